Context: an optimization exercise on an open-source flow, tuned for small area, a short achievable clock period and few clock cycles per item. The choices shown serve that exercise and are no tape-out recipe. Where RTL was checked, it was by simulation tests only, not by an equivalence proof against the original. The runs stand in the order in which they began. Some may have run side by side, so a run need not build on the results above it, and the first need not be the original design. The series may have gaps, and a smaller design here may also do less where the tests do not look. The RTL of runs 3, 8, 10, 12, 16 and 22 was laid out without a check of its function. Power is estimated from default activity; no workload was simulated.

## flow/run.sh

```bash
#!/bin/bash
# synth_recipe.tcl (not shown) runs the flow's synth.tcl, then flattens the netlist and writes it again
# the make line also repeats each setting of config.mk as NAME=value (left out here)
make -C /OpenROAD-flow-scripts/flow DESIGN_CONFIG=/design/flow/config.mk WORK_HOME=/design/flow/orfs CLKGATE_MAP_FILE= SYNTH_SCRIPT=/design/flow/synth_recipe.tcl finish
```

## flow/config.mk

```make
export PLATFORM = sky130hd
export DESIGN_NAME = pha_engine
export DESIGN_NICKNAME = pha_engine
export VERILOG_FILES = /design/flow/design.v
export SDC_FILE = /design/flow/constraint.sdc
export NUM_CORES = 4
export LEC_CHECK = 0
export CAP_MARGIN = 20
export CORE_MARGIN = 2
export CORE_UTILIZATION = 40
export PLACE_DENSITY = 0.6
export SLEW_MARGIN = 20
```

## flow/constraint.sdc

```tcl
create_clock -name core_clock -period 28.0 [get_ports {clk}]
set_input_delay 5.6000 -clock core_clock [delete_from_list [all_inputs] [get_ports {clk}]]
set_output_delay 5.6000 -clock core_clock [all_outputs]
set_load 0.01 [all_outputs]
```

## flow/design.v

```verilog
module pha_engine (
    input  wire        clk,
    input  wire        rst,
    input  wire        cmd_valid,
    output wire        cmd_ready,
    input  wire [31:0] cmd,
    output wire        rsp_valid,
    output wire [1:0]  rsp_status,
    output wire [13:0] rsp_result,
    output wire [3:0]  rsp_bpe,
    output wire [8:0]  rsp_pal_len,
    output wire        mem_en,
    output reg         mem_we,
    output reg  [10:0] mem_addr,
    output wire [63:0] mem_wdata,
    input  wire [63:0] mem_rdata
);
    localparam [3:0] OP_INIT = 4'h1;
    localparam [3:0] OP_GET  = 4'h2;
    localparam [3:0] OP_SET  = 4'h3;
    localparam [3:0] OP_PEEK = 4'h4;
    localparam [1:0] ST_OK       = 2'd0;
    localparam [1:0] ST_ILLEGAL  = 2'd1;
    localparam [1:0] ST_REJECTED = 2'd2;
    localparam [2:0] S_CLR  = 3'd0;   
    localparam [2:0] S_IDLE = 3'd1;   
    localparam [2:0] S_SH   = 3'd2;   
    localparam [2:0] S_SP   = 3'd3;   
    localparam [2:0] S_SR   = 3'd4;   
    localparam [2:0] S_SC   = 3'd5;   
    localparam [2:0] S_SRD  = 3'd6;   
    localparam [2:0] S_SCMP = 3'd7;   
    reg [2:0]  state;
    reg [8:0]  pal_len;
    reg        direct;
    reg        fault;
    reg [3:0]  epoch;
    reg [10:0] ctr;       
    reg        app;       
    reg        sw;        
    reg        t1;        
    reg        t2;        
    reg        t_get;
    reg [1:0]  t_slot;
    reg        rv;        
    reg [1:0]  rst_q;     
    wire [3:0]  op   = cmd[3:0];
    wire [1:0]  slot = cmd[5:4];
    wire [9:0]  cwrd = cmd[15:6];
    wire [13:0] v    = cmd[29:16];
    wire        v_nz = |v;
    reg legal;
    always @(*) begin
        case (op)
            OP_INIT: legal = (cmd[31:4] == 28'd0);
            OP_GET:  legal = (cmd[31:16] == 16'd0);
            OP_SET:  legal = (cmd[31:30] == 2'd0);
            OP_PEEK: legal = (cmd[31:16] == 16'd0);
            default: legal = 1'b0;
        endcase
    end
    wire [3:0] r_ep = {mem_rdata[63], mem_rdata[47], mem_rdata[31], mem_rdata[15]};
    wire       r_ok = (r_ep == epoch);
    wire [15:0] t_sv = mem_rdata[16*t_slot +: 16];
    wire [13:0] t_val = r_ok ? t_sv[13:0] : 14'd0;
    wire        t_raw = r_ok & t_sv[14];
    wire        t_np  = t1 & ~t_raw & (|t_val[7:0]) & (t_get | direct);
    reg        b_hit;
    reg [7:0]  b_k;
    reg        b_full;
    reg [1:0]  b_free;
    integer j;
    always @(*) begin
        b_hit  = 1'b0;
        b_k    = 8'd0;
        b_full = 1'b1;
        b_free = 2'd3;
        for (j = 3; j >= 0; j = j - 1) begin
            if (r_ok && mem_rdata[16*j+5 +: 8] != 8'd0) begin
                if (mem_rdata[16*j +: 5] == v[13:9]) begin
                    b_hit = 1'b1;
                    b_k   = mem_rdata[16*j+5 +: 8];
                end
            end else begin
                b_full = 1'b0;
                b_free = j[1:0];
            end
        end
    end
    wire b_ovf = r_ok & mem_rdata[62];
    wire pal_full = pal_len[8];
    reg        w_keep;
    reg [1:0]  w_sel;
    reg        w_raw;
    reg [13:0] w_val;
    always @(*) begin
        w_keep = 1'b0;
        w_sel  = 2'd0;
        w_raw  = 1'b0;
        w_val  = v;
        case (state)
            S_SC: begin
                w_keep = r_ok;
                w_sel  = slot;
                w_raw  = direct | sw;
                w_val  = (direct | sw) ? v : (v_nz ? {6'd0, ctr[7:0]} : 14'd0);
            end
            S_SH: begin
                w_keep = r_ok;
                w_sel  = b_free;
                w_raw  = b_full;
                w_val  = {1'b0, pal_len[7:0], v[13:9]};
            end
            S_CLR: w_val = 14'd0;
            default: ;
        endcase
    end
    genvar g;
    generate
        for (g = 0; g < 4; g = g + 1) begin : wslot
            assign mem_wdata[16*g +: 16] =
                (w_sel == g) ? {epoch[g], w_raw, w_val} :
                w_keep       ? mem_rdata[16*g +: 16] :
                               {epoch[g], 15'd0};
        end
    endgenerate
    wire stall   = t_np;
    wire go      = (state == S_IDLE) & cmd_valid & ~stall;
    wire run     = ~fault & legal;
    wire is_set  = (op == OP_SET);
    wire set_h   = ~direct & v_nz;    
    wire sh_cell = b_hit | (~b_ovf & pal_full);         
    wire sh_ins  = ~b_hit & ~b_ovf & ~pal_full;         
    assign cmd_ready = ((state == S_IDLE) & ~stall & ~(run & is_set)) |
                       (state == S_SC);
    assign mem_en = 1'b1;
    always @(*) begin
        mem_we   = 1'b0;
        mem_addr = {1'b0, cwrd};
        case (state)
            S_CLR: begin
                mem_we   = 1'b1;
                mem_addr = ctr;
            end
            S_IDLE: begin
                if (stall)
                    mem_addr = {3'b110, t_val[7:0]};
                else if (is_set & set_h)
                    mem_addr = {2'b10, v[8:0]};
            end
            S_SH: begin
                if (!sh_cell) begin
                    mem_we   = sh_ins;
                    mem_addr = {2'b10, v[8:0]};
                end
            end
            S_SP: begin
                mem_we   = 1'b1;
                mem_addr = {3'b110, ctr[7:0]};
            end
            S_SC: mem_we = 1'b1;
            S_SRD: mem_addr = {3'b110, ctr[7:0]};
            default: ;
        endcase
    end
    assign rsp_valid   = rv | (t1 & ~t_np) | t2;
    assign rsp_status  = rst_q;
    assign rsp_result  = t2 ? mem_rdata[13:0] : (t1 ? t_val : 14'd0);
    assign rsp_pal_len = pal_len;
    assign rsp_bpe     = direct          ? 4'd14 :
                         (pal_len > 128) ? 4'd8  :
                         (pal_len > 64)  ? 4'd7  :
                         (pal_len > 32)  ? 4'd6  :
                         (pal_len > 16)  ? 4'd5  : 4'd4;
    always @(posedge clk) begin
        rv <= 1'b0;
        t1 <= 1'b0;
        t2 <= t_np;
        if (rst) begin
            state   <= S_CLR;
            ctr     <= 11'd0;
            epoch   <= 4'd0;
            pal_len <= 9'd1;
            direct  <= 1'b0;
            fault   <= 1'b0;
            app     <= 1'b0;
            sw      <= 1'b0;
            t2      <= 1'b0;
            rst_q   <= ST_OK;
        end else begin
            case (state)
                S_CLR: begin
                    ctr <= ctr + 11'd1;
                    if (ctr == 11'd1535) state <= S_IDLE;
                end
                S_IDLE: begin
                    if (go) begin
                        rst_q <= ST_OK;
                        if (fault) begin
                            rv    <= 1'b1;
                            rst_q <= ST_REJECTED;
                        end else if (!legal) begin
                            rv    <= 1'b1;
                            rst_q <= ST_ILLEGAL;
                            fault <= 1'b1;
                        end else begin
                            case (op)
                                OP_INIT: begin
                                    rv      <= 1'b1;
                                    pal_len <= 9'd1;
                                    direct  <= 1'b0;
                                    epoch   <= epoch + 4'd1;
                                    if (epoch == 4'd15) begin
                                        ctr   <= 11'd0;
                                        state <= S_CLR;
                                    end
                                end
                                OP_SET: begin
                                    state <= set_h ? S_SH : S_SC;
                                end
                                default: begin  
                                    t1     <= 1'b1;
                                    t_get  <= (op == OP_GET);
                                    t_slot <= slot;
                                end
                            endcase
                        end
                    end
                end
                S_SH: begin
                    if (b_hit) begin
                        ctr[7:0] <= b_k;
                        state    <= S_SC;
                    end else if (b_ovf) begin
                        ctr   <= 11'd1;
                        state <= S_SRD;
                    end else if (pal_full) begin
                        sw    <= 1'b1;
                        state <= S_SC;
                    end else begin
                        ctr[7:0] <= pal_len[7:0];
                        state    <= S_SP;
                    end
                end
                S_SP: begin
                    app   <= 1'b1;
                    state <= S_SR;
                end
                S_SR: state <= S_SC;
                S_SC: begin
                    rv    <= 1'b1;
                    app   <= 1'b0;
                    sw    <= 1'b0;
                    state <= S_IDLE;
                    if (app) pal_len <= pal_len + 9'd1;
                    if (sw) begin
                        direct  <= 1'b1;
                        pal_len <= 9'd0;
                    end
                end
                S_SRD: state <= S_SCMP;
                S_SCMP: begin
                    if (mem_rdata[13:0] == v) begin
                        state <= S_SR;
                    end else if ({1'b0, ctr[7:0]} + 9'd1 == pal_len) begin
                        if (pal_full) begin
                            sw    <= 1'b1;
                            state <= S_SR;
                        end else begin
                            ctr[7:0] <= pal_len[7:0];
                            state    <= S_SP;
                        end
                    end else begin
                        ctr   <= ctr + 11'd1;
                        state <= S_SRD;
                    end
                end
                default: state <= S_IDLE;
            endcase
        end
    end
endmodule
```

==> qor.csv, run 1 <==
metric,value,unit
status,timing/DRC/antenna clean,
FF-to-FF path depth,7,
hold_buf cts,0,
Synth top area share,13.0,%
GRT overflow,0,
fin crit share,54.1,%
async set-reset flop share out of synthesis,0,%
Min-Delay Path Class,reg2reg,
wire length on met3,3.05,mm
port buffer count,205,
worst hold endpoint,rst_q[0]$_SDFFE_PP0N_,
clk latency of the worst-skew pair,0.29,ns
hold_sp,rst_q[0]$_SDFFE_PP0N_,
largest area contributor in the netlist,dfxtp_1,
Die ar.,14800,µm²
residual DRC count,0,
Synth area leaders,"dfxtp_1 13%, nand3_1 7.6%, o21ai_0 7.3%, xnor2_1 5.7%, mux4_1 4.8%",
FF-to-FF Start,t_slot[0]$_DFFE_PP_,
largest net degree at the start of global routing,62,
Clock Tree Buf Depth,2,
worst-margin pin slew,1.16,ns
number of core rows,42,
peak supply drop,0.0366,mV
Comb pwr share,24.6,%
Final nets,1018,
Final GP Congestion,1.04,
met2 wire length,12.2,mm
fmax,66.0,MHz
synth-to-layout area growth,39.7,%
fin cells,1092,
CTS tree,done,
wire length per cell,24.4,µm
synthesized area per cell,7.18,µm²
num ports,207,
"Req. time, crit path",22.40,ns
"Seq/Total Area, Yosys",14.7,%
Final Skew,0.00615,ns
CP Max Fanout,10,
Hold Path Depth,2,
Sink Count,39,
pins over their slew limit,0,
Tmin final,15.16,ns
RSZ-0062 raised after global routing,false,
area of the multi-input gates,4330,µm²
Final ANT Viol Nets,0,
power after layout,0.177,mW
final setup fails,0,
switch share,27.2,%
Post-DP HPWL,20.4,mm
Worst R2R End,ctr[6]$_SDFFE_PP0P_,
number of global-route vias before repair,6832,
wl on met1,10.2,mm
first-pass GRT wire length,39.5,mm
clock share of power,42.7,%
Std-Cell Core Area,13300,µm²
switching power,0.0481,mW
Post-synth EDFFs,3,
"Cell Area, Synth",5520,µm²
Main synth FF type,dfxtp_1,
Internal,0.129,mW
Synth Warn #,1,
Starting Density,41.4,%
CP Capture Type,output pin,
Power Dens Cells,23.0,nW/µm²
DR vias/cell,6.78,
Mapped Cells,769,
clock-pin slew on the worst setup and hold paths,0.06,ns
sequential share of power,32.7,%
Synthesized Nets,872,
Startpoint Class,input pin,
"Arr. time, crit path",9.56,ns
Initial DRC Count,950,
Slew headroom,22.4,%
Via Count,7401,
cts repair resizes,0,
Placed Instances,1084,
Hold Fails Final Rpt,0,
post-CTS setup repair buffer count,0,
CTS Root Cell,clkbuf_16,
H-tree levels,2,
Die Span Y,122,µm
WS Path Type,in2out,
initial antenna violation count,0,
final wirelength,26.7,mm
worst hold slack,0.477,ns
r2r setup slk,24.24,ns
first-pass detailed-route iteration total,9,
Yosys cell types,74,
Leak,2.53,nW
Chip Width,122,µm
CTS Buf Count,5,
Final TNS setup,0,ns
#FFs+latches synth,39,
share of cells above drive strength 1,4.26,%
# fillers,1263,
Max Used Layer,met4,
total track usage,34.7,%
max_cap viols,0,
antenna cells,0,
Reg area,811,µm²
[synth_stat cells (8+ instances only)]
library cell,instances
dfxtp_1,36
xor2_1,18
a22oi_1,16
mux4_1,10
buf_2,14
nor3_1,18
nand2_1,55
nor3b_1,8
o21ai_0,81
nor4_1,17
a221oi_1,10
a21oi_1,37
nand4_1,12
inv_1,15
xnor2_1,36
clkbuf_1,48
nand3_1,84
a22o_1,15
a222oi_1,13
a31oi_1,8
nor2_1,56
nand2b_1,8
[routing by layer]
| metal | up-vias | global-route usage, % |
|---|---|---|
| met5 | - | 0 |
| met4 | 0 | 14.8 |
| met3 | 103 | 7.24 |
| met2 | 567 | 57.1 |
| met1 | 3460 | 44.0 |
| li1 | 3271 | - |
[per-stage QoR]
stage          utilization [%]  instance area, µm²  setup slack, ns
2_1_floorplan                -                5520            14.61
6_report                  57.8                7710            12.84
4_1_cts                   57.7                7700            12.95
5_1_grt                   57.8                7710            12.65
3_3_place_gp              56.3                7510            13.14
3_5_place_dp              56.3                7510            12.97
[kinds of logic (layout without fill, tap and decap cells)]
kind of cell | after synthesis | after routing | share of synthesized area [%]
compound gates | 249 | 249 | 30.6
xor+xnor | 54 | 54 | 8.56
fa+ha+maj | 4 | 4 | 0.906
buf+inv | 89 | 236 | 7.27
flops | 39 | 39 | 14.7
mux | 22 | 22 | 8.07
other cells | 1 | 1 | 0.0679
simple gates | 311 | 311 | 29.8
[worst max path at each step]
stage	cells after the start	startpoint	endpoint
CTS	10	mem_rdata[11]	mem_addr[3]
floorplan	8	mem_rdata[9]	mem_addr[1]
finish	10	mem_rdata[11]	mem_addr[4]
detailed placement	10	mem_rdata[11]	mem_addr[3]
global placement	10	mem_rdata[11]	mem_addr[5]
global route	10	mem_rdata[10]	mem_addr[4]
[cells in the final DEF (no fill, tap or decap), drive strengths merged, types with 12 or more instances in the layout]
cell type | synthesis | layout
inv | 15 | 16
nand3 | 84 | 84
nor4 | 22 | 22
nor3 | 19 | 19
a22o | 15 | 15
clkdlybuf4s50 | 0 | 205
nor2 | 56 | 56
xnor2 | 36 | 36
o21ai | 87 | 87
dfxtp | 36 | 36
xor2 | 18 | 18
nand4 | 12 | 12
mux4 | 15 | 15
nand2 | 55 | 55
a21oi | 37 | 37
a221oi | 12 | 12
a22oi | 16 | 16
a222oi | 13 | 13
[cell type report]
class | instances | area share (%)
Clock buffer | 5 | 1.62
Sequential cell | 39 | 10.5
Multi-Input combinational cell | 641 | 56.1
Inverter | 17 | 0.827
Clock inverter | 3 | 0.860
Timing Repair Buffer | 211 | 27.2
Tap cell | 176 | 2.85
[registers in the layout (all words and copies together) (netlist names)]
register and cells:
rv 1, fault 1, state 3, direct 1, epoch 4, rst_q 2, app 1, t1 1
ctr 11, t_get 1, sw 1, t_slot 2, pal_len 9, t2 1
[power groups by stage]
stage / clock (mW) / combinational [mW] / sequential, mW
3_3_place_gp: 0 / 0.0419 / 0.0591
5_1_grt: 0.0783 / 0.0452 / 0.0580
3_5_place_dp: 0 / 0.0420 / 0.0591
4_1_cts: 0.0762 / 0.0423 / 0.0579
2_1_floorplan: 0 / 0.0169 / 0.0579
6_report: 0.0757 / 0.0435 / 0.0579
[worst max-delay path, stage by stage]
cell             delay, ns
clkdlybuf4s50_1       0.61
or4_1                 0.57
nor2_1                0.23
nor4_2                0.16
nor4_2                0.77
nand3_1               0.16
o21ai_1               0.46
a22oi_1               0.24
a21oi_1               0.20
clkdlybuf4s50_1       0.56
Testbench counts, summed over its fixed seeds: cycles 76,895, cmds 28,816.
==> run 2, diff against run 1 <==
==> flow/design.v (replaced) <==
module pha_engine (
    input  wire        clk,
    input  wire        rst,
    input  wire        cmd_valid,
    output wire        cmd_ready,
    input  wire [31:0] cmd,
    output wire        rsp_valid,
    output wire [1:0]  rsp_status,
    output wire [13:0] rsp_result,
    output wire [3:0]  rsp_bpe,
    output wire [8:0]  rsp_pal_len,
    output wire        mem_en,
    output reg         mem_we,
    output reg  [10:0] mem_addr,
    output wire [63:0] mem_wdata,
    input  wire [63:0] mem_rdata
);
    localparam integer HB = 8;                      
    localparam [10:0]  CLR_LAST = 11'd1023 + (11'd1 << HB);
    localparam [3:0] OP_INIT = 4'h1;
    localparam [3:0] OP_GET  = 4'h2;
    localparam [3:0] OP_SET  = 4'h3;
    localparam [3:0] OP_PEEK = 4'h4;
    localparam [1:0] ST_OK       = 2'd0;
    localparam [1:0] ST_ILLEGAL  = 2'd1;
    localparam [1:0] ST_REJECTED = 2'd2;
    localparam [2:0] S_CLR  = 3'd0;   
    localparam [2:0] S_IDLE = 3'd1;   
    localparam [2:0] S_SH   = 3'd2;   
    localparam [2:0] S_SR   = 3'd3;   
    localparam [2:0] S_SC   = 3'd4;   
    reg [2:0]  state;
    reg [8:0]  pal_len;
    reg        direct;
    reg        fault;
    reg [3:0]  epoch;
    reg [10:0] ctr;       
    reg [13:0] vq;        
    reg        app;       
    reg        sw;        
    reg        t1;        
    reg        t2;        
    reg        t_peek;
    reg [1:0]  t_slot;
    reg        rv;        
    reg [1:0]  rst_q;     
    wire [3:0]  op   = cmd[3:0];
    wire [1:0]  slot = cmd[5:4];
    wire [9:0]  cwrd = cmd[15:6];
    wire [13:0] v    = cmd[29:16];
    wire        v_nz = |v;
    reg legal;
    always @(*) begin
        case (op)
            OP_INIT: legal = (cmd[31:4] == 28'd0);
            OP_GET:  legal = (cmd[31:16] == 16'd0);
            OP_SET:  legal = (cmd[31:30] == 2'd0);
            OP_PEEK: legal = (cmd[31:16] == 16'd0);
            default: legal = 1'b0;
        endcase
    end
    wire [3:0] r_ep = {mem_rdata[63], mem_rdata[47], mem_rdata[31], mem_rdata[15]};
    wire       r_ok = (r_ep == epoch);
    wire [15:0] t_sv  = mem_rdata[16*t_slot +: 16];
    wire [13:0] t_val = r_ok ? t_sv[13:0] : 14'd0;
    wire        t_np  = t1 & t_peek & ~direct & (|t_val);
    wire [13:0] e0_v = mem_rdata[13:0];
    wire [7:0]  e0_k = mem_rdata[23:16];
    wire [13:0] e1_v = mem_rdata[45:32];
    wire [7:0]  e1_k = mem_rdata[55:48];
    wire        e0_u = r_ok & (|e0_k);
    wire        e1_u = r_ok & (|e1_k);
    wire        m0   = e0_u & (e0_v == vq);
    wire        m1   = e1_u & (e1_v == vq);
    wire        b_hit  = m0 | m1;
    wire [7:0]  b_k    = m0 ? e0_k : e1_k;
    wire        b_full = e0_u & e1_u;
    wire        pal_full = pal_len[8];
    wire        t2_miss = t2 & ~b_hit & b_full;    
    wire        w_cell = (state == S_SC);
    wire        w_bkt  = (state == S_SH);
    wire        w_keep = r_ok & (w_cell | w_bkt);
    reg  [3:0]  w_sel;
    always @(*) begin
        w_sel = 4'd0;
        if (w_cell) w_sel = 4'd1 << slot;
        if (w_bkt)  w_sel = e0_u ? 4'b1100 : 4'b0011;
    end
    wire [13:0] w_odd = w_bkt ? {6'd0, pal_len[7:0]} : vq;
    genvar g;
    generate
        for (g = 0; g < 4; g = g + 1) begin : wslot
            assign mem_wdata[16*g +: 16] =
                w_sel[g] ? {epoch[g], 1'b0, (g % 2 == 1) ? w_odd : vq} :
                w_keep   ? mem_rdata[16*g +: 16] :
                           {epoch[g], 15'd0};
        end
    endgenerate
    wire stall  = t_np | t2_miss;
    wire go     = (state == S_IDLE) & cmd_valid & ~stall;
    wire run    = ~fault & legal;
    wire is_set = (op == OP_SET);
    wire set_h  = ~direct & v_nz;    
    wire [HB-1:0] nxt_b = ctr[HB-1:0] + 1'b1;
    assign cmd_ready = ((state == S_IDLE) & ~stall & ~(run & is_set)) |
                       (state == S_SC);
    assign mem_en = 1'b1;
    always @(*) begin
        mem_we   = 1'b0;
        mem_addr = {1'b0, cwrd};
        case (state)
            S_CLR: begin
                mem_we   = 1'b1;
                mem_addr = ctr;
            end
            S_IDLE: begin
                if (t_np)
                    mem_addr = {1'b1, {(10-HB){1'b0}}, t_val[HB-1:0]};
                else if (t2_miss)
                    mem_addr = {1'b1, {(10-HB){1'b0}}, nxt_b};
                else if (is_set & set_h)
                    mem_addr = {1'b1, {(10-HB){1'b0}}, v[HB-1:0]};
            end
            S_SH: begin
                if (!b_hit && b_full)
                    mem_addr = {1'b1, {(10-HB){1'b0}}, nxt_b};
                else if (!b_hit && !pal_full) begin
                    mem_we   = 1'b1;
                    mem_addr = {1'b1, {(10-HB){1'b0}}, ctr[HB-1:0]};
                end
            end
            S_SC: mem_we = 1'b1;
            default: ;
        endcase
    end
    assign rsp_valid   = rv | (t1 & ~t_np) | (t2 & ~t2_miss);
    assign rsp_status  = rst_q;
    assign rsp_result  = t1 ? t_val : (t2 & b_hit) ? {6'd0, b_k} : 14'd0;
    assign rsp_pal_len = pal_len;
    assign rsp_bpe     = direct          ? 4'd14 :
                         (pal_len > 128) ? 4'd8  :
                         (pal_len > 64)  ? 4'd7  :
                         (pal_len > 32)  ? 4'd6  :
                         (pal_len > 16)  ? 4'd5  : 4'd4;
    always @(posedge clk) begin
        rv <= 1'b0;
        t1 <= 1'b0;
        t2 <= t_np | t2_miss;
        if (t_np) begin
            vq  <= t_val;
            ctr <= {{(11-HB){1'b0}}, t_val[HB-1:0]};
        end
        if (t2_miss)
            ctr <= {{(11-HB){1'b0}}, nxt_b};
        if (rst) begin
            state   <= S_CLR;
            ctr     <= 11'd0;
            epoch   <= 4'd0;
            pal_len <= 9'd1;
            direct  <= 1'b0;
            fault   <= 1'b0;
            app     <= 1'b0;
            sw      <= 1'b0;
            t2      <= 1'b0;
            rst_q   <= ST_OK;
        end else begin
            case (state)
                S_CLR: begin
                    ctr <= ctr + 11'd1;
                    if (ctr == CLR_LAST) state <= S_IDLE;
                end
                S_IDLE: begin
                    if (go) begin
                        rst_q <= ST_OK;
                        if (fault) begin
                            rv    <= 1'b1;
                            rst_q <= ST_REJECTED;
                        end else if (!legal) begin
                            rv    <= 1'b1;
                            rst_q <= ST_ILLEGAL;
                            fault <= 1'b1;
                        end else begin
                            case (op)
                                OP_INIT: begin
                                    rv      <= 1'b1;
                                    pal_len <= 9'd1;
                                    direct  <= 1'b0;
                                    epoch   <= epoch + 4'd1;
                                    if (epoch == 4'd15) begin
                                        ctr   <= 11'd0;
                                        state <= S_CLR;
                                    end
                                end
                                OP_SET: begin
                                    vq    <= v;
                                    ctr   <= {{(11-HB){1'b0}}, v[HB-1:0]};
                                    state <= set_h ? S_SH : S_SC;
                                end
                                default: begin  
                                    t1     <= 1'b1;
                                    t_peek <= (op == OP_PEEK);
                                    t_slot <= slot;
                                end
                            endcase
                        end
                    end
                end
                S_SH: begin
                    if (b_hit) begin
                        state <= S_SC;
                    end else if (b_full) begin
                        ctr <= {{(11-HB){1'b0}}, nxt_b};
                    end else if (pal_full) begin
                        sw    <= 1'b1;
                        state <= S_SC;
                    end else begin
                        app   <= 1'b1;
                        state <= S_SR;
                    end
                end
                S_SR: state <= S_SC;
                S_SC: begin
                    rv    <= 1'b1;
                    app   <= 1'b0;
                    sw    <= 1'b0;
                    state <= S_IDLE;
                    if (app) pal_len <= pal_len + 9'd1;
                    if (sw) begin
                        direct  <= 1'b1;
                        pal_len <= 9'd0;
                    end
                end
                default: state <= S_IDLE;
            endcase
        end
    end
endmodule
==> flow/flow/run.sh (new file) <==
#!/bin/bash
# Standard layout, with plain buf_1 cells as the port buffers.
set -o pipefail
cp standard.sh standard.sh.txt 2>/dev/null
export BUFFER_PORTS_ARGS="-buffer_cell sky130_fd_sc_hd__buf_1"
bash standard.sh > standard.log 2>&1
==> flow/standard.sh (new file) <==
#!/bin/bash
# synth_recipe.tcl (not shown) runs the flow's synth.tcl, then flattens the netlist and writes it again
# the make line also repeats each setting of config.mk as NAME=value (left out here)
make -C /OpenROAD-flow-scripts/flow DESIGN_CONFIG=/design/flow/config.mk WORK_HOME=/design/flow/orfs CLKGATE_MAP_FILE= SYNTH_SCRIPT=/design/flow/synth_recipe.tcl "${@:-finish}"
removed: flow/run.sh
==> run 2 against run 1 <==
  * Synthesized cell count rose by 3.3%
  * Maximum frequency rose by 4.6%
  * Flip-flop and latch count rose by 14
  * Hold slack improved by 0.011 ns
  * First-iteration DRC count fell by 35%
  * Sequential power rose by 35%
  * Clock power fell by 13%
  * Sequential share of layout area rose by 6.1 points
  * Largest cell class unchanged
  * Worst setup slack improved by 0.66 ns
  * Via count fell by 7.4%
==> qor.csv, run 2 <==
metric,value,unit
status,timing/DRC/antenna clean,
DR vias/cell,6.12,
async set-reset flop share out of synthesis,0,%
pins over their slew limit,0,
residual DRC count,0,
Post-synth top cells,"123 x nand2_1, 69 x o21ai_0, 57 x nor2_1, 53 x clkbuf_1",
final wirelength,22.7,mm
antenna cells,0,
clock-pin slew on the worst setup and hold paths,0.08,ns
Final TNS setup,0,ns
RSZ-0062 raised after global routing,false,
cts repair resizes,0,
CP Max Fanout,18,
Synth area leaders,"dfxtp_1 18%, nand2_1 8.1%, mux2i_1 6.2%, o21ai_0 6.1%, mux4_2 5.6%",
#FFs+latches synth,53,
worst-margin pin slew,1.21,ns
first-pass GRT wire length,33.6,mm
Slew headroom,18.8,%
"Cell Area, Synth",5680,µm²
Main synth FF type,dfxtp_1,
Synth top area share,17.6,%
max_cap viols,0,
GRT overflow,0,
Post-DP HPWL,17.4,mm
Leak,2.38,nW
"Arr. time, crit path",8.90,ns
Biggest register,vq,
CTS tree,done,
post-CTS setup repair buffer count,0,
num ports,207,
Sink Count,53,
Starting Density,40.9,%
Yosys cell types,70,
max reg flops,14,
hold_buf cts,0,
"Seq/Total Area, Yosys",19.2,%
first-pass detailed-route iteration total,5,
Initial DRC Count,619,
most frequent cells in the layout,"205 x buf_1, 123 x nand2_1, 68 x o21ai_0",
largest area contributor in the netlist,dfxtp_1,
Via Count,6856,
Final Core Density,47.5,%
port buffer count,205,
synth-to-layout area growth,16.0,%
Chip Width,123,µm
Final ANT Viol Nets,0,
peak supply drop,0.0230,mV
Final Skew,0.0103,ns
"Req. time, crit path",22.40,ns
WS Path Type,in2out,
Die ar.,15200,µm²
# fillers,1517,
CP Capture Type,output pin,
initial antenna violation count,0,
Min-Delay Path Class,reg2reg,
synthesized area per cell,7.15,µm²
number of core rows,43,
fin crit share,51.8,%
H-tree levels,2,
CTS Buf Count,5,
Clock Tree Buf Depth,2,
fmax,69.0,MHz
wire length per cell,20.2,µm
Synth Warn #,1,
Startpoint Class,input pin,
Hold Fails Final Rpt,0,
clk latency of the worst-skew pair,0.30,ns
Die Span Y,123,µm
CTS Root Cell,clkbuf_16,
total track usage,28.7,%
Std-Cell Core Area,13900,µm²
share of cells above drive strength 1,5.42,%
"commonest non-fill, non-tap cell in the layout",buf_1,
Final GP Congestion,0.957,
Post-synth EDFFs,3,
number of global-route vias before repair,5971,
Power Dens Cells,26.1,nW/µm²
largest net degree at the start of global routing,51,
Mapped Cells,794,
Largest regs,"vq: 14 flops, ctr: 11 flops, pal_len: 9 flops",
Final nets,1043,
most frequent cell after synthesis,nand2_1,
Synthesized Nets,897,
final setup fails,0,
Tmin final,14.50,ns
==> run 2: changes by cell type after synthesis, sizes merged, moves of 14 or more <==
cell   before  now
and3        5   23
dfxtp      36   50
mux2i       7   35
nand2      55  124
nand3      84   42
o21ai      87   72
xnor2      36   19
==> run 2: metrics by stage <==
stage	hold WS, ns	setup WS [ns]	cells	power [mW]	cell area [µm²]
2_1_floorplan	0.473	14.51	794	0.0927	5680
3_3_place_gp	0.481	13.56	1113	0.107	6420
3_5_place_dp	0.476	13.45	1113	0.107	6420
4_1_cts	0.490	13.45	1121	0.174	6580
5_1_grt	0.565	13.28	1121	0.179	6590
6_report	0.488	13.50	1121	0.172	6590
==> run 2: worst max-delay path: stages <==
cell,delay [ns]
buf_1,0.08
xnor2_1,0.16
and4_1,0.61
nand2_1,0.43
o211ai_1,0.31
buf_4,0.25
nand2_1,0.14
o21ai_0,0.75
a222oi_1,0.26
o21ai_0,0.12
buf_1,0.18
==> run 2: cell families after synthesis <==
| group | after synthesis | synth area share [%] |
|---|---|---|
| other | 1 | 0.0661 |
| buffers and inverters | 84 | 6.55 |
| XOR/XNOR | 41 | 6.33 |
| AO/OA/AOI/OAI | 216 | 24.6 |
| AND/OR/NAND/NOR | 340 | 29.3 |
| flip-flops | 53 | 19.2 |
| multiplexers | 54 | 12.8 |
| adder cells (fa/ha/maj) | 5 | 1.06 |
==> run 2: layout make-up <==
class                           count  area (µm²)  area share [%]
Sequential cell                    53        1090            16.6
Clock buffer                        5         125            1.90
Multi-Input combinational cell    657        4250            64.6
Clock inverter                      3        28.8           0.437
Timing Repair Buffer              212         822            12.5
Inverter                           11        41.3           0.627
Tap cell                          180         225            3.42
==> run 2: report_power, final <==
| group | total (mW) | internal [mW] | switching, mW | leakage, nW |
|---|---|---|---|---|
| combinational | 0.0279 | 0.0108 | 0.0171 | 1.87 |
| sequential | 0.0782 | 0.0766 | 0.00156 | 0.431 |
| clock | 0.0662 | 0.0344 | 0.0318 | 0.0763 |
==> run 2: final timing paths <==
kind | depth (start not counted) | from | to | slack, ns
min reg2reg | 2 | rst_q[0]$_SDFFE_PP0P_ | rst_q[0]$_SDFFE_PP0P_ | 0.49
max | 11 | mem_rdata[47] | mem_addr[1] | 13.50
min | 2 | rst_q[0]$_SDFFE_PP0P_ | rst_q[0]$_SDFFE_PP0P_ | 0.49
max reg2reg | 7 | t_slot[1]$_DFFE_PP_ | vq[11]$_DFF_P_ | 23.29
==> run 2: layer usage <==
metal  global-route usage (%)  up-vias  wire, µm
met5                        0        -         0
met4                     9.09        0       599
met3                     3.87       39      1940
met2                     46.7      366     10500
met1                     39.3     3233      9600
li1                         -     3218         -
Testbench counts for the RTL of run 2, summed over its fixed seeds: cycles 71,217, cmds 28,816.
==> run 3, diff against run 2 <==
==> flow/design.v (replaced) <==
module pha_engine (
    input  wire        clk,
    input  wire        rst,
    input  wire        cmd_valid,
    output wire        cmd_ready,
    input  wire [31:0] cmd,
    output reg         rsp_valid,
    output reg  [1:0]  rsp_status,
    output reg  [13:0] rsp_result,
    output reg  [3:0]  rsp_bpe,
    output reg  [8:0]  rsp_pal_len,
    output wire        mem_en,
    output reg         mem_we,
    output reg  [10:0] mem_addr,
    output reg  [63:0] mem_wdata,
    input  wire [63:0] mem_rdata
);
    localparam integer HB = 8;                      
    localparam [10:0]  CLR_LAST = 11'd1023 + (11'd1 << HB);
    localparam [3:0] OP_INIT = 4'h1;
    localparam [3:0] OP_GET  = 4'h2;
    localparam [3:0] OP_SET  = 4'h3;
    localparam [3:0] OP_PEEK = 4'h4;
    localparam [1:0] ST_OK       = 2'd0;
    localparam [1:0] ST_ILLEGAL  = 2'd1;
    localparam [1:0] ST_REJECTED = 2'd2;
    localparam [2:0] C_ILL  = 3'd0;
    localparam [2:0] C_INIT = 3'd1;
    localparam [2:0] C_GET  = 3'd2;
    localparam [2:0] C_SET  = 3'd3;
    localparam [2:0] C_PEEK = 3'd4;
    localparam [2:0] K_NONE  = 3'd0;
    localparam [2:0] K_GETC  = 3'd1;   
    localparam [2:0] K_PEEKC = 3'd2;   
    localparam [2:0] K_RSP   = 3'd3;   
    localparam [2:0] K_SETC  = 3'd4;   
    localparam [2:0] K_SETB  = 3'd5;   
    localparam [2:0] K_PKB   = 3'd6;   
    reg        rdy;
    reg        direct;
    reg        fault;
    reg [3:0]  epoch;
    reg        clr;
    reg [10:0] ctr;       
    reg [13:0] vq;        
    reg        cru;       
    reg [2:0]  cr_k;
    reg [1:0]  cr_slot;
    reg [9:0]  cr_word;
    reg [13:0] cr_v;
    reg        set_act;   
    reg        set_h;     
    reg [2:0]  s1k, s2k;
    reg [1:0]  s1a, s2a;
    assign cmd_ready = rdy;
    assign mem_en    = 1'b1;
    reg [2:0] in_k;
    always @(*) begin
        case (cmd[3:0])
            OP_INIT: in_k = (cmd[31:4]  == 28'd0) ? C_INIT : C_ILL;
            OP_GET:  in_k = (cmd[31:16] == 16'd0) ? C_GET  : C_ILL;
            OP_SET:  in_k = (cmd[31:30] == 2'd0)  ? C_SET  : C_ILL;
            OP_PEEK: in_k = (cmd[31:16] == 16'd0) ? C_PEEK : C_ILL;
            default: in_k = C_ILL;
        endcase
    end
    wire       acc    = rdy & cmd_valid;
    wire       c_av   = cru | acc;
    wire [2:0] c_k    = cru ? cr_k    : in_k;
    wire [1:0] c_slot = cru ? cr_slot : cmd[5:4];
    wire [9:0] c_word = cru ? cr_word : cmd[15:6];
    wire k_rej  = fault;
    wire k_ill  = ~fault & (c_k == C_ILL);
    wire k_init = ~fault & (c_k == C_INIT);
    wire k_set  = ~fault & (c_k == C_SET);
    wire k_peek = ~fault & (c_k == C_PEEK) & ~direct;
    wire k_get  = ~fault & ((c_k == C_GET) | ((c_k == C_PEEK) & direct));
    wire k_mem  = k_set | k_peek | k_get;
    wire [3:0] r_ep = {mem_rdata[63], mem_rdata[47], mem_rdata[31], mem_rdata[15]};
    wire       r_ok = (r_ep == epoch);
    wire [15:0] t_sv  = mem_rdata[16*s2a +: 16];
    wire [13:0] t_val = r_ok ? t_sv[13:0] : 14'd0;
    wire [13:0] e0_v = mem_rdata[13:0];
    wire [7:0]  e0_k = mem_rdata[23:16];
    wire [13:0] e1_v = mem_rdata[45:32];
    wire [7:0]  e1_k = mem_rdata[55:48];
    wire        e0_u = r_ok & (|e0_k);
    wire        e1_u = r_ok & (|e1_k);
    wire        m0   = e0_u & (e0_v == vq);
    wire        m1   = e1_u & (e1_v == vq);
    wire        b_hit  = m0 | m1;
    wire [7:0]  b_k    = m0 ? e0_k : e1_k;
    wire        b_full = e0_u & e1_u;
    wire is_setc = (s2k == K_SETC);
    wire is_setb = (s2k == K_SETB);
    wire is_peek = (s2k == K_PEEKC);
    wire is_pkb  = (s2k == K_PKB);
    wire dd_wc    = is_setc;                                 
    wire dd_pk    = is_peek & ~direct & (|t_val);            
    wire dd_pkp   = is_pkb & ~b_hit & b_full;                
    wire sb_probe = is_setb & ~b_hit & b_full;               
    wire sb_new   = is_setb & ~b_hit & ~b_full;              
    wire sb_ins   = sb_new & ~rsp_pal_len[8];                
    wire sb_sw    = sb_new &  rsp_pal_len[8];                
    wire dd_busy  = dd_wc | dd_pk | dd_pkp | sb_probe | sb_ins;
    wire phase_b  = (s1k == K_SETC);         
    wire setb_now = phase_b & ~direct & (|cr_v);
    wire set_done = set_act & ((is_setc & ~set_h) | (is_setb & ~sb_probe));
    wire busy_q  = (s1k != K_NONE) | (s2k != K_NONE) | set_act;
    wire blk     = clr | dd_busy | setb_now |
                   (set_act & ~set_done) |
                   (s1k == K_PEEKC) | (s1k == K_PKB) | is_pkb;
    wire start   = c_av & ~blk & ~(k_init & busy_q);
    wire        w_keep = r_ok & (dd_wc | sb_ins);
    reg  [3:0]  w_sel;
    always @(*) begin
        w_sel = 4'd0;
        if (dd_wc)  w_sel = 4'd1 << cr_slot;
        if (sb_ins) w_sel = e0_u ? 4'b1100 : 4'b0011;
    end
    wire [13:0] w_odd = sb_ins ? {6'd0, rsp_pal_len[7:0]} : vq;
    reg [63:0] wd;
    integer g;
    always @(*) begin
        for (g = 0; g < 4; g = g + 1) begin
            if (w_sel[g])
                wd[16*g +: 16] = {epoch[g], 1'b0, (g % 2 == 1) ? w_odd : vq};
            else if (w_keep)
                wd[16*g +: 16] = mem_rdata[16*g +: 16];
            else
                wd[16*g +: 16] = {epoch[g], 15'd0};
        end
    end
    wire [HB-1:0] nxt_b = ctr[HB-1:0] + 1'b1;
    localparam [10-HB:0] BKT = 1 << (10 - HB);       
    reg        cru_n;
    always @(*) cru_n = (cru & ~start) | (acc & ~start);
    always @(posedge clk) begin
        mem_wdata <= wd;
        s2k <= s1k;
        s2a <= s1a;
        rsp_valid  <= (s2k == K_GETC) | (is_peek & ~dd_pk) | (s2k == K_RSP) |
                      (is_pkb & ~dd_pkp) | set_done;
        rsp_status <= (s2k == K_RSP) ? s2a : ST_OK;
        rsp_result <= ((s2k == K_GETC) | is_peek) ? t_val :
                      (is_pkb & b_hit)           ? {6'd0, b_k} : 14'd0;
        mem_we   <= 1'b0;
        mem_addr <= {1'b0, c_word};
        s1k      <= K_NONE;
        s1a      <= c_slot;
        if (clr) begin
            mem_we   <= 1'b1;
            mem_addr <= ctr;
        end else if (dd_wc) begin
            mem_we   <= 1'b1;
            mem_addr <= {1'b0, cr_word};
        end else if (sb_ins) begin
            mem_we   <= 1'b1;
            mem_addr <= {BKT, ctr[HB-1:0]};
        end else if (sb_probe | dd_pkp) begin
            mem_addr <= {BKT, nxt_b};
            s1k      <= sb_probe ? K_SETB : K_PKB;
        end else if (dd_pk) begin
            mem_addr <= {BKT, t_val[HB-1:0]};
            s1k      <= K_PKB;
        end else if (setb_now) begin
            mem_addr <= {BKT, cr_v[HB-1:0]};
            s1k      <= K_SETB;
        end else if (start) begin
            if (k_get)       s1k <= K_GETC;
            else if (k_peek) s1k <= K_PEEKC;
            else if (k_set)  s1k <= K_SETC;
            else begin
                s1k <= K_RSP;
                s1a <= k_rej ? ST_REJECTED : k_ill ? ST_ILLEGAL : ST_OK;
            end
        end
        if (dd_pk) begin
            vq  <= t_val;
            ctr <= {{(11-HB){1'b0}}, t_val[HB-1:0]};
        end
        if (sb_probe | dd_pkp)
            ctr <= {{(11-HB){1'b0}}, nxt_b};
        if (phase_b) begin
            vq    <= cr_v;
            set_h <= setb_now;
            ctr   <= {{(11-HB){1'b0}}, cr_v[HB-1:0]};
        end
        if (acc) begin
            cr_k    <= in_k;
            cr_slot <= cmd[5:4];
            cr_word <= cmd[15:6];
            cr_v    <= cmd[29:16];
        end
        cru <= cru_n;
        if (rst) begin
            rdy         <= 1'b0;
            clr         <= 1'b1;
            ctr         <= 11'd0;
            epoch       <= 4'd0;
            rsp_pal_len <= 9'd1;
            rsp_bpe     <= 4'd4;
            direct      <= 1'b0;
            fault       <= 1'b0;
            cru         <= 1'b0;
            set_act     <= 1'b0;
            s1k         <= K_NONE;
            s2k         <= K_NONE;
            rsp_valid   <= 1'b0;
            mem_we      <= 1'b0;
        end else begin
            if (set_done) set_act <= 1'b0;
            if (sb_ins) begin
                rsp_pal_len <= rsp_pal_len + 9'd1;
                rsp_bpe     <= (rsp_pal_len >= 9'd128) ? 4'd8 :
                               (rsp_pal_len >= 9'd64)  ? 4'd7 :
                               (rsp_pal_len >= 9'd32)  ? 4'd6 :
                               (rsp_pal_len >= 9'd16)  ? 4'd5 : 4'd4;
            end
            if (sb_sw) begin
                direct      <= 1'b1;
                rsp_pal_len <= 9'd0;
                rsp_bpe     <= 4'd14;
            end
            if (start) begin
                if (k_ill) fault <= 1'b1;
                if (k_set) set_act <= 1'b1;
                if (k_init) begin
                    epoch       <= epoch + 4'd1;
                    rsp_pal_len <= 9'd1;
                    rsp_bpe     <= 4'd4;
                    direct      <= 1'b0;
                    if (epoch == 4'd15) begin
                        clr <= 1'b1;
                        ctr <= 11'd0;
                    end
                end
            end
            if (clr) begin
                ctr <= ctr + 11'd1;
                if (ctr == CLR_LAST) clr <= 1'b0;
            end
            rdy <= ~(clr & (ctr != CLR_LAST)) &
                   ~(start & k_init & (epoch == 4'd15)) &
                   ~cru_n & ~(start & k_set);
        end
    end
endmodule
==> run 3 against run 2 <==
  * Maximum frequency up 66%
  * Synthesized cell count up 0.63%
  * Core utilization up 1.0 points
  * Critical path type is now in2reg
  * Sequential power rose to 3.5 times the previous value
  * Design area up 49%
  * Clock skew up 0.00075 ns
  * Via count up 5.5%
  * Die area up 44%
  * First-iteration DRC count up 22%
==> qor.csv, run 3 <==
metric,value,unit
"Seq/Total Area, Yosys",49.2,%
"Req. time, crit path",28.32,ns
Initial DRC Count,755,
first-pass GRT wire length,39.3,mm
"Arr. time, crit path",9.04,ns
most frequent cell after synthesis,dfxtp_1,
Tmin final,8.72,ns
Leak,3.34,nW
Final GP Congestion,0.888,
Main synth FF type,dfxtp_1,
CP Depth,9,
clk latency of the worst-skew pair,0.43,ns
worst hold slack,0.324,ns
Synth Warn #,1,
max reg flops,64,
async set-reset flop share out of synthesis,0,%
fmax,115,MHz
port buffer count,205,
total track usage,23.5,%
largest area contributor in the netlist,dfxtp_1,
Synth area leaders,"dfxtp_1 33%, edfxtp_1 16%, a22o_1 4.4%, xor2_1 4.4%, mux2i_1 3.9%",
final wirelength,26.2,mm
H-tree levels,4,
Worst R2R End,mem_wdata[60]$_DFF_P_,
Power Dens Cells,55.9,nW/µm²
Post-synth top cells,"137 x dfxtp_1, 60 x nand2_1, 59 x nor2_1, 44 x edfxtp_1",
num ports,207,
post-CTS setup repair buffer count,0,
residual DRC count,0,
FF-to-FF path depth,8,
CP endpoint,mem_wdata[35]$_DFF_P_,
Yosys cell types,65,
CTS Root Cell,clkbuf_16,
GRT overflow,0,
fin crit share,31.1,%
fin cells,1263,
final setup fails,0,
Post-synth EDFFs,44,
max_cap viols,0,
clock-pin slew on the worst setup and hold paths,0.07,ns
hold_buf cts,0,
CP Max Fanout,25,
# fillers,1930,
DR vias/cell,5.73,
initial antenna violation count,0,
Mapped Cells,799,
#FFs+latches synth,181,
CTS tree,done,
Final nets,1083,
RSZ-0062 raised after global routing,false,
Sink Count,181,
Final Skew,0.0111,ns
antenna cells,0,
Final TNS setup,0,ns
crit-path max cell delay,0.69,ns
worst path buffer plus inverter count,1,
pins over their slew limit,0,
most frequent cells in the layout,"205 x buf_1, 136 x dfxtp_1, 60 x nand2_1",
Biggest register,mem_wdata,
hold_sp,s1a[1]$_DFF_P_,
"commonest non-fill, non-tap cell in the layout",buf_1,
r2r setup slk,24.44,ns
cell family contributing the most delay on the critical path,simple AND/OR/NAND/NOR gates,
status,timing/DRC/antenna clean,
Placed Instances,1231,
cts repair resizes,0,
WS Path Type,in2reg,
Synthesized Nets,902,
synthesized area per cell,10.3,µm²
share of cells above drive strength 1,7.96,%
Startpoint Class,input pin,
Hold Fails Final Rpt,0,
Die ar.,21800,µm²
first-pass detailed-route iteration total,8,
beginning of the critical path,mem_rdata[52],
Final ANT Viol Nets,0,
Slew headroom,32.8,%
number of global-route vias before repair,6730,
synth-to-layout area growth,18.6,%
Chip Width,148,µm
peak supply drop,0.0450,mV
Synth top area share,33.2,%
Clock Tree Buf Depth,2,
crit path max-delay cell type,nor4_1,
CTS Buf Count,17,
Std-Cell Core Area,20200,µm²
critical path's most frequent cell,a22o_1,
Post-DP HPWL,19.8,mm
largest net degree at the start of global routing,32,
FF-to-FF Start,vq[9]$_DFFE_PP_,
Via Count,7232,
number of core rows,52,
Starting Density,40.9,%
Die Span Y,148,µm
CP Capture Type,register,
"Cell Area, Synth",8270,µm²
worst-margin pin slew,1.00,ns
worst path cell trace,buf_1 -> nor4_1 -> nand2_1 -> and3_1 -> or3_4 -> nor2_4 -> a22o_1 -> nor2_2 -> a22o_1,
wire length per cell,20.7,µm
Min-Delay Path Class,reg2reg,
==> run 3: worst min path at each step <==
stage | depth (start not counted) | end | slack [ns]
after floorplan | 0 | s2a[0]$_DFF_P_ | 0.31
after global placement | 0 | s2a[1]$_DFF_P_ | 0.31
after detailed placement | 0 | s2a[1]$_DFF_P_ | 0.31
after CTS | 0 | s2a[1]$_DFF_P_ | 0.33
after global routing | 0 | s2a[1]$_DFF_P_ | 0.33
final | 0 | s2a[1]$_DFF_P_ | 0.32
==> run 3: logic make-up after synthesis <==
logic type                 Yosys count  synth area share, %
adders and majority gates            4                0.605
other                                1               0.0454
DFF                                181                 49.2
and+or+nand+nor                    267                 16.8
AOI/OAI and AO/OA                  188                 17.3
muxes                               46                 7.69
xor gates and xnor gates            46                 4.87
buffers and inverters               66                 3.48
==> run 3: where the power goes <==
part,internal (mW),switching (mW)
clock network,0.136,0.114
logic,0.0109,0.0170
registers,0.268,0.00231
==> run 3: metrics by stage <==
stage	instance area, µm²	power (mW)	setup WS (ns)	utilization, %
final	9810	0.548	19.28	48.5
after global routing	9810	0.563	19.10	48.5
after CTS	9810	0.550	19.36	48.5
after detailed placement	9200	0.303	18.91	45.4
after global placement	9200	0.304	19.00	45.4
after floorplan	8270	0.289	19.71	-
==> run 3: per-layer routing <==
metal  vias to the layer above  routed length (µm)  global-route usage, %
li1                       3361                   -                      -
met1                      3446               11500                   32.9
met2                       396               11900                   37.0
met3                        29                2310                   4.75
met4                         0                 405                   6.88
met5                         -                   0                      0
==> run 3: cell type report <==
class                           count  area (µm²)  area share, %
Inverter                           19        71.3          0.727
Tap cell                          270         338           3.44
Clock buffer                       17         425           4.34
Clock inverter                     15         184           1.88
Sequential cell                   181        4070           41.5
Timing Repair Buffer              209         800           8.15
Multi-Input combinational cell    552        3920           40.0
==> run 3: worst reg2reg max path, cell delays in order, from the launching register on <==
cell	delay (ns)
edfxtp_1	0.54
xor2_1	0.20
nor4_1	0.34
nand4_1	0.36
o22ai_2	0.42
nor2_4	0.23
a21oi_2	0.50
and2b_1	0.67
a22o_1	0.24
==> run 4, diff against run 3 <==
==> flow/design.v: back to that of run 2 <==
--- a/flow/config.mk
+++ b/flow/config.mk
@@ -5,6 +5,7 @@
 export SDC_FILE = /design/flow/constraint.sdc
 export NUM_CORES = 4
 export LEC_CHECK = 0
+export ABC_AREA = 1
 export CAP_MARGIN = 20
 export CORE_MARGIN = 2
 export CORE_UTILIZATION = 40
==> run 4 against run 3 <==
  * Clock power decreased by 74%
  * Core utilization decreased by 0.92 points
  * Largest power group unchanged
  * Die area decreased by 24%
  * Non-clock buffer count increased by 1
  * Largest cell class is now multi-input combinational cells
  * Critical path type is now in2out
  * Still clean
  * Critical path depth increased by 8
  * First-iteration DRC count decreased by 9.0%
  * Maximum frequency decreased by 36%
==> qor.csv, run 4 <==
metric,value,unit
Synth Warn #,1,
async set-reset flop share out of synthesis,0,%
worst hold slack,0.481,ns
fin crit share,48.8,%
final setup fails,0,
antenna cells,0,
hold_buf cts,0,
Chip Width,129,µm
WS Path Type,in2out,
Power Dens Cells,26.3,nW/µm²
Synthesized Nets,1238,
CP Capture Type,output pin,
Initial DRC Count,687,
"Arr. time, crit path",8.06,ns
pins over their slew limit,0,
Final nets,1410,
Via Count,8319,
Hold Fails Final Rpt,0,
max reg flops,14,
largest area contributor in the netlist,nand2_1,
"commonest non-fill, non-tap cell in the layout",nand2_1,
number of global-route vias before repair,7502,
CTS Buf Count,5,
"Seq/Total Area, Yosys",17.4,%
GRT overflow,0,
Post-synth top cells,"339 x nand2_1, 158 x inv_1, 122 x nor2_1, 69 x nand3_1, 57 x o22ai_1",
Mapped Cells,1135,
max_cap viols,0,
# fillers,1742,
Main synth FF type,dfxtp_1,
wire length per cell,17.2,µm
DP Area,7110,µm²
Starting Density,41.0,%
Die ar.,16700,µm²
fin cells,1519,
Final Cell Area,7250,µm²
Final TNS setup,0,ns
DR vias/cell,5.48,
residual DRC count,0,
H-tree levels,2,
cts repair resizes,0,
clock-pin slew on the worst setup and hold paths,0.07,ns
first-pass GRT wire length,39.7,mm
total track usage,30.4,%
clk latency of the worst-skew pair,0.31,ns
num ports,207,
Placed Instances,1511,
Synth area leaders,"nand2_1 20%, dfxtp_1 16%, inv_1 9.5%, nor2_1 7.3%, o22ai_1 5.7%",
Startpoint Class,input pin,
post-CTS setup repair buffer count,0,
power after layout,0.191,mW
CP Max Fanout,16,
Slew headroom,36.1,%
number of core rows,45,
Final Skew,0.00955,ns
Biggest register,vq,
Place WS,14.39,ns
worst-margin pin slew,0.959,ns
Yosys cell types,52,
port buffer count,205,
largest net degree at the start of global routing,32,
RSZ-0062 raised after global routing,false,
Clock Tree Buf Depth,2,
Min-Delay Path Class,reg2reg,
status,timing/DRC/antenna clean,
#FFs+latches synth,53,
"Req. time, crit path",22.40,ns
most frequent cells in the layout,"339 x nand2_1, 205 x buf_1, 158 x inv_1",
Post-synth EDFFs,3,
fmax,73.2,MHz
Tmin final,13.66,ns
share of cells above drive strength 1,6.12,%
"Cell Area, Synth",6260,µm²
Setup WS post-layout,14.34,ns
synthesized area per cell,5.51,µm²
final wirelength,26.1,mm
CTS Root Cell,clkbuf_16,
Post-DP HPWL,20.9,mm
peak supply drop,0.0257,mV
Leak,3.36,nW
Synth top area share,20.3,%
most frequent cell after synthesis,nand2_1,
CTS tree,done,
initial antenna violation count,0,
Final GP Congestion,0.977,
Std-Cell Core Area,15300,µm²
Largest regs,"vq: 14 flops, ctr: 11 flops, pal_len: 9 flops",
first-pass detailed-route iteration total,5,
Final Core Density,47.5,%
r2r setup slk,24.18,ns
Final ANT Viol Nets,0,
synth-to-layout area growth,15.9,%
Die Span Y,129,µm
Sink Count,53,
## run 4: routing by layer
| layer | global-route usage, % | vias to the layer above | wire [µm] |
|---|---|---|---|
| met5 | 0 | - | 0 |
| met4 | 10.0 | 0 | 742 |
| met3 | 3.63 | 58 | 2130 |
| met2 | 50.5 | 410 | 12000 |
| met1 | 41.3 | 3808 | 11300 |
| li1 | - | 4043 | - |
## run 4: cell type report
| type | instances | area, µm² | area share (%) |
|---|---|---|---|
| clock buffer | 6 | 129 | 1.78 |
| timing repair buffer | 210 | 807 | 11.1 |
| sequential | 53 | 1090 | 15.0 |
| inverter | 179 | 672 | 9.26 |
| tap | 211 | 264 | 3.64 |
| multi-input combinational | 858 | 4280 | 59.0 |
| clock inverter | 2 | 13.8 | 0.190 |
## run 4: kinds of logic after synthesis
family                     share of synthesized area (%)
AOI/OAI and AO/OA                                   21.2
xor gates and xnor gates                            2.24
adders and majority gates                          0.800
buffers and inverters                               14.3
DFF                                                 17.4
other                                             0.0599
and+or+nand+nor                                     44.0
## run 4: path summary, 6_finish.rpt
check | from | end | cells past startpoint
max | mem_rdata[31] | mem_addr[8] | 17
min | rst_q[0]$_SDFFE_PP0P_ | rst_q[0]$_SDFFE_PP0P_ | 2
max reg2reg | t_slot[0]$_DFFE_PP_ | t_peek$_DFFE_PP_ | 13
min reg2reg | rst_q[0]$_SDFFE_PP0P_ | rst_q[0]$_SDFFE_PP0P_ | 2
## run 4: power by group
part	switching [mW]	total [mW]	internal [mW]
Sequential	0.00188	0.0794	0.0775
Combinational	0.0321	0.0470	0.0150
Clock	0.0308	0.0641	0.0334
Total	0.0647	0.191	0.126
## run 4: worst max-delay path, stage by stage
cell and delay, ns:
buf_1 0.11, inv_1 0.06, nand2_1 0.07, nand2_2 0.07
nor2_4 0.22, nand2_4 0.11, nor2_4 0.11, nand3_2 0.32
nand2_1 0.32, nor2_1 0.15, nor2_1 0.17, nand2_1 0.14
nand2_1 0.18, a31o_2 0.15, nand2_1 0.05, o21ai_1 0.07
buf_1 0.16
Testbench counts for the RTL of run 4, summed over its fixed seeds: cycles 71,217, cmds 28,816.
==> run 5, diff against run 4 <==
--- a/flow/design.v
+++ b/flow/design.v
@@ -12,11 +12,12 @@
     output wire        mem_en,
     output reg         mem_we,
     output reg  [10:0] mem_addr,
-    output wire [63:0] mem_wdata,
+    output reg  [63:0] mem_wdata,
     input  wire [63:0] mem_rdata
 );
     localparam integer HB = 8;                      
     localparam [10:0]  CLR_LAST = 11'd1023 + (11'd1 << HB);
+    localparam [10-HB:0] BKT = 1 << (10 - HB);      
     localparam [3:0] OP_INIT = 4'h1;
     localparam [3:0] OP_GET  = 4'h2;
     localparam [3:0] OP_SET  = 4'h3;
@@ -29,11 +30,12 @@
     localparam [2:0] S_SH   = 3'd2;   
     localparam [2:0] S_SR   = 3'd3;   
     localparam [2:0] S_SC   = 3'd4;   
+    localparam [2:0] S_ACK  = 3'd5;   
     reg [2:0]  state;
     reg [8:0]  pal_len;
     reg        direct;
     reg        fault;
-    reg [3:0]  epoch;
+    reg [1:0]  epoch;
     reg [10:0] ctr;       
     reg [13:0] vq;        
     reg        app;       
@@ -48,7 +50,6 @@
     wire [1:0]  slot = cmd[5:4];
     wire [9:0]  cwrd = cmd[15:6];
     wire [13:0] v    = cmd[29:16];
-    wire        v_nz = |v;
     reg legal;
     always @(*) begin
         case (op)
@@ -59,51 +60,43 @@
             default: legal = 1'b0;
         endcase
     end
-    wire [3:0] r_ep = {mem_rdata[63], mem_rdata[47], mem_rdata[31], mem_rdata[15]};
-    wire       r_ok = (r_ep == epoch);
     wire [15:0] t_sv  = mem_rdata[16*t_slot +: 16];
-    wire [13:0] t_val = r_ok ? t_sv[13:0] : 14'd0;
-    wire        t_np  = t1 & t_peek & ~direct & (|t_val);
-    wire [13:0] e0_v = mem_rdata[13:0];
-    wire [7:0]  e0_k = mem_rdata[23:16];
-    wire [13:0] e1_v = mem_rdata[45:32];
-    wire [7:0]  e1_k = mem_rdata[55:48];
-    wire        e0_u = r_ok & (|e0_k);
-    wire        e1_u = r_ok & (|e1_k);
-    wire        m0   = e0_u & (e0_v == vq);
-    wire        m1   = e1_u & (e1_v == vq);
+    wire        t_ok  = (t_sv[15:14] == epoch);
+    wire [13:0] t_val = t_ok ? t_sv[13:0] : 14'd0;
+    wire        t_np  = t1 & t_peek & ~direct & t_ok & (|t_sv[13:0]);
+    wire        m0     = (mem_rdata[15:0]  == {epoch, vq});
+    wire        m1     = (mem_rdata[47:32] == {epoch, vq});
     wire        b_hit  = m0 | m1;
-    wire [7:0]  b_k    = m0 ? e0_k : e1_k;
-    wire        b_full = e0_u & e1_u;
+    wire [7:0]  b_k    = m0 ? mem_rdata[23:16] : mem_rdata[55:48];
+    wire        b_e0   = (mem_rdata[31:30] == epoch);    
+    wire        b_full = b_e0 & (mem_rdata[63:62] == epoch);
     wire        pal_full = pal_len[8];
-    wire        t2_miss = t2 & ~b_hit & b_full;    
-    wire        w_cell = (state == S_SC);
-    wire        w_bkt  = (state == S_SH);
-    wire        w_keep = r_ok & (w_cell | w_bkt);
+    wire        t2_miss  = t2 & ~b_hit & b_full;    
+    wire        w_clr = (state == S_CLR);
+    wire        w_bkt = (state == S_SH);
     reg  [3:0]  w_sel;
     always @(*) begin
-        w_sel = 4'd0;
-        if (w_cell) w_sel = 4'd1 << slot;
-        if (w_bkt)  w_sel = e0_u ? 4'b1100 : 4'b0011;
-    end
-    wire [13:0] w_odd = w_bkt ? {6'd0, pal_len[7:0]} : vq;
-    genvar g;
-    generate
-        for (g = 0; g < 4; g = g + 1) begin : wslot
-            assign mem_wdata[16*g +: 16] =
-                w_sel[g] ? {epoch[g], 1'b0, (g % 2 == 1) ? w_odd : vq} :
-                w_keep   ? mem_rdata[16*g +: 16] :
-                           {epoch[g], 15'd0};
-        end
-    endgenerate
+        w_sel = 4'b1111;
+        if (state == S_SC) w_sel = 4'b0001 << slot;
+        if (w_bkt)         w_sel = b_e0 ? 4'b1100 : 4'b0011;
+    end
+    wire [1:0]  w_ep   = w_clr ? 2'b11 : epoch;
+    wire [13:0] w_even = w_clr ? 14'd0 : vq;
+    wire [13:0] w_odd  = w_clr ? 14'd0 : w_bkt ? {6'd0, pal_len[7:0]} : vq;
+    integer g;
+    always @(*) begin
+        for (g = 0; g < 4; g = g + 1)
+            mem_wdata[16*g +: 16] = w_sel[g] ? {w_ep, (g % 2 == 1) ? w_odd : w_even}
+                                             : mem_rdata[16*g +: 16];
+    end
     wire stall  = t_np | t2_miss;
     wire go     = (state == S_IDLE) & cmd_valid & ~stall;
     wire run    = ~fault & legal;
     wire is_set = (op == OP_SET);
-    wire set_h  = ~direct & v_nz;    
+    wire set_h  = ~direct & (|v);    
     wire [HB-1:0] nxt_b = ctr[HB-1:0] + 1'b1;
-    assign cmd_ready = ((state == S_IDLE) & ~stall & ~(run & is_set)) |
-                       (state == S_SC);
+    assign cmd_ready = ((state == S_IDLE) & ~stall & ~is_set) |
+                       (state == S_SC) | (state == S_ACK);
     assign mem_en = 1'b1;
     always @(*) begin
         mem_we   = 1'b0;
@@ -115,18 +108,18 @@
             end
             S_IDLE: begin
                 if (t_np)
-                    mem_addr = {1'b1, {(10-HB){1'b0}}, t_val[HB-1:0]};
+                    mem_addr = {BKT, t_sv[HB-1:0]};
                 else if (t2_miss)
-                    mem_addr = {1'b1, {(10-HB){1'b0}}, nxt_b};
+                    mem_addr = {BKT, nxt_b};
                 else if (is_set & set_h)
-                    mem_addr = {1'b1, {(10-HB){1'b0}}, v[HB-1:0]};
+                    mem_addr = {BKT, v[HB-1:0]};
             end
             S_SH: begin
                 if (!b_hit && b_full)
-                    mem_addr = {1'b1, {(10-HB){1'b0}}, nxt_b};
+                    mem_addr = {BKT, nxt_b};
                 else if (!b_hit && !pal_full) begin
                     mem_we   = 1'b1;
-                    mem_addr = {1'b1, {(10-HB){1'b0}}, ctr[HB-1:0]};
+                    mem_addr = {BKT, ctr[HB-1:0]};
                 end
             end
             S_SC: mem_we = 1'b1;
@@ -145,17 +138,17 @@
     always @(posedge clk) begin
         rv <= 1'b0;
         t1 <= 1'b0;
-        t2 <= t_np | t2_miss;
+        t2 <= stall;
         if (t_np) begin
-            vq  <= t_val;
-            ctr <= {{(11-HB){1'b0}}, t_val[HB-1:0]};
+            vq  <= t_sv[13:0];
+            ctr <= {{(11-HB){1'b0}}, t_sv[HB-1:0]};
         end
         if (t2_miss)
             ctr <= {{(11-HB){1'b0}}, nxt_b};
         if (rst) begin
             state   <= S_CLR;
             ctr     <= 11'd0;
-            epoch   <= 4'd0;
+            epoch   <= 2'd0;
             pal_len <= 9'd1;
             direct  <= 1'b0;
             fault   <= 1'b0;
@@ -173,20 +166,23 @@
                     if (go) begin
                         rst_q <= ST_OK;
                         if (fault) begin
-                            rv    <= 1'b1;
+                            rv    <= ~is_set;
                             rst_q <= ST_REJECTED;
+                            if (is_set) state <= S_ACK;
                         end else if (!legal) begin
-                            rv    <= 1'b1;
+                            rv    <= ~is_set;
                             rst_q <= ST_ILLEGAL;
                             fault <= 1'b1;
+                            if (is_set) state <= S_ACK;
                         end else begin
                             case (op)
                                 OP_INIT: begin
                                     rv      <= 1'b1;
                                     pal_len <= 9'd1;
                                     direct  <= 1'b0;
-                                    epoch   <= epoch + 4'd1;
-                                    if (epoch == 4'd15) begin
+                                    epoch   <= epoch + 2'd1;
+                                    if (epoch == 2'd2) begin
+                                        epoch <= 2'd0;
                                         ctr   <= 11'd0;
                                         state <= S_CLR;
                                     end
@@ -230,6 +226,10 @@
                         pal_len <= 9'd0;
                     end
                 end
+                S_ACK: begin
+                    rv    <= 1'b1;
+                    state <= S_IDLE;
+                end
                 default: state <= S_IDLE;
             endcase
         end
--- a/flow/config.mk
+++ b/flow/config.mk
@@ -5,7 +5,6 @@
 export SDC_FILE = /design/flow/constraint.sdc
 export NUM_CORES = 4
 export LEC_CHECK = 0
-export ABC_AREA = 1
 export CAP_MARGIN = 20
 export CORE_MARGIN = 2
 export CORE_UTILIZATION = 40
==> run 5 against run 4 <==
  * Critical path depth shrank 8
  * Die area down 4.8%
  * Power shrank 4.9%
  * Core utilization grew 0.23 points
  * Clock skew down 0.0023 ns
  * Synthesized cell count fell by 27%
  * Cell count decreased by 23%
  * Worst setup slack worse by 0.78 ns
  * Largest cell class unchanged
  * Via count down 11%
  * Maximum frequency decreased by 5.4%
  * Area after synthesis down 5.0%
  * Global-route usage is 1.2 points higher
==> qor.csv, run 5 <==
metric,value,unit
max_cap viols,0,
Hold Fails Final Rpt,0,
post-CTS setup repair buffer count,0,
port buffer count,205,
crit path max-delay cell type,nand3_1,
H-tree levels,2,
initial antenna violation count,0,
Largest regs,"vq: 14 flops, ctr: 11 flops, pal_len: 9 flops",
crit-path max cell delay,1.07,ns
Post-synth top cells,"163 x nand2_1, 77 x o21ai_0, 48 x dfxtp_1, 47 x a21oi_1, 41 x clkbuf_1",
r2r setup slk,23.70,ns
Startpoint Class,input pin,
worst-margin pin slew,1.03,ns
CTS Buf Count,5,
"Seq/Total Area, Yosys",17.7,%
CTS Root Cell,clkbuf_16,
Synth area leaders,"dfxtp_1 16%, nand2_1 10%, o21ai_0 6.5%, xor2_1 5.2%, mux4_1 4.9%",
Synthesized Nets,931,
Synth top area share,16.2,%
# fillers,1599,
cts repair resizes,0,
synthesized area per cell,7.18,µm²
Die Span Y,126,µm
"Cell Area, Synth",5950,µm²
worst path buffer plus inverter count,2,
power after layout,0.181,mW
cell family contributing the most delay on the critical path,simple AND/OR/NAND/NOR gates,
Post-synth EDFFs,3,
final wirelength,26.0,mm
fin cells,1173,
largest area contributor in the netlist,dfxtp_1,
number of core rows,44,
Sink Count,51,
Post-DP HPWL,19.7,mm
final setup fails,0,
synth-to-layout area growth,16.7,%
Slew headroom,31.2,%
total track usage,31.7,%
number of global-route vias before repair,6903,
Leak,2.42,nW
async set-reset flop share out of synthesis,0,%
Final TNS setup,0,ns
Tmin final,14.44,ns
Main synth FF type,dfxtp_1,
Mapped Cells,829,
Yosys cell types,77,
wire length per cell,22.2,µm
"Arr. time, crit path",8.84,ns
Die ar.,15900,µm²
Initial DRC Count,930,
Final nets,1090,
fin crit share,51.6,%
Via Count,7420,
beginning of the critical path,mem_rdata[36],
hold_buf cts,0,
Biggest register,vq,
Final Skew,0.00727,ns
antenna cells,0,
GRT overflow,0,
FF-to-FF path depth,7,
Final ANT Viol Nets,0,
hold_sp,rst_q[0]$_SDFFE_PP0P_,
CP Max Fanout,21,
#FFs+latches synth,51,
largest net degree at the start of global routing,36,
first-pass GRT wire length,40.0,mm
Starting Density,40.9,%
max reg flops,14,
Hold Path Depth,2,
WS Path Type,in2out,
most frequent cell after synthesis,nand2_1,
Internal,0.129,mW
most frequent cells in the layout,"205 x buf_1, 163 x nand2_1, 76 x o21ai_0",
"commonest non-fill, non-tap cell in the layout",buf_1,
worst hold slack,0.461,ns
peak supply drop,0.0250,mV
share of cells above drive strength 1,5.16,%
Comb pwr share,17.0,%
CP Capture Type,output pin,
pins over their slew limit,0,
RSZ-0062 raised after global routing,false,
"Req. time, crit path",22.40,ns
num ports,207,
Min-Delay Path Class,reg2reg,
Final Core Density,47.8,%
Std-Cell Core Area,14500,µm²
clock share of power,39.6,%
Power Dens Cells,26.1,nW/µm²
switching power,0.0523,mW
clock-pin slew on the worst setup and hold paths,0.06,ns
Synth Warn #,1,
worst path cell trace,buf_1 -> xor2_1 -> nor4_1 -> nand4_1 -> nand3_1 -> nand3_1 -> a32oi_1 -> o221ai_1 -> buf_1,
Placed Instances,1165,
Clock Tree Buf Depth,2,
Chip Width,126,µm
status,timing/DRC/antenna clean,
clk latency of the worst-skew pair,0.31,ns
Final GP Congestion,0.956,
switch share,28.8,%
DR vias/cell,6.33,
sequential share of power,43.4,%
residual DRC count,0,
FF-to-FF Start,epoch[1]$_SDFFE_PP0P_,
CTS tree,done,
CP Depth,9,
first-pass detailed-route iteration total,7,
fmax,69.3,MHz
run 5: changes by cell type after synthesis, sizes merged, moves of 22 or more:
cell,previous run,this run
nand2,357,163
inv,176,15
nor2,134,35
o22ai,57,4
nand3,73,33
mux2i,0,27
o21ai,59,81
run 5: final timing paths:
path,end
worst min-delay path,rst_q[0]$_SDFFE_PP0P_
worst max-delay path,mem_addr[0]
worst max register to register,ctr[9]$_SDFF_PP0_
worst min register to register,rst_q[0]$_SDFFE_PP0P_
run 5: stage by stage:
stage	setup slack [ns]	cell area [µm²]
floorplan	14.86	5950
global placement	13.73	6770
detailed placement	13.64	6780
CTS	13.64	6940
global route	13.31	6940
finish	13.56	6940
run 5: cell families (layout without fill, tap and decap cells):
family	count (synthesis)	count (layout)	synth area share, %
DFF	51	51	17.7
adders and majority gates	4	4	0.799
muxes	49	49	12.1
other	1	1	0.0630
buffers and inverters	81	241	5.99
and+or+nand+nor	351	351	29.3
AOI/OAI and AO/OA	246	246	27.3
xor gates and xnor gates	46	46	6.77
run 5: tightest hold or removal path, delay by kind of cell (launching register included):
family / cells / cell delay, ns
DFF: 1 / 0.31
and+or+nand+nor: 1 / 0.05
AOI/OAI and AO/OA: 1 / 0.05
run 5: power groups by stage:
stage	logic, mW	registers (mW)	clock network (mW)
detailed placement	0.0297	0.0801	0
global route	0.0334	0.0788	0.0747
CTS	0.0300	0.0785	0.0722
floorplan	0.0166	0.0777	0
finish	0.0308	0.0786	0.0719
global placement	0.0297	0.0801	0
run 5: area by class of cell:
type / instances / area (µm²) / area share (%)
clock inverters: 1 / 30.0 / 0.432
inverters: 15 / 56.3 / 0.811
flip-flops and latches: 51 / 1050 / 15.1
multi-input cells: 697 / 4580 / 65.9
clock buffers: 7 / 133 / 1.91
repair buffers: 218 / 867 / 12.5
well taps: 184 / 230 / 3.32
run 5: layer usage:
| layer | part of all wire (%) | track usage, % | vias to the layer above |
|---|---|---|---|
| met5 | 0 | 0 | - |
| met4 | 3.9 | 11.4 | 0 |
| met3 | 10 | 7.01 | 81 |
| met2 | 44 | 48.9 | 444 |
| met1 | 42 | 43.6 | 3474 |
| li1 | - | - | 3421 |
Testbench counts for the RTL of run 5, summed over its fixed seeds: cycles 71,217, cmds 28,816.
==> run 6, diff against run 5 <==
==> flow/design.v: back to that of run 2 <==
--- a/flow/config.mk
+++ b/flow/config.mk
@@ -5,8 +5,8 @@
 export SDC_FILE = /design/flow/constraint.sdc
 export NUM_CORES = 4
 export LEC_CHECK = 0
-export CAP_MARGIN = 20
+export CAP_MARGIN = 60
 export CORE_MARGIN = 2
 export CORE_UTILIZATION = 40
 export PLACE_DENSITY = 0.6
-export SLEW_MARGIN = 20
+export SLEW_MARGIN = 75
==> run 6 against run 5 <==
  * Design area grew 0.31%
  * Non-clock buffer count rose by 26
  * Register-to-register slack gained 0.62 ns
  * Maximum frequency increased by 3.1%
  * Area after synthesis fell by 4.6%
  * Cell count is 1.7% lower
  * Sequential share of layout area up 0.80 points
  * Critical path type unchanged
==> qor.csv, run 6 <==
metric,value,unit
most frequent cell after synthesis,nand2_1,
antenna cells,0,
power after layout,0.174,mW
total track usage,29.4,%
pins over their slew limit,0,
Min-Delay Path Class,reg2reg,
Final Core Density,50.2,%
first-pass detailed-route iteration total,6,
initial antenna violation count,0,
switch share,29.8,%
post-CTS setup repair buffer count,0,
Sink Count,53,
Final ANT Viol Nets,0,
Internal,0.122,mW
Initial DRC Count,626,
sequential share of power,44.9,%
num ports,207,
Yosys cell types,70,
Starting Density,40.9,%
Via Count,6987,
number of core rows,43,
Std-Cell Core Area,13900,µm²
cts repair resizes,0,
Final Skew,0.0190,ns
async set-reset flop share out of synthesis,0,%
Die Span Y,123,µm
Mapped Cells,794,
Synth area leaders,"dfxtp_1 18%, nand2_1 8.1%, mux2i_1 6.2%, o21ai_0 6.1%, mux4_2 5.6%",
Synthesized Nets,897,
H-tree levels,2,
#FFs+latches synth,53,
clock-pin slew on the worst setup and hold paths,0.07,ns
CTS tree,done,
Leak,2.58,nW
"Seq/Total Area, Yosys",19.2,%
fmax,71.4,MHz
max reg flops,14,
clock share of power,38.4,%
Post-synth EDFFs,3,
status,timing/DRC/antenna clean,
"commonest non-fill, non-tap cell in the layout",buf_1,
worst hold slack,0.492,ns
Final TNS setup,0,ns
Place WS,14.09,ns
number of global-route vias before repair,6145,
port buffer count,205,
CP Capture Type,output pin,
largest net degree at the start of global routing,51,
Die ar.,15200,µm²
first-pass GRT wire length,34.5,mm
most frequent cells in the layout,"209 x buf_1, 119 x nand2_1, 67 x o21ai_0",
Chip Width,123,µm
"Cell Area, Synth",5680,µm²
RSZ-0062 raised after global routing,false,
fin crit share,50.0,%
Tmin final,14.00,ns
final wirelength,23.0,mm
Post-DP HPWL,18.1,mm
Clock Tree Buf Depth,2,
Power Dens Cells,25.0,nW/µm²
clk latency of the worst-skew pair,0.31,ns
hold_buf cts,0,
CP Max Fanout,16,
residual DRC count,0,
max_cap viols,0,
Synth Warn #,1,
Setup WS post-layout,14.00,ns
largest area contributor in the netlist,dfxtp_1,
peak supply drop,0.0208,mV
DR vias/cell,6.06,
"Req. time, crit path",22.40,ns
Final nets,1075,
share of cells above drive strength 1,12.4,%
Main synth FF type,dfxtp_1,
GRT overflow,0,
switching power,0.0518,mW
Hold Fails Final Rpt,0,
Largest regs,"vq: 14 flops, ctr: 11 flops, pal_len: 9 flops",
synthesized area per cell,7.15,µm²
CTS Root Cell,clkbuf_16,
wire length per cell,19.9,µm
synth-to-layout area growth,22.7,%
Startpoint Class,input pin,
Final GP Congestion,0.957,
"Arr. time, crit path",8.40,ns
CTS Buf Count,5,
WS Path Type,in2out,
Biggest register,vq,
Synth top area share,17.6,%
final setup fails,0,
Post-synth top cells,"123 x nand2_1, 69 x o21ai_0, 57 x nor2_1, 53 x clkbuf_1",
Comb pwr share,16.7,%
[run 6: changes by cell type after synthesis, sizes merged, moves of 12 or more]
cell	delta
xor2	-13
clkbuf	+13
nor2	+22
nand2	-39
a32o	-12
and3	+15
[run 6: routing by layer]
metal	share of wire [%]	wire length, µm	global-route usage (%)
met5	0	0	0
met4	3.4	784	10.5
met3	8.8	2030	5.17
met2	46	10500	47.4
met1	42	9640	39.5
[run 6: logic make-up (layout without fill, tap and decap cells)]
family                     Yosys count  in the layout  synth area share (%)
AOI/OAI and AO/OA                  216            216                  24.6
xor gates and xnor gates            41             41                  6.33
adders and majority gates            5              5                  1.06
buffers and inverters               84            263                  6.55
DFF                                 53             53                  19.2
muxes                               54             54                  12.8
other                                1              1                0.0661
and+or+nand+nor                    340            340                  29.3
[run 6: power by group through the flow]
stage	clock network, mW	registers (mW)	logic (mW)
final	0.0667	0.0781	0.0290
after global routing	0.0715	0.0782	0.0311
after CTS	0.0676	0.0780	0.0281
after detailed placement	0	0.0798	0.0279
after global placement	0	0.0799	0.0271
after floorplan	0	0.0787	0.0141
[run 6: cell type report]
type,instances,area [µm²]
Fill cell,1439,6920
Multi-Input combinational cell,657,4430
Sequential cell,53,1110
Timing Repair Buffer,244,1000
Tap cell,180,225
Clock buffer,5,125
Inverter,11,41.3
Clock inverter,3,28.8
[run 6: per-stage QoR]
step / instance area (µm²) / instances
finish: 6970 / 1153
global route: 6970 / 1153
CTS: 6930 / 1152
detailed placement: 6780 / 1144
global placement: 6420 / 1113
floorplan: 5680 / 794
[run 6: worst paths after layout]
kind                                            start                    end  slack (ns)  cells after the start
worst max register to register    t_slot[1]$_DFFE_PP_         vq[11]$_DFF_P_       24.32                     10
worst min register to register  rst_q[0]$_SDFFE_PP0P_  rst_q[0]$_SDFFE_PP0P_        0.49                      2
worst max-delay path                     mem_rdata[0]            mem_addr[2]       14.00                     11
worst min-delay path            rst_q[0]$_SDFFE_PP0P_  rst_q[0]$_SDFFE_PP0P_        0.49                      2
[run 6: critical path, stage by stage]
cell      delay, ns
buf_1          0.13
xnor2_1        0.28
nand4_1        0.12
or4_1          0.68
o211ai_1       0.23
buf_4          0.28
nand2_1        0.17
o221ai_1       0.30
nand2_1        0.09
a311o_1        0.38
buf_1          0.14
Testbench counts for the RTL of run 6, summed over its fixed seeds: cycles 71,217, cmds 28,816.
==> run 7, diff against run 6 <==
==> flow/design.v: back to that of run 5 <==
==> flow/flow/run.sh (replaced) <==
#!/bin/bash
# The standard layout (standard.sh) with two changes:
#  - plain buf_1 cells as the port buffers;
#  - synthesis maps logic with yosys's own ABC script for liberty cells
#    (flow/my_synth.tcl) instead of ORFS's delay script. The registers,
#    the -nofsm -noshare synth, the flattening and the renaming are as in
#    synth_recipe.tcl.
# Each tool's output goes to the ORFS logs under orfs/logs; make's own
# output goes to standard.log.
set -o pipefail
here=$(pwd)
sed "s#SYNTH_SCRIPT=[^ ]*synth_recipe.tcl#SYNTH_SCRIPT=$here/flow/my_synth.tcl#" standard.sh > my_standard.sh
export BUFFER_PORTS_ARGS="-buffer_cell sky130_fd_sc_hd__buf_1"
export MY_ABC_D=3000
bash my_standard.sh > standard.log 2>&1
==> flow/flow/my_synth.tcl (new file) <==
proc synth {args} { yosys synth -nofsm -noshare {*}$args }
# Technology mapping with yosys's own ABC script for liberty cells
# (instead of ORFS's delay script), with a delay target of MY_ABC_D ps.
proc abc {args} {
  set i [lsearch -exact $args -script]
  if {$i >= 0} { set args [lreplace $args $i [expr {$i + 1}]] }
  set i [lsearch -exact $args -D]
  if {$i >= 0} { set args [lreplace $args $i [expr {$i + 1}]] }
  if {[info exists ::env(MY_ABC_D)] && $::env(MY_ABC_D) ne ""} { lappend args -D $::env(MY_ABC_D) }
  yosys abc {*}$args
}
source $::env(SCRIPTS_DIR)/synth.tcl
# left out here: clear keep_hierarchy, flatten, clean up, hide names made inside functions, write 1_2_yosys.v
--- a/flow/config.mk
+++ b/flow/config.mk
@@ -5,8 +5,8 @@
 export SDC_FILE = /design/flow/constraint.sdc
 export NUM_CORES = 4
 export LEC_CHECK = 0
-export CAP_MARGIN = 60
+export CAP_MARGIN = 20
 export CORE_MARGIN = 2
 export CORE_UTILIZATION = 40
 export PLACE_DENSITY = 0.6
-export SLEW_MARGIN = 75
+export SLEW_MARGIN = 20
==> run 7 against run 6 <==
  * Worst setup slack got worse by 0.31 ns
  * Sequential power decreased by 4.9%
  * Still clean
  * Count of clock-buffer cells in the layout is 1 higher
  * Area after synthesis shrank 7.7%
  * Sequential share of layout area increased by 0.77 points
  * Global-route usage increased by 2.1 points
  * Routed wire length increased by 0.79%
==> qor.csv, run 7 <==
metric,value,unit
largest net degree at the start of global routing,33,
"commonest non-fill, non-tap cell in the layout",buf_1,
worst-margin pin slew,0.957,ns
RSZ-0062 raised after global routing,false,
number of global-route vias before repair,5972,
Synthesized Nets,878,
clk latency of the worst-skew pair,0.30,ns
Power Dens Cells,26.5,nW/µm²
switch share,29.0,%
simple-gate portion of the synthesized area,28.8,%
CTS Root Cell,clkbuf_16,
Clock Tree Buf Depth,2,
Synth Warn #,1,
residual DRC count,0,
antenna cells,0,
most frequent cells in the layout,"205 x buf_1, 109 x nand2_1, 108 x nor2_1",
met2 wire length,10.4,mm
Setup WS post-layout,13.69,ns
Via Count,6859,
status,timing/DRC/antenna clean,
fmax,69.9,MHz
H-tree levels,2,
hold_buf cts,0,
adder-cell share of the synthesized area,0.716,%
GRT overflow,0,
wl on met1,9.56,mm
Slew headroom,35.3,%
Die Span Y,118,µm
Synth area leaders,"dfxtp_1 18%, o21ai_0 8.7%, nand2_1 7.8%, nor2_1 7.7%, a21oi_1 6.5%",
fin cells,1120,
XOR/XNOR Fraction of Synth Area,5.85,%
DR vias/cell,6.12,
Post-DP HPWL,17.9,mm
share of cells above drive strength 1,5.06,%
number of core rows,41,
Final ANT Viol Nets,0,
Place WS,13.74,ns
wire length on met3,2.47,mm
Starting Density,41.2,%
proportion of synthesized area in mux cells,9.31,%
synth-to-layout area growth,20.1,%
"Arr. time, crit path",8.71,ns
fin crit share,51.1,%
Min-Delay Path Class,reg2reg,
first-pass detailed-route iteration total,8,
Final Skew,0.0137,ns
"Req. time, crit path",22.40,ns
DP Area,6120,µm²
Std-Cell Core Area,12700,µm²
num ports,207,
Post-synth top cells,"109 x nand2_1, 108 x nor2_1, 91 x o21ai_0, 68 x a21oi_1, 48 x dfxtp_1",
WS Path Type,in2out,
Chip Width,118,µm
total track usage,31.5,%
most frequent cell after synthesis,nand2_1,
Main synth FF type,dfxtp_1,
cts repair resizes,0,
#FFs+latches synth,51,
max_cap viols,0,
clock share of power,40.3,%
largest area contributor in the netlist,dfxtp_1,
max reg flops,14,
CP Max Fanout,25,
Mapped Cells,776,
Startpoint Class,input pin,
Largest regs,"vq: 14 flops, ctr: 11 flops, pal_len: 9 flops",
switching power,0.0484,mW
sequential share of power,44.5,%
Max Used Layer,met5,
async set-reset flop share out of synthesis,0,%
CP Capture Type,output pin,
peak supply drop,0.0265,mV
final wirelength,23.2,mm
initial antenna violation count,0,
Post-synth EDFFs,3,
Comb pwr share,15.1,%
Leak,2.21,nW
Final GP Congestion,0.995,
CTS tree,done,
first-pass GRT wire length,34.9,mm
Final TNS setup,0,ns
Synth top area share,18.3,%
clock-pin slew on the worst setup and hold paths,0.07,ns
complex-gate fraction of the synthesized area,29.8,%
Final Core Density,49.4,%
synthesized area per cell,6.75,µm²
Final Cell Area,6290,µm²
Tmin final,14.31,ns
wire length per cell,20.7,µm
pins over their slew limit,0,
Sink Count,51,
"Seq/Total Area, Yosys",20.1,%
Yosys cell types,62,
Internal,0.119,mW
Die ar.,14000,µm²
"Cell Area, Synth",5240,µm²
largest family of logic cells by synthesized area,compound AO/OA/AOI/OAI gates,
Placed Instances,1112,
final setup fails,0,
Final nets,1049,
Hold Fails Final Rpt,0,
Biggest register,vq,
port buffer count,205,
post-CTS setup repair buffer count,0,
CTS Buf Count,5,
Initial DRC Count,719,
## run 7: cell types whose count changed after synthesis, moves of 14 or more
cell / before / now
nor2_1: 57 / 108
nand3_1: 42 / 14
o21ai_0: 69 / 91
mux2i_1: 35 / 15
a21oi_1: 50 / 68
nand2_1: 123 / 109
## run 7: metrics by stage
step	hold WS, ns	total power [mW]
5_1_grt	0.523	0.172
6_report	0.491	0.167
3_3_place_gp	0.465	0.101
2_1_floorplan	0.451	0.0864
3_5_place_dp	0.479	0.100
4_1_cts	0.497	0.166
## run 7: path summary, 6_finish.rpt
path                        from          endpoint  cells after the start  slack (ns)
max                 mem_rdata[2]      mem_addr[10]                     10       13.69
min             app$_SDFFE_PP0P_  app$_SDFFE_PP0P_                      2        0.49
max reg2reg  t_slot[0]$_DFFE_PP_     vq[8]$_DFF_P_                      9       22.74
min reg2reg     app$_SDFFE_PP0P_  app$_SDFFE_PP0P_                      2        0.49
## run 7: logic make-up after synthesis
family	count (synthesis)
buffers and inverters	71
other	1
and+or+nand+nor	325
DFF	51
muxes	30
xor gates and xnor gates	35
AOI/OAI and AO/OA	260
adders and majority gates	3
## run 7: final cells by class
cell class	instances	area [µm²]
inverter	22	82.6
sequential	51	1050
clock inverter	2	16.3
multi-input combinational	654	3960
timing repair buffer	213	830
fill	1424	6430
clock buffer	6	139
tap	172	215
## run 7: worst max-delay path: stages
cell	delay, ns
buf_1	0.16
mux4_2	0.54
or4_1	0.52
nor4_1	0.37
nor3_2	0.08
buf_4	0.25
nor2_1	0.60
a21oi_1	0.15
a221o_1	0.30
buf_1	0.13
## run 7: routing by layer
layer / vias up / track usage, %
met5: - / 2.94
met2: 458 / 49.9
met3: 71 / 6.18
li1: 3184 / -
met4: 2 / 9.45
met1: 3144 / 43.1
## run 7: power by group through the flow
| stage | clock, mW | sequential [mW] | combinational, mW |
|---|---|---|---|
| final | 0.0674 | 0.0743 | 0.0253 |
| after global routing | 0.0705 | 0.0744 | 0.0269 |
| after CTS | 0.0670 | 0.0743 | 0.0244 |
| after detailed placement | 0 | 0.0760 | 0.0243 |
| after global placement | 0 | 0.0760 | 0.0245 |
| after floorplan | 0 | 0.0756 | 0.0109 |
Testbench counts for the RTL of run 7, summed over its fixed seeds: cycles 71,217, cmds 28,816.
==> run 8, diff against run 7 <==
--- a/flow/design.v
+++ b/flow/design.v
@@ -60,10 +60,18 @@
             default: legal = 1'b0;
         endcase
     end
+    wire [3:0] s_ok, s_nz;
+    genvar gs;
+    generate
+        for (gs = 0; gs < 4; gs = gs + 1) begin : rslot
+            assign s_ok[gs] = (mem_rdata[16*gs+14 +: 2] == epoch);
+            assign s_nz[gs] = |mem_rdata[16*gs +: 14];
+        end
+    endgenerate
+    wire [3:0]  s_lk  = s_ok & s_nz;
     wire [15:0] t_sv  = mem_rdata[16*t_slot +: 16];
-    wire        t_ok  = (t_sv[15:14] == epoch);
-    wire [13:0] t_val = t_ok ? t_sv[13:0] : 14'd0;
-    wire        t_np  = t1 & t_peek & ~direct & t_ok & (|t_sv[13:0]);
+    wire [13:0] t_val = s_ok[t_slot] ? t_sv[13:0] : 14'd0;
+    wire        t_np  = t1 & t_peek & ~direct & s_lk[t_slot];
     wire        m0     = (mem_rdata[15:0]  == {epoch, vq});
     wire        m1     = (mem_rdata[47:32] == {epoch, vq});
     wire        b_hit  = m0 | m1;
@@ -98,29 +106,25 @@
     assign cmd_ready = ((state == S_IDLE) & ~stall & ~is_set) |
                        (state == S_SC) | (state == S_ACK);
     assign mem_en = 1'b1;
+    wire [10:0] a_cell = {1'b0, cwrd};
+    wire [10:0] a_cur  = {BKT, ctr[HB-1:0]};
+    wire [10:0] a_nxt  = {BKT, nxt_b};
+    wire [10:0] a_tail = t2 ? a_nxt : {BKT, t_sv[HB-1:0]};
+    wire [10:0] a_head = (is_set & set_h) ? {BKT, v[HB-1:0]} : a_cell;
+    wire        sh_cell = b_hit | (~b_full & pal_full);
+    wire        sh_ins  = ~b_hit & ~b_full & ~pal_full;
     always @(*) begin
         mem_we   = 1'b0;
-        mem_addr = {1'b0, cwrd};
+        mem_addr = a_cell;
         case (state)
             S_CLR: begin
                 mem_we   = 1'b1;
                 mem_addr = ctr;
             end
-            S_IDLE: begin
-                if (t_np)
-                    mem_addr = {BKT, t_sv[HB-1:0]};
-                else if (t2_miss)
-                    mem_addr = {BKT, nxt_b};
-                else if (is_set & set_h)
-                    mem_addr = {BKT, v[HB-1:0]};
-            end
+            S_IDLE: mem_addr = stall ? a_tail : a_head;
             S_SH: begin
-                if (!b_hit && b_full)
-                    mem_addr = {BKT, nxt_b};
-                else if (!b_hit && !pal_full) begin
-                    mem_we   = 1'b1;
-                    mem_addr = {BKT, ctr[HB-1:0]};
-                end
+                mem_we   = sh_ins;
+                mem_addr = sh_cell ? a_cell : b_full ? a_nxt : a_cur;
             end
             S_SC: mem_we = 1'b1;
             default: ;
@@ -128,7 +132,7 @@
     end
     assign rsp_valid   = rv | (t1 & ~t_np) | (t2 & ~t2_miss);
     assign rsp_status  = rst_q;
-    assign rsp_result  = t1 ? t_val : (t2 & b_hit) ? {6'd0, b_k} : 14'd0;
+    assign rsp_result  = t1 ? t_val : t2 ? {6'd0, b_k} : 14'd0;
     assign rsp_pal_len = pal_len;
     assign rsp_bpe     = direct          ? 4'd14 :
                          (pal_len > 128) ? 4'd8  :
==> run 8 against run 7 <==
  * Combinational power grew about 10%
  * Highest routed layer is now met4
  * Still clean on timing, DRC and antenna
  * Critical endpoint is now mem_addr[4]
  * Synthesized cell count is 3.0% higher
  * Critical path depth is 1 higher
==> qor.csv, run 8 <==
metric,value,unit
H-tree levels,2,
number of core rows,42,
hold_buf cts,0,
Synth Warn #,1,
post-CTS setup repair buffer count,0,
port buffer count,205,
most frequent cells in the layout,"205 x buf_1, 144 x nand2_1, 107 x o21ai_0",
Worst R2R End,pal_len[6]$_SDFFE_PP0P_,
pins over their slew limit,0,
final wirelength,24.7,mm
Main synth FF type,dfxtp_1,
Synthesized Nets,901,
Final Core Density,48.6,%
crit path max-delay cell type,nor2_1,
Clock Tree Buf Depth,2,
synth-to-layout area growth,19.8,%
#FFs+latches synth,51,
Leak,2.15,nW
M1 GR Usage,47.1,%
num ports,207,
Chip Width,119,µm
final setup fails,0,
Yosys cell types,60,
status,timing/DRC/antenna clean,
first-pass detailed-route iteration total,5,
RSZ-0062 raised after global routing,false,
fin crit share,53.0,%
worst path cell trace,buf_1 -> xnor2_1 -> nand2_1 -> a2111oi_0 -> nand4_1 -> and4_1 -> nor2_1 -> a31o_2 -> nand2_1 -> o211ai_1 -> buf_1,
Sink Count,51,
Hold Fails Final Rpt,0,
CP Depth,11,
Post-synth EDFFs,3,
antenna cells,0,
cell family contributing the most delay on the critical path,simple AND/OR/NAND/NOR gates,
largest area contributor in the netlist,dfxtp_1,
Synth top area share,18.0,%
GRT overflow,0,
worst-margin pin slew,1.07,ns
Die ar.,14300,µm²
met2 Use GR,52.7,%
Largest regs,"vq: 14 flops, ctr: 11 flops, pal_len: 9 flops",
async set-reset flop share out of synthesis,0,%
"Arr. time, crit path",9.23,ns
Final ANT Viol Nets,0,
switching power,0.0505,mW
clk latency of the worst-skew pair,0.31,ns
switch share,29.8,%
max reg flops,14,
CTS Root Cell,clkbuf_16,
M3 GR Usage,6.18,%
synthesized area per cell,6.66,µm²
sequential share of power,43.9,%
crit-path max cell delay,0.84,ns
Post-synth top cells,"144 x nand2_1, 107 x o21ai_0, 80 x nor2_1, 48 x dfxtp_1, 43 x clkbuf_1",
Min-Delay Path Class,reg2reg,
Post-DP HPWL,19.6,mm
FF-to-FF Start,epoch[0]$_SDFFE_PP0P_,
Std-Cell Core Area,13100,µm²
"Req. time, crit path",22.40,ns
Startpoint Class,input pin,
Synth area leaders,"dfxtp_1 18%, nand2_1 10%, o21ai_0 10%, nor2_1 5.6%, mux4_2 5.1%",
first-pass GRT wire length,37.2,mm
CTS tree,done,
Setup WS post-layout,13.17,ns
wire length per cell,21.6,µm
clock-pin slew on the worst setup and hold paths,0.08,ns
largest net degree at the start of global routing,33,
"commonest non-fill, non-tap cell in the layout",buf_1,
r2r setup slk,23.51,ns
cts repair resizes,0,
most frequent cell after synthesis,nand2_1,
Initial DRC Count,744,
CP Capture Type,output pin,
DP Area,6200,µm²
"Seq/Total Area, Yosys",19.7,%
clock share of power,39.7,%
Biggest register,vq,
Comb pwr share,16.5,%
initial antenna violation count,0,
Hold Path Depth,2,
Power Dens Cells,26.5,nW/µm²
Final nets,1072,
fmax,67.4,MHz
max_cap viols,0,
DR vias/cell,6.14,
Final Skew,0.00761,ns
Final GP Congestion,1.02,
Mapped Cells,799,
FF-to-FF path depth,9,
Final TNS setup,0,ns
beginning of the critical path,mem_rdata[14],
peak supply drop,0.0295,mV
"Cell Area, Synth",5330,µm²
Via Count,7044,
residual DRC count,0,
CP endpoint,mem_addr[4],
Internal,0.119,mW
total track usage,33.6,%
CTS Buf Count,5,
share of cells above drive strength 1,4.33,%
Starting Density,40.5,%
CP Max Fanout,16,
Die Span Y,119,µm
Tmin final,14.83,ns
number of global-route vias before repair,6388,
Final Cell Area,6380,µm²
busiest grt layer,met2,
Place WS,13.31,ns
WS Path Type,in2out,
worst path buffer plus inverter count,2,
Slew headroom,28.6,%
## run 8: worst min path at each step
stage                                startpoint                     to  slack (ns)
after floorplan                app$_SDFFE_PP0P_       app$_SDFFE_PP0P_        0.45
after global placement         app$_SDFFE_PP0P_       app$_SDFFE_PP0P_        0.48
after detailed placement       app$_SDFFE_PP0P_       app$_SDFFE_PP0P_        0.48
after CTS                      app$_SDFFE_PP0P_       app$_SDFFE_PP0P_        0.49
after global routing           app$_SDFFE_PP0P_       app$_SDFFE_PP0P_        0.51
final                     rst_q[1]$_SDFFE_PP0P_  rst_q[1]$_SDFFE_PP0P_        0.49
## run 8: metal layers
layer	vias up	wire, µm
met5	-	0
met4	0	600
met3	45	2580
met2	448	11100
met1	3270	10400
li1	3281	-
## run 8: power groups by stage
stage               combinational [mW]  sequential (mW)  clock (mW)
finish                          0.0279           0.0743      0.0672
global route                    0.0292           0.0743      0.0707
floorplan                       0.0109           0.0757           0
CTS                             0.0269           0.0743      0.0680
detailed placement              0.0267           0.0760           0
global placement                0.0269           0.0760           0
## run 8: cell families after synthesis
| kind of cell | Yosys count | share of synthesized area [%] |
|---|---|---|
| muxes | 29 | 8.39 |
| AOI/OAI and AO/OA | 251 | 29.3 |
| xor gates and xnor gates | 40 | 6.58 |
| and+or+nand+nor | 344 | 29.5 |
| adders and majority gates | 3 | 0.705 |
| DFF | 51 | 19.7 |
| buffers and inverters | 80 | 5.78 |
| other | 1 | 0.0704 |
## run 8: stage by stage
stage	total power [mW]	cells	hold slack [ns]
6_report	0.169	1147	0.490
5_1_grt	0.174	1147	0.514
4_1_cts	0.169	1146	0.488
3_5_place_dp	0.103	1138	0.478
3_3_place_gp	0.103	1138	0.477
2_1_floorplan	0.0867	799	0.454
## run 8: cell type report
cell class / instances / area (µm²)
fill: 1449 / 6760
multi-input combinational: 668 / 4010
sequential: 51 / 1050
timing repair buffer: 212 / 822
tap: 176 / 220
clock buffer: 6 / 139
inverter: 32 / 120
clock inverter: 2 / 16.3
## run 8: worst min-delay path: cells and delay by family, from the launching register on
| family | cells | cell delay (ns) |
|---|---|---|
| flops | 1 | 0.31 |
| simple gates | 2 | 0.13 |
==> run 9, diff against run 8 <==
==> flow/design.v: back to that of run 5 <==
--- a/flow/flow/run.sh
+++ b/flow/flow/run.sh
@@ -12,4 +12,5 @@
 sed "s#SYNTH_SCRIPT=[^ ]*synth_recipe.tcl#SYNTH_SCRIPT=$here/flow/my_synth.tcl#" standard.sh > my_standard.sh
 export BUFFER_PORTS_ARGS="-buffer_cell sky130_fd_sc_hd__buf_1"
 export MY_ABC_D=3000
+export SETUP_SLACK_MARGIN=15
 bash my_standard.sh > standard.log 2>&1
==> flow/flow/my_synth.tcl (replaced) <==
proc synth {args} { yosys synth -nofsm -noshare {*}$args }
# Technology mapping with the ABC script named by MY_ABC_SCRIPT (yosys's
# own script for liberty cells if unset) instead of ORFS's delay script,
# with a delay target of MY_ABC_D ps if set.
proc abc {args} {
  set i [lsearch -exact $args -script]
  if {$i >= 0} { set args [lreplace $args $i [expr {$i + 1}]] }
  set i [lsearch -exact $args -D]
  if {$i >= 0} { set args [lreplace $args $i [expr {$i + 1}]] }
  if {[info exists ::env(MY_ABC_D)] && $::env(MY_ABC_D) ne ""} { lappend args -D $::env(MY_ABC_D) }
  if {[info exists ::env(MY_ABC_SCRIPT)] && $::env(MY_ABC_SCRIPT) ne ""} { set args [linsert $args 0 -script $::env(MY_ABC_SCRIPT)] }
  yosys abc {*}$args
}
source $::env(SCRIPTS_DIR)/synth.tcl
# left out here: clear keep_hierarchy, flatten, clean up, hide names made inside functions, write 1_2_yosys.v
==> run 9 against run 8 <==
  * Largest power group unchanged
  * Via count grew 1.8%
  * Synthesized cell count shrank 2.9%
  * First-iteration DRC count grew 22%
  * Clock power grew 3.6%
  * Area after synthesis shrank 1.6%
  * Maximum frequency grew 9.9%
  * Routed wire length grew 0.32%
  * Critical path type unchanged
  * Critical path depth grew 1
  * Clock skew grew 0.0072 ns
==> qor.csv, run 9 <==
metric,value,unit
Synth area leaders,"dfxtp_1 18%, o21ai_0 8.7%, nand2_1 7.8%, nor2_1 7.7%, a21oi_1 6.5%",
Power Dens Cells,24.4,nW/µm²
cell family contributing the most delay on the critical path,simple AND/OR/NAND/NOR gates,
complex-gate fraction of the synthesized area,29.8,%
power after layout,0.176,mW
synth-to-layout area growth,37.5,%
switching power,0.0499,mW
CP Capture Type,output pin,
CP endpoint,mem_addr[10],
CTS tree,done,
Via Count,7170,
first-pass detailed-route iteration total,7,
crit path max-delay cell type,nor4_4,
antenna cells,0,
worst-margin pin slew,0.964,ns
largest net degree at the start of global routing,33,
beginning of the critical path,mem_rdata[36],
synthesized area per cell,6.75,µm²
DR vias/cell,6.17,
"Req. time, crit path",22.40,ns
total track usage,33.4,%
initial antenna violation count,0,
CTS Buf Count,5,
adder-cell share of the synthesized area,0.716,%
hold_buf cts,0,
RSZ-0062 raised after global routing,true,
Die ar.,14000,µm²
final setup fails,0,
worst path buffer plus inverter count,3,
final wirelength,24.8,mm
Synth Warn #,1,
GRT overflow,0,
status,timing/DRC/antenna clean,
Largest regs,"vq: 14 flops, ctr: 11 flops, pal_len: 9 flops",
Internal,0.126,mW
Biggest register,vq,
max_cap viols,0,
Mapped Cells,776,
number of global-route vias before repair,6319,
CP Max Fanout,6,
Main synth FF type,dfxtp_1,
Post-synth top cells,"109 x nand2_1, 108 x nor2_1, 91 x o21ai_0, 68 x a21oi_1, 48 x dfxtp_1",
Post-DP HPWL,18.2,mm
Final Cell Area,7210,µm²
wire length per cell,21.3,µm
Leak,2.72,nW
peak supply drop,0.0197,mV
port buffer count,205,
Tmin final,13.49,ns
most frequent cells in the layout,"158 x buf_1, 104 x nand2_1, 97 x nor2_1",
Die Span Y,118,µm
# fillers,1311,
proportion of synthesized area in mux cells,9.31,%
Yosys cell types,62,
Final TNS setup,0,ns
Synth top area share,18.3,%
Clock Tree Buf Depth,2,
Post-synth EDFFs,3,
max reg flops,14,
worst path cell trace,buf_1 -> xor2_1 -> a221oi_2 -> nand4_1 -> nor4_4 -> or2_4 -> nor3_2 -> buf_4 -> nor2_4 -> a21oi_2 -> a221o_1 -> buf_2,
XOR/XNOR Fraction of Synth Area,5.85,%
H-tree levels,2,
Comb pwr share,18.1,%
Final nets,1092,
residual DRC count,0,
clock share of power,39.6,%
num ports,207,
crit-path max cell delay,0.40,ns
Hold Fails Final Rpt,0,
Placed Instances,1114,
Initial DRC Count,905,
r2r setup slk,22.62,ns
Final Core Density,56.6,%
Chip Width,118,µm
Final GP Congestion,0.985,
largest family of logic cells by synthesized area,compound AO/OA/AOI/OAI gates,
FF-to-FF path depth,12,
Slew headroom,34.8,%
simple-gate portion of the synthesized area,28.8,%
largest area contributor in the netlist,dfxtp_1,
"Seq/Total Area, Yosys",20.1,%
"commonest non-fill, non-tap cell in the layout",buf_1,
share of cells above drive strength 1,19.5,%
Starting Density,41.2,%
Final ANT Viol Nets,0,
fin cells,1163,
switch share,28.4,%
Final Skew,0.0148,ns
clock-pin slew on the worst setup and hold paths,0.07,ns
clk latency of the worst-skew pair,0.31,ns
"Cell Area, Synth",5240,µm²
Startpoint Class,input pin,
first-pass GRT wire length,36.8,mm
FF-to-FF Start,t_slot[0]$_DFFE_PP_,
"Arr. time, crit path",7.89,ns
CTS Root Cell,clkbuf_16,
WS Path Type,in2out,
DP Area,6300,µm²
async set-reset flop share out of synthesis,0,%
sequential share of power,42.2,%
fmax,74.1,MHz
Sink Count,51,
Synthesized Nets,878,
Std-Cell Core Area,12700,µm²
#FFs+latches synth,51,
number of core rows,41,
fin crit share,48.2,%
Worst R2R End,vq[8]$_DFF_P_,
pins over their slew limit,0,
CP Depth,12,
Min-Delay Path Class,reg2reg,
most frequent cell after synthesis,nand2_1,
run 9: changes by cell type after synthesis, moves of 9 or more:
cell	delta
a21oi_1	+28
inv_1	-10
o31ai_1	+9
a22oi_1	+10
nor3_1	-9
nand2_1	-35
o21ai_0	-16
nor4_1	-11
o32ai_1	-9
o22ai_1	+9
nor2_1	+28
run 9: power groups by stage:
stage                     clock [mW]  sequential, mW  combinational (mW)
after floorplan                    0          0.0756              0.0115
after global placement             0          0.0759              0.0254
after detailed placement           0          0.0758              0.0251
after CTS                     0.0712          0.0741              0.0280
after global routing          0.0734          0.0742              0.0335
final                         0.0696          0.0742              0.0319
run 9: per-stage QoR:
step,hold WS [ns],setup WS [ns]
after floorplan,0.451,14.79
final,0.511,14.51
after detailed placement,0.489,13.83
after CTS,0.507,14.47
after global routing,0.537,14.43
after global placement,0.482,13.85
run 9: how the worst min path moves through the flow:
| stage | depth (start not counted) | end | start |
|---|---|---|---|
| 3_3_place_gp | 2 | rst_q[1]$_SDFFE_PP0P_ | rst_q[1]$_SDFFE_PP0P_ |
| 4_1_cts | 2 | rst_q[1]$_SDFFE_PP0P_ | rst_q[1]$_SDFFE_PP0P_ |
| 5_1_grt | 2 | app$_SDFFE_PP0P_ | app$_SDFFE_PP0P_ |
| 3_5_place_dp | 2 | rst_q[1]$_SDFFE_PP0P_ | rst_q[1]$_SDFFE_PP0P_ |
| 6_report | 2 | rst_q[1]$_SDFFE_PP0P_ | rst_q[1]$_SDFFE_PP0P_ |
| 2_1_floorplan | 2 | app$_SDFFE_PP0P_ | app$_SDFFE_PP0P_ |
run 9: final cells by class:
type | instances | area (µm²) | area share (%)
timing repair buffer | 254 | 1340 | 18.6
sequential | 51 | 1050 | 14.6
multi-input combinational | 656 | 4350 | 60.4
clock inverter | 2 | 15.0 | 0.208
inverter | 22 | 82.6 | 1.15
clock buffer | 6 | 150 | 2.08
tap | 172 | 215 | 2.99
run 9: layer usage:
layer / share of wire (%) / GRT usage [%] / vias to the layer above
li1: - / - / 3289
met1: 40 / 44.9 / 3301
met2: 44 / 52.4 / 474
met3: 10 / 6.90 / 106
met4: 5.2 / 13.0 / 0
met5: 0 / 0 / -
run 9: kinds of logic after synthesis:
| group | Yosys count |
|---|---|
| other | 1 |
| adders and majority gates | 3 |
| AOI/OAI and AO/OA | 260 |
| muxes | 30 |
| buffers and inverters | 71 |
| DFF | 51 |
| xor gates and xnor gates | 35 |
| and+or+nand+nor | 325 |
run 9: worst reg2reg max path, delay by kind of cell, from the launching register on:
family / cells / cell delay (ns)
mux: 1 / 0.67
compound gates: 1 / 0.07
flops: 1 / 1.00
buf+inv: 3 / 0.37
simple gates: 7 / 3.12
run 9: repair_timing:
item | 4_1_cts | 5_1_grt
gates cloned | 1 | 1
resized for setup | 90 | 54
pin swaps | 22 | 24
setup buffers | 20 | 19
setup endpoints to repair | 25 | 32
Testbench counts for the RTL of run 9, summed over its fixed seeds: cycles 71,217, cmds 28,816.
==> run 10, diff against run 9 <==
==> flow/design.v: back to that of run 3 <==
--- a/flow/flow/run.sh
+++ b/flow/flow/run.sh
@@ -12,5 +12,5 @@
 sed "s#SYNTH_SCRIPT=[^ ]*synth_recipe.tcl#SYNTH_SCRIPT=$here/flow/my_synth.tcl#" standard.sh > my_standard.sh
 export BUFFER_PORTS_ARGS="-buffer_cell sky130_fd_sc_hd__buf_1"
 export MY_ABC_D=3000
-export SETUP_SLACK_MARGIN=15
+export SETUP_SLACK_MARGIN=21
 bash my_standard.sh > standard.log 2>&1
==> run 10 against run 9 <==
  * First-iteration DRC count decreased by 26%
  * Worst setup slack better by 5.5 ns
  * Via count increased by 9.6%
  * Design area up 58%
  * Register-to-register slack gained 1.9 ns
  * Power grew to 3.1 times the previous value
  * Critical path type is now in2reg
  * Maximum frequency rose by 68%
  * Clock skew is 0.0032 ns lower
  * Hold slack worse by 0.19 ns
  * Largest cell class unchanged
==> qor.csv, run 10 <==
metric,value,unit
pins over their slew limit,0,
Final Cell Area,11400,µm²
max reg flops,64,
clock share of power,43.4,%
Leak,4.12,nW
RSZ-0062 raised after global routing,true,
CTS Root Cell,clkbuf_16,
fin crit share,28.7,%
beginning of the critical path,mem_rdata[13],
total track usage,25.1,%
max_cap viols,0,
worst path buffer plus inverter count,2,
most frequent cell after synthesis,dfxtp_1,
crit path max-delay cell type,or4_4,
CTS Buf Count,17,
"Req. time, crit path",28.32,ns
Post-synth EDFFs,44,
clock-pin slew on the worst setup and hold paths,0.07,ns
Clock Tree Buf Depth,2,
residual DRC count,0,
Hold Path Depth,0,
FF-to-FF path depth,12,
Tmin final,8.03,ns
synth-to-layout area growth,38.6,%
H-tree levels,4,
"Seq/Total Area, Yosys",49.4,%
status,timing/DRC/antenna clean,
Synth Warn #,1,
final wirelength,28.4,mm
Synth area leaders,"dfxtp_1 33%, edfxtp_1 16%, mux2i_1 4.4%, nand2_1 4.3%, o21ai_0 4.0%",
fmax,124,MHz
Final nets,1186,
Final TNS setup,0,ns
Die Span Y,147,µm
Via Count,7857,
DP Area,9430,µm²
Comb pwr share,6.5,%
Post-DP HPWL,19.6,mm
CP Capture Type,register,
clk latency of the worst-skew pair,0.44,ns
largest area contributor in the netlist,dfxtp_1,
Chip Width,147,µm
number of core rows,52,
Biggest register,mem_wdata,
CP Max Fanout,12,
sequential share of power,50.0,%
Min-Delay Path Class,reg2reg,
Std-Cell Core Area,20200,µm²
Internal,0.411,mW
number of global-route vias before repair,7328,
Die ar.,21700,µm²
CTS tree,done,
final setup fails,0,
Hold Fails Final Rpt,0,
Initial DRC Count,667,
DR vias/cell,5.75,
Startpoint Class,input pin,
Final ANT Viol Nets,0,
#FFs+latches synth,181,
worst-margin pin slew,1.04,ns
worst path cell trace,buf_8 -> nor2b_4 -> or4_4 -> a2111oi_4 -> and4_4 -> nor3_4 -> o21ai_4 -> nand3_4 -> nor4_4 -> buf_6 -> a41oi_4 -> a32oi_1 -> nor2_1,
port buffer count,205,
Sink Count,181,
switching power,0.127,mW
initial antenna violation count,0,
peak supply drop,0.0426,mV
share of cells above drive strength 1,22.6,%
"Arr. time, crit path",8.36,ns
Final Skew,0.0116,ns
Synth top area share,33.3,%
WS Path Type,in2reg,
Slew headroom,30.4,%
hold_sp,s1a[0]$_DFF_P_,
Yosys cell types,60,
Mapped Cells,835,
first-pass GRT wire length,42.1,mm
FF-to-FF Start,s2a[0]$_DFF_P_,
num ports,207,
"commonest non-fill, non-tap cell in the layout",buf_1,
crit-path max cell delay,0.55,ns
async set-reset flop share out of synthesis,0,%
Post-synth top cells,"137 x dfxtp_1, 95 x nand2_1, 66 x o21ai_0, 55 x nor2_1, 44 x edfxtp_1",
CP Depth,13,
Synthesized Nets,938,
wire length per cell,20.8,µm
Main synth FF type,dfxtp_1,
most frequent cells in the layout,"188 x buf_1, 136 x dfxtp_1, 65 x nand2_1",
GRT overflow,0,
largest net degree at the start of global routing,32,
antenna cells,0,
Starting Density,40.7,%
"Cell Area, Synth",8230,µm²
hold_buf cts,0,
Final GP Congestion,0.935,
cell family contributing the most delay on the critical path,simple AND/OR/NAND/NOR gates,
synthesized area per cell,9.86,µm²
Power Dens Cells,47.2,nW/µm²
switch share,23.6,%
first-pass detailed-route iteration total,5,
-- run 10: cell types whose count changed after synthesis, sizes merged, moves of 24 or more --
cell,previous run,this run
a21oi,68,24
a22o,2,29
dfxtp,48,137
edfxtp,3,44
nor2,108,55
o21ai,91,67
-- run 10: through the flow --
stage	cells	util [%]	hold WS (ns)	total power [mW]	setup slack, ns
after global placement	1274	46.6	0.311	0.303	18.36
final	1366	56.4	0.323	0.539	19.97
after floorplan	835	-	0.310	0.289	19.72
after detailed placement	1274	46.6	0.315	0.303	18.29
after CTS	1359	54.2	0.326	0.537	19.84
after global routing	1366	56.4	0.342	0.553	19.84
-- run 10: repair_timing --
action / 4_1_cts / 5_1_grt
resized for setup: 104 / 121
pin swaps: 41 / 39
setup buffers: 49 / 6
cloned: 4 / 1
endpoints found under the hold margin: 0 / 0
setup endpoints to repair: 134 / 133
-- run 10: cell type report --
| cell class | instances | area, µm² |
|---|---|---|
| multi-input combinational | 593 | 4810 |
| timing repair buffer | 271 | 1570 |
| sequential | 181 | 4070 |
| tap | 270 | 338 |
| fill | 1760 | 8820 |
| clock buffer | 22 | 465 |
| inverter | 19 | 71.3 |
| clock inverter | 10 | 98.8 |
-- run 10: power groups by stage --
stage | clock network (mW) | registers [mW] | logic [mW]
after global placement | 0 | 0.275 | 0.0280
after CTS | 0.236 | 0.269 | 0.0313
after floorplan | 0 | 0.275 | 0.0147
final | 0.234 | 0.269 | 0.0353
after detailed placement | 0 | 0.275 | 0.0280
after global routing | 0.247 | 0.269 | 0.0375
-- run 10: cell families after synthesis --
family | synth area share (%)
other cells | 0.0455
xor+xnor | 3.72
flops | 49.4
compound gates | 16.5
mux | 8.21
buf+inv | 3.07
fa+ha+maj | 0.608
simple gates | 18.5
-- run 10: final timing paths --
check                      end  slack, ns
max reg2reg  ctr[9]$_SDFF_PP0_      24.54
min reg2reg     s2a[0]$_DFF_P_       0.32
max          ctr[9]$_SDFF_PP0_      19.97
min             s2a[0]$_DFF_P_       0.32
-- run 10: metal layers --
metal / global-route usage, % / wire length, µm / part of all wire [%] / up-vias
met1: 33.8 / 11700 / 41 / 3687
li1: - / - / - / 3598
met2: 39.8 / 13100 / 46 / 484
met4: 10.1 / 1060 / 3.8 / 0
met3: 5.09 / 2510 / 8.8 / 88
met5: 0 / 0 / 0 / -
==> run 11, diff against run 10 <==
==> flow/design.v: back to that of run 5 <==
==> flow/flow/run.sh (replaced) <==
#!/bin/bash
# The standard layout (standard.sh) with two changes:
#  - plain buf_1 cells as the port buffers;
#  - synthesis maps logic with an ABC script of our own
#    (flow/abc_area.script, run by flow/my_synth.tcl) instead of ORFS's
#    delay script. The registers, the -nofsm -noshare synth, the
#    flattening and the renaming are as in synth_recipe.tcl.
# Each tool's output goes to the ORFS logs under orfs/logs; make's own
# output goes to standard.log.
set -o pipefail
here=$(pwd)
sed "s#SYNTH_SCRIPT=[^ ]*synth_recipe.tcl#SYNTH_SCRIPT=$here/flow/my_synth.tcl#" standard.sh > my_standard.sh
export BUFFER_PORTS_ARGS="-buffer_cell sky130_fd_sc_hd__buf_1"
export MY_ABC_SCRIPT=$here/flow/abc_area.script
export MY_ABC_D=
bash my_standard.sh > standard.log 2>&1
==> flow/flow/abc_area.script (new file) <==
strash; &get -n; &fraig -x; &put; scorr; dc2; strash; &get -n; &dch -f; &nf -R 1000; &put
==> run 11 against run 10 <==
  * Still clean
  * Sequential power down 71%
  * Design area down 45%
  * Hold slack better by 0.17 ns
  * Synthesized cell count down 11%
  * Critical path type is now in2out
  * Largest power group unchanged
==> qor.csv, run 11 <==
metric,value,unit
Final nets,1061,
cts repair resizes,0,
GRT overflow,0,
final wirelength,22.6,mm
DP Area,6070,µm²
Tmin final,14.87,ns
synthesized area per cell,6.76,µm²
Final GP Congestion,0.924,
port buffer count,205,
Synth area leaders,"dfxtp_1 19%, o21ai_0 10%, nand2_1 9.0%, nor2_1 8.2%, a21oi_1 6.5%",
Final Skew,0.00429,ns
Min-Delay Path Class,reg2reg,
number of core rows,40,
"Arr. time, crit path",9.27,ns
share of cells above drive strength 1,4.06,%
CTS tree,done,
CTS Root Cell,clkbuf_16,
complex-gate fraction of the synthesized area,30.1,%
residual DRC count,0,
clock-pin slew on the worst setup and hold paths,0.07,ns
most frequent cell after synthesis,nand2_1,
clk latency of the worst-skew pair,0.29,ns
CP Max Fanout,21,
RSZ-0062 raised after global routing,false,
worst-margin pin slew,1.05,ns
largest area contributor in the netlist,dfxtp_1,
worst path buffer plus inverter count,2,
most frequent cells in the layout,"205 x buf_1, 120 x nand2_1, 109 x nor2_1",
first-pass detailed-route iteration total,5,
Mapped Cells,739,
num ports,207,
Post-synth EDFFs,3,
pins over their slew limit,0,
number of global-route vias before repair,5800,
Hold Fails Final Rpt,0,
Initial DRC Count,658,
Die ar.,13400,µm²
Chip Width,116,µm
fin crit share,53.1,%
CTS Buf Count,5,
worst path cell trace,buf_1 -> xnor2_1 -> nand4_1 -> a2111oi_0 -> nand4_1 -> o41ai_2 -> nor2_1 -> nand2_1 -> nand2_1 -> o31ai_1 -> buf_1,
Yosys cell types,53,
Final TNS setup,0,ns
Final Cell Area,6270,µm²
Slew headroom,29.7,%
Final ANT Viol Nets,0,
Final Core Density,51.8,%
"Req. time, crit path",22.40,ns
Main synth FF type,dfxtp_1,
Power Dens Cells,30.3,nW/µm²
hold_buf cts,0,
antenna cells,0,
proportion of synthesized area in mux cells,9.29,%
Startpoint Class,input pin,
Via Count,6747,
H-tree levels,2,
Std-Cell Core Area,12100,µm²
Post-DP HPWL,17.3,mm
Biggest register,vq,
simple-gate portion of the synthesized area,30.2,%
Sink Count,51,
max reg flops,14,
max_cap viols,0,
Synthesized Nets,841,
largest net degree at the start of global routing,33,
WS Path Type,in2out,
final setup fails,0,
Setup WS post-layout,13.13,ns
async set-reset flop share out of synthesis,0,%
post-CTS setup repair buffer count,0,
Leak,2.14,nW
Synth top area share,19.2,%
Synth Warn #,1,
Clock Tree Buf Depth,2,
fmax,67.3,MHz
wire length per cell,20.0,µm
Starting Density,41.3,%
"Seq/Total Area, Yosys",21.0,%
total track usage,32.3,%
peak supply drop,0.0252,mV
initial antenna violation count,0,
"Cell Area, Synth",5000,µm²
Die Span Y,116,µm
Post-synth top cells,"120 x nand2_1, 109 x nor2_1, 102 x o21ai_0, 65 x a21oi_1, 48 x dfxtp_1",
crit-path max cell delay,0.63,ns
synth-to-layout area growth,25.5,%
worst hold slack,0.496,ns
cell family contributing the most delay on the critical path,simple AND/OR/NAND/NOR gates,
Largest regs,"vq: 14 flops, ctr: 11 flops, pal_len: 9 flops",
XOR/XNOR Fraction of Synth Area,6.66,%
largest family of logic cells by synthesized area,simple AND/OR/NAND/NOR gates,
CP Capture Type,output pin,
first-pass GRT wire length,33.3,mm
Place WS,13.06,ns
adder-cell share of the synthesized area,0.751,%
"commonest non-fill, non-tap cell in the layout",buf_1,
status,timing/DRC/antenna clean,
# fillers,1332,
#FFs+latches synth,51,
crit path max-delay cell type,nand2_1,
DR vias/cell,5.98,
run 11: cell count changes after synthesis, sizes merged, moves of 35 or more:
cell / previous run / this run
dfxtp: 137 / 48
a21oi: 24 / 65
nor2: 55 / 109
clkbuf: 38 / 0
edfxtp: 44 / 3
o21ai: 67 / 102
run 11: through the flow:
| stage | std cells | total power [mW] |
|---|---|---|
| after floorplan | 739 | 0.0966 |
| after global placement | 1119 | 0.117 |
| after detailed placement | 1119 | 0.116 |
| after CTS | 1127 | 0.190 |
| after global routing | 1128 | 0.197 |
| final | 1128 | 0.190 |
run 11: worst paths after layout:
path / start / depth (start not counted) / slack, ns / to
setup / recovery: mem_rdata[0] / 11 / 13.13 / cmd_ready
hold / removal: app$_SDFFE_PP0P_ / 2 / 0.50 / app$_SDFFE_PP0P_
setup reg to reg: vq[0]$_DFF_P_ / 14 / 22.69 / ctr[10]$_SDFF_PP0_
hold reg to reg: app$_SDFFE_PP0P_ / 2 / 0.50 / app$_SDFFE_PP0P_
run 11: final cells by class:
cell class	count	area, µm²	share of cell area, %
Inverter	21	78.8	1.26
Clock inverter	2	38.8	0.618
Tap cell	168	210	3.35
Timing Repair Buffer	215	852	13.6
Clock buffer	6	139	2.21
Sequential cell	51	1050	16.8
Multi-Input combinational cell	665	3900	62.2
run 11: routing by layer:
metal | vias up | GRT usage (%) | wire length, µm
met5 | - | 0 | 0
met4 | 0 | 11.9 | 653
met3 | 43 | 3.35 | 2180
met2 | 414 | 53.1 | 10400
met1 | 3083 | 44.1 | 9320
li1 | 3207 | - | -
run 11: cells by family (layout without fill, tap and decap cells):
| kind of cell | after synthesis | count (layout) |
|---|---|---|
| AO/OA/AOI/OAI | 254 | 254 |
| XOR/XNOR | 38 | 38 |
| adder cells (fa/ha/maj) | 3 | 3 |
| buffers and inverters | 23 | 244 |
| flip-flops | 51 | 51 |
| multiplexers | 31 | 31 |
| other | 1 | 1 |
| AND/OR/NAND/NOR | 338 | 338 |
run 11: power by group:
part / switching [mW] / internal (mW)
Combinational: 0.0256 / 0.0137
Sequential: 0.00241 / 0.0743
Clock: 0.0290 / 0.0450
Total: 0.0570 / 0.133
run 11: worst register-to-register path, stage by stage (launching register included):
cell and delay (ns):
dfxtp_1 0.46, xnor2_1 0.19, nand4_1 0.12, a2111oi_0 0.48, nand4_1 0.49, o41ai_2 0.29
nor2_1 0.36, and2_0 0.34, nor2_1 0.57, and3_1 0.36, nand2_1 0.14, o21ai_0 0.55
nand3_1 0.44, a32oi_1 0.33, nor2_1 0.05
Testbench counts for the RTL of run 11, summed over its fixed seeds: cycles 71,217, cmds 28,816.
==> run 12, diff against run 11 <==
==> flow/design.v: back to that of run 8 <==
==> run 12 against run 11 <==
  * Cell count increased by 2.0%
  * Clock skew increased by 0.0048 ns
  * Die area increased by 2.6%
  * Critical path type unchanged
  * Power decreased by 10%
  * Maximum frequency increased by 1.8%
==> qor.csv, run 12 <==
metric,value,unit
Internal,0.121,mW
CTS Buf Count,5,
clock share of power,38.0,%
Die ar.,13700,µm²
total track usage,32.3,%
max reg flops,14,
initial antenna violation count,1,
area of the multi-input gates,3990,µm²
Starting Density,40.8,%
Initial DRC Count,725,
Via Count,6762,
Post-synth top cells,"140 x nand2_1, 109 x o21ai_0, 85 x nor2_1, 55 x a21oi_1, 48 x dfxtp_1",
Die Span Y,117,µm
first-pass GRT wire length,34.1,mm
Clock Tree Buf Depth,2,
fmax,68.5,MHz
Tmin final,14.61,ns
num ports,207,
Mapped Cells,756,
Startpoint Class,input pin,
# fillers,1371,
synthesized area per cell,6.79,µm²
Place WS,13.48,ns
Synth Warn #,1,
worst-margin pin slew,1.07,ns
port buffer count,205,
most frequent cells in the layout,"205 x buf_1, 140 x nand2_1, 107 x o21ai_0",
Final Core Density,50.6,%
hold_buf cts,0,
residual DRC count,0,
"Seq/Total Area, Yosys",20.5,%
status,timing/DRC/antenna clean,
DR vias/cell,5.88,
WS Path Type,in2out,
GRT overflow,0,
CP Max Fanout,19,
number of global-route vias before repair,6199,
final wirelength,22.3,mm
wire length per cell,19.4,µm
power after layout,0.170,mW
largest net degree at the start of global routing,33,
switch share,29.2,%
RSZ-0062 raised after global routing,false,
switching power,0.0498,mW
worst hold slack,0.501,ns
#FFs+latches synth,51,
clock-pin slew on the worst setup and hold paths,0.07,ns
post-CTS setup repair buffer count,0,
pins over their slew limit,0,
Final GP Congestion,0.949,
final setup fails,0,
Slew headroom,27.8,%
Final TNS setup,0,ns
Synth area leaders,"dfxtp_1 19%, o21ai_0 11%, nand2_1 10%, nor2_1 6.2%, mux4_2 5.7%",
max_cap viols,0,
most frequent cell after synthesis,nand2_1,
share of cells above drive strength 1,3.58,%
"Req. time, crit path",22.40,ns
H-tree levels,2,
"Cell Area, Synth",5130,µm²
FF-to-FF path depth,18,
Final nets,1079,
cts repair resizes,0,
Hold Path Depth,2,
Reg area,1050,µm²
number of core rows,41,
Hold Fails Final Rpt,0,
async set-reset flop share out of synthesis,0,%
Sink Count,51,
Biggest register,vq,
clk latency of the worst-skew pair,0.30,ns
Post-DP HPWL,17.8,mm
Comb pwr share,16.6,%
Main synth FF type,dfxtp_1,
first-pass detailed-route iteration total,5,
Final ANT Viol Nets,0,
Largest regs,"vq: 14 flops, ctr: 11 flops, pal_len: 9 flops",
Synthesized Nets,858,
CP Capture Type,output pin,
Synth top area share,18.7,%
synth-to-layout area growth,23.9,%
Setup WS post-layout,13.39,ns
Std-Cell Core Area,12600,µm²
Final Skew,0.00910,ns
Chip Width,117,µm
Power Dens Cells,26.8,nW/µm²
"commonest non-fill, non-tap cell in the layout",buf_1,
CTS Root Cell,clkbuf_16,
"Arr. time, crit path",9.01,ns
CTS tree,done,
sequential share of power,45.4,%
peak supply drop,0.0226,mV
Post-synth EDFFs,3,
antenna cells,0,
largest area contributor in the netlist,dfxtp_1,
Leak,2.11,nW
Min-Delay Path Class,reg2reg,
Yosys cell types,55,
fin crit share,52.2,%
-- run 12: changes by cell type after synthesis, moves of 7 or more --
| cell | delta |
|---|---|
| o21ai_0 | +7 |
| o22ai_1 | -7 |
| nand2_1 | +20 |
| nand3_1 | -7 |
| o31ai_1 | -7 |
| a21oi_1 | -10 |
| a31oi_1 | +8 |
| nor4_1 | +10 |
| nor2_1 | -24 |
| and2_0 | +13 |
-- run 12: logic make-up after synthesis --
logic type	after synthesis	synth area share, %
adders and majority gates	3	0.732
and+or+nand+nor	358	32.2
xor gates and xnor gates	37	6.32
other	1	0.0731
buffers and inverters	28	2.19
muxes	39	10.9
AOI/OAI and AO/OA	239	27.1
DFF	51	20.5
-- run 12: area by class of cell --
cell class              instances  share of cell area (%)
clock buffers                   7                    2.24
inverters                      26                    1.54
multi-input cells             677                    62.8
clock inverters                 1                  0.0787
well taps                     172                    3.39
repair buffers                216                    13.4
flip-flops and latches         51                    16.5
-- run 12: worst paths after layout --
check / start / end / slack, ns
max: mem_rdata[14] / mem_addr[0] / 13.39
min: rst_q[1]$_SDFFE_PP0P_ / rst_q[1]$_SDFFE_PP0P_ / 0.50
max reg2reg: epoch[0]$_SDFFE_PP0P_ / pal_len[8]$_SDFFE_PP0P_ / 22.58
min reg2reg: rst_q[1]$_SDFFE_PP0P_ / rst_q[1]$_SDFFE_PP0P_ / 0.50
-- run 12: metal layers --
layer	vias to the layer above	share of wire (%)	track usage, %
li1	3249	-	-
met1	3090	40	42.8
met2	372	48	54.1
met3	49	9.4	4.43
met4	2	2.7	10.9
met5	-	0.058	0
-- run 12: critical path: stages --
cell and delay (ns):
buf_1 0.09, xnor2_1 0.15, nand2_1 0.13, a2111o_1 0.40, nor3_1 0.24, a31oi_1 0.16, and2_0 0.33, nand2_1 0.27
nand2_1 0.44, o31ai_1 0.50, or2_0 0.30, a221oi_1 0.12, o21ai_0 0.10, buf_1 0.17
-- run 12: power by group through the flow --
stage	Sequential, mW	Combinational [mW]	Clock (mW)
2_1_floorplan	0.0777	0.0120	0
3_3_place_gp	0.0789	0.0276	0
3_5_place_dp	0.0789	0.0274	0
4_1_cts	0.0772	0.0276	0.0645
5_1_grt	0.0774	0.0304	0.0672
6_report	0.0773	0.0282	0.0648
-- run 12: per-stage QoR --
| stage | area, µm² | cells |
|---|---|---|
| after floorplan | 5130 | 756 |
| after global placement | 6200 | 1142 |
| after detailed placement | 6200 | 1142 |
| after CTS | 6350 | 1150 |
| after global routing | 6360 | 1150 |
| final | 6360 | 1150 |
==> run 13, diff against run 12 <==
--- a/flow/design.v
+++ b/flow/design.v
@@ -31,6 +31,7 @@
     localparam [2:0] S_SR   = 3'd3;   
     localparam [2:0] S_SC   = 3'd4;   
     localparam [2:0] S_ACK  = 3'd5;   
+    localparam [2:0] S_PR   = 3'd6;   
     reg [2:0]  state;
     reg [8:0]  pal_len;
     reg        direct;
@@ -41,6 +42,7 @@
     reg        app;       
     reg        sw;        
     reg        t1;        
+    reg        tq;        
     reg        t2;        
     reg        t_peek;
     reg [1:0]  t_slot;
@@ -60,18 +62,10 @@
             default: legal = 1'b0;
         endcase
     end
-    wire [3:0] s_ok, s_nz;
-    genvar gs;
-    generate
-        for (gs = 0; gs < 4; gs = gs + 1) begin : rslot
-            assign s_ok[gs] = (mem_rdata[16*gs+14 +: 2] == epoch);
-            assign s_nz[gs] = |mem_rdata[16*gs +: 14];
-        end
-    endgenerate
-    wire [3:0]  s_lk  = s_ok & s_nz;
     wire [15:0] t_sv  = mem_rdata[16*t_slot +: 16];
-    wire [13:0] t_val = s_ok[t_slot] ? t_sv[13:0] : 14'd0;
-    wire        t_np  = t1 & t_peek & ~direct & s_lk[t_slot];
+    wire        t_ok  = (t_sv[15:14] == epoch);
+    wire [13:0] t_val = t_ok ? t_sv[13:0] : 14'd0;
+    wire        t_np  = t1 & t_peek & ~direct & t_ok & (|t_sv[13:0]);
     wire        m0     = (mem_rdata[15:0]  == {epoch, vq});
     wire        m1     = (mem_rdata[47:32] == {epoch, vq});
     wire        b_hit  = m0 | m1;
@@ -80,6 +74,7 @@
     wire        b_full = b_e0 & (mem_rdata[63:62] == epoch);
     wire        pal_full = pal_len[8];
     wire        t2_miss  = t2 & ~b_hit & b_full;    
+    wire [10:0] nxt_b    = {ctr[10:HB], ctr[HB-1:0] + 1'b1};
     wire        w_clr = (state == S_CLR);
     wire        w_bkt = (state == S_SH);
     reg  [3:0]  w_sel;
@@ -97,20 +92,14 @@
             mem_wdata[16*g +: 16] = w_sel[g] ? {w_ep, (g % 2 == 1) ? w_odd : w_even}
                                              : mem_rdata[16*g +: 16];
     end
-    wire stall  = t_np | t2_miss;
+    wire stall  = t_np | tq | t2_miss;
     wire go     = (state == S_IDLE) & cmd_valid & ~stall;
-    wire run    = ~fault & legal;
     wire is_set = (op == OP_SET);
     wire set_h  = ~direct & (|v);    
-    wire [HB-1:0] nxt_b = ctr[HB-1:0] + 1'b1;
     assign cmd_ready = ((state == S_IDLE) & ~stall & ~is_set) |
                        (state == S_SC) | (state == S_ACK);
     assign mem_en = 1'b1;
     wire [10:0] a_cell = {1'b0, cwrd};
-    wire [10:0] a_cur  = {BKT, ctr[HB-1:0]};
-    wire [10:0] a_nxt  = {BKT, nxt_b};
-    wire [10:0] a_tail = t2 ? a_nxt : {BKT, t_sv[HB-1:0]};
-    wire [10:0] a_head = (is_set & set_h) ? {BKT, v[HB-1:0]} : a_cell;
     wire        sh_cell = b_hit | (~b_full & pal_full);
     wire        sh_ins  = ~b_hit & ~b_full & ~pal_full;
     always @(*) begin
@@ -121,18 +110,24 @@
                 mem_we   = 1'b1;
                 mem_addr = ctr;
             end
-            S_IDLE: mem_addr = stall ? a_tail : a_head;
+            S_IDLE: begin
+                if (tq)
+                    mem_addr = ctr;
+                else if (is_set & set_h)
+                    mem_addr = {BKT, v[HB-1:0]};
+            end
             S_SH: begin
-                mem_we   = sh_ins;
-                mem_addr = sh_cell ? a_cell : b_full ? a_nxt : a_cur;
+                mem_we = sh_ins;
+                if (!sh_cell) mem_addr = ctr;
             end
+            S_PR: mem_addr = ctr;
             S_SC: mem_we = 1'b1;
             default: ;
         endcase
     end
     assign rsp_valid   = rv | (t1 & ~t_np) | (t2 & ~t2_miss);
     assign rsp_status  = rst_q;
-    assign rsp_result  = t1 ? t_val : t2 ? {6'd0, b_k} : 14'd0;
+    assign rsp_result  = t1 ? t_val : (t2 & b_hit) ? {6'd0, b_k} : 14'd0;
     assign rsp_pal_len = pal_len;
     assign rsp_bpe     = direct          ? 4'd14 :
                          (pal_len > 128) ? 4'd8  :
@@ -142,13 +137,14 @@
     always @(posedge clk) begin
         rv <= 1'b0;
         t1 <= 1'b0;
-        t2 <= stall;
+        tq <= t_np | t2_miss;
+        t2 <= tq;
         if (t_np) begin
             vq  <= t_sv[13:0];
-            ctr <= {{(11-HB){1'b0}}, t_sv[HB-1:0]};
+            ctr <= {BKT, t_sv[HB-1:0]};
         end
         if (t2_miss)
-            ctr <= {{(11-HB){1'b0}}, nxt_b};
+            ctr <= nxt_b;
         if (rst) begin
             state   <= S_CLR;
             ctr     <= 11'd0;
@@ -158,6 +154,7 @@
             fault   <= 1'b0;
             app     <= 1'b0;
             sw      <= 1'b0;
+            tq      <= 1'b0;
             t2      <= 1'b0;
             rst_q   <= ST_OK;
         end else begin
@@ -193,7 +190,7 @@
                                 end
                                 OP_SET: begin
                                     vq    <= v;
-                                    ctr   <= {{(11-HB){1'b0}}, v[HB-1:0]};
+                                    ctr   <= {BKT, v[HB-1:0]};
                                     state <= set_h ? S_SH : S_SC;
                                 end
                                 default: begin  
@@ -209,7 +206,8 @@
                     if (b_hit) begin
                         state <= S_SC;
                     end else if (b_full) begin
-                        ctr <= {{(11-HB){1'b0}}, nxt_b};
+                        ctr   <= nxt_b;
+                        state <= S_PR;
                     end else if (pal_full) begin
                         sw    <= 1'b1;
                         state <= S_SC;
@@ -219,6 +217,7 @@
                     end
                 end
                 S_SR: state <= S_SC;
+                S_PR: state <= S_SH;
                 S_SC: begin
                     rv    <= 1'b1;
                     app   <= 1'b0;
==> flow/flow/run.sh (replaced) <==
#!/bin/bash
# The standard layout (standard.sh) with two changes:
#  - plain buf_1 cells as the port buffers;
#  - synthesis maps logic with yosys's own ABC script for liberty cells
#    (flow/my_synth.tcl) instead of ORFS's delay script. The registers,
#    the -nofsm -noshare synth, the flattening and the renaming are as in
#    synth_recipe.tcl.
# Each tool's output goes to the ORFS logs under orfs/logs; make's own
# output goes to standard.log.
set -o pipefail
here=$(pwd)
sed "s#SYNTH_SCRIPT=[^ ]*synth_recipe.tcl#SYNTH_SCRIPT=$here/flow/my_synth.tcl#" standard.sh > my_standard.sh
export BUFFER_PORTS_ARGS="-buffer_cell sky130_fd_sc_hd__buf_1"
export MY_ABC_D=3000
bash my_standard.sh > standard.log 2>&1
removed: flow/flow/abc_area.script
==> run 13 against run 12 <==
  * Maximum frequency is 1.2% higher
  * Via count down 5.5%
  * Clock skew fell by 0.0045 ns
  * Critical endpoint is now mem_addr[4]
  * Design area decreased by 7.5%
  * Die area decreased by 4.2%
  * Clock power decreased by 5.6%
==> qor.csv, run 13 <==
metric,value,unit
Final Core Density,48.9,%
pins over their slew limit,0,
FF-to-FF path depth,10,
Worst R2R End,ctr[9]$_SDFFE_PP0P_,
Initial DRC Count,464,
#FFs+latches synth,52,
beginning of the critical path,mem_rdata[13],
RSZ-0062 raised after global routing,false,
Via Count,6392,
Final TNS setup,0,ns
first-pass GRT wire length,33.2,mm
CP endpoint,mem_addr[4],
Startpoint Class,input pin,
port buffer count,205,
Sink Count,52,
worst hold slack,0.466,ns
CTS Buf Count,5,
largest area contributor in the netlist,dfxtp_1,
Mapped Cells,703,
Placed Instances,1017,
Final nets,979,
Synth top area share,20.0,%
number of global-route vias before repair,5973,
Min-Delay Path Class,reg2reg,
Yosys cell types,62,
r2r setup slk,23.17,ns
Slew headroom,30.9,%
Post-synth top cells,"107 x o21ai_0, 103 x nand2_1, 71 x nor2_1, 49 x dfxtp_1, 44 x a21oi_1",
Chip Width,115,µm
async set-reset flop share out of synthesis,0,%
number of core rows,40,
M3 GR Usage,4.38,%
CP Capture Type,output pin,
"Seq/Total Area, Yosys",21.8,%
DP Area,5730,µm²
busiest grt layer,met2,
Tmin final,14.43,ns
fin crit share,51.5,%
peak supply drop,0.0275,mV
Synth area leaders,"dfxtp_1 20%, o21ai_0 11%, nand2_1 7.9%, mux4_2 6.9%, nor2_1 5.4%",
antenna cells,0,
final setup fails,0,
share of cells above drive strength 1,3.87,%
largest net degree at the start of global routing,33,
clock-pin slew on the worst setup and hold paths,0.07,ns
most frequent cells in the layout,"205 x buf_1, 107 x o21ai_0, 103 x nand2_1",
Clock Tree Buf Depth,2,
Synthesized Nets,805,
GRT overflow,0,
fmax,69.3,MHz
"Cell Area, Synth",4910,µm²
fin cells,1025,
post-CTS setup repair buffer count,0,
Main synth FF type,dfxtp_1,
Leak,1.98,nW
CTS Root Cell,clkbuf_16,
H-tree levels,2,
WS Path Type,in2out,
hold_buf cts,0,
DR vias/cell,6.24,
Die Span Y,115,µm
Post-synth EDFFs,3,
met2 Use GR,53.9,%
Final Cell Area,5880,µm²
num ports,207,
wire length per cell,21.4,µm
"commonest non-fill, non-tap cell in the layout",buf_1,
total track usage,32.6,%
synth-to-layout area growth,19.8,%
Post-DP HPWL,17.7,mm
Starting Density,40.8,%
Synth Warn #,1,
CTS tree,done,
Final ANT Viol Nets,0,
most frequent cell after synthesis,o21ai_0,
cts repair resizes,0,
Largest regs,"vq: 14 flops, ctr: 11 flops, pal_len: 9 flops",
residual DRC count,0,
max_cap viols,0,
"Req. time, crit path",22.40,ns
clk latency of the worst-skew pair,0.30,ns
final wirelength,21.9,mm
Power Dens Cells,30.2,nW/µm²
CP Max Fanout,11,
Std-Cell Core Area,12000,µm²
FF-to-FF Start,t_slot[0]$_DFFE_PP_,
Hold Fails Final Rpt,0,
worst-margin pin slew,1.03,ns
Biggest register,vq,
synthesized area per cell,6.98,µm²
"Arr. time, crit path",8.83,ns
Die ar.,13200,µm²
Final Skew,0.00461,ns
initial antenna violation count,0,
first-pass detailed-route iteration total,5,
M1 GR Usage,44.0,%
# fillers,1283,
max reg flops,14,
status,timing/DRC/antenna clean,
Final GP Congestion,1.01,
run 13: changes by cell type after synthesis, sizes merged, moves of 7 or more:
cell,change
nand2,-37
clkbuf,+34
clkinv,-26
inv,+23
nor2,-14
and2,-13
a21oi,-10
mux2i,-10
and3,+8
nor3,-8
a222oi,+7
nor4,-7
run 13: power by group:
| part | leakage, nW | switching, mW | internal (mW) |
|---|---|---|---|
| Sequential | 0.424 | 0.00235 | 0.0758 |
| Clock | 0.0645 | 0.0282 | 0.0329 |
| Combinational | 1.49 | 0.0249 | 0.0132 |
run 13: worst min path at each step:
stage,cells after the start,start,to
2_1_floorplan,2,app$_SDFFE_PP0P_,app$_SDFFE_PP0P_
3_3_place_gp,2,app$_SDFFE_PP0P_,app$_SDFFE_PP0P_
3_5_place_dp,2,app$_SDFFE_PP0P_,app$_SDFFE_PP0P_
4_1_cts,2,app$_SDFFE_PP0P_,app$_SDFFE_PP0P_
5_1_grt,2,app$_SDFFE_PP0P_,app$_SDFFE_PP0P_
6_report,2,app$_SDFFE_PP0P_,app$_SDFFE_PP0P_
run 13: through the flow:
stage | power (mW) | setup slack (ns)
2_1_floorplan | 0.0981 | 14.37
3_3_place_gp | 0.117 | 13.76
3_5_place_dp | 0.117 | 13.60
4_1_cts | 0.177 | 13.59
5_1_grt | 0.185 | 13.26
6_report | 0.177 | 13.57
run 13: logic make-up (layout without fill, tap and decap cells):
kind of cell	after synthesis	in the layout	share of synthesized area (%)
simple gates	289	289	28.1
xor+xnor	37	37	6.61
fa+ha+maj	3	3	0.765
mux	27	27	9.33
flops	52	52	21.8
buf+inv	65	240	5.18
compound gates	229	229	28.1
other cells	1	1	0.0764
run 13: worst max-delay path, stage by stage:
cell and delay, ns:
buf_1 0.11, xor2_1 0.20, nor4_1 0.35, nand4_1 0.17
or3_1 0.56, nand2_1 0.21, nor2_1 0.11, o311ai_0 0.48
nand2_1 0.36, a222oi_1 0.46, inv_1 0.08, buf_1 0.13
run 13: area by class of cell:
class	instances	area, µm²	area share [%]
multi-input combinational	586	3600	61.2
sequential	52	1070	18.2
timing repair buffer	209	800	13.6
tap	147	184	3.13
clock buffer	6	129	2.19
inverter	23	86.3	1.47
clock inverter	2	11.3	0.192
run 13: metal layers:
| layer | wire length (µm) | vias up |
|---|---|---|
| met1 | 9130 | 3066 |
| met4 | 554 | 0 |
| met2 | 10400 | 350 |
| li1 | - | 2937 |
| met3 | 1840 | 39 |
| met5 | 0 | - |
Testbench counts for the RTL of run 13, summed over its fixed seeds: cycles 72,301, cmds 28,816.
==> run 14, diff against run 13 <==
--- a/flow/config.mk
+++ b/flow/config.mk
@@ -8,5 +8,6 @@
 export CAP_MARGIN = 20
 export CORE_MARGIN = 2
 export CORE_UTILIZATION = 40
+export CTS_BUF_LIST = sky130_fd_sc_hd__clkbuf_8
 export PLACE_DENSITY = 0.6
 export SLEW_MARGIN = 20
==> run 14 against run 13 <==
  * Still clean
  * Cell count is the same
  * Routed wire length grew 0.21%
  * Synthesized cell count is the same
  * Critical endpoint unchanged
  * Worst setup slack gained 0.016 ns
  * Largest cell class unchanged
  * Flip-flop and latch count is the same
  * Design area shrank 0.96%
  * Core utilization shrank 0.47 points
  * Sequential power is essentially flat
  * First-iteration DRC count grew 20%
  * Maximum frequency grew 0.11%
==> qor.csv, run 14 <==
metric,value,unit
Power Dens Cells,27.4,nW/µm²
Tmin final,14.41,ns
Initial DRC Count,559,
"commonest non-fill, non-tap cell in the layout",buf_1,
Final ANT Viol Nets,0,
Final GP Congestion,1.01,
switch share,33.5,%
Synth area leaders,"dfxtp_1 20%, o21ai_0 11%, nand2_1 7.9%, mux4_2 6.9%, nor2_1 5.4%",
DR vias/cell,6.24,
Biggest register,vq,
Final Skew,0.00717,ns
# fillers,1290,
Synth top area share,20.0,%
residual DRC count,0,
hold_sp,app$_SDFFE_PP0P_,
synth-to-layout area growth,18.7,%
CP Capture Type,output pin,
Hold Fails Final Rpt,0,
async set-reset flop share out of synthesis,0,%
power after layout,0.159,mW
num ports,207,
Slew headroom,33.2,%
most frequent cells in the layout,"205 x buf_1, 107 x o21ai_0, 103 x nand2_1",
Largest regs,"vq: 14 flops, ctr: 11 flops, pal_len: 9 flops",
Place WS,13.60,ns
final setup fails,0,
"Req. time, crit path",22.40,ns
fmax,69.4,MHz
Clock Tree Buf Depth,2,
Die Span Y,115,µm
GRT overflow,0,
most frequent cell after synthesis,o21ai_0,
number of global-route vias before repair,5975,
Synth Warn #,1,
synthesized area per cell,6.98,µm²
port buffer count,205,
sequential share of power,49.0,%
Final nets,979,
FF-to-FF Start,t_slot[0]$_DFFE_PP_,
CTS tree,done,
Main synth FF type,dfxtp_1,
fin crit share,51.5,%
beginning of the critical path,mem_rdata[13],
CTS Buf Count,5,
total track usage,32.5,%
clock-pin slew on the worst setup and hold paths,0.10,ns
Startpoint Class,input pin,
clock share of power,27.1,%
Die ar.,13200,µm²
final wirelength,22.0,mm
Min-Delay Path Class,reg2reg,
fin cells,1025,
initial antenna violation count,0,
Yosys cell types,62,
clk latency of the worst-skew pair,0.32,ns
Comb pwr share,23.9,%
Synthesized Nets,805,
peak supply drop,0.0192,mV
Post-synth top cells,"107 x o21ai_0, 103 x nand2_1, 71 x nor2_1, 49 x dfxtp_1, 44 x a21oi_1",
first-pass detailed-route iteration total,6,
"Cell Area, Synth",4910,µm²
worst-margin pin slew,0.995,ns
antenna cells,0,
max reg flops,14,
Final Core Density,48.5,%
post-CTS setup repair buffer count,0,
first-pass GRT wire length,33.2,mm
Placed Instances,1017,
Chip Width,115,µm
#FFs+latches synth,52,
Final Cell Area,5820,µm²
worst hold slack,0.467,ns
Sink Count,52,
Final TNS setup,0,ns
RSZ-0062 raised after global routing,false,
Internal,0.106,mW
share of cells above drive strength 1,3.87,%
Std-Cell Core Area,12000,µm²
hold_buf cts,0,
largest area contributor in the netlist,dfxtp_1,
Via Count,6391,
CP Max Fanout,11,
WS Path Type,in2out,
DP Area,5730,µm²
Post-synth EDFFs,3,
Setup WS post-layout,13.59,ns
"Seq/Total Area, Yosys",21.8,%
Leak,1.95,nW
H-tree levels,2,
"Arr. time, crit path",8.81,ns
cts repair resizes,0,
Mapped Cells,703,
status,timing/DRC/antenna clean,
pins over their slew limit,0,
Post-DP HPWL,17.7,mm
wire length per cell,21.4,µm
number of core rows,40,
max_cap viols,0,
switching power,0.0534,mW
CTS Root Cell,clkbuf_8,
largest net degree at the start of global routing,33,
Starting Density,40.8,%
## run 14: cell types whose count changed in the layout (fill, tap and decap cells not counted), sizes merged
| cell | delta |
|---|---|
| inv | +1 |
| clkbuf | -1 |
## run 14: critical path: stages
cell and delay (ns):
buf_1 0.11, xor2_1 0.20, nor4_1 0.34, nand4_1 0.17, or3_1 0.56, nand2_1 0.21
nor2_1 0.11, o311ai_0 0.47, nand2_1 0.35, a222oi_1 0.47, inv_1 0.08, buf_1 0.13
## run 14: cells by family (layout without fill, tap and decap cells)
kind of cell / after synthesis / in the layout / synth area share, %
fa+ha+maj: 3 / 3 / 0.765
compound gates: 229 / 229 / 28.1
simple gates: 289 / 289 / 28.1
buf+inv: 65 / 240 / 5.18
other cells: 1 / 1 / 0.0764
mux: 27 / 27 / 9.33
xor+xnor: 37 / 37 / 6.61
flops: 52 / 52 / 21.8
## run 14: worst paths after layout
check / cells past startpoint / endpoint / slack [ns]
setup / recovery: 12 / mem_addr[4] / 13.59
hold reg to reg: 2 / app$_SDFFE_PP0P_ / 0.47
setup reg to reg: 10 / ctr[9]$_SDFFE_PP0P_ / 23.16
hold / removal: 2 / app$_SDFFE_PP0P_ / 0.47
## run 14: routing by layer
metal,track usage (%),part of all wire (%),vias to the layer above,wire length (µm)
met5,0,0,-,0
met4,9.96,2.4,0,521
met3,4.27,8.1,37,1790
met2,54.2,47,351,10400
met1,44.0,42,3064,9240
li1,-,-,2939,-
## run 14: power groups by stage
| stage | combinational (mW) | clock [mW] | sequential [mW] |
|---|---|---|---|
| 3_3_place_gp | 0.0370 | 0 | 0.0797 |
| 4_1_cts | 0.0374 | 0.0443 | 0.0780 |
| 3_5_place_dp | 0.0371 | 0 | 0.0798 |
| 2_1_floorplan | 0.0194 | 0 | 0.0787 |
| 6_report | 0.0381 | 0.0433 | 0.0781 |
| 5_1_grt | 0.0411 | 0.0478 | 0.0784 |
## run 14: cell type report
type	count	area, µm²	share of cell area [%]
sequential	52	1070	18.4
multi-input combinational	586	3600	61.8
tap	147	184	3.16
timing repair buffer	209	800	13.7
clock inverter	3	15.0	0.258
inverter	23	86.3	1.48
clock buffer	5	68.8	1.18
==> run 15, diff against run 14 <==
--- a/flow/flow/run.sh
+++ b/flow/flow/run.sh
@@ -11,5 +11,5 @@
 here=$(pwd)
 sed "s#SYNTH_SCRIPT=[^ ]*synth_recipe.tcl#SYNTH_SCRIPT=$here/flow/my_synth.tcl#" standard.sh > my_standard.sh
 export BUFFER_PORTS_ARGS="-buffer_cell sky130_fd_sc_hd__buf_1"
-export MY_ABC_D=3000
+export MY_ABC_D=2000
 bash my_standard.sh > standard.log 2>&1
==> run 15 against run 14 <==
  * Still clean
  * Clock power grew 6.5%
  * Hold slack better by 0.010 ns
  * Count of clock-buffer cells in the layout is 1 higher
  * Sequential share of layout area down 0.075 points
  * Critical path depth unchanged
  * Flip-flop and latch count is the same
  * Register-to-register slack improved by 0.25 ns
  * Cell count about the same
  * Area after synthesis up 0.51%
  * Core utilization rose by 0.20 points
  * Clock skew down 0.00052 ns
  * Highest routed layer unchanged
==> qor.csv, run 15 <==
metric,value,unit
Die Span Y,115,µm
cts repair resizes,0,
synthesized area per cell,7.01,µm²
CTS Buf Count,5,
hold_buf cts,0,
Final Skew,0.00665,ns
Via Count,6357,
most frequent cell after synthesis,o21ai_0,
number of core rows,40,
Post-DP HPWL,17.4,mm
number of global-route vias before repair,5648,
Synth Warn #,1,
Final nets,978,
CP Capture Type,output pin,
residual DRC count,0,
RSZ-0062 raised after global routing,false,
Yosys cell types,64,
clock-pin slew on the worst setup and hold paths,0.10,ns
CTS Root Cell,clkbuf_8,
CTS tree,done,
Tmin final,14.31,ns
Die ar.,13200,µm²
worst path cell trace,buf_1 -> xor2_1 -> nor4_1 -> nand4_1 -> or3_1 -> nand2_1 -> nor2_1 -> o311ai_0 -> nand2_1 -> a222oi_1 -> inv_1 -> buf_1,
Largest regs,"vq: 14 flops, ctr: 11 flops, pal_len: 9 flops",
WS Path Type,in2out,
"Seq/Total Area, Yosys",21.7,%
area of the multi-input gates,3620,µm²
cell family contributing the most delay on the critical path,simple AND/OR/NAND/NOR gates,
Post-synth top cells,"107 x o21ai_0, 103 x nand2_1, 71 x nor2_1, 49 x dfxtp_1, 44 x a21oi_1",
DR vias/cell,6.21,
synth-to-layout area growth,18.5,%
worst path buffer plus inverter count,3,
max_cap viols,0,
Main synth FF type,dfxtp_1,
# fillers,1309,
Hold Path Depth,2,
num ports,207,
crit path max-delay cell type,or3_1,
Chip Width,115,µm
port buffer count,205,
post-CTS setup repair buffer count,0,
Leak,1.96,nW
Setup WS post-layout,13.69,ns
GRT overflow,0,
final wirelength,21.7,mm
FF-to-FF path depth,10,
met2 Use GR,51.6,%
CP Depth,12,
crit-path max cell delay,0.57,ns
Final Core Density,48.7,%
Initial DRC Count,736,
largest area contributor in the netlist,dfxtp_1,
"Cell Area, Synth",4930,µm²
Reg area,1070,µm²
Min-Delay Path Class,reg2reg,
peak supply drop,0.0223,mV
Startpoint Class,input pin,
clk latency of the worst-skew pair,0.32,ns
initial antenna violation count,0,
status,timing/DRC/antenna clean,
"commonest non-fill, non-tap cell in the layout",buf_1,
fmax,69.9,MHz
async set-reset flop share out of synthesis,0,%
Mapped Cells,703,
Clock Tree Buf Depth,2,
M3 GR Usage,4.32,%
Place WS,13.61,ns
CP Max Fanout,11,
"Arr. time, crit path",8.71,ns
Power Dens Cells,27.7,nW/µm²
Hold Fails Final Rpt,0,
share of cells above drive strength 1,4.22,%
fin crit share,51.1,%
most frequent cells in the layout,"205 x buf_1, 107 x o21ai_0, 103 x nand2_1",
first-pass detailed-route iteration total,6,
largest net degree at the start of global routing,33,
Final ANT Viol Nets,0,
Synthesized Nets,805,
total track usage,31.3,%
busiest grt layer,met2,
Sink Count,52,
Final TNS setup,0,ns
pins over their slew limit,0,
H-tree levels,2,
antenna cells,0,
#FFs+latches synth,52,
Post-synth EDFFs,3,
Starting Density,41.1,%
first-pass GRT wire length,32.0,mm
worst-margin pin slew,1.00,ns
Synth top area share,19.9,%
Biggest register,vq,
power after layout,0.162,mW
wire length per cell,21.2,µm
M1 GR Usage,42.2,%
Final GP Congestion,0.979,
Std-Cell Core Area,12000,µm²
final setup fails,0,
"Req. time, crit path",22.40,ns
Synth area leaders,"dfxtp_1 20%, o21ai_0 11%, nand2_1 7.8%, mux4_2 6.9%, nor2_1 5.4%",
max reg flops,14,
Slew headroom,32.9,%
[run 15: path summary, 6_finish.rpt]
| check | startpoint | to | slack, ns |
|---|---|---|---|
| worst max register to register | t_slot[0]$_DFFE_PP_ | ctr[9]$_SDFFE_PP0P_ | 23.41 |
| worst max-delay path | mem_rdata[13] | mem_addr[3] | 13.69 |
| worst min-delay path | app$_SDFFE_PP0P_ | app$_SDFFE_PP0P_ | 0.48 |
| worst min register to register | app$_SDFFE_PP0P_ | app$_SDFFE_PP0P_ | 0.48 |
[run 15: logic make-up after synthesis]
| kind of cell | synth area share (%) |
|---|---|
| buffers and inverters | 5.23 |
| AO/OA/AOI/OAI | 28.1 |
| multiplexers | 9.29 |
| flip-flops | 21.7 |
| XOR/XNOR | 6.57 |
| adder cells (fa/ha/maj) | 0.761 |
| other | 0.0760 |
| AND/OR/NAND/NOR | 28.3 |
[run 15: final cells by class]
class / count / area share [%]
multi-input cells: 586 / 61.9
inverters: 23 / 1.48
clock inverters: 2 / 0.193
repair buffers: 208 / 13.5
flip-flops and latches: 52 / 18.3
clock buffers: 6 / 1.41
well taps: 147 / 3.15
[run 15: worst register-to-register path, stage by stage (launching register included)]
cell	delay, ns
edfxtp_1	0.95
mux4_2	0.69
or4_1	0.53
nor4_1	0.31
nor4b_2	0.10
buf_4	0.24
nand4b_1	0.34
o21ai_0	0.38
o211ai_1	0.48
a32oi_1	0.36
a21oi_1	0.09
[run 15: through the flow]
step | cell area, µm² | instances | hold WS (ns)
after CTS | 5840 | 1024 | 0.472
after global routing | 5850 | 1024 | 0.498
after detailed placement | 5740 | 1016 | 0.456
after global placement | 5740 | 1016 | 0.444
final | 5850 | 1024 | 0.478
after floorplan | 4930 | 703 | 0.433
[run 15: report_power, final]
group	switching (mW)	internal (mW)
Sequential	0.00236	0.0758
Combinational	0.0245	0.0132
Clock	0.0263	0.0198
[run 15: per-layer routing]
layer  share of wire [%]  vias to the layer above
met1                  42                     2968
met3                 9.5                       41
met2                  45                      410
met4                 3.1                        0
met5                   0                        -
li1                    -                     2938
==> run 16, diff against run 15 <==
--- a/flow/design.v
+++ b/flow/design.v
@@ -102,32 +102,19 @@
     wire [10:0] a_cell = {1'b0, cwrd};
     wire        sh_cell = b_hit | (~b_full & pal_full);
     wire        sh_ins  = ~b_hit & ~b_full & ~pal_full;
-    always @(*) begin
-        mem_we   = 1'b0;
-        mem_addr = a_cell;
-        case (state)
-            S_CLR: begin
-                mem_we   = 1'b1;
-                mem_addr = ctr;
-            end
-            S_IDLE: begin
-                if (tq)
-                    mem_addr = ctr;
-                else if (is_set & set_h)
-                    mem_addr = {BKT, v[HB-1:0]};
-            end
-            S_SH: begin
-                mem_we = sh_ins;
-                if (!sh_cell) mem_addr = ctr;
-            end
-            S_PR: mem_addr = ctr;
-            S_SC: mem_we = 1'b1;
-            default: ;
-        endcase
+    wire st_idle = (state == S_IDLE);
+    wire st_sh   = (state == S_SH);
+    wire ctr_fix = (state == S_CLR) | (state == S_PR) | (st_idle & tq);
+    wire use_ctr = ctr_fix | (st_sh & ~sh_cell);
+    wire use_vb  = st_idle & ~tq & is_set & set_h;
+    wire [10:0] a_nc = use_vb ? {BKT, v[HB-1:0]} : a_cell;
+    always @(*) begin
+        mem_addr = use_ctr ? ctr : a_nc;
+        mem_we   = (state == S_CLR) | (state == S_SC) | (st_sh & sh_ins);
     end
     assign rsp_valid   = rv | (t1 & ~t_np) | (t2 & ~t2_miss);
     assign rsp_status  = rst_q;
-    assign rsp_result  = t1 ? t_val : (t2 & b_hit) ? {6'd0, b_k} : 14'd0;
+    assign rsp_result  = t1 ? t_val : t2 ? {6'd0, b_k} : 14'd0;
     assign rsp_pal_len = pal_len;
     assign rsp_bpe     = direct          ? 4'd14 :
                          (pal_len > 128) ? 4'd8  :
--- a/flow/flow/run.sh
+++ b/flow/flow/run.sh
@@ -11,5 +11,5 @@
 here=$(pwd)
 sed "s#SYNTH_SCRIPT=[^ ]*synth_recipe.tcl#SYNTH_SCRIPT=$here/flow/my_synth.tcl#" standard.sh > my_standard.sh
 export BUFFER_PORTS_ARGS="-buffer_cell sky130_fd_sc_hd__buf_1"
-export MY_ABC_D=2000
+export MY_ABC_D=3000
 bash my_standard.sh > standard.log 2>&1
==> run 16 against run 15 <==
  * Count of clock-buffer cells in the layout down 1
  * Area after synthesis up 1.8%
  * Clock power up 56%
  * Die area up 1.7%
  * Power up 5.8%
  * Core utilization up 1.7 points
  * Still clean on timing, DRC and antenna
  * Non-clock buffer count up 5
  * Sequential share of layout area down 0.77 points
  * Critical path type unchanged
  * Design area up 4.4%
==> qor.csv, run 16 <==
metric,value,unit
Synth top area share,19.6,%
most frequent cells in the layout,"205 x buf_1, 109 x nand2_1, 95 x o21ai_0",
most frequent cell after synthesis,nand2_1,
fin crit share,51.1,%
cts repair resizes,0,
Die Span Y,116,µm
port buffer count,205,
Biggest register,vq,
fmax,69.9,MHz
pins over their slew limit,0,
"Cell Area, Synth",5020,µm²
"Arr. time, crit path",8.70,ns
DR vias/cell,5.89,
CTS tree,done,
Sink Count,52,
Final TNS setup,0,ns
Main synth FF type,dfxtp_1,
Min-Delay Path Class,reg2reg,
total track usage,31.2,%
worst path buffer plus inverter count,3,
Post-DP HPWL,17.3,mm
wl on met1,8.67,mm
residual DRC count,0,
wire length on met3,1.85,mm
number of global-route vias before repair,5773,
cell family contributing the most delay on the critical path,compound AO/OA/AOI/OAI gates,
met2 wire length,10.6,mm
clock-pin slew on the worst setup and hold paths,0.10,ns
Largest regs,"vq: 14 flops, ctr: 11 flops, pal_len: 9 flops",
largest net degree at the start of global routing,33,
initial antenna violation count,0,
status,timing/DRC/antenna clean,
worst-margin pin slew,0.990,ns
first-pass detailed-route iteration total,7,
fin cells,1074,
crit-path max cell delay,0.75,ns
CTS Root Cell,clkbuf_8,
Setup WS post-layout,13.70,ns
Post-synth EDFFs,3,
Startpoint Class,input pin,
synthesized area per cell,6.88,µm²
RSZ-0062 raised after global routing,false,
Final Core Density,50.4,%
Initial DRC Count,537,
Mapped Cells,729,
Clock Tree Buf Depth,2,
antenna cells,0,
Max Used Layer,met4,
Std-Cell Core Area,12100,µm²
synth-to-layout area growth,21.6,%
critical path's most frequent cell,buf_1,
Synth Warn #,1,
Final ANT Viol Nets,0,
Tmin final,14.30,ns
post-CTS setup repair buffer count,0,
"Req. time, crit path",22.40,ns
worst path cell trace,buf_1 -> nor2b_1 -> a2111oi_0 -> nand4_1 -> nor4_1 -> buf_4 -> or3_1 -> o21ai_1 -> a211oi_4 -> nor2_1 -> a21oi_1 -> buf_1,
Starting Density,41.4,%
Synthesized Nets,831,
wire length per cell,20.2,µm
"Seq/Total Area, Yosys",21.3,%
CP Capture Type,output pin,
number of core rows,40,
Hold Fails Final Rpt,0,
#FFs+latches synth,52,
WS Path Type,in2out,
Power Dens Cells,28.0,nW/µm²
power after layout,0.171,mW
Chip Width,116,µm
largest area contributor in the netlist,dfxtp_1,
final wirelength,21.7,mm
Final Skew,0.00880,ns
CP Max Fanout,21,
H-tree levels,2,
GRT overflow,0,
"commonest non-fill, non-tap cell in the layout",buf_1,
max reg flops,14,
Placed Instances,1065,
clk latency of the worst-skew pair,0.31,ns
hold_buf cts,0,
Yosys cell types,63,
max_cap viols,0,
num ports,207,
crit path max-delay cell type,a211oi_4,
Synth area leaders,"dfxtp_1 20%, o21ai_0 9.6%, nand2_1 8.2%, mux4_2 6.3%, a21oi_1 6.0%",
Die ar.,13500,µm²
peak supply drop,0.0263,mV
Leak,2.13,nW
Place WS,13.50,ns
async set-reset flop share out of synthesis,0,%
Final GP Congestion,1.01,
share of cells above drive strength 1,5.30,%
Slew headroom,33.5,%
CTS Buf Count,5,
first-pass GRT wire length,32.2,mm
final setup fails,0,
Post-synth top cells,"109 x nand2_1, 96 x o21ai_0, 80 x nor2_1, 60 x a21oi_1, 49 x dfxtp_1",
Final nets,1007,
Via Count,6328,
==> run 16: path summary, 6_finish.rpt <==
check	from	to	slack, ns	depth (start not counted)
setup / recovery	mem_rdata[10]	mem_addr[2]	13.70	12
hold / removal	app$_SDFFE_PP0P_	app$_SDFFE_PP0P_	0.48	2
setup reg to reg	t_slot[0]$_DFFE_PP_	pal_len[8]$_SDFFE_PP0P_	23.51	13
hold reg to reg	app$_SDFFE_PP0P_	app$_SDFFE_PP0P_	0.48	2
==> run 16: routing by layer <==
layer / track usage, % / up-vias
li1: - / 2962
met1: 39.7 / 2962
met2: 54.9 / 362
met3: 4.55 / 42
met4: 8.81 / 0
met5: 0 / -
==> run 16: per-stage QoR <==
step / hold slack [ns] / instance area [µm²]
2_1_floorplan: 0.436 / 5020
6_report: 0.483 / 6100
3_5_place_dp: 0.458 / 5890
3_3_place_gp: 0.453 / 5890
5_1_grt: 0.529 / 6100
4_1_cts: 0.478 / 6050
==> run 16: cells by family (layout without fill, tap and decap cells) <==
logic type	count (synthesis)	count (layout)	share of synthesized area, %
adders and majority gates	3	3	0.748
and+or+nand+nor	306	306	28.7
buffers and inverters	71	248	5.76
AOI/OAI and AO/OA	220	220	25.6
DFF	52	52	21.3
muxes	38	38	11.1
xor gates and xnor gates	38	38	6.63
other	1	1	0.0747
==> run 16: final cells by class <==
class                      instances  area, µm²
sequential                        52       1070
clock buffer                       5       68.8
timing repair buffer             213        837
tap                              168        210
inverter                          27        101
clock inverter                     3       90.1
multi-input combinational        606       3720
fill                            1323       6010
==> run 16: worst reg2reg max path, stage by stage (launching register included) <==
cell	delay (ns)
edfxtp_1	0.57
buf_8	0.24
mux4_2	0.61
nor4_1	0.32
nand2_1	0.09
nor4_1	0.51
nor4b_4	0.09
buf_4	0.28
and4bb_4	0.40
nand2b_2	0.13
a221oi_4	0.51
o21ai_0	0.23
nand2_1	0.29
nor3_1	0.10
==> run 16: report_power, final <==
| part | switching, mW | internal (mW) |
|---|---|---|
| sequential | 0.000690 | 0.0749 |
| clock | 0.0272 | 0.0447 |
| combinational | 0.0150 | 0.00862 |
==> run 17, diff against run 16 <==
--- a/flow/design.v
+++ b/flow/design.v
@@ -32,6 +32,7 @@
     localparam [2:0] S_SC   = 3'd4;   
     localparam [2:0] S_ACK  = 3'd5;   
     localparam [2:0] S_PR   = 3'd6;   
+    localparam [2:0] S_SCN  = 3'd7;   
     reg [2:0]  state;
     reg [8:0]  pal_len;
     reg        direct;
@@ -39,8 +40,6 @@
     reg [1:0]  epoch;
     reg [10:0] ctr;       
     reg [13:0] vq;        
-    reg        app;       
-    reg        sw;        
     reg        t1;        
     reg        tq;        
     reg        t2;        
@@ -76,11 +75,12 @@
     wire        t2_miss  = t2 & ~b_hit & b_full;    
     wire [10:0] nxt_b    = {ctr[10:HB], ctr[HB-1:0] + 1'b1};
     wire        w_clr = (state == S_CLR);
+    wire        st_sc = (state == S_SC) | (state == S_SCN);
     wire        w_bkt = (state == S_SH);
     reg  [3:0]  w_sel;
     always @(*) begin
         w_sel = 4'b1111;
-        if (state == S_SC) w_sel = 4'b0001 << slot;
+        if (st_sc) w_sel = 4'b0001 << slot;
         if (w_bkt)         w_sel = b_e0 ? 4'b1100 : 4'b0011;
     end
     wire [1:0]  w_ep   = w_clr ? 2'b11 : epoch;
@@ -97,24 +97,37 @@
     wire is_set = (op == OP_SET);
     wire set_h  = ~direct & (|v);    
     assign cmd_ready = ((state == S_IDLE) & ~stall & ~is_set) |
-                       (state == S_SC) | (state == S_ACK);
+                       st_sc | (state == S_ACK);
     assign mem_en = 1'b1;
     wire [10:0] a_cell = {1'b0, cwrd};
-    wire        sh_cell = b_hit | (~b_full & pal_full);
-    wire        sh_ins  = ~b_hit & ~b_full & ~pal_full;
-    wire st_idle = (state == S_IDLE);
-    wire st_sh   = (state == S_SH);
-    wire ctr_fix = (state == S_CLR) | (state == S_PR) | (st_idle & tq);
-    wire use_ctr = ctr_fix | (st_sh & ~sh_cell);
-    wire use_vb  = st_idle & ~tq & is_set & set_h;
-    wire [10:0] a_nc = use_vb ? {BKT, v[HB-1:0]} : a_cell;
-    always @(*) begin
-        mem_addr = use_ctr ? ctr : a_nc;
-        mem_we   = (state == S_CLR) | (state == S_SC) | (st_sh & sh_ins);
+    wire        sh_cell = b_hit;
+    wire        sh_ins  = ~b_hit & ~b_full;
+    always @(*) begin
+        mem_we   = 1'b0;
+        mem_addr = a_cell;
+        case (state)
+            S_CLR: begin
+                mem_we   = 1'b1;
+                mem_addr = ctr;
+            end
+            S_IDLE: begin
+                if (tq)
+                    mem_addr = ctr;
+                else if (is_set & set_h)
+                    mem_addr = {BKT, v[HB-1:0]};
+            end
+            S_SH: begin
+                mem_we = sh_ins;
+                if (!sh_cell) mem_addr = ctr;
+            end
+            S_PR: mem_addr = ctr;
+            S_SC, S_SCN: mem_we = 1'b1;
+            default: ;
+        endcase
     end
     assign rsp_valid   = rv | (t1 & ~t_np) | (t2 & ~t2_miss);
     assign rsp_status  = rst_q;
-    assign rsp_result  = t1 ? t_val : t2 ? {6'd0, b_k} : 14'd0;
+    assign rsp_result  = t1 ? t_val : (t2 & b_hit) ? {6'd0, b_k} : 14'd0;
     assign rsp_pal_len = pal_len;
     assign rsp_bpe     = direct          ? 4'd14 :
                          (pal_len > 128) ? 4'd8  :
@@ -139,8 +152,6 @@
             pal_len <= 9'd1;
             direct  <= 1'b0;
             fault   <= 1'b0;
-            app     <= 1'b0;
-            sw      <= 1'b0;
             tq      <= 1'b0;
             t2      <= 1'b0;
             rst_q   <= ST_OK;
@@ -195,25 +206,24 @@
                     end else if (b_full) begin
                         ctr   <= nxt_b;
                         state <= S_PR;
-                    end else if (pal_full) begin
-                        sw    <= 1'b1;
-                        state <= S_SC;
                     end else begin
-                        app   <= 1'b1;
                         state <= S_SR;
                     end
                 end
-                S_SR: state <= S_SC;
+                S_SR: state <= S_SCN;
                 S_PR: state <= S_SH;
                 S_SC: begin
                     rv    <= 1'b1;
-                    app   <= 1'b0;
-                    sw    <= 1'b0;
                     state <= S_IDLE;
-                    if (app) pal_len <= pal_len + 9'd1;
-                    if (sw) begin
+                end
+                S_SCN: begin
+                    rv    <= 1'b1;
+                    state <= S_IDLE;
+                    if (pal_full) begin
                         direct  <= 1'b1;
                         pal_len <= 9'd0;
+                    end else begin
+                        pal_len <= pal_len + 9'd1;
                     end
                 end
                 S_ACK: begin
==> flow/flow/run.sh (replaced) <==
#!/bin/bash
# The standard layout (standard.sh) with two changes:
#  - plain buf_1 cells as the port buffers;
#  - synthesis maps logic with an ABC script of our own
#    (flow/abc_map.script: yosys's default liberty mapping followed by
#    ABC's buffering and gate sizing, run by flow/my_synth.tcl) instead
#    of ORFS's delay script. The registers, the -nofsm -noshare synth,
#    the flattening and the renaming are as in synth_recipe.tcl.
# Each tool's output goes to the ORFS logs under orfs/logs; make's own
# output goes to standard.log.
set -o pipefail
here=$(pwd)
sed "s#SYNTH_SCRIPT=[^ ]*synth_recipe.tcl#SYNTH_SCRIPT=$here/flow/my_synth.tcl#" standard.sh > my_standard.sh
export BUFFER_PORTS_ARGS="-buffer_cell sky130_fd_sc_hd__buf_1"
export MY_ABC_D=3000
bash my_standard.sh > standard.log 2>&1
==> run 17 against run 16 <==
  * Largest power group unchanged
  * Highest routed layer unchanged
  * Largest cell class unchanged
  * Hold slack gained 0.051 ns
  * Routed wire length shrank 3.9%
  * Design area fell by 4.6%
  * Clock skew is 0.0011 ns higher
  * Critical path depth fell by 4
==> qor.csv, run 17 <==
metric,value,unit
Starting Density,40.6,%
DP Area,5690,µm²
Final nets,962,
CTS Buf Count,5,
Final TNS setup,0,ns
Place WS,14.04,ns
Synth area leaders,"dfxtp_1 20%, o21ai_0 11%, nand2_1 10%, mux4_2 7.0%, xor2_1 4.7%",
adder-cell share of the synthesized area,0.779,%
simple-gate portion of the synthesized area,27.5,%
clk latency of the worst-skew pair,0.32,ns
Post-DP HPWL,16.6,mm
antenna cells,0,
"Cell Area, Synth",4820,µm²
max reg flops,14,
XOR/XNOR Fraction of Synth Area,7.45,%
worst-margin pin slew,1.05,ns
hold_buf cts,0,
peak supply drop,0.0235,mV
largest area contributor in the netlist,dfxtp_1,
Main synth FF type,dfxtp_1,
"Arr. time, crit path",8.36,ns
complex-gate fraction of the synthesized area,26.8,%
Final ANT Viol Nets,0,
Synth top area share,19.5,%
synth-to-layout area growth,20.7,%
most frequent cells in the layout,"205 x buf_1, 128 x nand2_1, 101 x o21ai_0",
fin cells,1008,
fmax,71.6,MHz
Largest regs,"vq: 14 flops, ctr: 11 flops, pal_len: 9 flops",
first-pass GRT wire length,31.0,mm
CP Capture Type,output pin,
Hold Fails Final Rpt,0,
Chip Width,114,µm
number of core rows,40,
Clock Tree Buf Depth,2,
largest family of logic cells by synthesized area,simple AND/OR/NAND/NOR gates,
Final Cell Area,5820,µm²
worst hold slack,0.534,ns
"Seq/Total Area, Yosys",21.4,%
pins over their slew limit,0,
GRT overflow,0,
# fillers,1271,
num ports,207,
Mapped Cells,682,
largest net degree at the start of global routing,33,
most frequent cell after synthesis,nand2_1,
share of cells above drive strength 1,4.30,%
post-CTS setup repair buffer count,0,
number of global-route vias before repair,5533,
H-tree levels,2,
max_cap viols,0,
clock-pin slew on the worst setup and hold paths,0.09,ns
Final GP Congestion,0.965,
Placed Instances,1000,
fin crit share,49.8,%
Synthesized Nets,784,
Power Dens Cells,32.2,nW/µm²
crit path max-delay cell type,or4_1,
synthesized area per cell,7.07,µm²
DR vias/cell,6.03,
cts repair resizes,0,
Setup WS post-layout,14.04,ns
Min-Delay Path Class,reg2reg,
residual DRC count,0,
first-pass detailed-route iteration total,7,
Final Core Density,49.1,%
Die Span Y,114,µm
Biggest register,vq,
total track usage,30.9,%
final wirelength,20.9,mm
critical path's most frequent cell,buf_1,
Leak,2.04,nW
worst path cell trace,buf_1 -> mux4_2 -> or4_1 -> nor4_1 -> nor4bb_4 -> nand2b_1 -> o41ai_1 -> buf_1,
Tmin final,13.96,ns
final setup fails,0,
WS Path Type,in2out,
Yosys cell types,57,
wire length per cell,20.7,µm
status,timing/DRC/antenna clean,
Slew headroom,29.2,%
proportion of synthesized area in mux cells,11.4,%
Final Skew,0.00994,ns
Die ar.,12900,µm²
Sink Count,50,
RSZ-0062 raised after global routing,false,
Post-synth top cells,"128 x nand2_1, 103 x o21ai_0, 58 x nor2_1, 47 x dfxtp_1, 32 x a21oi_1",
Std-Cell Core Area,11900,µm²
initial antenna violation count,0,
Synth Warn #,1,
Startpoint Class,input pin,
port buffer count,205,
crit-path max cell delay,0.54,ns
#FFs+latches synth,50,
async set-reset flop share out of synthesis,0,%
"Req. time, crit path",22.40,ns
CTS tree,done,
CP Max Fanout,10,
"commonest non-fill, non-tap cell in the layout",buf_1,
CTS Root Cell,clkbuf_8,
power after layout,0.187,mW
Initial DRC Count,507,
Post-synth EDFFs,3,
Via Count,6077,
[run 17: changes by cell type in the layout (fill, tap and decap cells not counted), moves of 7 or more]
cell     before  now
o22ai_1       9    2
nor2b_1      12    4
inv_1        27   16
nor2_1       80   58
a22oi_1       2    9
a21oi_1      59   32
nand2_1     109  128
and3_1       19   10
a22o_1        0    8
[run 17: layout make-up]
type	count	area [µm²]	share of cell area, %
multi-input combinational	576	3620	62.2
sequential	50	1030	17.7
timing repair buffer	211	815	14.0
tap	147	184	3.16
clock buffer	8	110	1.89
inverter	16	60.1	1.03
[run 17: path summary, 6_finish.rpt]
check                             start  cells past startpoint  slack [ns]                     to
setup / recovery           mem_rdata[2]                      8       14.04              cmd_ready
hold / removal    rst_q[0]$_SDFFE_PP0P_                      1        0.53  rst_q[0]$_SDFFE_PP0P_
setup reg to reg    t_slot[0]$_DFFE_PP_                      9       23.27      ctr[7]$_SDFF_PP0_
hold reg to reg   rst_q[0]$_SDFFE_PP0P_                      1        0.53  rst_q[0]$_SDFFE_PP0P_
[run 17: power breakdown]
| part | switching, mW | internal (mW) |
|---|---|---|
| clock network | 0.0262 | 0.0250 |
| logic | 0.0384 | 0.0203 |
| registers | 0.00339 | 0.0740 |
[run 17: kinds of logic after synthesis]
family	Yosys count
flip-flops	50
AO/OA/AOI/OAI	211
multiplexers	36
buffers and inverters	56
AND/OR/NAND/NOR	284
adder cells (fa/ha/maj)	3
XOR/XNOR	41
other	1
[run 17: routing by layer]
metal | track usage, % | up-vias | part of all wire (%)
met2 | 52.6 | 286 | 48
met4 | 11.6 | 0 | 3.4
met1 | 39.7 | 2879 | 41
met3 | 4.46 | 50 | 7.7
met5 | 0 | - | 0
li1 | - | 2862 | -
[run 17: critical path, delay by kind of cell]
| family | cells | cell delay, ns |
|---|---|---|
| AO/OA/AOI/OAI | 1 | 0.36 |
| multiplexers | 1 | 0.53 |
| buffers and inverters | 2 | 0.33 |
| AND/OR/NAND/NOR | 4 | 1.52 |
Testbench counts for the RTL of run 17, summed over its fixed seeds: cycles 72,309, cmds 28,816.
==> run 18, diff against run 17 <==
--- a/flow/flow/run.sh
+++ b/flow/flow/run.sh
@@ -12,5 +12,5 @@
 here=$(pwd)
 sed "s#SYNTH_SCRIPT=[^ ]*synth_recipe.tcl#SYNTH_SCRIPT=$here/flow/my_synth.tcl#" standard.sh > my_standard.sh
 export BUFFER_PORTS_ARGS="-buffer_cell sky130_fd_sc_hd__buf_1"
-export MY_ABC_D=3000
+export MY_ABC_D=2000
 bash my_standard.sh > standard.log 2>&1
==> run 18 against run 17 <==
  * Flip-flop and latch count unchanged
  * Worst setup slack worse by 0.17 ns
  * Power up 7.5%
  * Clock skew about the same
  * Combinational power about the same
  * Maximum frequency down 1.2%
  * Clock power up 27%
  * Count of clock-buffer cells in the layout down 2
  * Non-clock buffer count up 1
  * Sequential share of layout area down 0.16 points
  * Routed wire length up 0.32%
  * Via count up 0.58%
  * Largest power group unchanged
==> qor.csv, run 18 <==
metric,value,unit
Placed Instances,1001,
max_cap viols,0,
number of core rows,40,
Main synth FF type,dfxtp_1,
RSZ-0062 raised after global routing,false,
CP Max Fanout,12,
Max Used Layer,met4,
peak supply drop,0.0195,mV
CP Depth,9,
r2r setup slk,23.78,ns
CTS Buf Count,5,
Chip Width,114,µm
Clock Tree Buf Depth,2,
synth-to-layout area growth,21.0,%
Sink Count,50,
worst path buffer plus inverter count,2,
Min-Delay Path Class,reg2reg,
Startpoint Class,input pin,
worst hold slack,0.534,ns
Biggest register,vq,
Leak,2.08,nW
#FFs+latches synth,50,
Final GP Congestion,0.950,
Final ANT Viol Nets,0,
beginning of the critical path,mem_rdata[8],
Die ar.,13000,µm²
most frequent cell after synthesis,nand2_1,
Synth area leaders,"dfxtp_1 19%, o21ai_0 11%, nand2_1 9.9%, mux4_2 7.0%, xor2_1 4.7%",
GRT overflow,0,
FF-to-FF Start,t_slot[1]$_DFFE_PP_,
Std-Cell Core Area,11900,µm²
wire length on met3,1.54,mm
Hold Fails Final Rpt,0,
CP endpoint,cmd_ready,
WS Path Type,in2out,
"Cell Area, Synth",4850,µm²
Worst R2R End,ctr[8]$_SDFFE_PP0P_,
status,timing/DRC/antenna clean,
cts repair resizes,0,
cell family contributing the most delay on the critical path,simple AND/OR/NAND/NOR gates,
wire length per cell,20.8,µm
Largest regs,"vq: 14 flops, ctr: 11 flops, pal_len: 9 flops",
clock-pin slew on the worst setup and hold paths,0.09,ns
"Req. time, crit path",22.40,ns
Tmin final,14.13,ns
num ports,207,
fmax,70.8,MHz
Die Span Y,114,µm
Yosys cell types,58,
Final Skew,0.00983,ns
met2 wire length,10.3,mm
crit path max-delay cell type,or3_1,
DR vias/cell,6.06,
Initial DRC Count,524,
async set-reset flop share out of synthesis,0,%
wl on met1,8.47,mm
largest net degree at the start of global routing,33,
CP Capture Type,output pin,
"Arr. time, crit path",8.53,ns
fin cells,1009,
Slew headroom,36.6,%
FF-to-FF path depth,10,
Post-synth EDFFs,3,
total track usage,30.6,%
Via Count,6112,
"Seq/Total Area, Yosys",21.2,%
hold_buf cts,0,
share of cells above drive strength 1,4.64,%
residual DRC count,0,
Final nets,963,
Hold Path Depth,1,
CTS tree,done,
crit-path max cell delay,0.64,ns
Mapped Cells,682,
initial antenna violation count,0,
Final TNS setup,0,ns
"commonest non-fill, non-tap cell in the layout",buf_1,
synthesized area per cell,7.12,µm²
Synth Warn #,1,
worst-margin pin slew,0.951,ns
largest area contributor in the netlist,dfxtp_1,
first-pass detailed-route iteration total,6,
post-CTS setup repair buffer count,0,
Synthesized Nets,784,
most frequent cells in the layout,"205 x buf_1, 128 x nand2_1, 101 x o21ai_0",
Final Core Density,49.3,%
final wirelength,20.9,mm
port buffer count,205,
CTS Root Cell,clkbuf_8,
H-tree levels,2,
Post-DP HPWL,16.5,mm
Starting Density,40.7,%
max reg flops,14,
clk latency of the worst-skew pair,0.32,ns
fin crit share,50.5,%
Post-synth top cells,"128 x nand2_1, 103 x o21ai_0, 58 x nor2_1, 47 x dfxtp_1, 32 x a21oi_1",
pins over their slew limit,0,
first-pass GRT wire length,30.7,mm
Synth top area share,19.4,%
power after layout,0.202,mW
number of global-route vias before repair,5529,
# fillers,1265,
final setup fails,0,
Power Dens Cells,34.3,nW/µm²
worst path cell trace,buf_1 -> xor2_1 -> nor4_1 -> nand4_1 -> or3_1 -> nand4_1 -> nand2b_1 -> o41ai_1 -> buf_1,
antenna cells,0,
run 18: worst min path at each step:
stage | startpoint | endpoint | slack (ns)
final | rst_q[0]$_SDFFE_PP0P_ | rst_q[0]$_SDFFE_PP0P_ | 0.53
after global routing | rst_q[0]$_SDFFE_PP0P_ | rst_q[0]$_SDFFE_PP0P_ | 0.56
after CTS | rst_q[0]$_SDFFE_PP0P_ | rst_q[0]$_SDFFE_PP0P_ | 0.54
after detailed placement | rst_q[0]$_SDFFE_PP0P_ | rst_q[0]$_SDFFE_PP0P_ | 0.51
after global placement | rst_q[0]$_SDFFE_PP0P_ | rst_q[0]$_SDFFE_PP0P_ | 0.49
after floorplan | tq$_SDFF_PP0_ | t2$_SDFF_PP0_ | 0.49
run 18: routing by layer:
metal / vias to the layer above / track usage, %
li1: 2857 / -
met1: 2908 / 38.6
met2: 302 / 53.3
met3: 45 / 3.65
met4: 0 / 11.5
met5: - / 0
run 18: cells by family after synthesis:
group | Yosys count | share of synthesized area [%]
and+or+nand+nor | 284 | 27.9
AOI/OAI and AO/OA | 211 | 26.6
buffers and inverters | 56 | 4.69
DFF | 50 | 21.2
xor gates and xnor gates | 41 | 7.40
muxes | 36 | 11.3
adders and majority gates | 3 | 0.773
other | 1 | 0.0773
run 18: area by class of cell:
type,instances,area (µm²),share of cell area [%]
Clock inverter,2,60.1,1.02
Inverter,16,60.1,1.02
Multi-Input combinational cell,576,3630,61.9
Tap cell,147,184,3.13
Clock buffer,6,82.6,1.41
Sequential cell,50,1030,17.6
Timing Repair Buffer,212,822,14.0
run 18: power by group:
group | internal (mW) | switching, mW
Combinational | 0.0205 | 0.0385
Sequential | 0.0740 | 0.00344
Clock | 0.0381 | 0.0269
Total | 0.133 | 0.0689
run 18: stage by stage:
step                      cell area, µm²  setup slack (ns)
final                               5870             13.87
after global routing                5870             13.67
after CTS                           5860             13.91
after detailed placement            5720             13.93
after global placement              5710             14.10
after floorplan                     4850             14.53
==> run 19, diff against run 18 <==
==> flow/flow/run.sh (replaced) <==
#!/bin/bash
# The standard layout (standard.sh) with two changes:
#  - plain buf_1 cells as the port buffers;
#  - synthesis maps logic with yosys's own ABC script for liberty cells
#    (run by flow/my_synth.tcl) instead of ORFS's delay script. The
#    registers, the -nofsm -noshare synth, the flattening and the
#    renaming are as in synth_recipe.tcl.
# Each tool's output goes to the ORFS logs under orfs/logs; make's own
# output goes to standard.log.
set -o pipefail
here=$(pwd)
sed "s#SYNTH_SCRIPT=[^ ]*synth_recipe.tcl#SYNTH_SCRIPT=$here/flow/my_synth.tcl#" standard.sh > my_standard.sh
export BUFFER_PORTS_ARGS="-buffer_cell sky130_fd_sc_hd__buf_1"
export MY_ABC_D=3000
bash my_standard.sh > standard.log 2>&1
==> run 19 against run 18 <==
  * Global-route usage is 0.29 points higher
  * Power shrank 7.0%
  * Via count decreased by 0.57%
  * Clock skew barely moved
  * Hold slack improved by 0.00067 ns
  * Critical path depth shrank 1
  * Non-clock buffer count decreased by 1
  * First-iteration DRC count fell by 3.2%
  * Sequential power hardly changed
  * Worst setup slack better by 0.17 ns
  * Sequential share of layout area is 0.16 points higher
  * Clock power shrank 21%
==> qor.csv, run 19 <==
metric,value,unit
status,timing/DRC/antenna clean,
Hold Path Depth,1,
Setup WS post-layout,14.04,ns
Power Dens Cells,32.2,nW/µm²
CP Max Fanout,10,
Mapped Cells,682,
Min-Delay Path Class,reg2reg,
Clock Tree Buf Depth,2,
Die ar.,12900,µm²
H-tree levels,2,
share of cells above drive strength 1,4.30,%
number of core rows,40,
critical path's most frequent cell,buf_1,
total track usage,30.9,%
power after layout,0.187,mW
crit-path max cell delay,0.54,ns
busiest grt layer,met2,
"Cell Area, Synth",4820,µm²
adder-cell share of the synthesized area,0.779,%
"Arr. time, crit path",8.36,ns
Synth area leaders,"dfxtp_1 20%, o21ai_0 11%, nand2_1 10%, mux4_2 7.0%, xor2_1 4.7%",
RSZ-0062 raised after global routing,false,
peak supply drop,0.0235,mV
worst hold endpoint,rst_q[0]$_SDFFE_PP0P_,
first-pass GRT wire length,31.0,mm
FF-to-FF path depth,9,
synth-to-layout area growth,20.7,%
Comb pwr share,31.3,%
initial antenna violation count,0,
worst path buffer plus inverter count,2,
Final Cell Area,5820,µm²
Internal,0.119,mW
Final Skew,0.00994,ns
cts repair resizes,0,
"Seq/Total Area, Yosys",21.4,%
simple-gate portion of the synthesized area,27.5,%
hold_sp,rst_q[0]$_SDFFE_PP0P_,
sequential share of power,41.3,%
synthesized area per cell,7.07,µm²
final wirelength,20.9,mm
worst hold slack,0.534,ns
clock-pin slew on the worst setup and hold paths,0.09,ns
residual DRC count,0,
Slew headroom,29.2,%
Largest regs,"vq: 14 flops, ctr: 11 flops, pal_len: 9 flops",
CTS Root Cell,clkbuf_8,
number of global-route vias before repair,5533,
Post-synth EDFFs,3,
fin crit share,49.8,%
Synth Warn #,1,
CP Capture Type,output pin,
worst-margin pin slew,1.05,ns
pins over their slew limit,0,
GRT overflow,0,
Final TNS setup,0,ns
CTS tree,done,
Final nets,962,
largest area contributor in the netlist,dfxtp_1,
largest net degree at the start of global routing,33,
num ports,207,
final setup fails,0,
DP Area,5690,µm²
Via Count,6077,
Synth top area share,19.5,%
largest family of logic cells by synthesized area,simple AND/OR/NAND/NOR gates,
wire length per cell,20.7,µm
clock share of power,27.4,%
Yosys cell types,57,
async set-reset flop share out of synthesis,0,%
Final ANT Viol Nets,0,
post-CTS setup repair buffer count,0,
Placed Instances,1000,
Post-DP HPWL,16.6,mm
cell family contributing the most delay on the critical path,simple AND/OR/NAND/NOR gates,
CP Depth,8,
switch share,36.3,%
met2 Use GR,52.6,%
port buffer count,205,
Initial DRC Count,507,
Final GP Congestion,0.965,
M3 GR Usage,4.46,%
complex-gate fraction of the synthesized area,26.8,%
Die Span Y,114,µm
worst path cell trace,buf_1 -> mux4_2 -> or4_1 -> nor4_1 -> nor4bb_4 -> nand2b_1 -> o41ai_1 -> buf_1,
switching power,0.0680,mW
M1 GR Usage,39.7,%
first-pass detailed-route iteration total,7,
most frequent cell after synthesis,nand2_1,
"Req. time, crit path",22.40,ns
Post-synth top cells,"128 x nand2_1, 103 x o21ai_0, 58 x nor2_1, 47 x dfxtp_1, 32 x a21oi_1",
Hold Fails Final Rpt,0,
hold_buf cts,0,
max reg flops,14,
fin cells,1008,
DR vias/cell,6.03,
Starting Density,40.6,%
Synthesized Nets,784,
max_cap viols,0,
Leak,2.04,nW
proportion of synthesized area in mux cells,11.4,%
Worst R2R End,ctr[7]$_SDFF_PP0_,
#FFs+latches synth,50,
crit path max-delay cell type,or4_1,
Std-Cell Core Area,11900,µm²
FF-to-FF Start,t_slot[0]$_DFFE_PP_,
XOR/XNOR Fraction of Synth Area,7.45,%
r2r setup slk,23.27,ns
clk latency of the worst-skew pair,0.32,ns
most frequent cells in the layout,"205 x buf_1, 128 x nand2_1, 101 x o21ai_0",
Startpoint Class,input pin,
Tmin final,13.96,ns
Place WS,14.04,ns
Biggest register,vq,
antenna cells,0,
Chip Width,114,µm
WS Path Type,in2out,
CTS Buf Count,5,
Main synth FF type,dfxtp_1,
Final Core Density,49.1,%
"commonest non-fill, non-tap cell in the layout",buf_1,
Sink Count,50,
fmax,71.6,MHz
## run 19: metal layers
layer,wire length (µm),up-vias
li1,-,2862
met1,8460,2879
met2,10100,286
met3,1610,50
met4,717,0
met5,0,-
## run 19: worst max-delay path by stage
stage,start,end,slack [ns]
after floorplan,mem_rdata[50],cmd_ready,14.41
after global placement,mem_rdata[8],cmd_ready,14.20
after detailed placement,mem_rdata[34],cmd_ready,14.04
after CTS,mem_rdata[34],cmd_ready,14.05
after global routing,mem_rdata[34],cmd_ready,13.81
final,mem_rdata[2],cmd_ready,14.04
## run 19: cell type report
cell class,count,area (µm²)
multi-input cells,576,3620
flip-flops and latches,50,1030
inverters,16,60.1
clock buffers,8,110
fillers,1271,6040
well taps,147,184
repair buffers,211,815
## run 19: logic make-up after synthesis
family | after synthesis
simple gates | 284
compound gates | 211
buf+inv | 56
flops | 50
xor+xnor | 41
mux | 36
fa+ha+maj | 3
other cells | 1
## run 19: power by group through the flow
stage               combinational (mW)  sequential, mW  clock (mW)
floorplan                       0.0328          0.0781           0
global placement                0.0568          0.0789           0
detailed placement              0.0572          0.0789           0
CTS                             0.0576          0.0773      0.0519
global route                    0.0636          0.0779      0.0542
finish                          0.0587          0.0774      0.0513
==> run 20, diff against run 19 <==
--- a/flow/config.mk
+++ b/flow/config.mk
@@ -7,7 +7,7 @@
 export LEC_CHECK = 0
 export CAP_MARGIN = 20
 export CORE_MARGIN = 2
-export CORE_UTILIZATION = 40
+export CORE_UTILIZATION = 45
 export CTS_BUF_LIST = sky130_fd_sc_hd__clkbuf_8
-export PLACE_DENSITY = 0.6
+export PLACE_DENSITY = 0.65
 export SLEW_MARGIN = 20
==> run 20 against run 19 <==
  * Still clean on timing, DRC and antenna
  * Global-route usage up 2.9 points
  * Hold slack worse by 0.0010 ns
  * Sequential share of layout area about the same
  * Flip-flop and latch count unchanged
  * Maximum frequency about the same
  * Power up 0.95%
  * Count of clock-buffer cells in the layout down 3
  * Via count up 1.6%
  * Cell count down 0.89%
  * Largest cell class unchanged
  * Highest routed layer is now met5
==> qor.csv, run 20 <==
metric,value,unit
Post-synth EDFFs,3,
Biggest register,vq,
hold_sp,rst_q[0]$_SDFFE_PP0P_,
Final nets,964,
Yosys cell types,57,
worst path buffer plus inverter count,3,
Final Core Density,56.0,%
max_cap viols,0,
largest family of logic cells by synthesized area,simple AND/OR/NAND/NOR gates,
XOR/XNOR Fraction of Synth Area,7.45,%
port buffer count,205,
Initial DRC Count,556,
proportion of synthesized area in mux cells,11.4,%
Place WS,14.09,ns
Main synth FF type,dfxtp_1,
hold_buf cts,0,
Post-synth top cells,"128 x nand2_1, 103 x o21ai_0, 58 x nor2_1, 47 x dfxtp_1, 32 x a21oi_1",
"Seq/Total Area, Yosys",21.4,%
residual DRC count,0,
simple-gate portion of the synthesized area,27.5,%
Die Span Y,107,µm
H-tree levels,2,
status,timing/DRC/antenna clean,
Post-DP HPWL,16.0,mm
Min-Delay Path Class,reg2reg,
#FFs+latches synth,50,
WS Path Type,in2out,
CP Max Fanout,12,
final wirelength,20.4,mm
Power Dens Cells,32.6,nW/µm²
complex-gate fraction of the synthesized area,26.8,%
Chip Width,107,µm
"commonest non-fill, non-tap cell in the layout",buf_1,
number of core rows,37,
final setup fails,0,
worst-margin pin slew,1.02,ns
wire length per cell,20.4,µm
Starting Density,46.5,%
fin crit share,49.9,%
worst path cell trace,buf_1 -> xor2_1 -> nor4_1 -> nand4_1 -> or3_1 -> nand3_1 -> nand3_1 -> a222oi_1 -> inv_1 -> buf_1,
Tmin final,13.97,ns
power after layout,0.189,mW
met2 wire length,9.89,mm
pins over their slew limit,0,
num ports,207,
clock-pin slew on the worst setup and hold paths,0.10,ns
DR vias/cell,6.18,
Leak,2.05,nW
CTS Buf Count,5,
crit path max-delay cell type,or3_1,
post-CTS setup repair buffer count,0,
fmax,71.6,MHz
wl on met1,8.18,mm
most frequent cell after synthesis,nand2_1,
Final TNS setup,0,ns
wire length on met3,1.61,mm
Synth top area share,19.5,%
cts repair resizes,0,
adder-cell share of the synthesized area,0.779,%
CTS Root Cell,clkbuf_8,
worst hold slack,0.533,ns
Synth area leaders,"dfxtp_1 20%, o21ai_0 11%, nand2_1 10%, mux4_2 7.0%, xor2_1 4.7%",
crit-path max cell delay,0.64,ns
clk latency of the worst-skew pair,0.31,ns
first-pass detailed-route iteration total,6,
CP Capture Type,output pin,
Max Used Layer,met5,
"Arr. time, crit path",8.37,ns
antenna cells,0,
"Cell Area, Synth",4820,µm²
largest net degree at the start of global routing,33,
Die ar.,11600,µm²
first-pass GRT wire length,30.2,mm
beginning of the critical path,mem_rdata[8],
async set-reset flop share out of synthesis,0,%
initial antenna violation count,1,
peak supply drop,0.0241,mV
FF-to-FF Start,t_slot[1]$_DFFE_PP_,
Final GP Congestion,0.939,
number of global-route vias before repair,5604,
Largest regs,"vq: 14 flops, ctr: 11 flops, pal_len: 9 flops",
synthesized area per cell,7.07,µm²
RSZ-0062 raised after global routing,false,
Clock Tree Buf Depth,2,
Mapped Cells,682,
Setup WS post-layout,14.03,ns
synth-to-layout area growth,20.4,%
cell family contributing the most delay on the critical path,simple AND/OR/NAND/NOR gates,
total track usage,33.8,%
GRT overflow,0,
Final Skew,0.00876,ns
Startpoint Class,input pin,
max reg flops,14,
share of cells above drive strength 1,4.40,%
Synthesized Nets,784,
Slew headroom,32.0,%
Hold Fails Final Rpt,0,
CTS tree,done,
Std-Cell Core Area,10400,µm²
Via Count,6174,
Sink Count,50,
most frequent cells in the layout,"205 x buf_1, 128 x nand2_1, 101 x o21ai_0",
largest area contributor in the netlist,dfxtp_1,
"Req. time, crit path",22.40,ns
Final ANT Viol Nets,0,
Synth Warn #,1,
==> run 20: cell counts after synthesis <==
Identical to the previous run, type by type.
==> run 20: power by group <==
| part | internal (mW) | switching [mW] |
|---|---|---|
| Sequential | 0.0740 | 0.00320 |
| Combinational | 0.0204 | 0.0385 |
| Clock | 0.0265 | 0.0266 |
==> run 20: routing by layer <==
metal / up-vias / GRT usage, %
li1: 2856 / -
met1: 2936 / 43.3
met2: 334 / 57.7
met3: 46 / 4.66
met4: 2 / 12.3
met5: - / 0
==> run 20: worst register-to-register path, cell delays in order, from the launching register on <==
cell and delay, ns:
edfxtp_1 0.68, buf_4 0.31, mux4_2 0.58, or4_1 0.51, nor4_1 0.47, nor4bb_4 0.10, buf_4 0.26, nand4b_1 0.47
nor3_1 0.92, a22oi_1 0.21, a21oi_1 0.19
==> run 20: cell type report <==
type / instances / area [µm²]
multi-input combinational: 576 / 3600
fill: 1094 / 4570
clock inverter: 3 / 40.0
sequential: 50 / 1030
clock buffer: 5 / 68.8
tap: 136 / 170
inverter: 16 / 60.1
timing repair buffer: 213 / 830
==> run 20: logic make-up (layout without fill, tap and decap cells) <==
kind of cell,count (synthesis),count (layout)
AND/OR/NAND/NOR,284,284
AO/OA/AOI/OAI,211,211
buffers and inverters,56,237
flip-flops,50,50
XOR/XNOR,41,41
multiplexers,36,36
adder cells (fa/ha/maj),3,3
other,1,1
==> run 20: final timing paths <==
| path | to | slack, ns | cells after the start |
|---|---|---|---|
| max | mem_addr[2] | 14.03 | 10 |
| min | rst_q[0]$_SDFFE_PP0P_ | 0.53 | 1 |
| max reg2reg | ctr[1]$_SDFF_PP0_ | 23.24 | 10 |
| min reg2reg | rst_q[0]$_SDFFE_PP0P_ | 0.53 | 1 |
==> run 20: through the flow <==
step | instances | cell area, µm²
final | 999 | 5800
after global routing | 999 | 5800
after CTS | 999 | 5800
after detailed placement | 991 | 5690
after global placement | 991 | 5690
after floorplan | 682 | 4820
==> run 21, diff against run 20 <==
--- a/flow/config.mk
+++ b/flow/config.mk
@@ -7,7 +7,7 @@
 export LEC_CHECK = 0
 export CAP_MARGIN = 20
 export CORE_MARGIN = 2
-export CORE_UTILIZATION = 45
+export CORE_UTILIZATION = 40
 export CTS_BUF_LIST = sky130_fd_sc_hd__clkbuf_8
-export PLACE_DENSITY = 0.65
+export PLACE_DENSITY = 0.7
 export SLEW_MARGIN = 20
==> run 21 against run 20 <==
  * First-iteration DRC count increased by 9.5%
  * Cell count increased by 0.90%
  * Register-to-register slack got worse by 0.03 ns
  * Largest power group unchanged
==> qor.csv, run 21 <==
metric,value,unit
"Arr. time, crit path",8.43,ns
worst hold slack,0.518,ns
cts repair resizes,0,
max reg flops,14,
peak supply drop,0.0246,mV
RSZ-0062 raised after global routing,false,
Largest regs,"vq: 14 flops, ctr: 11 flops, pal_len: 9 flops",
DR vias/cell,6.11,
Leak,2.04,nW
Post-synth EDFFs,3,
"Seq/Total Area, Yosys",21.4,%
Power Dens Cells,32.4,nW/µm²
async set-reset flop share out of synthesis,0,%
Die Span Y,114,µm
most frequent cells in the layout,"204 x buf_1, 128 x nand2_1, 101 x o21ai_0",
largest net degree at the start of global routing,33,
fin cells,1008,
status,timing/DRC/antenna clean,
Hold Path Depth,1,
clock-pin slew on the worst setup and hold paths,0.11,ns
synth-to-layout area growth,20.6,%
Sink Count,50,
most frequent cell after synthesis,nand2_1,
r2r setup slk,23.21,ns
Yosys cell types,57,
hold_buf cts,0,
CP Max Fanout,12,
Post-DP HPWL,15.7,mm
Max Used Layer,met4,
"Req. time, crit path",22.40,ns
Final nets,962,
fin crit share,50.1,%
port buffer count,205,
worst hold endpoint,t2$_SDFF_PP0_,
first-pass GRT wire length,29.8,mm
num ports,207,
CTS Buf Count,5,
GRT overflow,0,
clk latency of the worst-skew pair,0.32,ns
Final Core Density,49.0,%
WS Path Type,in2out,
CP Capture Type,output pin,
share of cells above drive strength 1,4.30,%
#FFs+latches synth,50,
final wirelength,20.0,mm
residual DRC count,0,
Chip Width,114,µm
Min-Delay Path Class,reg2reg,
fmax,71.3,MHz
wire length per cell,19.8,µm
number of global-route vias before repair,5437,
Mapped Cells,682,
"Cell Area, Synth",4820,µm²
FF-to-FF Start,t_slot[1]$_DFFE_PP_,
final setup fails,0,
synthesized area per cell,7.07,µm²
post-CTS setup repair buffer count,0,
Tmin final,14.03,ns
FF-to-FF path depth,10,
pins over their slew limit,0,
total track usage,29.4,%
Hold Fails Final Rpt,0,
Main synth FF type,dfxtp_1,
Via Count,6160,
Synth top area share,19.5,%
hold_sp,tq$_SDFF_PP0_,
CTS tree,done,
max_cap viols,0,
Slew headroom,29.8,%
"commonest non-fill, non-tap cell in the layout",buf_1,
largest area contributor in the netlist,dfxtp_1,
Placed Instances,1000,
Final TNS setup,0,ns
wire length on met3,1.61,mm
initial antenna violation count,0,
Post-synth top cells,"128 x nand2_1, 103 x o21ai_0, 58 x nor2_1, 47 x dfxtp_1, 32 x a21oi_1",
Die ar.,12900,µm²
Biggest register,vq,
Synthesized Nets,784,
Worst R2R End,ctr[1]$_SDFF_PP0_,
Final GP Congestion,0.944,
H-tree levels,2,
Starting Density,40.6,%
number of core rows,40,
worst-margin pin slew,1.05,ns
Initial DRC Count,609,
Synth area leaders,"dfxtp_1 20%, o21ai_0 11%, nand2_1 10%, mux4_2 7.0%, xor2_1 4.7%",
CTS Root Cell,clkbuf_8,
Startpoint Class,input pin,
wl on met1,8.00,mm
Std-Cell Core Area,11900,µm²
met2 wire length,9.31,mm
Clock Tree Buf Depth,2,
Final Skew,0.0183,ns
Synth Warn #,1,
antenna cells,0,
first-pass detailed-route iteration total,5,
Final ANT Viol Nets,0,
-- run 21: changes by cell type in the layout (fill, tap and decap cells not counted), sizes merged --
cell / previous run / this run
buf: 213 / 210
clkbuf: 5 / 6
-- run 21: layout make-up --
cell class | instances | area, µm²
Multi-Input combinational cell | 576 | 3610
Timing Repair Buffer | 211 | 816
Clock inverter | 3 | 40.0
Fill cell | 1233 | 6050
Sequential cell | 50 | 1030
Inverter | 16 | 60.1
Clock buffer | 5 | 68.8
Tap cell | 147 | 184
-- run 21: kinds of logic (layout without fill, tap and decap cells) --
kind of cell	Yosys count	after routing	share of synthesized area, %
adder cells (fa/ha/maj)	3	3	0.779
AO/OA/AOI/OAI	211	211	26.8
buffers and inverters	56	235	4.62
multiplexers	36	36	11.4
AND/OR/NAND/NOR	284	284	27.5
flip-flops	50	50	21.4
XOR/XNOR	41	41	7.45
other	1	1	0.0778
-- run 21: worst max-delay path by stage --
stage / from / end / cells past startpoint
after floorplan: mem_rdata[50] / cmd_ready / 8
after CTS: mem_rdata[8] / cmd_ready / 9
after global routing: mem_rdata[8] / cmd_ready / 9
after global placement: mem_rdata[50] / cmd_ready / 8
after detailed placement: mem_rdata[34] / cmd_ready / 8
final: mem_rdata[8] / cmd_ready / 9
-- run 21: critical path, cell delays in order --
cell,delay (ns)
buf_1,0.11
xor2_1,0.17
nor4_1,0.31
nand4_1,0.12
or3_1,0.65
nand4_1,0.44
nand2b_1,0.33
o41ai_1,0.47
buf_1,0.21
-- run 21: metrics by stage --
stage	setup WS, ns	instance area (µm²)	power, mW
2_1_floorplan	14.41	4820	0.111
3_3_place_gp	14.09	5690	0.135
3_5_place_dp	14.11	5700	0.135
4_1_cts	14.10	5800	0.187
5_1_grt	13.78	5810	0.197
6_report	13.97	5810	0.188
-- run 21: routing by layer --
| layer | global-route usage (%) | up-vias |
|---|---|---|
| met1 | 38.2 | 2910 |
| met4 | 16.3 | 0 |
| met2 | 47.4 | 322 |
| li1 | - | 2867 |
| met3 | 3.99 | 61 |
| met5 | 0 | - |
-- run 21: power breakdown --
part           switching (mW)  total, mW  internal (mW)
clock                  0.0269     0.0534         0.0265
sequential            0.00365     0.0777         0.0740
combinational          0.0371     0.0573         0.0203
==> run 22, diff against run 21 <==
--- a/flow/design.v
+++ b/flow/design.v
@@ -64,7 +64,7 @@
     wire [15:0] t_sv  = mem_rdata[16*t_slot +: 16];
     wire        t_ok  = (t_sv[15:14] == epoch);
     wire [13:0] t_val = t_ok ? t_sv[13:0] : 14'd0;
-    wire        t_np  = t1 & t_peek & ~direct & t_ok & (|t_sv[13:0]);
+    wire        t_np  = t1 & t_peek & ~direct & t_ok;
     wire        m0     = (mem_rdata[15:0]  == {epoch, vq});
     wire        m1     = (mem_rdata[47:32] == {epoch, vq});
     wire        b_hit  = m0 | m1;
--- a/flow/config.mk
+++ b/flow/config.mk
@@ -9,5 +9,5 @@
 export CORE_MARGIN = 2
 export CORE_UTILIZATION = 40
 export CTS_BUF_LIST = sky130_fd_sc_hd__clkbuf_8
-export PLACE_DENSITY = 0.7
+export PLACE_DENSITY = 0.6
 export SLEW_MARGIN = 20
==> run 22 against run 21 <==
  * Core utilization up 0.33 points
  * Area after synthesis up 2.6%
  * Critical path depth unchanged
  * Largest power group unchanged
  * Design area up 2.4%
  * First-iteration DRC count down 26%
  * Clock skew down 0.013 ns
  * Register-to-register slack worse by 0.15 ns
  * Clock power up 0.9%
  * Critical path type unchanged
  * Hold slack better by 0.010 ns
  * Power down 21%
  * Synthesized cell count up 5.9%
==> qor.csv, run 22 <==
metric,value,unit
most frequent cells in the layout,"205 x buf_1, 148 x nand2_1, 97 x o21ai_0",
CTS tree,done,
"Cell Area, Synth",4950,µm²
CTS Buf Count,5,
peak supply drop,0.0204,mV
cell family contributing the most delay on the critical path,simple AND/OR/NAND/NOR gates,
"Seq/Total Area, Yosys",20.8,%
share of cells above drive strength 1,4.68,%
WS Path Type,in2out,
num ports,207,
Post-DP HPWL,17.0,mm
Synth Warn #,1,
Final Cell Area,5950,µm²
first-pass detailed-route iteration total,5,
Post-synth EDFFs,3,
Final Skew,0.00561,ns
synth-to-layout area growth,20.3,%
largest area contributor in the netlist,dfxtp_1,
RSZ-0062 raised after global routing,false,
worst path cell trace,buf_1 -> xor2_1 -> nor4_1 -> nand4_1 -> o211ai_1 -> o21ai_1 -> nand3b_1 -> nand2_1 -> buf_1,
crit-path max cell delay,0.80,ns
first-pass GRT wire length,31.3,mm
"Arr. time, crit path",8.78,ns
FF-to-FF path depth,7,
Min-Delay Path Class,reg2reg,
Hold Path Depth,1,
status,timing/DRC/antenna clean,
antenna cells,0,
Via Count,6246,
worst hold slack,0.529,ns
Largest regs,"vq: 14 flops, ctr: 11 flops, pal_len: 9 flops",
total track usage,30.7,%
most frequent cell after synthesis,nand2_1,
Startpoint Class,input pin,
worst hold endpoint,rst_q[0]$_SDFFE_PP0P_,
GRT overflow,0,
cts repair resizes,0,
pins over their slew limit,0,
CP Max Fanout,11,
FF-to-FF Start,epoch[0]$_SDFFE_PP0P_,
"commonest non-fill, non-tap cell in the layout",buf_1,
Die Span Y,115,µm
number of global-route vias before repair,5714,
#FFs+latches synth,50,
H-tree levels,2,
hold_sp,rst_q[0]$_SDFFE_PP0P_,
Die ar.,13300,µm²
worst path buffer plus inverter count,2,
fin crit share,51.4,%
Hold Fails Final Rpt,0,
hold_buf cts,0,
Mapped Cells,722,
Final ANT Viol Nets,0,
Std-Cell Core Area,12100,µm²
power after layout,0.149,mW
Clock Tree Buf Depth,2,
fmax,69.5,MHz
Sink Count,50,
largest net degree at the start of global routing,33,
Leak,2.09,nW
final setup fails,0,
Final nets,998,
Final Core Density,49.3,%
Slew headroom,30.0,%
"Req. time, crit path",22.40,ns
worst-margin pin slew,1.05,ns
number of core rows,40,
Synth area leaders,"dfxtp_1 19%, nand2_1 11%, o21ai_0 10%, xor2_1 5.7%, mux2i_1 4.7%",
crit path max-delay cell type,nand4_1,
Post-synth top cells,"148 x nand2_1, 99 x o21ai_0, 59 x nor2_1, 47 x dfxtp_1",
async set-reset flop share out of synthesis,0,%
CP Capture Type,output pin,
Worst R2R End,t_peek$_DFFE_PP_,
final wirelength,21.4,mm
Power Dens Cells,25.0,nW/µm²
Main synth FF type,dfxtp_1,
initial antenna violation count,0,
wire length per cell,20.1,µm
Starting Density,41.0,%
max reg flops,14,
Synthesized Nets,824,
Tmin final,14.38,ns
Biggest register,vq,
clk latency of the worst-skew pair,0.32,ns
critical path's most frequent cell,buf_1,
Final GP Congestion,0.966,
Initial DRC Count,448,
CTS Root Cell,clkbuf_8,
Yosys cell types,64,
residual DRC count,0,
port buffer count,205,
DP Area,5830,µm²
post-CTS setup repair buffer count,0,
r2r setup slk,23.06,ns
Synth top area share,19.0,%
Chip Width,115,µm
synthesized area per cell,6.85,µm²
clock-pin slew on the worst setup and hold paths,0.09,ns
max_cap viols,0,
DR vias/cell,5.86,
Final TNS setup,0,ns
## run 22: area by class of cell
type	instances	area, µm²
clock buffer	5	68.8
clock inverter	3	43.8
fill	1279	6110
inverter	11	41.3
multi-input combinational	616	3730
sequential	50	1030
tap	168	210
timing repair buffer	212	822
## run 22: worst max-delay path by stage
stage / start / end / depth (start not counted)
final: mem_rdata[14] / cmd_ready / 9
after global routing: mem_rdata[14] / cmd_ready / 9
after CTS: mem_rdata[14] / cmd_ready / 9
after detailed placement: mem_rdata[14] / cmd_ready / 9
after global placement: mem_rdata[14] / cmd_ready / 9
after floorplan: mem_rdata[8] / rsp_result[0] / 8
## run 22: power by group
group / switching (mW) / internal (mW) / total, mW / leakage [nW]
clock network: 0.0272 / 0.0267 / 0.0539 / 0.0547
registers: 0.000641 / 0.0721 / 0.0727 / 0.404
logic: 0.0139 / 0.00813 / 0.0220 / 1.64
## run 22: metrics by stage
stage,setup WS (ns),std cells
after detailed placement,13.80,1057
after global placement,13.90,1057
after global routing,13.51,1065
after CTS,13.78,1065
final,13.62,1065
after floorplan,15.03,722
## run 22: cell families (layout without fill, tap and decap cells)
logic type,count (synthesis),in the layout,synth area share (%)
other,1,1,0.0758
AND/OR/NAND/NOR,315,315,29.8
multiplexers,39,39,10.6
buffers and inverters,56,231,4.43
XOR/XNOR,43,43,7.61
adder cells (fa/ha/maj),3,3,0.759
flip-flops,50,50,20.8
AO/OA/AOI/OAI,215,215,25.9
## run 22: metal layers
metal,global-route usage [%],up-vias,routed length [µm]
li1,-,2970,-
met1,38.1,2945,8700
met2,54.8,288,10600
met3,4.64,43,1550
met4,9.40,0,550
met5,0,-,0

[port drivers added, routing unchanged]
In the flow no input, the clock included, has a driving cell. The finished layouts below were timed again as built, in two steps. Step 1 sets driving cells, clkbuf_16 on the clock port and buf_2 on the other inputs (assumed; they add their load-dependent delay and slew). Step 2 times the ports against the registers' clock, not the clock port: input delays grow and output delays shrink by t, the midpoint of the rising clock arrivals with the driver on. a / b / c = ideal / step 1 / step 2; a / b = the first two.
run | t (ns) | setup slack, ns | cell pins on the clock port's net
run 1 | 0.324 | 12.844 / 12.819 / 12.819 | 1
run 2 | 0.342 | 13.504 / 13.482 / 13.482 | 1
run 3 | 0.468 | 19.280 / 19.292 / 18.824 | 1
run 4 | 0.349 | 14.339 / 14.313 / 14.313 | 1
run 5 | 0.345 | 13.563 / 13.540 / 13.540 | 1
run 6 | 0.345 | 14.000 / 13.979 / 13.979 | 1
run 7 | 0.335 | 13.692 / 13.672 / 13.672 | 1
run 8 | 0.346 | 13.167 / 13.134 / 13.134 | 1
run 9 | 0.340 | 14.506 / 14.478 / 14.478 | 1
run 10 | 0.482 | 19.966 / 19.970 / 19.488 | 1
run 11 | 0.331 | 13.134 / 13.113 / 13.113 | 1
run 12 | 0.341 | 13.393 / 13.373 / 13.373 | 1
run 13 | 0.335 | 13.571 / 13.552 / 13.552 | 1
run 14 | 0.347 | 13.588 / 13.568 / 13.568 | 1
run 15 | 0.346 | 13.686 / 13.664 / 13.664 | 1
run 16 | 0.342 | 13.704 / 13.683 / 13.683 | 1
run 17 | 0.345 | 14.043 / 14.015 / 14.015 | 1
run 18 | 0.349 | 13.869 / 13.847 / 13.847 | 1
run 19 | 0.345 | 14.043 / 14.015 / 14.015 | 1
run 20 | 0.340 | 14.030 / 14.010 / 14.010 | 1
run 21 | 0.346 | 13.973 / 13.951 / 13.951 | 1
run 22 | 0.348 | 13.615 / 13.595 / 13.595 | 1
After both steps every run listed still meets setup and hold. For run 10, which loses most, drivers alone change the setup slack by +0.004 ns; drivers and shift together by -0.478 ns.
